From an optimization exercise on the open Yosys and OpenROAD flow, aimed at small area, a short achievable clock period and few clock cycles per item; shortcuts taken in it are not production practice. Where RTL was checked, it was by simulation tests only, not by an equivalence proof against the original. Runs are listed by start time; runs that overlapped did not see each other's results, and the first one shown may already differ from the original design. Some runs may be left out. An edit can pass the tests and still lose a function that they never use. The RTL of runs 5 and 6 was laid out without a check of its function.

===== design/flow/run.sh =====
#!/bin/bash
# synth_recipe.tcl (not shown) runs the flow's synth.tcl, then flattens the netlist and writes it again
# the make line also repeats each setting of config.mk as NAME=value (left out here)
make -C /OpenROAD-flow-scripts/flow DESIGN_CONFIG=/design/flow/config.mk WORK_HOME=/design/flow/orfs CLKGATE_MAP_FILE= SYNTH_SCRIPT=/design/flow/synth_recipe.tcl finish

===== design/flow/constraint.sdc =====
create_clock -name core_clock -period 14.0 [get_ports {clk}]
set_input_delay 2.8000 -clock core_clock [delete_from_list [all_inputs] [get_ports {clk}]]
set_output_delay 2.8000 -clock core_clock [all_outputs]
set_load 0.01 [all_outputs]

===== design/flow/design.v =====
module l21_lane (
    input  wire       clk,
    input  wire       rst,           
    input  wire       in_valid,
    output wire       in_ready,
    input  wire [7:0] in_data,
    input  wire       in_last,
    input  wire       in_empty,      
    input  wire       in_err,        
    output wire       out_valid,
    input  wire       out_ready,
    output wire       out_ok,
    output wire [3:0] out_cause,
    output wire [7:0] out_byte0,
    output wire [7:0] out_byte1
);
    localparam WMAX = 256;           
    localparam IW   = 9;             
    localparam OW   = 12;            
    localparam C_NONE      = 4'd0;
    localparam C_BLANK     = 4'd1;
    localparam C_RUNIN_NF  = 4'd2;
    localparam C_RUNIN_OOR = 4'd3;
    localparam C_SANITY    = 4'd4;
    localparam C_OOR       = 4'd5;
    localparam C_PARITY    = 4'd6;
    localparam C_NOEDGE    = 4'd7;
    localparam C_ROW       = 4'd8;
    localparam S_LOAD     = 4'd0;
    localparam S_NORM     = 4'd1;
    localparam S_START    = 4'd2;
    localparam S_COUNT    = 4'd3;
    localparam S_CALIB    = 4'd4;
    localparam S_SANITY   = 4'd5;
    localparam S_ASSEMBLE = 4'd6;
    localparam S_VALIDATE = 4'd7;
    localparam S_OUT      = 4'd8;
    reg [3:0]    state;
    reg [7:0]    sr [0:WMAX-1];      
    reg          br [0:WMAX-1];      
    reg [IW-1:0] cnt;                
    reg          ovf;                
    reg [IW-1:0] w;                  
    reg [7:0]    maxluma;
    reg [IW-1:0] idx;                
    reg          prev;               
    reg [IW-1:0] start_ri;
    reg [IW-1:0] stop_ri;
    reg [3:0]    trans;              
    reg [7:0]    bw;                 
    reg signed [OW-1:0] off;         
    reg [4:0]    k;                  
    reg          oor;                
    reg [2:0]    sbits;              
    reg [15:0]   dbits;              
    reg          res_ok;
    reg [3:0]    res_cause;
    reg [7:0]    res_b0;
    reg [7:0]    res_b1;
    assign in_ready  = (state == S_LOAD);
    assign out_valid = (state == S_OUT);
    assign out_ok    = res_ok;
    assign out_cause = res_cause;
    assign out_byte0 = res_b0;
    assign out_byte1 = res_b1;
    wire [7:0] max_next = (in_data > maxluma) ? in_data : maxluma;
    wire [7:0]  s_cur = sr[idx[7:0]];
    wire [14:0] s100  = s_cur * 7'd100;
    wire [14:0] t45   = maxluma * 6'd45;
    wire [14:0] t56   = maxluma * 6'd56;
    wire        b_norm = (s100 >= t56) ? 1'b1 :
                         (s100 <  t45) ? 1'b0 : prev;
    wire        br_cur  = br[idx[7:0]];
    wire        br_prev = br[idx[7:0] - 8'd1];
    wire [IW+4:0] idx20   = idx * 5'd20;
    wire [IW+2:0] stop5   = idx * 3'd5;
    wire [IW+3:0] stop10  = idx * 4'd10;
    wire [IW+1:0] w3      = w * 2'd3;
    wire        stop_ok = ({3'b0, w} <= stop5) && (stop10 <= {2'b0, w3});
    wire [IW-1:0] run_len = stop_ri - start_ri;
    wire [15:0]   bw_num  = run_len * 6'd38 + 16'd250;
    wire [15:0]   bw_calc = bw_num / 16'd251;
    wire        off_out = (off < 0) || (off >= $signed({3'b0, w}));
    wire        br_off  = br[off[7:0]];
    wire        par0_ok = ^{dbits[7:0]};
    wire        par1_ok = ^{dbits[15:8]};
    always @(posedge clk) begin
        if (rst) begin
            state     <= S_LOAD;
            cnt       <= 0;
            ovf       <= 1'b0;
            maxluma   <= 8'd0;
            res_ok    <= 1'b0;
            res_cause <= C_NONE;
            res_b0    <= 8'd0;
            res_b1    <= 8'd0;
        end else begin
            case (state)
            S_LOAD: if (in_valid && (in_err || in_empty)) begin
                reject(in_err ? C_ROW : C_BLANK);
            end else if (in_valid) begin
                if (cnt < WMAX)
                    sr[cnt[7:0]] <= in_data;
                else
                    ovf <= 1'b1;
                if (cnt < WMAX)
                    cnt <= cnt + 1'b1;
                maxluma <= max_next;
                if (in_last) begin
                    w     <= cnt + 1'b1;
                    idx   <= 0;
                    prev  <= 1'b0;
                    if (ovf || cnt == WMAX)
                        reject(C_ROW);
                    else if (max_next < 8'd32)
                        reject(C_BLANK);
                    else
                        state <= S_NORM;
                end
            end
            S_NORM: begin
                br[idx[7:0]] <= b_norm;
                prev <= b_norm;
                if (idx == w - 1'b1) begin
                    idx   <= 0;
                    state <= S_START;
                end else
                    idx <= idx + 1'b1;
            end
            S_START: begin
                if (br_cur) begin
                    start_ri <= idx;
                    if (idx20 > {5'b0, w})
                        reject(C_RUNIN_OOR);
                    else begin
                        trans <= 0;
                        idx   <= idx + 1'b1;
                        state <= S_COUNT;
                    end
                end else if (idx == w - 1'b1)
                    reject(C_RUNIN_NF);
                else
                    idx <= idx + 1'b1;
            end
            S_COUNT: begin
                if (idx >= w)
                    reject(C_RUNIN_NF);
                else if (br_cur != br_prev) begin
                    if (trans == 4'd12) begin
                        stop_ri <= idx;
                        if (!stop_ok)
                            reject(C_RUNIN_OOR);
                        else
                            state <= S_CALIB;
                    end else begin
                        trans <= trans + 1'b1;
                        idx   <= idx + 1'b1;
                    end
                end else
                    idx <= idx + 1'b1;
            end
            S_CALIB: begin
                bw <= bw_calc[7:0];
                if (idx >= w)
                    reject(C_NOEDGE);
                else if (br_cur) begin
                    off   <= $signed({3'b0, idx}) - $signed({3'b0, bw_calc[7:0], 1'b0})
                             + $signed({4'b0, bw_calc[7:1]});
                    k     <= 0;
                    oor   <= 1'b0;
                    state <= S_SANITY;
                end else
                    idx <= idx + 1'b1;
            end
            S_SANITY: begin
                if (off_out)
                    oor <= 1'b1;
                sbits <= {sbits[1:0], off_out ? 1'b0 : br_off};
                off   <= off + $signed({4'b0, bw});
                if (k == 5'd2) begin
                    k     <= 0;
                    state <= S_ASSEMBLE;
                    if (oor || off_out)
                        reject(C_OOR);
                    else if ({sbits[1:0], br_off} != 3'b001)
                        reject(C_SANITY);
                end else
                    k <= k + 1'b1;
            end
            S_ASSEMBLE: begin
                if (off_out)
                    oor <= 1'b1;
                dbits <= {off_out ? 1'b0 : br_off, dbits[15:1]};
                off   <= off + $signed({4'b0, bw});
                if (k == 5'd15) begin
                    if (oor || off_out)
                        reject(C_OOR);
                    else
                        state <= S_VALIDATE;
                end else
                    k <= k + 1'b1;
            end
            S_VALIDATE: begin
                if (!par0_ok || !par1_ok)
                    reject(C_PARITY);
                else begin
                    res_ok    <= 1'b1;
                    res_cause <= C_NONE;
                    res_b0    <= {1'b0, dbits[6:0]};
                    res_b1    <= {1'b0, dbits[14:8]};
                    state     <= S_OUT;
                end
            end
            S_OUT: if (out_ready) begin
                state   <= S_LOAD;
                cnt     <= 0;
                ovf     <= 1'b0;
                maxluma <= 8'd0;
            end
            default: state <= S_LOAD;
            endcase
        end
    end
    task reject(input [3:0] cause);
        begin
            res_ok    <= 1'b0;
            res_cause <= cause;
            res_b0    <= 8'd0;
            res_b1    <= 8'd0;
            state     <= S_OUT;
        end
    endtask
endmodule
module line21_batch (
    input  wire        clk,
    input  wire        rst,             
    input  wire        csr_we,
    input  wire        csr_re,
    input  wire [2:0]  csr_num,
    input  wire [9:0]  csr_wdata,
    output reg  [9:0]  csr_rdata,
    input  wire        fl_we,
    input  wire [3:0]  fl_index,
    input  wire [7:0]  fl_handle,
    input  wire        cmd_valid,
    output wire        cmd_ready,
    input  wire [1:0]  cmd_op,
    output wire [1:0]  rs_req_valid,
    input  wire [1:0]  rs_req_ready,
    output wire [15:0] rs_req_handle,
    output wire [19:0] rs_req_row,
    input  wire [1:0]  rs_valid,
    output wire [1:0]  rs_ready,
    input  wire [15:0] rs_data,
    input  wire [1:0]  rs_last,
    input  wire [1:0]  rs_empty,
    input  wire [1:0]  rs_err,
    output wire        out_valid,
    input  wire        out_ready,
    output wire [7:0]  out_data,
    output wire        out_tag,
    output wire [3:0]  out_cause,
    output wire        out_first,
    output wire        out_last
);
    localparam P    = 2;
    localparam NMAX = 15;
    localparam L_IDLE = 2'd0;
    localparam L_REQ  = 2'd1;
    localparam L_RUN  = 2'd2;
    reg [7:0]  fl [0:15];
    reg [3:0]  batch_n;
    reg [9:0]  row;
    reg [1:0]  par_limit;
    reg        busy, done, row_error;
    reg [3:0]  err_index;
    reg [3:0]  next;
    reg [3:0]  disp;
    reg        beat;                    
    reg        rs_full  [0:15];
    reg        rs_valid_b [0:15];
    reg [3:0]  rs_cause [0:15];
    reg [7:0]  rs_b0    [0:15];
    reg [7:0]  rs_b1    [0:15];
    reg [1:0]  lstate [0:P-1];
    reg [3:0]  lfidx  [0:P-1];
    reg [7:0]  lhandle [0:P-1];
    wire [P-1:0] core_in_ready;
    wire [P-1:0] core_out_valid;
    wire [P-1:0] core_ok;
    wire [3:0]   core_cause [0:P-1];
    wire [7:0]   core_b0 [0:P-1];
    wire [7:0]   core_b1 [0:P-1];
    genvar g;
    generate
        for (g = 0; g < P; g = g + 1) begin : lane
            wire run = (lstate[g] == L_RUN);
            l21_lane u_lane (
                .clk       (clk),
                .rst       (rst),
                .in_valid  (run && rs_valid[g]),
                .in_ready  (core_in_ready[g]),
                .in_data   (rs_data[8*g +: 8]),
                .in_last   (rs_last[g]),
                .in_empty  (rs_empty[g]),
                .in_err    (rs_err[g]),
                .out_valid (core_out_valid[g]),
                .out_ready (run),
                .out_ok    (core_ok[g]),
                .out_cause (core_cause[g]),
                .out_byte0 (core_b0[g]),
                .out_byte1 (core_b1[g])
            );
            assign rs_req_valid[g]          = (lstate[g] == L_REQ);
            assign rs_req_handle[8*g +: 8]  = lhandle[g];
            assign rs_req_row[10*g +: 10]   = row;
            assign rs_ready[g]              = run && core_in_ready[g];
        end
    endgenerate
    wire       l0_idle = (lstate[0] == L_IDLE);
    wire       l1_idle = (lstate[1] == L_IDLE);
    wire [1:0] active  = {1'b0, !l0_idle} + {1'b0, !l1_idle};
    wire       can_disp = busy && (disp < batch_n) && (l0_idle || l1_idle)
                          && (active < par_limit);
    wire       disp_lane = l0_idle ? 1'b0 : 1'b1;
    wire [P-1:0] collect;
    assign collect[0] = (lstate[0] == L_RUN) && core_out_valid[0];
    assign collect[1] = (lstate[1] == L_RUN) && core_out_valid[1];
    wire       slot_ready = busy && (next < batch_n) && rs_full[next];
    assign out_valid = slot_ready;
    assign out_data  = beat ? rs_b1[next] : rs_b0[next];
    assign out_tag   = rs_valid_b[next];
    assign out_cause = rs_cause[next];
    assign out_first = !beat;
    assign out_last  = beat && (next == batch_n - 1'b1);
    assign cmd_ready = !busy;
    wire   bstart    = cmd_valid && cmd_ready && (cmd_op == 2'b01);
    always @(*) begin
        case (csr_num)
            3'd0:    csr_rdata = {6'd0, batch_n};
            3'd1:    csr_rdata = row;
            3'd2:    csr_rdata = {8'd0, par_limit};
            3'd3:    csr_rdata = {7'd0, row_error, done, busy};
            3'd4:    csr_rdata = {6'd0, err_index};
            3'd5:    csr_rdata = {6'd0, next};
            3'd6:    csr_rdata = {6'd0, disp};
            default: csr_rdata = 10'd0;
        endcase
    end
    wire       rerr0 = collect[0] && (core_cause[0] == 4'd8);
    wire       rerr1 = collect[1] && (core_cause[1] == 4'd8);
    wire [3:0] rerr_min = (rerr0 && rerr1) ? ((lfidx[0] < lfidx[1]) ? lfidx[0] : lfidx[1]) :
                          rerr0 ? lfidx[0] : lfidx[1];
    integer i, l;
    always @(posedge clk) begin
        if (rst) begin
            batch_n   <= 4'd0;
            row       <= 10'd0;
            par_limit <= P;
            busy      <= 1'b0;
            done      <= 1'b0;
            row_error <= 1'b0;
            err_index <= 4'd0;
            next      <= 4'd0;
            disp      <= 4'd0;
            beat      <= 1'b0;
            for (l = 0; l < P; l = l + 1)
                lstate[l] <= L_IDLE;
            for (i = 0; i < 16; i = i + 1)
                rs_full[i] <= 1'b0;
        end else begin
            if (!busy && fl_we && fl_index < NMAX)
                fl[fl_index] <= fl_handle;
            if (!busy && csr_we) begin
                case (csr_num)
                    3'd0: batch_n   <= (csr_wdata > NMAX) ? NMAX : csr_wdata[3:0];
                    3'd1: row       <= csr_wdata;
                    3'd2: par_limit <= (csr_wdata >= 10'd1 && csr_wdata <= P) ? csr_wdata[1:0] : P;
                    default: ;
                endcase
            end
            if (bstart) begin
                busy      <= 1'b1;
                done      <= 1'b0;
                row_error <= 1'b0;
                next      <= 4'd0;
                disp      <= 4'd0;
                beat      <= 1'b0;
                for (i = 0; i < 16; i = i + 1)
                    rs_full[i] <= 1'b0;
            end
            for (l = 0; l < P; l = l + 1) begin
                case (lstate[l])
                    L_REQ: if (rs_req_ready[l]) lstate[l] <= L_RUN;
                    L_RUN: if (collect[l]) begin
                        lstate[l] <= L_IDLE;
                        rs_full[lfidx[l]]    <= 1'b1;
                        rs_valid_b[lfidx[l]] <= core_ok[l];
                        rs_cause[lfidx[l]]   <= core_cause[l];
                        rs_b0[lfidx[l]]      <= core_b0[l];
                        rs_b1[lfidx[l]]      <= core_b1[l];
                    end
                    default: ;
                endcase
            end
            if (rerr0 || rerr1) begin
                row_error <= 1'b1;
                if (!row_error || rerr_min < err_index)
                    err_index <= rerr_min;
            end
            if (can_disp) begin
                lstate[disp_lane]  <= L_REQ;
                lfidx[disp_lane]   <= disp;
                lhandle[disp_lane] <= fl[disp];
                disp <= disp + 1'b1;
            end
            if (out_valid && out_ready) begin
                if (beat) begin
                    beat <= 1'b0;
                    next <= next + 1'b1;
                end else
                    beat <= 1'b1;
            end
            if (busy && next == batch_n) begin
                busy <= 1'b0;
                done <= 1'b1;
            end
        end
    end
endmodule

===== design/flow/config.mk =====
export PLATFORM = sky130hd
export DESIGN_NAME = line21_batch
export DESIGN_NICKNAME = line21_batch
export VERILOG_FILES = /design/flow/design.v
export SDC_FILE = /design/flow/constraint.sdc
export NUM_CORES = 4
export LEC_CHECK = 0
export CAP_MARGIN = 20
export CORE_MARGIN = 2
export CORE_UTILIZATION = 40
export SLEW_MARGIN = 20

==> impl_metrics.tcl, run 1 <==
set metrics [dict create \
    dieArea_sq_um 610000 \
    netlist_instances 13100 \
    drt_pass_1_iters 6 \
    crit_path_max_fanout 19 \
    timing.hold.worst_endpoint "rs_full[9]$_DFF_P_" \
    ys_top_cells_by_area "sky130_fd_sc_hd__edfxtp_1 (65%), sky130_fd_sc_hd__mux4_2 (19%), sky130_fd_sc_hd__ha_1 (2.6%)" \
    timing.max_slew.rel_slack_pct 15.6 \
    antenna_violations_before_repair 29 \
    placement_rows 285 \
    rsz0062_at_grt "false" \
    nNetsFinal 14000 \
    postSynth.topFlopCell "sky130_fd_sc_hd__edfxtp_1" \
    detailed_route_wl_um 611000 \
    floorplan.initialDensity_pct 40.1 \
    timing.hold.worst.class "register to register" \
    drt.antenna.violating_nets 0 \
    post-route-period-util_pct 94.0 \
    finalInstanceArea_sq_um 271000 \
    clock_skew_ps 69.1 \
    worst_setup_path_end_kind "register" \
    io_buffer_count 124 \
    groute.usage.overall_pct 19.7 \
    arrival_ps 13950 \
    clk-insertion-delay-late_ps 1120 \
    run_status "complete, no violations" \
    gp_congestion 0.800 \
    holdPathStages 1 \
    synth_seq_area_share_pct 66.5 \
    critical_path_class "register to register" \
    transition_at_the_pin_with_the_smallest_max_transition_slack_ps 1270 \
    cts.htree.levels 6 \
    horizontal_die_dimension_um 781 \
    post-route-worst-setup-slack_ps 839 \
    drv.max_cap_violation_count 0 \
    required_ps 14790 \
    totalNegativeSetupSlack_ps 0 \
    drc_errors 0 \
    post_route_cells_drive_above_1_share_pct 26.0 \
    worstReg2RegStart "lane[0].u_lane.start_ri[1]$_DFFE_PP_" \
    ctsHoldBuffers 0 \
    vias_per_cell 5.75 \
    total_via_count_in_the_routed_design 126000 \
    post-synth-top-area-fraction_pct 65.1 \
    core_region_area_sq_um 602000 \
    layout.filler_cells 51100 \
    yosys.cell_types.count 121 \
    gr-total-overflow 0 \
    period_minus_ws_final_ps 13160 \
    cts_sinks 5404 \
    setup-violations-final 0 \
    place_hpwl_um 379000 \
    yosys.area.top_type "sky130_fd_sc_hd__edfxtp_1" \
    synth-seq-cells 5404 \
    post-place-ws_ps 408 \
    synth_enable_flop_cells 5234 \
    syn-cell-area_sq_um 241000 \
    cp_max_delay_cell "sky130_fd_sc_hd__fa_1" \
    number_of_buffers_on_the_longest_clock_path 4 \
    setup.reg_to_reg.worst_slack_ps 840 \
    post-synth-top-count-cell "sky130_fd_sc_hd__edfxtp_1" \
    path_depth_of_the_worst_reg2reg_path 56 \
    clk_pin_slew_ps 60 \
    drtIter0Drc 13000 \
    crit_path_max_incr_delay_ps 520 \
    synth.avg_cell_area_sq_um 18.4 \
    detail_route.wl_per_cell_um 27.9 \
    timing.rr.end "lane[0].u_lane.off[9]$_DFFE_PP_" \
    asyncSetResetFlopFracSynth_pct 0 \
    maximum_number_of_pins_on_one_net_before_global_route_repair 258 \
    grt_first_pass_wirelength_um 894000 \
    area_growth_syn_to_layout_pct 12.4 \
    achievable-frequency_ghz 0.0760 \
    worstHoldStart "rs_full[9]$_DFF_P_" \
    fin_worst_hold_slack_ps 445 \
    post_synth_most_frequent_cells "sky130_fd_sc_hd__edfxtp_1 (5,234), sky130_fd_sc_hd__mux4_2 (2,010), sky130_fd_sc_hd__nor2_1 (1,381)" \
    critical_path.startpoint_type "register" \
    yosys_warnings 4 \
    finalHoldViolCount 0 \
    tritoncts "built" \
    root_buffer "sky130_fd_sc_hd__clkbuf_16" \
    grt_pass1_vias 127000 \
    cts_made_buffers 576 \
    fp.dieH_um 781 \
    place_area_sq_um 253000 \
    timing_max_transition_violations_final 0 \
    pin_count 127 \
]
[sequential cells by signal, indices dropped and copies added, names as in the netlist, 24 cells and up, named ones only]
register           flops
fl                   128
lane.u_lane.br       512
lane.u_lane.dbits     32
lane.u_lane.off       24
lane.u_lane.sr      4096
rs_b0                112
rs_b1                112
rs_cause              64
[logic make-up after synthesis]
group	share of synthesized area [%]
simple gates	4.33
fa+ha+maj	3.16
buf+inv	1.79
flops	66.5
mux	20.4
xor+xnor	1.13
other cells	0.00311
compound gates	2.60
[timing repair]
item	in CTS	in global routing
setup endpoints to repair	0	26
resized for setup	0	22
setup buffers	0	3
[worst max path at each step]
| stage | to | slack [ps] | cells after the start | startpoint |
|---|---|---|---|---|
| floorplan | lane[0].u_lane.prev$_SDFFCE_PN0P_ | 1990 | 27 | register |
| global placement | lane[1].u_lane.off[9]$_DFFE_PP_ | 470 | 53 | lane[1].u_lane.start_ri[1]$_DFFE_PP_ |
| detailed placement | lane[1].u_lane.off[9]$_DFFE_PP_ | 410 | 53 | lane[1].u_lane.start_ri[1]$_DFFE_PP_ |
| CTS | lane[1].u_lane.off[9]$_DFFE_PP_ | 370 | 53 | lane[1].u_lane.start_ri[1]$_DFFE_PP_ |
| global route | lane[0].u_lane.off[9]$_DFFE_PP_ | 20 | 56 | lane[0].u_lane.stop_ri[1]$_DFFE_PP_ |
| finish | lane[0].u_lane.off[9]$_DFFE_PP_ | 840 | 56 | lane[0].u_lane.start_ri[1]$_DFFE_PP_ |
[critical path, delay by kind of cell (launching register included)]
family	cells	cell delay, ps
compound gates	25	5570
xor+xnor	4	730
fa+ha+maj	7	2320
buf+inv	7	710
flops	1	410
mux	1	300
simple gates	12	2820
[metal layers]
| metal | GRT usage, % | vias to the layer above | part of all wire (%) |
|---|---|---|---|
| li1 | - | 53600 | - |
| met1 | 28.6 | 67000 | 43 |
| met2 | 31.5 | 4234 | 48 |
| met3 | 2.78 | 817 | 6.4 |
| met4 | 4.74 | 12 | 2.5 |
| met5 | 0 | - | 0.013 |
[cell usage in the layout, fill, tap and decap left out, types with 106 or more instances in the layout]
master,netlist,final
sky130_fd_sc_hd__nor2_1,1381,1372
sky130_fd_sc_hd__ha_1,505,501
sky130_fd_sc_hd__a21oi_1,250,249
sky130_fd_sc_hd__xnor2_1,214,208
sky130_fd_sc_hd__mux2_2,325,325
sky130_fd_sc_hd__dfxtp_1,170,148
sky130_fd_sc_hd__edfxtp_1,5234,5234
sky130_fd_sc_hd__inv_1,367,367
sky130_fd_sc_hd__clkinv_1,1,125
sky130_fd_sc_hd__mux4_2,2010,2010
sky130_fd_sc_hd__clkbuf_16,0,578
sky130_fd_sc_hd__clkbuf_1,537,128
sky130_fd_sc_hd__a21o_1,107,106
sky130_fd_sc_hd__o21ai_0,182,169
sky130_fd_sc_hd__nand2_1,417,409
sky130_fd_sc_hd__buf_4,12,234
sky130_fd_sc_hd__clkdlybuf4s50_1,0,107
[stage by stage]
stage / utilization (%) / std cells
5_1_grt: 45.1 / 21900
3_3_place_gp: 42.0 / 20800
3_5_place_dp: 42.0 / 20800
4_1_cts: 45.1 / 21900
2_1_floorplan: - / 13100
6_report: 45.1 / 21900
[layout make-up]
type	count	area [sq um]	share of cell area, %
inverter	375	1410	0.520
tap	8036	10100	3.71
multi-input combinational	6606	77000	28.4
sequential	5404	161000	59.2
clock buffer	718	15100	5.57
antenna	6	15.0	0.00553
timing repair buffer	394	3820	1.41
clock inverter	326	3320	1.23
Testbench counts, summed over its fixed seeds: cycles 136,640, frames 720.
Power of run 1 is not shown: the default activity estimate is doubtful for this run.
==> run 2, diff against run 1 <==
==> design/flow/design.v (replaced) <==
module l21_lane (
    input  wire        clk,
    input  wire        rst,           
    input  wire        go,            
    output wire        in_ready,
    input  wire        in_valid,
    input  wire [7:0]  in_data,
    input  wire        in_last,
    input  wire        in_empty,
    input  wire        in_err,
    output wire        res_valid,
    input  wire        res_take,
    output wire        res_tag,       
    output wire [13:0] res_pay        
);
    localparam C_BLANK     = 4'd1;
    localparam C_RUNIN_NF  = 4'd2;
    localparam C_RUNIN_OOR = 4'd3;
    localparam C_SANITY    = 4'd4;
    localparam C_OOR       = 4'd5;
    localparam C_PARITY    = 4'd6;
    localparam C_NOEDGE    = 4'd7;
    localparam C_ROW       = 4'd8;
    localparam D_START = 3'd0;      
    localparam D_COUNT = 3'd1;      
    localparam D_RISE  = 3'd2;      
    localparam D_SAN   = 3'd3;      
    localparam D_DATA  = 3'd4;      
    localparam D_OK    = 3'd5;      
    localparam D_SBIG  = 3'd6;      
    localparam D_FAIL  = 3'd7;      
    reg        loading;
    reg        sv;                   
    reg [7:0]  sd;
    reg        slast, sempty, serr;
    reg [8:0]  n;                    
    reg        ovf, err, empty, ldone;
    reg [7:0]  mx;                   
    reg [7:0]  t0, t1;               
    reg [7:0]  mem [0:255];
    assign in_ready = loading;
    wire       wr      = sv && !serr && !sempty;
    wire       grow    = wr && (sd > mx);
    wire [17:0] sd461  = sd * 10'd461 + 18'd971;
    wire [18:0] sd1147 = sd * 11'd1147 + 19'd1965;
    wire [7:0]  t0_sd  = sd461[17:10];
    wire [7:0]  t1_sd  = sd1147[18:11];
    wire [7:0]  t0n    = grow ? t0_sd : t0;
    wire [7:0]  t1n    = grow ? t1_sd : t1;
    reg [8:0]  j;
    reg [2:0]  ph;
    reg        prev;
    reg [7:0]  amin;                 
    reg [7:0]  rmin;                 
    reg [3:0]  start;
    reg [3:0]  tcnt;
    reg [6:0]  stop;
    reg [3:0]  bw;
    reg [17:0] hist;                 
    reg [3:0]  cd;
    reg [3:0]  k;
    reg [1:0]  s32;                  
    reg [15:0] db;
    wire       fin   = (ph == D_OK) || (ph == D_SBIG) || (ph == D_FAIL);
    wire       proc  = (j < n) && !fin;
    wire [7:0] s     = mem[j[7:0]];
    wire       c1    = (s >= t1);
    wire       c0    = (s < t0);
    wire       b     = c1 | (!c0 & prev);
    wire       rise1 = b & !prev;
    wire       flip  = grow && ((amin < t0n) || (rmin < t1n) ||
                                (proc && b && (s < t0n)) ||
                                (proc && rise1 && (s < t1n)));
    wire [8:0] lrun  = j - {5'd0, start};                
    wire [15:0] bwm  = lrun[6:0] * 9'd77 + 16'd527;
    wire [3:0] bw_l  = bwm[12:9];                         
    wire [2:0] h     = bw[3:1];
    wire [3:0] d2    = bw - {1'b0, h};                    
    wire [4:0] d3    = {1'b0, bw} + {1'b0, d2};           
    wire       b_m2  = hist[d2 - 1'b1];
    wire       b_m3  = hist[d3 - 1'b1];
    wire [9:0] w3    = {n, 1'b0} + {1'b0, n};            
    wire [9:0] s5    = {1'b0, stop, 2'b00} + {3'b0, stop};  
    wire [10:0] s10  = {stop, 3'b000} + {3'b0, stop, 1'b0};
    wire [8:0] st20  = {start, 4'b0000} + {2'b0, start, 2'b00};
    wire       st_bad   = (st20 > n);
    wire       stop_bad = !(({1'b0, n} <= s5) && (s10 <= {1'b0, w3}));
    reg  [3:0] cause;
    always @(*) begin
        if (err || ovf)                     cause = C_ROW;
        else if (empty || mx < 8'd32)       cause = C_BLANK;
        else if (ph == D_START)             cause = C_RUNIN_NF;
        else if (ph == D_SBIG || st_bad)    cause = C_RUNIN_OOR;
        else if (ph == D_COUNT)             cause = C_RUNIN_NF;
        else if (ph == D_FAIL && tcnt != 4'd15) cause = C_RUNIN_OOR;    
        else if (stop_bad)                  cause = C_RUNIN_OOR;
        else if (ph == D_RISE)              cause = C_NOEDGE;
        else if (ph == D_SAN)               cause = C_OOR;
        else if (ph == D_FAIL)              cause = C_SANITY;
        else if (ph == D_DATA)              cause = C_OOR;
        else if (!(^db[7:0]) || !(^db[15:8])) cause = C_PARITY;
        else                                cause = 4'd0;
    end
    assign res_valid = ldone && (err || ovf || empty || fin || (j == n));
    assign res_tag   = (cause == 4'd0);
    assign res_pay   = res_tag ? {db[14:8], db[6:0]} : {10'd0, cause};
    always @(posedge clk) begin
        if (wr && !n[8])
            mem[n[7:0]] <= sd;
    end
    always @(posedge clk) begin
        if (rst || res_take) begin
            loading <= 1'b0;
            sv      <= 1'b0;
            n       <= 9'd0;
            ovf     <= 1'b0;
            err     <= 1'b0;
            empty   <= 1'b0;
            ldone   <= 1'b0;
            mx      <= 8'd0;
            t0      <= 8'd0;
            t1      <= 8'd0;
            j       <= 9'd0;
            ph      <= D_START;
            prev    <= 1'b0;
            amin    <= 8'hff;
            rmin    <= 8'hff;
        end else begin
            if (go)
                loading <= 1'b1;
            sv <= loading && in_valid;
            if (loading && in_valid) begin
                sd     <= in_data;
                slast  <= in_last;
                sempty <= in_empty;
                serr   <= in_err;
                if (in_last || in_empty || in_err)
                    loading <= 1'b0;
            end
            if (sv) begin
                if (serr)
                    err <= 1'b1;
                else if (sempty)
                    empty <= 1'b1;
                else begin
                    if (n[8])
                        ovf <= 1'b1;
                    else
                        n <= n + 1'b1;
                end
                if (serr || sempty || slast)
                    ldone <= 1'b1;
            end
            if (grow) begin
                mx <= sd;
                t0 <= t0_sd;
                t1 <= t1_sd;
            end
            if (flip) begin
                j    <= 9'd0;
                ph   <= D_START;
                prev <= 1'b0;
                amin <= 8'hff;
                rmin <= 8'hff;
            end else if (proc) begin
                j    <= j + 1'b1;
                prev <= b;
                hist <= {hist[16:0], b};
                if (b && s < amin)  amin <= s;
                if (rise1 && s < rmin) rmin <= s;
                case (ph)
                D_START: if (b) begin
                    start <= j[3:0];
                    tcnt  <= 4'd0;
                    ph    <= (j >= 9'd13) ? D_SBIG : D_COUNT;
                end
                D_COUNT: if (b != prev) begin
                    if (tcnt == 4'd12) begin
                        stop <= j[6:0];
                        bw   <= bw_l;
                        if (j > 9'd76)
                            ph <= D_FAIL;           
                        else
                            ph <= D_RISE;
                    end else
                        tcnt <= tcnt + 1'b1;
                end
                D_RISE: if (b) begin
                    s32 <= {b_m3, b_m2};
                    cd  <= {1'b0, h} - 1'b1;
                    ph  <= D_SAN;
                end
                D_SAN: if (cd == 4'd0) begin
                    if ({s32, b} != 3'b001) begin
                        tcnt <= 4'd15;              
                        ph   <= D_FAIL;
                    end else begin
                        k  <= 4'd0;
                        cd <= bw - 1'b1;
                        ph <= D_DATA;
                    end
                end else
                    cd <= cd - 1'b1;
                D_DATA: if (cd == 4'd0) begin
                    db <= {b, db[15:1]};
                    k  <= k + 1'b1;
                    cd <= bw - 1'b1;
                    if (k == 4'd15)
                        ph <= D_OK;
                end else
                    cd <= cd - 1'b1;
                default: ;
                endcase
            end
        end
    end
endmodule
module line21_batch (
    input  wire        clk,
    input  wire        rst,             
    input  wire        csr_we,
    input  wire        csr_re,
    input  wire [2:0]  csr_num,
    input  wire [9:0]  csr_wdata,
    output reg  [9:0]  csr_rdata,
    input  wire        fl_we,
    input  wire [3:0]  fl_index,
    input  wire [7:0]  fl_handle,
    input  wire        cmd_valid,
    output wire        cmd_ready,
    input  wire [1:0]  cmd_op,
    output wire [1:0]  rs_req_valid,
    input  wire [1:0]  rs_req_ready,
    output wire [15:0] rs_req_handle,
    output wire [19:0] rs_req_row,
    input  wire [1:0]  rs_valid,
    output wire [1:0]  rs_ready,
    input  wire [15:0] rs_data,
    input  wire [1:0]  rs_last,
    input  wire [1:0]  rs_empty,
    input  wire [1:0]  rs_err,
    output wire        out_valid,
    input  wire        out_ready,
    output wire [7:0]  out_data,
    output wire        out_tag,
    output wire [3:0]  out_cause,
    output wire        out_first,
    output wire        out_last
);
    localparam NMAX = 15;
    reg [7:0]  fl [0:15];
    reg [3:0]  batch_n;
    reg [9:0]  row;
    reg [1:0]  par_limit;
    reg        busy, done, row_error;
    reg [3:0]  err_index;
    reg [3:0]  next;
    reg [3:0]  disp;
    reg        beat;                    
    reg [15:0] rfull;
    reg        rtag [0:15];
    reg [13:0] rpay [0:15];
    reg [1:0]  lreq;                    
    reg [1:0]  lrun;                    
    reg [3:0]  lfidx [0:1];
    reg [7:0]  lhandle [0:1];
    wire [1:0]  go = lreq & rs_req_ready;
    wire [1:0]  l_in_ready;
    wire [1:0]  l_res_valid;
    wire [1:0]  l_res_tag;
    wire [13:0] l_res_pay [0:1];
    wire [1:0]  take = lrun & l_res_valid;
    genvar g;
    generate
        for (g = 0; g < 2; g = g + 1) begin : lane
            l21_lane u_lane (
                .clk       (clk),
                .rst       (rst),
                .go        (go[g]),
                .in_ready  (l_in_ready[g]),
                .in_valid  (rs_valid[g]),
                .in_data   (rs_data[8*g +: 8]),
                .in_last   (rs_last[g]),
                .in_empty  (rs_empty[g]),
                .in_err    (rs_err[g]),
                .res_valid (l_res_valid[g]),
                .res_take  (take[g]),
                .res_tag   (l_res_tag[g]),
                .res_pay   (l_res_pay[g])
            );
            assign rs_req_valid[g]         = lreq[g];
            assign rs_req_handle[8*g +: 8] = lhandle[g];
            assign rs_req_row[10*g +: 10]  = row;
            assign rs_ready[g]             = l_in_ready[g];
        end
    endgenerate
    wire [1:0] hold   = (lreq | lrun) & ~take;
    wire [1:0] nhold  = {1'b0, hold[0]} + {1'b0, hold[1]};
    wire       more   = busy && (disp < batch_n);
    wire       d0     = more && !hold[0] && (nhold < {1'b0, par_limit});
    wire       d1     = more && !hold[1] && !d0 && (nhold < {1'b0, par_limit});
    wire       slot_ready = busy && (next < batch_n) && rfull[next];
    wire       ntag       = rtag[next];
    wire [13:0] npay      = rpay[next];
    assign out_valid = slot_ready;
    assign out_tag   = ntag;
    assign out_data  = !ntag ? 8'd0 : beat ? {1'b0, npay[13:7]} : {1'b0, npay[6:0]};
    assign out_cause = ntag ? 4'd0 : npay[3:0];
    assign out_first = !beat;
    assign out_last  = beat && (next == batch_n - 1'b1);
    assign cmd_ready = !busy;
    wire   bstart    = cmd_valid && !busy && (cmd_op == 2'b01);
    always @(*) begin
        case (csr_num)
            3'd0:    csr_rdata = {6'd0, batch_n};
            3'd1:    csr_rdata = row;
            3'd2:    csr_rdata = {8'd0, par_limit};
            3'd3:    csr_rdata = {7'd0, row_error, done, busy};
            3'd4:    csr_rdata = {6'd0, err_index};
            3'd5:    csr_rdata = {6'd0, next};
            3'd6:    csr_rdata = {6'd0, disp};
            default: csr_rdata = 10'd0;
        endcase
    end
    wire       rerr0 = take[0] && !l_res_tag[0] && (l_res_pay[0][3:0] == 4'd8);
    wire       rerr1 = take[1] && !l_res_tag[1] && (l_res_pay[1][3:0] == 4'd8);
    wire [3:0] rerr_min = (rerr0 && rerr1) ? ((lfidx[0] < lfidx[1]) ? lfidx[0] : lfidx[1]) :
                          rerr0 ? lfidx[0] : lfidx[1];
    integer l;
    always @(posedge clk) begin
        if (rst) begin
            batch_n   <= 4'd0;
            row       <= 10'd0;
            par_limit <= 2'd2;
            busy      <= 1'b0;
            done      <= 1'b0;
            row_error <= 1'b0;
            err_index <= 4'd0;
            next      <= 4'd0;
            disp      <= 4'd0;
            beat      <= 1'b0;
            lreq      <= 2'b00;
            lrun      <= 2'b00;
            rfull     <= 16'd0;
        end else begin
            if (!busy && fl_we && fl_index != 4'd15)
                fl[fl_index] <= fl_handle;
            if (!busy && csr_we) begin
                case (csr_num)
                    3'd0: batch_n   <= (csr_wdata > NMAX) ? NMAX : csr_wdata[3:0];
                    3'd1: row       <= csr_wdata;
                    3'd2: par_limit <= (csr_wdata == 10'd1) ? 2'd1 : 2'd2;
                    default: ;
                endcase
            end
            if (bstart) begin
                busy      <= 1'b1;
                done      <= 1'b0;
                row_error <= 1'b0;
                next      <= 4'd0;
                disp      <= 4'd0;
                beat      <= 1'b0;
                rfull     <= 16'd0;
            end
            for (l = 0; l < 2; l = l + 1) begin
                if (go[l]) begin
                    lreq[l] <= 1'b0;
                    lrun[l] <= 1'b1;
                end
                if (take[l]) begin
                    lrun[l] <= 1'b0;
                    rfull[lfidx[l]] <= 1'b1;
                    rtag[lfidx[l]]  <= l_res_tag[l];
                    rpay[lfidx[l]]  <= l_res_pay[l];
                end
            end
            if (rerr0 || rerr1) begin
                row_error <= 1'b1;
                if (!row_error || rerr_min < err_index)
                    err_index <= rerr_min;
            end
            if (d0) begin
                lreq[0]    <= 1'b1;
                lfidx[0]   <= disp;
                lhandle[0] <= fl[disp];
                disp       <= disp + 1'b1;
            end
            if (d1) begin
                lreq[1]    <= 1'b1;
                lfidx[1]   <= disp;
                lhandle[1] <= fl[disp];
                disp       <= disp + 1'b1;
            end
            if (out_valid && out_ready) begin
                if (beat) begin
                    beat <= 1'b0;
                    next <= next + 1'b1;
                end else
                    beat <= 1'b1;
            end
            if (busy && next == batch_n) begin
                busy <= 1'b0;
                done <= 1'b1;
            end
        end
    end
endmodule
==> run 2 against run 1 <==
Still clean. Hold slack worse by 20 ps. Register-to-register slack improved by 4200 ps. Area after synthesis down 14%. Critical path depth fell by 35. Routed wire length decreased by 16%. Die area fell by 14%. Clock skew increased by 81 ps. Critical path type unchanged.
==> impl_metrics.tcl, run 2 <==
set metrics [dict create \
    cts_repair_resize_count 0 \
    timing.hold.worst.class "register to register" \
    asyncSetResetFlopFracSynth_pct 0 \
    drt_pass_1_iters 6 \
    cts.htree.levels 5 \
    antenna_violations_before_repair 27 \
    most_common_library_cell_in_the_layout_ignoring_fill_and_taps "sky130_fd_sc_hd__edfxtp_1" \
    ctsHoldBuffers 0 \
    drtIter0Drc 12000 \
    setup-violations-final 0 \
    detail_route.wl_per_cell_um 27.4 \
    layout.cells.most_common_list "sky130_fd_sc_hd__edfxtp_1 (4,636), sky130_fd_sc_hd__mux4_2 (1,373), sky130_fd_sc_hd__nor2_1 (890)" \
    tritoncts "built" \
    drc_errors 0 \
    gp_congestion 0.833 \
    netlist_instances 11300 \
    post_synth_most_frequent_cells "sky130_fd_sc_hd__edfxtp_1 (4,636), sky130_fd_sc_hd__mux4_2 (1,373), sky130_fd_sc_hd__nor2_1 (892)" \
    crit_path_max_incr_delay_ps 930 \
    worst_setup_path_end_kind "register" \
    post_route_cells_drive_above_1_share_pct 19.9 \
    totalNegativeSetupSlack_ps 0 \
    drv.max_cap_violation_count 0 \
    run_status "complete, no violations" \
    nNetsFinal 12200 \
    dieArea_sq_um 523000 \
    detailed_route_wl_um 515000 \
    fp.dieH_um 723 \
    rsz0062_at_grt "false" \
    number_of_buffers_on_the_longest_clock_path 4 \
    root_buffer "sky130_fd_sc_hd__clkbuf_16" \
    post-synth-top-count-cell "sky130_fd_sc_hd__edfxtp_1" \
    regArea_sq_um 143000 \
    synth_enable_flop_cells 4636 \
    clk-insertion-delay-late_ps 1100 \
    transition_at_the_pin_with_the_smallest_max_transition_slack_ps 1250 \
    grt_pass1_vias 109000 \
    maximum_number_of_pins_on_one_net_before_global_route_repair 257 \
    place_hpwl_um 317000 \
    post-synth-top-area-fraction_pct 67.3 \
    flip_flop_count_of_the_largest_register_after_layout 4096 \
    yosys.cell_types.count 89 \
    grt_first_pass_wirelength_um 750000 \
    io_buffer_count 124 \
    achievable-frequency_ghz 0.112 \
    cts_made_buffers 478 \
    clk_pin_slew_ps 60 \
    synth-seq-cells 4844 \
    vias_per_cell 5.70 \
    synth.avg_cell_area_sq_um 18.3 \
    period_minus_ws_final_ps 8920 \
    required_ps 14590 \
    placement_rows 264 \
    postSynth.topFlopCell "sky130_fd_sc_hd__edfxtp_1" \
    horizontal_die_dimension_um 723 \
    post-cts-setup-buffer-count 0 \
    syn-cell-area_sq_um 207000 \
    critical_path.startpoint_type "register" \
    finalHoldViolCount 0 \
    final_util_pct 44.9 \
    multi_input_area_sq_um 59300 \
    yosys.area.top_type "sky130_fd_sc_hd__edfxtp_1" \
    core_region_area_sq_um 516000 \
    area_growth_syn_to_layout_pct 12.2 \
    cp_cell_sequence "buf_12 -> buf_12 -> mux4_2 -> mux2i_1 -> o221ai_1 -> nor4_1 -> nor2_1 -> nand2_1 -> ha_1 -> nand2b_1 -> a21o_1 -> a21o_1 -> a211oi_1 -> o21ai_0 -> a21oi_1 -> a221oi_2 -> nand2_1 -> a211oi_1 -> o21a_1 -> buf_4 -> nor4b_1" \
    floorplan.initialDensity_pct 40.1 \
    gr-total-overflow 0 \
    clock_skew_ps 150 \
    timing.max_slew.rel_slack_pct 16.4 \
    yosys_warnings 6 \
    pin_count 127 \
    drt.antenna.violating_nets 0 \
    cp_max_delay_cell "sky130_fd_sc_hd__nor4b_1" \
    groute.usage.overall_pct 19.3 \
    post-route-period-util_pct 63.7 \
    ys_top_cells_by_area "sky130_fd_sc_hd__edfxtp_1 (67%), sky130_fd_sc_hd__mux4_2 (15%), sky130_fd_sc_hd__ha_1 (3.4%)" \
    layout.filler_cells 43500 \
    crit_path_max_fanout 96 \
    critical_path_class "register to register" \
    synth_seq_area_share_pct 69.3 \
    arrival_ps 9510 \
    cts_sinks 4844 \
    total_via_count_in_the_routed_design 107000 \
    timing_max_transition_violations_final 0 \
]
-- run 2: cell types whose count changed in the layout (fill, tap and decap cells not counted), moves of 51 or more --
cell,change
sky130_fd_sc_hd__mux4_2,-637
sky130_fd_sc_hd__edfxtp_1,-598
sky130_fd_sc_hd__nor2_1,-482
sky130_fd_sc_hd__mux2_2,-304
sky130_fd_sc_hd__nand3_1,+153
sky130_fd_sc_hd__o21ai_0,+150
sky130_fd_sc_hd__mux2i_1,+106
sky130_fd_sc_hd__clkbuf_16,-95
sky130_fd_sc_hd__buf_4,-83
sky130_fd_sc_hd__xnor2_1,-81
sky130_fd_sc_hd__ha_1,+53
sky130_fd_sc_hd__nand2_1,-51
-- run 2: layout make-up --
cell class / instances / share of cell area, %
clock inverters: 305 / 1.45
repair buffers: 308 / 1.29
diodes: 7 / 0.00755
multi-input cells: 5428 / 25.6
inverters: 414 / 0.673
flip-flops and latches: 4844 / 61.8
well taps: 6916 / 3.73
clock buffers: 586 / 5.41
-- run 2: cells by family (layout without fill, tap and decap cells) --
logic type	Yosys count	count (layout)	synth area share [%]
AO/OA/AOI/OAI	1086	1086	3.40
XOR/XNOR	185	185	0.784
flip-flops	4844	4844	69.3
AND/OR/NAND/NOR	1948	1948	4.24
adder cells (fa/ha/maj)	665	665	4.41
other	1	16	0.00181
buffers and inverters	1023	1613	2.06
multiplexers	1535	1535	15.8
-- run 2: routing by layer --
layer / up-vias / share of wire (%) / global-route usage, %
met2: 4165 / 48 / 31.7
met3: 803 / 7.3 / 3.22
met4: 6 / 2.9 / 5.33
met5: - / 0.034 / 0.194
li1: 45700 / - / -
met1: 56600 / 41 / 26.6
-- run 2: per-stage QoR --
step | hold WS [ps] | setup WS [ps] | instance area (sq um) | std cells
after floorplan | 420 | 1880 | 207000 | 11300
after global placement | 437 | 5090 | 216000 | 17900
after detailed placement | 449 | 5010 | 216000 | 17900
after CTS | 422 | 5010 | 232000 | 18800
after global routing | 439 | 4730 | 232000 | 18800
final | 426 | 5080 | 232000 | 18800
-- run 2: critical path, delay by kind of cell (launching register included) --
family / cells / cell delay, ps
fa+ha+maj: 1 / 300
compound gates: 9 / 1960
mux: 2 / 840
buf+inv: 3 / 1400
flops: 1 / 850
simple gates: 6 / 2870
-- run 2: worst paths after layout --
kind / start / endpoint / slack [ps] / cells after the start
worst min register to register: lane[1].u_lane.hist[16]$_DFFE_PP_ / lane[1].u_lane.hist[17]$_DFFE_PP_ / 430 / 0
worst max register to register: register / lane[1].u_lane.start[0]$_DFFE_PP_ / 5080 / 21
worst min-delay path: lane[1].u_lane.hist[16]$_DFFE_PP_ / lane[1].u_lane.hist[17]$_DFFE_PP_ / 430 / 0
worst max-delay path: register / lane[1].u_lane.start[0]$_DFFE_PP_ / 5080 / 21
Testbench counts for the RTL of run 2, summed over its fixed seeds: cycles 60,832, frames 720.
Power of run 2 is not shown: the default activity estimate is doubtful for this run.
==> run 3, diff against run 2 <==
--- a/design/flow/design.v
+++ b/design/flow/design.v
@@ -37,17 +37,21 @@
     reg        ovf, err, empty, ldone;
     reg [7:0]  mx;                   
     reg [7:0]  t0, t1;               
-    reg [7:0]  mem [0:255];
+    reg [1791:0] sr;                 
+    reg [8:0]  jsw;                  
     assign in_ready = loading;
     wire       wr      = sv && !serr && !sempty;
     wire       grow    = wr && (sd > mx);
+    wire       modeb   = (sd >= 8'd36) || (mx >= 8'd36);
+    wire [6:0] code    = !modeb       ? sd[6:0] :
+                         (sd < 8'd17) ? 7'd0 :
+                         (sd > 8'd142) ? 7'd127 : sd[6:0] - 7'd16;
     wire [17:0] sd461  = sd * 10'd461 + 18'd971;
     wire [18:0] sd1147 = sd * 11'd1147 + 19'd1965;
     wire [7:0]  t0_sd  = sd461[17:10];
     wire [7:0]  t1_sd  = sd1147[18:11];
-    wire [7:0]  t0n    = grow ? t0_sd : t0;
-    wire [7:0]  t1n    = grow ? t1_sd : t1;
     reg [8:0]  j;
+    reg [8:0]  lag;                  
     reg [2:0]  ph;
     reg        prev;
     reg [7:0]  amin;                 
@@ -61,16 +65,31 @@
     reg [3:0]  k;
     reg [1:0]  s32;                  
     reg [15:0] db;
+    wire       flip  = (amin < t0) || (rmin < t1);
     wire       fin   = (ph == D_OK) || (ph == D_SBIG) || (ph == D_FAIL);
-    wire       proc  = (j < n) && !fin;
-    wire [7:0] s     = mem[j[7:0]];
+    wire       wr_ok = wr && !n[8];
+    wire       dend  = fin || (j == n);
+    wire       drain = ldone && !dend && !flip && !(err || ovf || empty);
+    wire       sh    = wr_ok || drain;
+    wire       direct = lag[8];
+    wire [223:0] taps;                
+    genvar q;
+    generate
+        for (q = 0; q < 32; q = q + 1) begin : tp
+            assign taps[7*q +: 7] = sr[56*q + 49 +: 7];
+        end
+    endgenerate
+    wire [6:0] tapc  = taps[7*lag[7:3] +: 7];
+    wire [7:0] tapv  = (j < jsw)        ? {1'b0, tapc} :
+                       (tapc == 7'd0)   ? 8'd0 :
+                       (tapc == 7'd127) ? 8'd255 : {1'b0, tapc} + 8'd16;
+    wire       vis   = direct ? wr_ok : (sh && (lag[2:0] == 3'b111));
+    wire       proc  = vis && (j < n || direct) && !fin;
+    wire [7:0] s     = direct ? sd : tapv;
     wire       c1    = (s >= t1);
     wire       c0    = (s < t0);
     wire       b     = c1 | (!c0 & prev);
     wire       rise1 = b & !prev;
-    wire       flip  = grow && ((amin < t0n) || (rmin < t1n) ||
-                                (proc && b && (s < t0n)) ||
-                                (proc && rise1 && (s < t1n)));
     wire [8:0] lrun  = j - {5'd0, start};                
     wire [15:0] bwm  = lrun[6:0] * 9'd77 + 16'd527;
     wire [3:0] bw_l  = bwm[12:9];                         
@@ -101,12 +120,12 @@
         else if (!(^db[7:0]) || !(^db[15:8])) cause = C_PARITY;
         else                                cause = 4'd0;
     end
-    assign res_valid = ldone && (err || ovf || empty || fin || (j == n));
+    assign res_valid = ldone && (err || ovf || empty || (mx < 8'd32) || (dend && !flip));
     assign res_tag   = (cause == 4'd0);
     assign res_pay   = res_tag ? {db[14:8], db[6:0]} : {10'd0, cause};
     always @(posedge clk) begin
-        if (wr && !n[8])
-            mem[n[7:0]] <= sd;
+        if (sh)
+            sr <= {sr[1784:0], code};
     end
     always @(posedge clk) begin
         if (rst || res_take) begin
@@ -121,6 +140,8 @@
             t0      <= 8'd0;
             t1      <= 8'd0;
             j       <= 9'd0;
+            lag     <= 9'h1ff;
+            jsw     <= 9'h100;
             ph      <= D_START;
             prev    <= 1'b0;
             amin    <= 8'hff;
@@ -151,6 +172,8 @@
                 if (serr || sempty || slast)
                     ldone <= 1'b1;
             end
+            if (wr_ok && modeb && jsw[8])
+                jsw <= n;
             if (grow) begin
                 mx <= sd;
                 t0 <= t0_sd;
@@ -158,11 +181,16 @@
             end
             if (flip) begin
                 j    <= 9'd0;
+                lag  <= n - !wr_ok;
                 ph   <= D_START;
                 prev <= 1'b0;
                 amin <= 8'hff;
                 rmin <= 8'hff;
-            end else if (proc) begin
+            end else begin
+                if (sh && !proc && !direct)
+                    lag <= lag + 1'b1;
+            end
+            if (!flip && proc) begin
                 j    <= j + 1'b1;
                 prev <= b;
                 hist <= {hist[16:0], b};
@@ -248,6 +276,8 @@
     output wire        out_last
 );
     localparam NMAX = 15;
+    localparam RD   = 4;                
+    localparam RB   = 2;
     reg [7:0]  fl [0:15];
     reg [3:0]  batch_n;
     reg [9:0]  row;
@@ -257,9 +287,9 @@
     reg [3:0]  next;
     reg [3:0]  disp;
     reg        beat;                    
-    reg [15:0] rfull;
-    reg        rtag [0:15];
-    reg [13:0] rpay [0:15];
+    reg [RD-1:0] rfull;
+    reg        rtag [0:RD-1];
+    reg [13:0] rpay [0:RD-1];
     reg [1:0]  lreq;                    
     reg [1:0]  lrun;                    
     reg [3:0]  lfidx [0:1];
@@ -296,12 +326,14 @@
     endgenerate
     wire [1:0] hold   = (lreq | lrun) & ~take;
     wire [1:0] nhold  = {1'b0, hold[0]} + {1'b0, hold[1]};
-    wire       more   = busy && (disp < batch_n);
+    wire [3:0] ahead  = disp - next;
+    wire       more   = busy && (disp < batch_n) && (ahead < RD);
     wire       d0     = more && !hold[0] && (nhold < {1'b0, par_limit});
     wire       d1     = more && !hold[1] && !d0 && (nhold < {1'b0, par_limit});
-    wire       slot_ready = busy && (next < batch_n) && rfull[next];
-    wire       ntag       = rtag[next];
-    wire [13:0] npay      = rpay[next];
+    wire [RB-1:0] nslot   = next[RB-1:0];
+    wire       slot_ready = busy && (next < batch_n) && rfull[nslot];
+    wire       ntag       = rtag[nslot];
+    wire [13:0] npay      = rpay[nslot];
     assign out_valid = slot_ready;
     assign out_tag   = ntag;
     assign out_data  = !ntag ? 8'd0 : beat ? {1'b0, npay[13:7]} : {1'b0, npay[6:0]};
@@ -341,7 +373,7 @@
             beat      <= 1'b0;
             lreq      <= 2'b00;
             lrun      <= 2'b00;
-            rfull     <= 16'd0;
+            rfull     <= {RD{1'b0}};
         end else begin
             if (!busy && fl_we && fl_index != 4'd15)
                 fl[fl_index] <= fl_handle;
@@ -360,7 +392,7 @@
                 next      <= 4'd0;
                 disp      <= 4'd0;
                 beat      <= 1'b0;
-                rfull     <= 16'd0;
+                rfull     <= {RD{1'b0}};
             end
             for (l = 0; l < 2; l = l + 1) begin
                 if (go[l]) begin
@@ -369,9 +401,9 @@
                 end
                 if (take[l]) begin
                     lrun[l] <= 1'b0;
-                    rfull[lfidx[l]] <= 1'b1;
-                    rtag[lfidx[l]]  <= l_res_tag[l];
-                    rpay[lfidx[l]]  <= l_res_pay[l];
+                    rfull[lfidx[l][RB-1:0]] <= 1'b1;
+                    rtag[lfidx[l][RB-1:0]]  <= l_res_tag[l];
+                    rpay[lfidx[l][RB-1:0]]  <= l_res_pay[l];
                 end
             end
             if (rerr0 || rerr1) begin
@@ -395,6 +427,7 @@
                 if (beat) begin
                     beat <= 1'b0;
                     next <= next + 1'b1;
+                    rfull[nslot] <= 1'b0;
                 end else
                     beat <= 1'b1;
             end
==> run 3 against run 2 <==
Routed wire length shrank 50%. Die area shrank 26%. Global-route usage shrank 6.2 points. Fmax grew 9.9%. Still clean. Synthesized cell count shrank 32%. Non-clock buffer count shrank 102. Critical path type is now input port to output pin. Design area shrank 25%.
==> impl_metrics.tcl, run 3 <==
set metrics [dict create \
    synth-seq-cells 4160 \
    placement_rows 226 \
    synth.avg_cell_area_sq_um 19.7 \
    post-synth-top-area-fraction_pct 77.8 \
    drt.antenna.violating_nets 0 \
    yosys_warnings 6 \
    area_growth_syn_to_layout_pct 13.9 \
    post_synth_most_frequent_cells "sky130_fd_sc_hd__edfxtp_1 (3,944), sky130_fd_sc_hd__ha_1 (569), sky130_fd_sc_hd__inv_1 (432)" \
    post-route-period-util_pct 58.0 \
    grt_first_pass_wirelength_um 395000 \
    drtIter0Drc 6104 \
    detailed_route_wl_um 257000 \
    dieArea_sq_um 385000 \
    cts.htree.levels 5 \
    post-place-ws_ps 5790 \
    drc_errors 0 \
    synth_mux_area_share_pct 4.30 \
    ys_top_cells_by_area "sky130_fd_sc_hd__edfxtp_1 (78%), sky130_fd_sc_hd__ha_1 (4.7%), sky130_fd_sc_hd__mux4_2 (3.0%)" \
    floorplan.initialDensity_pct 40.2 \
    total_via_count_in_the_routed_design 66700 \
    tritoncts "built" \
    horizontal_die_dimension_um 621 \
    post-cts-setup-buffer-count 0 \
    timing.max_slew.rel_slack_pct 27.9 \
    syn-cell-area_sq_um 152000 \
    setup-violations-final 0 \
    flip_flop_count_of_the_largest_register_after_layout 3584 \
    post-synth-top-count-cell "sky130_fd_sc_hd__edfxtp_1" \
    critical_path.startpoint_type "input port" \
    post_route_cells_drive_above_1_share_pct 12.1 \
    cts_sinks 4160 \
    timing_max_transition_violations_final 0 \
    io_buffer_count 124 \
    postSynth.topFlopCell "sky130_fd_sc_hd__edfxtp_1" \
    fp.dieH_um 621 \
    crit_path_max_fanout 11 \
    most_common_library_cell_in_the_layout_ignoring_fill_and_taps "sky130_fd_sc_hd__edfxtp_1" \
    number_of_buffers_on_the_longest_clock_path 4 \
    required_ps 11200 \
    maximum_number_of_pins_on_one_net_before_global_route_repair 234 \
    adder_cell_area_share_of_the_yosys_netlist_pct 6.10 \
    period_minus_ws_final_ps 8120 \
    achievable-frequency_ghz 0.123 \
    cp_top_family "buffers and inverters" \
    crit_path_max_incr_delay_ps 750 \
    post-route-worst-setup-slack_ps 5880 \
    worst_setup_path_end_kind "output pin" \
    cts_made_buffers 408 \
    timing.hold.worst.class "register to register" \
    grt_pass1_vias 67100 \
    cp_cell_sequence "clkdlybuf4s50_1 -> nor2b_1 -> nor2b_1 -> and2_1 -> clkdlybuf4s50_1" \
    drv.max_cap_violation_count 0 \
    yosys.cell_types.count 90 \
    clock_skew_ps 107 \
    cp_max_delay_cell "sky130_fd_sc_hd__nor2b_1" \
    totalNegativeSetupSlack_ps 0 \
    pin_count 127 \
    ctsHoldBuffers 0 \
    arrival_ps 5320 \
    finalNonFillerCells 13600 \
    asyncSetResetFlopFracSynth_pct 0 \
    rsz0062_at_grt "false" \
    layout.cells.most_common_list "sky130_fd_sc_hd__edfxtp_1 (3,944), sky130_fd_sc_hd__ha_1 (560), sky130_fd_sc_hd__inv_1 (422)" \
    synth_seq_area_share_pct 80.7 \
    synth_compound_gate_area_share_pct 2.86 \
    synth_enable_flop_cells 3944 \
    run_status "complete, no violations" \
    dp.cells 12800 \
    core_region_area_sq_um 379000 \
    nNetsFinal 8929 \
    netlist_instances 7718 \
    detail_route.wl_per_cell_um 19.0 \
    transition_at_the_pin_with_the_smallest_max_transition_slack_ps 1080 \
    clk_pin_slew_ps 60 \
    gr-total-overflow 0 \
    vias_per_cell 4.92 \
    antenna_violations_before_repair 9 \
    groute.usage.overall_pct 13.1 \
    root_buffer "sky130_fd_sc_hd__clkbuf_16" \
    finalHoldViolCount 0 \
    synth_xor_xnor_area_share_pct 1.29 \
    yosys.area.top_type "sky130_fd_sc_hd__edfxtp_1" \
    final_util_pct 45.7 \
    crit_buf_inv 2 \
    yosys.area_share.simple_pct 3.24 \
    critical_path_class "input port to output pin" \
    clk-insertion-delay-late_ps 940 \
    cts_repair_resize_count 0 \
    gp_congestion 0.839 \
    place_hpwl_um 154000 \
    combinational_family_with_the_most_area_after_synthesis "adder cells" \
    drt_pass_1_iters 6 \
]
==> run 3: layout make-up <==
cell class,count,area [sq um]
fillers,31700,206000
flip-flops and latches,4160,123000
multi-input cells,2978,27400
clock buffers,496,10700
well taps,5016,6280
clock inverters,254,2470
repair buffers,206,2010
inverters,438,1680
diodes,4,10.0
==> run 3: worst paths after layout <==
path                                            from                                end  slack [ps]  cells after the start
hold reg to reg    lane[0].u_lane.sr[1390]$_DFFE_PN_  lane[0].u_lane.sr[1397]$_DFFE_PN_         340                      0
hold / removal     lane[0].u_lane.sr[1390]$_DFFE_PN_  lane[0].u_lane.sr[1397]$_DFFE_PN_         340                      0
setup / recovery                          csr_num[0]                       csr_rdata[4]        5880                      5
setup reg to reg  lane[1].u_lane.lag[3]$_SDFFE_PP1P_  lane[1].u_lane.k[2]$_SDFFCE_PN0P_        6210                     20
==> run 3: layer usage <==
layer | GRT usage [%] | share of wire [%] | up-vias | wire length [um]
li1 | - | - | 30700 | -
met1 | 19.3 | 48 | 34200 | 122000
met2 | 20.2 | 46 | 1312 | 118000
met3 | 2.13 | 4.2 | 410 | 10700
met4 | 3.54 | 2.3 | 0 | 5840
met5 | 0 | 0 | - | 0
==> run 3: cells by family (layout without fill, tap and decap cells) <==
logic type                 after synthesis  in the layout
AOI/OAI and AO/OA                      674            674
muxes                                  366            366
and+or+nand+nor                       1028           1028
DFF                                   4160           4160
buffers and inverters                  588           1394
adders and majority gates              677            677
xor gates and xnor gates               224            224
other                                    1             13
==> run 3: stage by stage <==
stage / hold slack (ps) / cell area, sq um
final: 340 / 173000
after global routing: 343 / 173000
after CTS: 321 / 173000
after detailed placement: 405 / 160000
after global placement: 400 / 160000
after floorplan: 400 / 153000
Testbench counts for the RTL of run 3, summed over its fixed seeds: cycles 61,085, frames 720.
Power of run 3 is not shown: the default activity estimate is doubtful for this run.
==> run 4, diff against run 3 <==
--- a/design/flow/design.v
+++ b/design/flow/design.v
@@ -52,6 +52,10 @@
     wire [7:0]  t1_sd  = sd1147[18:11];
     reg [8:0]  j;
     reg [8:0]  lag;                  
+    reg [8:0]  jf;                   
+    reg        fv;                   
+    reg [7:0]  fs;
+    reg        fc1, fc0;             
     reg [2:0]  ph;
     reg        prev;
     reg [7:0]  amin;                 
@@ -80,14 +84,14 @@
         end
     endgenerate
     wire [6:0] tapc  = taps[7*lag[7:3] +: 7];
-    wire [7:0] tapv  = (j < jsw)        ? {1'b0, tapc} :
+    wire [7:0] tapv  = (jf < jsw)       ? {1'b0, tapc} :
                        (tapc == 7'd0)   ? 8'd0 :
                        (tapc == 7'd127) ? 8'd255 : {1'b0, tapc} + 8'd16;
-    wire       vis   = direct ? wr_ok : (sh && (lag[2:0] == 3'b111));
-    wire       proc  = vis && (j < n || direct) && !fin;
-    wire [7:0] s     = direct ? sd : tapv;
-    wire       c1    = (s >= t1);
-    wire       c0    = (s < t0);
+    wire       fetch = !direct && sh && (lag[2:0] == 3'b111) && (jf < n) && !flip;
+    wire       proc  = (direct ? wr_ok : fv) && !fin;
+    wire [7:0] s     = direct ? sd : fs;
+    wire       c1    = direct ? (sd >= t1) : fc1;
+    wire       c0    = direct ? (sd < t0) : fc0;
     wire       b     = c1 | (!c0 & prev);
     wire       rise1 = b & !prev;
     wire [8:0] lrun  = j - {5'd0, start};                
@@ -141,6 +145,8 @@
             t1      <= 8'd0;
             j       <= 9'd0;
             lag     <= 9'h1ff;
+            jf      <= 9'd0;
+            fv      <= 1'b0;
             jsw     <= 9'h100;
             ph      <= D_START;
             prev    <= 1'b0;
@@ -179,15 +185,23 @@
                 t0 <= t0_sd;
                 t1 <= t1_sd;
             end
+            fv <= fetch;
+            if (fetch) begin
+                fs  <= tapv;
+                fc1 <= (tapv >= t1);
+                fc0 <= (tapv < t0);
+                jf  <= jf + 1'b1;
+            end
             if (flip) begin
                 j    <= 9'd0;
+                jf   <= 9'd0;
                 lag  <= n - !wr_ok;
                 ph   <= D_START;
                 prev <= 1'b0;
                 amin <= 8'hff;
                 rmin <= 8'hff;
             end else begin
-                if (sh && !proc && !direct)
+                if (sh && !fetch && !direct)
                     lag <= lag + 1'b1;
             end
             if (!flip && proc) begin
==> run 4 against run 3 <==
Non-clock buffer count up 9. Fmax up 5.0%. Register-to-register slack better by 1300 ps. First-iteration DRC count up 2.0%. Core utilization up 0.096 points. Design area up 1.3%. Hold slack better by 20 ps. Critical path depth up 1. Highest routed layer unchanged.
==> impl_metrics.tcl, run 4 <==
set metrics [dict create \
    totalNegativeSetupSlack_ps 0 \
    timing.hold.worst.class "register to register" \
    cts_sinks 4200 \
    root_buffer "sky130_fd_sc_hd__clkbuf_16" \
    critical_path.startpoint_type "input port" \
    most_common_library_cell_in_the_layout_ignoring_fill_and_taps "sky130_fd_sc_hd__edfxtp_1" \
    horizontal_die_dimension_um 625 \
    rsz0062_at_grt "false" \
    yosys.area.top_type "sky130_fd_sc_hd__edfxtp_1" \
    layout.cells.most_common_list "sky130_fd_sc_hd__edfxtp_1 (3,964), sky130_fd_sc_hd__ha_1 (601), sky130_fd_sc_hd__inv_1 (440)" \
    syn-cell-area_sq_um 154000 \
    critical_path_class "input port to output pin" \
    fp.dieH_um 625 \
    setup-violations-final 0 \
    placement_rows 227 \
    groute.usage.overall_pct 12.9 \
    drv.max_cap_violation_count 0 \
    yosys.cell_types.count 88 \
    floorplan.initialDensity_pct 40.3 \
    number_of_buffers_on_the_longest_clock_path 4 \
    detail_route.wl_per_cell_um 18.7 \
    nNetsFinal 9118 \
    grt_pass1_vias 68300 \
    asyncSetResetFlopFracSynth_pct 0 \
    vias_per_cell 4.95 \
    postSynth.topFlopCell "sky130_fd_sc_hd__edfxtp_1" \
    dieArea_sq_um 390000 \
    antenna_violations_before_repair 2 \
    synth_seq_area_share_pct 80.3 \
    drc_errors 0 \
    post-synth-top-area-fraction_pct 77.2 \
    gr-total-overflow 0 \
    required_ps 11200 \
    clk_pin_slew_ps 60 \
    cts_repair_resize_count 0 \
    ys_top_cells_by_area "sky130_fd_sc_hd__edfxtp_1 (77%), sky130_fd_sc_hd__ha_1 (4.9%), sky130_fd_sc_hd__mux4_2 (3.1%)" \
    cp_top_family "buffers and inverters" \
    layout.filler_cells 31900 \
    cp_max_delay_cell "sky130_fd_sc_hd__clkdlybuf4s50_1" \
    total_via_count_in_the_routed_design 68100 \
    period_minus_ws_final_ps 7730 \
    post-synth-top-count-cell "sky130_fd_sc_hd__edfxtp_1" \
    grt_first_pass_wirelength_um 400000 \
    worst_setup_path_end_kind "output pin" \
    place_hpwl_um 152000 \
    drtIter0Drc 6225 \
    flip_flop_count_of_the_largest_register_after_layout 3584 \
    timing_max_transition_violations_final 0 \
    arrival_ps 4930 \
    io_buffer_count 124 \
    synth_enable_flop_cells 3964 \
    drt.antenna.violating_nets 0 \
    post_route_cells_drive_above_1_share_pct 11.8 \
    timing.max_slew.rel_slack_pct 23.2 \
    post_synth_most_frequent_cells "sky130_fd_sc_hd__edfxtp_1 (3,964), sky130_fd_sc_hd__ha_1 (602), sky130_fd_sc_hd__inv_1 (442)" \
    core_region_area_sq_um 383000 \
    drt_pass_1_iters 6 \
    area_growth_syn_to_layout_pct 13.8 \
    netlist_instances 7880 \
    final_util_pct 45.8 \
    crit_buf_inv 2 \
    place_area_sq_um 162000 \
    path_common_cell "sky130_fd_sc_hd__clkdlybuf4s50_1" \
    gp_congestion 0.835 \
    ctsHoldBuffers 0 \
    post-cts-setup-buffer-count 0 \
    tritoncts "built" \
    finalInstanceArea_sq_um 175000 \
    pin_count 127 \
    synth-seq-cells 4200 \
    crit_path_max_fanout 12 \
    transition_at_the_pin_with_the_smallest_max_transition_slack_ps 1150 \
    synth.avg_cell_area_sq_um 19.6 \
    cts_made_buffers 409 \
    cts.htree.levels 5 \
    post-route-period-util_pct 55.2 \
    finalHoldViolCount 0 \
    clock_skew_ps 105 \
    crit_path_max_incr_delay_ps 630 \
    achievable-frequency_ghz 0.129 \
    cp_cell_sequence "clkdlybuf4s50_1 -> nor2b_1 -> a221oi_1 -> a21oi_1 -> a311o_1 -> clkdlybuf4s50_1" \
    detailed_route_wl_um 257000 \
    maximum_number_of_pins_on_one_net_before_global_route_repair 212 \
    run_status "complete, no violations" \
    clk-insertion-delay-late_ps 970 \
    yosys_warnings 6 \
]
## run 4: changes by cell type in the layout (fill, tap and decap cells not counted), moves of 17 or more
cell and delta:
sky130_fd_sc_hd__nand2_1 -53, sky130_fd_sc_hd__a21o_1 +44, sky130_fd_sc_hd__ha_1 +41, sky130_fd_sc_hd__dfxtp_1 +34, sky130_fd_sc_hd__mux2_2 -26, sky130_fd_sc_hd__mux2i_1 +24, sky130_fd_sc_hd__o21a_1 +22, sky130_fd_sc_hd__edfxtp_1 +20
sky130_fd_sc_hd__inv_1 +18, sky130_fd_sc_hd__nand2b_1 +18, sky130_fd_sc_hd__nor2_1 -18, sky130_fd_sc_hd__clkinv_1 -17, sky130_fd_sc_hd__mux4_1 -17
## run 4: final timing paths
kind | start | to | slack [ps] | cells after the start
setup / recovery | csr_num[2] | csr_rdata[1] | 6270 | 6
hold / removal | lane[1].u_lane.sr[113]$_DFFE_PN_ | lane[1].u_lane.sr[120]$_DFFE_PN_ | 360 | 0
setup reg to reg | lane[0].u_lane.stop[0]$_DFFE_PP_ | err_index[2]$_SDFFE_PP0P_ | 7510 | 22
hold reg to reg | lane[1].u_lane.sr[113]$_DFFE_PN_ | lane[1].u_lane.sr[120]$_DFFE_PN_ | 360 | 0
## run 4: final cells by class
cell class	instances	area (sq um)	area share (%)
Sequential cell	4200	124000	70.5
Multi-Input combinational cell	3078	28200	16.1
Clock buffer	495	10700	6.12
Tap cell	5038	6300	3.59
Clock inverter	264	2710	1.54
Timing Repair Buffer	215	2080	1.18
Inverter	445	1670	0.952
Antenna cell	3	7.51	0.00428
## run 4: worst reg2reg max path: stages (launching register included)
cell and delay, ps:
sky130_fd_sc_hd__edfxtp_1 470, sky130_fd_sc_hd__ha_1 280, sky130_fd_sc_hd__fa_1 410, sky130_fd_sc_hd__a21o_1 180, sky130_fd_sc_hd__a21oi_1 240, sky130_fd_sc_hd__xnor2_1 210, sky130_fd_sc_hd__inv_1 80, sky130_fd_sc_hd__ha_1 290
sky130_fd_sc_hd__and3_1 200, sky130_fd_sc_hd__a221oi_1 330, sky130_fd_sc_hd__a21boi_0 180, sky130_fd_sc_hd__a2111oi_2 650, sky130_fd_sc_hd__nor2_1 110, sky130_fd_sc_hd__or3_1 440, sky130_fd_sc_hd__or4b_1 610, sky130_fd_sc_hd__o2111ai_2 140
sky130_fd_sc_hd__nor2_1 130, sky130_fd_sc_hd__mux2i_1 270, sky130_fd_sc_hd__ha_1 300, sky130_fd_sc_hd__o2111ai_1 270, sky130_fd_sc_hd__a41oi_2 100, sky130_fd_sc_hd__or2_1 280, sky130_fd_sc_hd__o211a_1 220
## run 4: kinds of logic after synthesis
group	share of synthesized area, %
DFF	80.3
and+or+nand+nor	3.20
AOI/OAI and AO/OA	3.25
adders and majority gates	6.28
buffers and inverters	1.52
muxes	4.11
xor gates and xnor gates	1.35
other	0.00243
## run 4: routing by layer
metal	vias to the layer above	wire (um)	part of all wire [%]	global-route usage (%)
li1	31400	-	-	-
met1	34900	124000	48	19.4
met2	1370	115000	45	19.5
met5	-	0	0	0
met4	0	5610	2.2	3.42
met3	388	11400	4.5	2.08
## run 4: per-stage QoR
stage,setup WS [ps],std cells,hold slack (ps)
after CTS,6270,13700,337
after detailed placement,6280,13000,405
after global routing,6160,13700,352
final,6270,13700,360
after global placement,6250,13000,400
after floorplan,-41070,7888,400
Testbench counts for the RTL of run 4, summed over its fixed seeds: cycles 61,182, frames 720.
Power of run 4 is not shown: the default activity estimate is doubtful for this run.
==> run 5, diff against run 4 <==
--- a/design/flow/design.v
+++ b/design/flow/design.v
@@ -46,10 +46,339 @@
     wire [6:0] code    = !modeb       ? sd[6:0] :
                          (sd < 8'd17) ? 7'd0 :
                          (sd > 8'd142) ? 7'd127 : sd[6:0] - 7'd16;
-    wire [17:0] sd461  = sd * 10'd461 + 18'd971;
-    wire [18:0] sd1147 = sd * 11'd1147 + 19'd1965;
-    wire [7:0]  t0_sd  = sd461[17:10];
-    wire [7:0]  t1_sd  = sd1147[18:11];
+    function [15:0] thr(input [7:0] x);
+        case (x)
+        8'd0: thr = {8'd0, 8'd0};
+        8'd1: thr = {8'd1, 8'd1};
+        8'd2: thr = {8'd2, 8'd1};
+        8'd3: thr = {8'd2, 8'd2};
+        8'd4: thr = {8'd3, 8'd2};
+        8'd5: thr = {8'd3, 8'd3};
+        8'd6: thr = {8'd4, 8'd3};
+        8'd7: thr = {8'd4, 8'd4};
+        8'd8: thr = {8'd5, 8'd4};
+        8'd9: thr = {8'd6, 8'd5};
+        8'd10: thr = {8'd6, 8'd5};
+        8'd11: thr = {8'd7, 8'd5};
+        8'd12: thr = {8'd7, 8'd6};
+        8'd13: thr = {8'd8, 8'd6};
+        8'd14: thr = {8'd8, 8'd7};
+        8'd15: thr = {8'd9, 8'd7};
+        8'd16: thr = {8'd9, 8'd8};
+        8'd17: thr = {8'd10, 8'd8};
+        8'd18: thr = {8'd11, 8'd9};
+        8'd19: thr = {8'd11, 8'd9};
+        8'd20: thr = {8'd12, 8'd9};
+        8'd21: thr = {8'd12, 8'd10};
+        8'd22: thr = {8'd13, 8'd10};
+        8'd23: thr = {8'd13, 8'd11};
+        8'd24: thr = {8'd14, 8'd11};
+        8'd25: thr = {8'd14, 8'd12};
+        8'd26: thr = {8'd15, 8'd12};
+        8'd27: thr = {8'd16, 8'd13};
+        8'd28: thr = {8'd16, 8'd13};
+        8'd29: thr = {8'd17, 8'd14};
+        8'd30: thr = {8'd17, 8'd14};
+        8'd31: thr = {8'd18, 8'd14};
+        8'd32: thr = {8'd18, 8'd15};
+        8'd33: thr = {8'd19, 8'd15};
+        8'd34: thr = {8'd20, 8'd16};
+        8'd35: thr = {8'd20, 8'd16};
+        8'd36: thr = {8'd21, 8'd17};
+        8'd37: thr = {8'd21, 8'd17};
+        8'd38: thr = {8'd22, 8'd18};
+        8'd39: thr = {8'd22, 8'd18};
+        8'd40: thr = {8'd23, 8'd18};
+        8'd41: thr = {8'd23, 8'd19};
+        8'd42: thr = {8'd24, 8'd19};
+        8'd43: thr = {8'd25, 8'd20};
+        8'd44: thr = {8'd25, 8'd20};
+        8'd45: thr = {8'd26, 8'd21};
+        8'd46: thr = {8'd26, 8'd21};
+        8'd47: thr = {8'd27, 8'd22};
+        8'd48: thr = {8'd27, 8'd22};
+        8'd49: thr = {8'd28, 8'd23};
+        8'd50: thr = {8'd28, 8'd23};
+        8'd51: thr = {8'd29, 8'd23};
+        8'd52: thr = {8'd30, 8'd24};
+        8'd53: thr = {8'd30, 8'd24};
+        8'd54: thr = {8'd31, 8'd25};
+        8'd55: thr = {8'd31, 8'd25};
+        8'd56: thr = {8'd32, 8'd26};
+        8'd57: thr = {8'd32, 8'd26};
+        8'd58: thr = {8'd33, 8'd27};
+        8'd59: thr = {8'd34, 8'd27};
+        8'd60: thr = {8'd34, 8'd27};
+        8'd61: thr = {8'd35, 8'd28};
+        8'd62: thr = {8'd35, 8'd28};
+        8'd63: thr = {8'd36, 8'd29};
+        8'd64: thr = {8'd36, 8'd29};
+        8'd65: thr = {8'd37, 8'd30};
+        8'd66: thr = {8'd37, 8'd30};
+        8'd67: thr = {8'd38, 8'd31};
+        8'd68: thr = {8'd39, 8'd31};
+        8'd69: thr = {8'd39, 8'd32};
+        8'd70: thr = {8'd40, 8'd32};
+        8'd71: thr = {8'd40, 8'd32};
+        8'd72: thr = {8'd41, 8'd33};
+        8'd73: thr = {8'd41, 8'd33};
+        8'd74: thr = {8'd42, 8'd34};
+        8'd75: thr = {8'd42, 8'd34};
+        8'd76: thr = {8'd43, 8'd35};
+        8'd77: thr = {8'd44, 8'd35};
+        8'd78: thr = {8'd44, 8'd36};
+        8'd79: thr = {8'd45, 8'd36};
+        8'd80: thr = {8'd45, 8'd36};
+        8'd81: thr = {8'd46, 8'd37};
+        8'd82: thr = {8'd46, 8'd37};
+        8'd83: thr = {8'd47, 8'd38};
+        8'd84: thr = {8'd48, 8'd38};
+        8'd85: thr = {8'd48, 8'd39};
+        8'd86: thr = {8'd49, 8'd39};
+        8'd87: thr = {8'd49, 8'd40};
+        8'd88: thr = {8'd50, 8'd40};
+        8'd89: thr = {8'd50, 8'd41};
+        8'd90: thr = {8'd51, 8'd41};
+        8'd91: thr = {8'd51, 8'd41};
+        8'd92: thr = {8'd52, 8'd42};
+        8'd93: thr = {8'd53, 8'd42};
+        8'd94: thr = {8'd53, 8'd43};
+        8'd95: thr = {8'd54, 8'd43};
+        8'd96: thr = {8'd54, 8'd44};
+        8'd97: thr = {8'd55, 8'd44};
+        8'd98: thr = {8'd55, 8'd45};
+        8'd99: thr = {8'd56, 8'd45};
+        8'd100: thr = {8'd56, 8'd45};
+        8'd101: thr = {8'd57, 8'd46};
+        8'd102: thr = {8'd58, 8'd46};
+        8'd103: thr = {8'd58, 8'd47};
+        8'd104: thr = {8'd59, 8'd47};
+        8'd105: thr = {8'd59, 8'd48};
+        8'd106: thr = {8'd60, 8'd48};
+        8'd107: thr = {8'd60, 8'd49};
+        8'd108: thr = {8'd61, 8'd49};
+        8'd109: thr = {8'd62, 8'd50};
+        8'd110: thr = {8'd62, 8'd50};
+        8'd111: thr = {8'd63, 8'd50};
+        8'd112: thr = {8'd63, 8'd51};
+        8'd113: thr = {8'd64, 8'd51};
+        8'd114: thr = {8'd64, 8'd52};
+        8'd115: thr = {8'd65, 8'd52};
+        8'd116: thr = {8'd65, 8'd53};
+        8'd117: thr = {8'd66, 8'd53};
+        8'd118: thr = {8'd67, 8'd54};
+        8'd119: thr = {8'd67, 8'd54};
+        8'd120: thr = {8'd68, 8'd54};
+        8'd121: thr = {8'd68, 8'd55};
+        8'd122: thr = {8'd69, 8'd55};
+        8'd123: thr = {8'd69, 8'd56};
+        8'd124: thr = {8'd70, 8'd56};
+        8'd125: thr = {8'd70, 8'd57};
+        8'd126: thr = {8'd71, 8'd57};
+        8'd127: thr = {8'd72, 8'd58};
+        8'd128: thr = {8'd72, 8'd58};
+        8'd129: thr = {8'd73, 8'd59};
+        8'd130: thr = {8'd73, 8'd59};
+        8'd131: thr = {8'd74, 8'd59};
+        8'd132: thr = {8'd74, 8'd60};
+        8'd133: thr = {8'd75, 8'd60};
+        8'd134: thr = {8'd76, 8'd61};
+        8'd135: thr = {8'd76, 8'd61};
+        8'd136: thr = {8'd77, 8'd62};
+        8'd137: thr = {8'd77, 8'd62};
+        8'd138: thr = {8'd78, 8'd63};
+        8'd139: thr = {8'd78, 8'd63};
+        8'd140: thr = {8'd79, 8'd63};
+        8'd141: thr = {8'd79, 8'd64};
+        8'd142: thr = {8'd80, 8'd64};
+        8'd143: thr = {8'd81, 8'd65};
+        8'd144: thr = {8'd81, 8'd65};
+        8'd145: thr = {8'd82, 8'd66};
+        8'd146: thr = {8'd82, 8'd66};
+        8'd147: thr = {8'd83, 8'd67};
+        8'd148: thr = {8'd83, 8'd67};
+        8'd149: thr = {8'd84, 8'd68};
+        8'd150: thr = {8'd84, 8'd68};
+        8'd151: thr = {8'd85, 8'd68};
+        8'd152: thr = {8'd86, 8'd69};
+        8'd153: thr = {8'd86, 8'd69};
+        8'd154: thr = {8'd87, 8'd70};
+        8'd155: thr = {8'd87, 8'd70};
+        8'd156: thr = {8'd88, 8'd71};
+        8'd157: thr = {8'd88, 8'd71};
+        8'd158: thr = {8'd89, 8'd72};
+        8'd159: thr = {8'd90, 8'd72};
+        8'd160: thr = {8'd90, 8'd72};
+        8'd161: thr = {8'd91, 8'd73};
+        8'd162: thr = {8'd91, 8'd73};
+        8'd163: thr = {8'd92, 8'd74};
+        8'd164: thr = {8'd92, 8'd74};
+        8'd165: thr = {8'd93, 8'd75};
+        8'd166: thr = {8'd93, 8'd75};
+        8'd167: thr = {8'd94, 8'd76};
+        8'd168: thr = {8'd95, 8'd76};
+        8'd169: thr = {8'd95, 8'd77};
+        8'd170: thr = {8'd96, 8'd77};
+        8'd171: thr = {8'd96, 8'd77};
+        8'd172: thr = {8'd97, 8'd78};
+        8'd173: thr = {8'd97, 8'd78};
+        8'd174: thr = {8'd98, 8'd79};
+        8'd175: thr = {8'd98, 8'd79};
+        8'd176: thr = {8'd99, 8'd80};
+        8'd177: thr = {8'd100, 8'd80};
+        8'd178: thr = {8'd100, 8'd81};
+        8'd179: thr = {8'd101, 8'd81};
+        8'd180: thr = {8'd101, 8'd81};
+        8'd181: thr = {8'd102, 8'd82};
+        8'd182: thr = {8'd102, 8'd82};
+        8'd183: thr = {8'd103, 8'd83};
+        8'd184: thr = {8'd104, 8'd83};
+        8'd185: thr = {8'd104, 8'd84};
+        8'd186: thr = {8'd105, 8'd84};
+        8'd187: thr = {8'd105, 8'd85};
+        8'd188: thr = {8'd106, 8'd85};
+        8'd189: thr = {8'd106, 8'd86};
+        8'd190: thr = {8'd107, 8'd86};
+        8'd191: thr = {8'd107, 8'd86};
+        8'd192: thr = {8'd108, 8'd87};
+        8'd193: thr = {8'd109, 8'd87};
+        8'd194: thr = {8'd109, 8'd88};
+        8'd195: thr = {8'd110, 8'd88};
+        8'd196: thr = {8'd110, 8'd89};
+        8'd197: thr = {8'd111, 8'd89};
+        8'd198: thr = {8'd111, 8'd90};
+        8'd199: thr = {8'd112, 8'd90};
+        8'd200: thr = {8'd112, 8'd90};
+        8'd201: thr = {8'd113, 8'd91};
+        8'd202: thr = {8'd114, 8'd91};
+        8'd203: thr = {8'd114, 8'd92};
+        8'd204: thr = {8'd115, 8'd92};
+        8'd205: thr = {8'd115, 8'd93};
+        8'd206: thr = {8'd116, 8'd93};
+        8'd207: thr = {8'd116, 8'd94};
+        8'd208: thr = {8'd117, 8'd94};
+        8'd209: thr = {8'd118, 8'd95};
+        8'd210: thr = {8'd118, 8'd95};
+        8'd211: thr = {8'd119, 8'd95};
+        8'd212: thr = {8'd119, 8'd96};
+        8'd213: thr = {8'd120, 8'd96};
+        8'd214: thr = {8'd120, 8'd97};
+        8'd215: thr = {8'd121, 8'd97};
+        8'd216: thr = {8'd121, 8'd98};
+        8'd217: thr = {8'd122, 8'd98};
+        8'd218: thr = {8'd123, 8'd99};
+        8'd219: thr = {8'd123, 8'd99};
+        8'd220: thr = {8'd124, 8'd99};
+        8'd221: thr = {8'd124, 8'd100};
+        8'd222: thr = {8'd125, 8'd100};
+        8'd223: thr = {8'd125, 8'd101};
+        8'd224: thr = {8'd126, 8'd101};
+        8'd225: thr = {8'd126, 8'd102};
+        8'd226: thr = {8'd127, 8'd102};
+        8'd227: thr = {8'd128, 8'd103};
+        8'd228: thr = {8'd128, 8'd103};
+        8'd229: thr = {8'd129, 8'd104};
+        8'd230: thr = {8'd129, 8'd104};
+        8'd231: thr = {8'd130, 8'd104};
+        8'd232: thr = {8'd130, 8'd105};
+        8'd233: thr = {8'd131, 8'd105};
+        8'd234: thr = {8'd132, 8'd106};
+        8'd235: thr = {8'd132, 8'd106};
+        8'd236: thr = {8'd133, 8'd107};
+        8'd237: thr = {8'd133, 8'd107};
+        8'd238: thr = {8'd134, 8'd108};
+        8'd239: thr = {8'd134, 8'd108};
+        8'd240: thr = {8'd135, 8'd108};
+        8'd241: thr = {8'd135, 8'd109};
+        8'd242: thr = {8'd136, 8'd109};
+        8'd243: thr = {8'd137, 8'd110};
+        8'd244: thr = {8'd137, 8'd110};
+        8'd245: thr = {8'd138, 8'd111};
+        8'd246: thr = {8'd138, 8'd111};
+        8'd247: thr = {8'd139, 8'd112};
+        8'd248: thr = {8'd139, 8'd112};
+        8'd249: thr = {8'd140, 8'd113};
+        8'd250: thr = {8'd140, 8'd113};
+        8'd251: thr = {8'd141, 8'd113};
+        8'd252: thr = {8'd142, 8'd114};
+        8'd253: thr = {8'd142, 8'd114};
+        8'd254: thr = {8'd143, 8'd115};
+        8'd255: thr = {8'd143, 8'd115};
+        default: thr = 16'd0;
+        endcase
+    endfunction
+    function [3:0] bwt(input [6:0] l);
+        case (l)
+        7'd13: bwt = 4'd2;
+        7'd14: bwt = 4'd3;
+        7'd15: bwt = 4'd3;
+        7'd16: bwt = 4'd3;
+        7'd17: bwt = 4'd3;
+        7'd18: bwt = 4'd3;
+        7'd19: bwt = 4'd3;
+        7'd20: bwt = 4'd4;
+        7'd21: bwt = 4'd4;
+        7'd22: bwt = 4'd4;
+        7'd23: bwt = 4'd4;
+        7'd24: bwt = 4'd4;
+        7'd25: bwt = 4'd4;
+        7'd26: bwt = 4'd4;
+        7'd27: bwt = 4'd5;
+        7'd28: bwt = 4'd5;
+        7'd29: bwt = 4'd5;
+        7'd30: bwt = 4'd5;
+        7'd31: bwt = 4'd5;
+        7'd32: bwt = 4'd5;
+        7'd33: bwt = 4'd5;
+        7'd34: bwt = 4'd6;
+        7'd35: bwt = 4'd6;
+        7'd36: bwt = 4'd6;
+        7'd37: bwt = 4'd6;
+        7'd38: bwt = 4'd6;
+        7'd39: bwt = 4'd6;
+        7'd40: bwt = 4'd7;
+        7'd41: bwt = 4'd7;
+        7'd42: bwt = 4'd7;
+        7'd43: bwt = 4'd7;
+        7'd44: bwt = 4'd7;
+        7'd45: bwt = 4'd7;
+        7'd46: bwt = 4'd7;
+        7'd47: bwt = 4'd8;
+        7'd48: bwt = 4'd8;
+        7'd49: bwt = 4'd8;
+        7'd50: bwt = 4'd8;
+        7'd51: bwt = 4'd8;
+        7'd52: bwt = 4'd8;
+        7'd53: bwt = 4'd9;
+        7'd54: bwt = 4'd9;
+        7'd55: bwt = 4'd9;
+        7'd56: bwt = 4'd9;
+        7'd57: bwt = 4'd9;
+        7'd58: bwt = 4'd9;
+        7'd59: bwt = 4'd9;
+        7'd60: bwt = 4'd10;
+        7'd61: bwt = 4'd10;
+        7'd62: bwt = 4'd10;
+        7'd63: bwt = 4'd10;
+        7'd64: bwt = 4'd10;
+        7'd65: bwt = 4'd10;
+        7'd66: bwt = 4'd10;
+        7'd67: bwt = 4'd11;
+        7'd68: bwt = 4'd11;
+        7'd69: bwt = 4'd11;
+        7'd70: bwt = 4'd11;
+        7'd71: bwt = 4'd11;
+        7'd72: bwt = 4'd11;
+        7'd73: bwt = 4'd12;
+        7'd74: bwt = 4'd12;
+        7'd75: bwt = 4'd12;
+        7'd76: bwt = 4'd12;
+        default: bwt = 4'd0;
+        endcase
+    endfunction
+    wire [15:0] thr_sd = thr(sd);
+    wire [7:0]  t0_sd  = thr_sd[7:0];
+    wire [7:0]  t1_sd  = thr_sd[15:8];
     reg [8:0]  j;
     reg [8:0]  lag;                  
     reg [8:0]  jf;                   
@@ -95,8 +424,7 @@
     wire       b     = c1 | (!c0 & prev);
     wire       rise1 = b & !prev;
     wire [8:0] lrun  = j - {5'd0, start};                
-    wire [15:0] bwm  = lrun[6:0] * 9'd77 + 16'd527;
-    wire [3:0] bw_l  = bwm[12:9];                         
+    wire [3:0] bw_l  = bwt(lrun[6:0]);                   
     wire [2:0] h     = bw[3:1];
     wire [3:0] d2    = bw - {1'b0, h};                    
     wire [4:0] d3    = {1'b0, bw} + {1'b0, d2};           
==> design/flow/flow/run.sh (new file) <==
#!/bin/bash
# The standard layout (standard synthesis, floorplan, placement, CTS,
# routing, finish) with a larger setup margin for ORFS's repair_timing, so
# that the resizer keeps improving paths that already meet the 14 ns clock.
# The clock, constraints and every other setting are the standard flow's own.
set -euo pipefail
bash standard.sh SETUP_SLACK_MARGIN=7.6 finish > standard_flow.log 2>&1
==> design/flow/standard.sh (new file) <==
#!/bin/bash
# synth_recipe.tcl (not shown) runs the flow's synth.tcl, then flattens the netlist and writes it again
# the make line also repeats each setting of config.mk as NAME=value (left out here)
make -C /OpenROAD-flow-scripts/flow DESIGN_CONFIG=/design/flow/config.mk WORK_HOME=/design/flow/orfs CLKGATE_MAP_FILE= SYNTH_SCRIPT=/design/flow/synth_recipe.tcl "${@:-finish}"
removed: design/flow/run.sh
==> run 5 against run 4 <==
First-iteration DRC count increased by 16%. Still clean on timing, DRC and antenna. Hold slack improved by 23 ps. Setup slack improved by 1200 ps. Global-route usage is 0.34 points higher. Critical path depth down 1. Sequential cell count is 2 lower. Count of clock-buffer cells in the layout grew 7. Routed wire length grew 1.8%. Design area is 2.0% lower. Synthesized cell count grew 0.94%. Final cell count shrank 0.45%. Clock skew decreased by 43 ps.
==> impl_metrics.tcl, run 5 <==
set metrics [dict create \
    timing.rr.end "lane[1].u_lane.sr[1228]$_DFFE_PN_" \
    synth_enable_flop_cells 3964 \
    timing.max_slew.rel_slack_pct 25.3 \
    finalHoldViolCount 0 \
    post_synth_most_frequent_cells "sky130_fd_sc_hd__edfxtp_1 (3,964), sky130_fd_sc_hd__nor2_1 (381), sky130_fd_sc_hd__ha_1 (378)" \
    arrival_ps 3710 \
    drt.antenna.violating_nets 0 \
    vias_per_cell 5.10 \
    post_route_cells_drive_above_1_share_pct 11.9 \
    horizontal_die_dimension_um 620 \
    finalInstanceArea_sq_um 172000 \
    placement_rows 226 \
    setup-violations-final 0 \
    pin_count 127 \
    run_status "complete, no violations" \
    synth_seq_area_share_pct 81.6 \
    drv.max_cap_violation_count 0 \
    clk_pin_slew_ps 60 \
    cts_sinks 4198 \
    total_via_count_in_the_routed_design 69800 \
    antenna_violations_before_repair 6 \
    place_hpwl_um 152000 \
    detail_route.wl_per_cell_um 19.1 \
    period_minus_ws_final_ps 6510 \
    worstReg2RegStart "lane[1].u_lane.ph[1]$_SDFF_PP0_" \
    postSynth.topFlopCell "sky130_fd_sc_hd__edfxtp_1" \
    post-route-period-util_pct 46.5 \
    layout.cells.most_common_list "sky130_fd_sc_hd__edfxtp_1 (3,964), sky130_fd_sc_hd__clkbuf_16 (399), sky130_fd_sc_hd__nor2_1 (378)" \
    clk-insertion-delay-late_ps 900 \
    synth.avg_cell_area_sq_um 19.1 \
    drt_pass_1_iters 6 \
    grt_first_pass_wirelength_um 404000 \
    post-synth-top-count-cell "sky130_fd_sc_hd__edfxtp_1" \
    transition_at_the_pin_with_the_smallest_max_transition_slack_ps 1120 \
    asyncSetResetFlopFracSynth_pct 0 \
    worst_setup_path_endpoint "csr_rdata[2]" \
    dieArea_sq_um 384000 \
    worst_setup_path_startpoint "csr_num[1]" \
    syn-cell-area_sq_um 152000 \
    required_ps 11200 \
    crit_path_max_incr_delay_ps 310 \
    yosys.cell_types.count 95 \
    flip_flop_count_of_the_largest_register_after_layout 3584 \
    drc_errors 0 \
    number_of_buffers_on_the_longest_clock_path 4 \
    maximum_number_of_pins_on_one_net_before_global_route_repair 219 \
    crit_path_max_fanout 7 \
    place_area_sq_um 159000 \
    path_depth_of_the_worst_reg2reg_path 10 \
    grt_pass1_vias 68600 \
    synth-seq-cells 4198 \
    netlist_instances 7954 \
    most_common_library_cell_in_the_layout_ignoring_fill_and_taps "sky130_fd_sc_hd__edfxtp_1" \
    yosys.area.top_type "sky130_fd_sc_hd__edfxtp_1" \
    yosys_warnings 6 \
    nNetsFinal 8781 \
    holdPathStages 0 \
    floorplan.initialDensity_pct 40.1 \
    rsz0062_at_grt "true" \
    cts_made_buffers 396 \
    io_buffer_count 124 \
    core_region_area_sq_um 378000 \
    area_growth_syn_to_layout_pct 13.4 \
    groute.usage.overall_pct 13.2 \
    critical_path.startpoint_type "input port" \
    critical_path_class "input port to output pin" \
    worst_setup_path_end_kind "output pin" \
    tritoncts "built" \
    cp_max_delay_cell "sky130_fd_sc_hd__mux2_4" \
    fp.dieH_um 620 \
    setup.reg_to_reg.worst_slack_ps 8230 \
    timing.hold.worst.class "register to register" \
    drtIter0Drc 7221 \
    achievable-frequency_ghz 0.154 \
    post-place-ws_ps 6180 \
    gr-total-overflow 0 \
    post-route-worst-setup-slack_ps 7490 \
    cp_cell_sequence "buf_12 -> mux2_4 -> a221oi_4 -> a21oi_2 -> buf_2" \
    detailed_route_wl_um 261000 \
    fin_worst_hold_slack_ps 383 \
    clock_skew_ps 61.5 \
    root_buffer "sky130_fd_sc_hd__clkbuf_16" \
    gp_congestion 0.841 \
    post-synth-top-area-fraction_pct 78.5 \
    totalNegativeSetupSlack_ps 0 \
    cts.htree.levels 5 \
    ys_top_cells_by_area "sky130_fd_sc_hd__edfxtp_1 (78%), sky130_fd_sc_hd__mux4_2 (3.3%), sky130_fd_sc_hd__ha_1 (3.1%)" \
    timing_max_transition_violations_final 0 \
]
run 5: cell types whose count changed in the layout (fill, tap and decap cells not counted), moves of 66 or more:
cell | before | now
sky130_fd_sc_hd__fa_1 | 107 | 12
sky130_fd_sc_hd__nor2_1 | 297 | 378
sky130_fd_sc_hd__inv_1 | 440 | 256
sky130_fd_sc_hd__a21oi_1 | 214 | 281
sky130_fd_sc_hd__nand2_1 | 201 | 309
sky130_fd_sc_hd__o21ai_0 | 144 | 210
sky130_fd_sc_hd__ha_1 | 601 | 375
run 5: area by class of cell:
class	count	area, sq um
Antenna cell	7	17.5
Clock buffer	502	10500
Clock inverter	218	2040
Fill cell	31800	206000
Inverter	271	1020
Multi-Input combinational cell	3220	26000
Sequential cell	4198	124000
Tap cell	5016	6280
Timing Repair Buffer	244	2350
run 5: cells by family (layout without fill, tap and decap cells):
family | Yosys count | after routing | share of synthesized area, %
other | 1 | 16 | 0.00247
flip-flops | 4198 | 4198 | 81.6
buffers and inverters | 544 | 1235 | 1.43
AO/OA/AOI/OAI | 1038 | 1038 | 4.50
XOR/XNOR | 183 | 183 | 1.06
adder cells (fa/ha/maj) | 390 | 390 | 3.28
multiplexers | 369 | 369 | 4.31
AND/OR/NAND/NOR | 1231 | 1231 | 3.87
run 5: metal layers:
metal	vias to the layer above	part of all wire, %	GRT usage, %
met4	6	2.4	3.79
met1	35600	47	20.0
met5	-	0.015	0
met2	1870	45	19.6
met3	480	5.5	2.46
li1	31900	-	-
run 5: worst max-delay path, delay by kind of cell:
kind / cells / cell delay, ps
buffers and inverters: 2 / 260
multiplexers: 1 / 310
AO/OA/AOI/OAI: 2 / 330
run 5: how the worst min path moves through the flow:
stage                                            from                                 to  slack [ps]
floorplan            lane[0].u_lane.sr[993]$_DFFE_PN_  lane[0].u_lane.sr[1000]$_DFFE_PN_         400
global placement     lane[0].u_lane.sr[187]$_DFFE_PN_   lane[0].u_lane.sr[194]$_DFFE_PN_         400
detailed placement  lane[0].u_lane.sr[1020]$_DFFE_PN_  lane[0].u_lane.sr[1027]$_DFFE_PN_         400
CTS                  lane[0].u_lane.sr[952]$_DFFE_PN_   lane[0].u_lane.sr[959]$_DFFE_PN_         380
global route         lane[0].u_lane.sr[952]$_DFFE_PN_   lane[0].u_lane.sr[959]$_DFFE_PN_         380
finish               lane[0].u_lane.sr[245]$_DFFE_PN_   lane[0].u_lane.sr[252]$_DFFE_PN_         380
run 5: per-stage QoR:
| stage | util, % | instances |
|---|---|---|
| after global routing | 45.5 | 13700 |
| after detailed placement | 42.1 | 12900 |
| after floorplan | - | 7962 |
| after global placement | 42.0 | 12900 |
| final | 45.5 | 13700 |
| after CTS | 45.4 | 13700 |
run 5: repair_timing:
action	4_1_cts	5_1_grt
endpoints found under the setup margin	11	10
setup buffers	14	2
resized for setup	88	9
hold buffers	0	0
pin swaps	2	1
Power of run 5 is not shown: the default activity estimate is doubtful for this run.
==> run 6, diff against run 5 <==
--- a/design/flow/config.mk
+++ b/design/flow/config.mk
@@ -7,5 +7,6 @@
 export LEC_CHECK = 0
 export CAP_MARGIN = 20
 export CORE_MARGIN = 2
-export CORE_UTILIZATION = 40
+export CORE_UTILIZATION = 55
+export CTS_BUF_LIST = sky130_fd_sc_hd__clkbuf_8
 export SLEW_MARGIN = 20
==> run 6 against run 5 <==
Core utilization up 16 points. Global-route usage up 4.9 points. Design area down 1.5%. Area after synthesis unchanged. Final cell count down 6.6%. Setup slack worse by 25 ps. Register-to-register slack better by 110 ps. Critical endpoint unchanged. Largest cell class unchanged.
==> impl_metrics.tcl, run 6 <==
set metrics [dict create \
    cts.htree.levels 6 \
    rsz0062_at_grt "true" \
    cts_sinks 4198 \
    post_synth_most_frequent_cells "sky130_fd_sc_hd__edfxtp_1 (3,964), sky130_fd_sc_hd__nor2_1 (381), sky130_fd_sc_hd__ha_1 (378)" \
    timing.max_slew.rel_slack_pct 22.1 \
    finalInstanceArea_sq_um 169000 \
    detail_route.wl_per_cell_um 20.1 \
    syn-cell-area_sq_um 152000 \
    flip_flop_count_of_the_largest_register_after_layout 3584 \
    total_via_count_in_the_routed_design 70600 \
    most_common_library_cell_in_the_layout_ignoring_fill_and_taps "sky130_fd_sc_hd__edfxtp_1" \
    drc_errors 0 \
    placement_rows 192 \
    layout.filler_cells 19400 \
    ys_top_cells_by_area "sky130_fd_sc_hd__edfxtp_1 (78%), sky130_fd_sc_hd__mux4_2 (3.3%), sky130_fd_sc_hd__ha_1 (3.1%)" \
    clock_skew_ps 77.1 \
    arrival_ps 3730 \
    detailed_route_wl_um 257000 \
    core_region_area_sq_um 274000 \
    required_ps 11200 \
    post-synth-top-area-fraction_pct 78.5 \
    post-synth-top-count-cell "sky130_fd_sc_hd__edfxtp_1" \
    multi_input_area_sq_um 26000 \
    yosys_warnings 6 \
    period_minus_ws_final_ps 6530 \
    synth_xor_xnor_area_share_pct 1.06 \
    antenna_violations_before_repair 9 \
    post-route-worst-setup-slack_ps 7470 \
    area_growth_syn_to_layout_pct 11.6 \
    asyncSetResetFlopFracSynth_pct 0 \
    run_status "complete, no violations" \
    regArea_sq_um 124000 \
    worst_setup_path_end_kind "output pin" \
    number_of_buffers_on_the_longest_clock_path 4 \
    clk-insertion-delay-late_ps 1130 \
    drt.antenna.violating_nets 0 \
    place_area_sq_um 157000 \
    grt_pass1_vias 69500 \
    grt_first_pass_wirelength_um 398000 \
    synth_enable_flop_cells 3964 \
    layout.cells.most_common_list "sky130_fd_sc_hd__edfxtp_1 (3,964), sky130_fd_sc_hd__clkbuf_8 (669), sky130_fd_sc_hd__inv_1 (494)" \
    synth-seq-cells 4198 \
    ctsHoldBuffers 0 \
    timing_max_transition_violations_final 0 \
    place_hpwl_um 146000 \
    drtIter0Drc 7073 \
    post-place-ws_ps 6190 \
    post-route-period-util_pct 46.7 \
    vias_per_cell 5.52 \
    synth_compound_gate_area_share_pct 4.50 \
    gp_congestion 0.866 \
    yosys.cell_types.count 95 \
    combinational_family_with_the_most_area_after_synthesis "compound AO/OA/AOI/OAI gates" \
    adder_cell_area_share_of_the_yosys_netlist_pct 3.28 \
    horizontal_die_dimension_um 529 \
    groute.usage.overall_pct 18.1 \
    synth.avg_cell_area_sq_um 19.1 \
    synth_mux_area_share_pct 4.31 \
    achievable-frequency_ghz 0.153 \
    nNetsFinal 9019 \
    finalHoldViolCount 0 \
    postSynth.topFlopCell "sky130_fd_sc_hd__edfxtp_1" \
    maximum_number_of_pins_on_one_net_before_global_route_repair 233 \
    critical_path_class "input port to output pin" \
    gr-total-overflow 0 \
    pin_count 127 \
    post_route_cells_drive_above_1_share_pct 13.7 \
    setup-violations-final 0 \
    transition_at_the_pin_with_the_smallest_max_transition_slack_ps 1170 \
    drt_pass_1_iters 6 \
    root_buffer "sky130_fd_sc_hd__clkbuf_8" \
    netlist_instances 7954 \
    synth_seq_area_share_pct 81.6 \
    fp.dieH_um 529 \
    crit_path_max_fanout 8 \
    dieArea_sq_um 280000 \
    yosys.area_share.simple_pct 3.87 \
    critical_path.startpoint_type "input port" \
    clk_pin_slew_ps 60 \
    totalNegativeSetupSlack_ps 0 \
    cts_made_buffers 653 \
    io_buffer_count 124 \
    tritoncts "built" \
    drv.max_cap_violation_count 0 \
    floorplan.initialDensity_pct 55.3 \
    timing.hold.worst.class "register to register" \
    yosys.area.top_type "sky130_fd_sc_hd__edfxtp_1" \
]
-- run 6: cell counts after synthesis --
No cell type changed its count.
-- run 6: through the flow --
step	hold WS, ps	instances	utilization [%]
2_1_floorplan	400	7962	-
3_3_place_gp	400	11600	57.4
3_5_place_dp	405	11600	57.4
4_1_cts	353	12800	61.7
5_1_grt	357	12800	61.8
6_report	369	12800	61.8
-- run 6: final timing paths --
check	to	cells past startpoint	start	slack [ps]
worst max-delay path	csr_rdata[2]	5	csr_num[1]	7470
worst min-delay path	lane[1].u_lane.sr[821]$_DFFE_PN_	0	lane[1].u_lane.sr[814]$_DFFE_PN_	370
worst max register to register	lane[0].u_lane.sr[1179]$_DFFE_PN_	8	lane[0].u_lane.ph[1]$_SDFF_PP0_	8340
worst min register to register	lane[1].u_lane.sr[821]$_DFFE_PN_	0	lane[1].u_lane.sr[814]$_DFFE_PN_	370
-- run 6: logic make-up after synthesis --
group,count (synthesis)
buffers and inverters,544
flip-flops,4198
adder cells (fa/ha/maj),390
other,1
multiplexers,369
XOR/XNOR,183
AND/OR/NAND/NOR,1231
AO/OA/AOI/OAI,1038
-- run 6: worst max-delay path, stage by stage --
cell                       delay [ps]
sky130_fd_sc_hd__buf_12           100
sky130_fd_sc_hd__mux2_2           340
sky130_fd_sc_hd__a221oi_2         250
sky130_fd_sc_hd__a21oi_1           90
sky130_fd_sc_hd__buf_2            150
-- run 6: area by class of cell --
| cell class | instances | area share [%] |
|---|---|---|
| tap | 3686 | 2.72 |
| inverter | 271 | 0.601 |
| antenna | 8 | 0.0118 |
| sequential | 4198 | 73.1 |
| multi-input combinational | 3220 | 15.4 |
| clock inverter | 498 | 1.46 |
| clock buffer | 669 | 5.44 |
| timing repair buffer | 225 | 1.32 |
-- run 6: layer usage --
metal	vias to the layer above	GRT usage [%]	part of all wire (%)
met2	1913	25.3	43
met4	6	5.58	2.2
li1	32500	-	-
met3	485	3.46	5.6
met1	35600	28.9	49
met5	-	0	0.016
-- run 6: what timing repair did --
item | 4_1_cts | 5_1_grt
gates cloned | 1 | 0
endpoints found under the setup margin | 19 | 12
setup buffers | 9 | 2
gates resized for setup | 76 | 14
pin swaps | 0 | 2
Power of run 6 is not shown: the default activity estimate is doubtful for this run.
==> run 7, diff against run 6 <==
--- a/design/flow/design.v
+++ b/design/flow/design.v
@@ -39,7 +39,7 @@
     reg [7:0]  t0, t1;               
     reg [1791:0] sr;                 
     reg [8:0]  jsw;                  
-    assign in_ready = loading;
+    assign in_ready = loading && (!ldone || res_take);
     wire       wr      = sv && !serr && !sempty;
     wire       grow    = wr && (sd > mx);
     wire       modeb   = (sd >= 8'd36) || (mx >= 8'd36);
@@ -460,9 +460,23 @@
             sr <= {sr[1784:0], code};
     end
     always @(posedge clk) begin
-        if (rst || res_take) begin
+        if (rst) begin
             loading <= 1'b0;
             sv      <= 1'b0;
+        end else begin
+            if (go)
+                loading <= 1'b1;
+            sv <= in_ready && in_valid;
+            if (in_ready && in_valid) begin
+                sd     <= in_data;
+                slast  <= in_last;
+                sempty <= in_empty;
+                serr   <= in_err;
+                if (in_last || in_empty || in_err)
+                    loading <= 1'b0;
+            end
+        end
+        if (rst || res_take) begin
             n       <= 9'd0;
             ovf     <= 1'b0;
             err     <= 1'b0;
@@ -481,17 +495,6 @@
             amin    <= 8'hff;
             rmin    <= 8'hff;
         end else begin
-            if (go)
-                loading <= 1'b1;
-            sv <= loading && in_valid;
-            if (loading && in_valid) begin
-                sd     <= in_data;
-                slast  <= in_last;
-                sempty <= in_empty;
-                serr   <= in_err;
-                if (in_last || in_empty || in_err)
-                    loading <= 1'b0;
-            end
             if (sv) begin
                 if (serr)
                     err <= 1'b1;
@@ -633,15 +636,18 @@
     reg        rtag [0:RD-1];
     reg [13:0] rpay [0:RD-1];
     reg [1:0]  lreq;                    
-    reg [1:0]  lrun;                    
-    reg [3:0]  lfidx [0:1];
+    reg [1:0]  lload;                   
+    reg [1:0]  lcnt [0:1];              
+    reg [3:0]  lf0 [0:1];               
+    reg [3:0]  lf1 [0:1];               
     reg [7:0]  lhandle [0:1];
     wire [1:0]  go = lreq & rs_req_ready;
     wire [1:0]  l_in_ready;
     wire [1:0]  l_res_valid;
     wire [1:0]  l_res_tag;
     wire [13:0] l_res_pay [0:1];
-    wire [1:0]  take = lrun & l_res_valid;
+    wire [1:0]  take = {lcnt[1] != 2'd0, lcnt[0] != 2'd0} & l_res_valid;
+    wire [1:0]  fbeat = rs_ready & rs_valid & (rs_last | rs_empty | rs_err);
     genvar g;
     generate
         for (g = 0; g < 2; g = g + 1) begin : lane
@@ -666,12 +672,17 @@
             assign rs_ready[g]             = l_in_ready[g];
         end
     endgenerate
-    wire [1:0] hold   = (lreq | lrun) & ~take;
+    wire [1:0] cnt0   = lcnt[0] - {1'b0, take[0]};
+    wire [1:0] cnt1   = lcnt[1] - {1'b0, take[1]};
+    wire [1:0] hold   = {cnt1 != 2'd0, cnt0 != 2'd0};
     wire [1:0] nhold  = {1'b0, hold[0]} + {1'b0, hold[1]};
+    wire [1:0] pfree  = ~lreq & (~lload | fbeat);
+    wire       can0   = pfree[0] && !cnt0[1] && (hold[0] || (nhold < {1'b0, par_limit}));
+    wire       can1   = pfree[1] && !cnt1[1] && (hold[1] || (nhold < {1'b0, par_limit}));
     wire [3:0] ahead  = disp - next;
     wire       more   = busy && (disp < batch_n) && (ahead < RD);
-    wire       d0     = more && !hold[0] && (nhold < {1'b0, par_limit});
-    wire       d1     = more && !hold[1] && !d0 && (nhold < {1'b0, par_limit});
+    wire       d0     = more && can0 && (!hold[0] || !(can1 && !hold[1]));
+    wire       d1     = more && can1 && !d0;
     wire [RB-1:0] nslot   = next[RB-1:0];
     wire       slot_ready = busy && (next < batch_n) && rfull[nslot];
     wire       ntag       = rtag[nslot];
@@ -698,8 +709,8 @@
     end
     wire       rerr0 = take[0] && !l_res_tag[0] && (l_res_pay[0][3:0] == 4'd8);
     wire       rerr1 = take[1] && !l_res_tag[1] && (l_res_pay[1][3:0] == 4'd8);
-    wire [3:0] rerr_min = (rerr0 && rerr1) ? ((lfidx[0] < lfidx[1]) ? lfidx[0] : lfidx[1]) :
-                          rerr0 ? lfidx[0] : lfidx[1];
+    wire [3:0] rerr_min = (rerr0 && rerr1) ? ((lf0[0] < lf0[1]) ? lf0[0] : lf0[1]) :
+                          rerr0 ? lf0[0] : lf0[1];
     integer l;
     always @(posedge clk) begin
         if (rst) begin
@@ -714,7 +725,9 @@
             disp      <= 4'd0;
             beat      <= 1'b0;
             lreq      <= 2'b00;
-            lrun      <= 2'b00;
+            lload     <= 2'b00;
+            lcnt[0]   <= 2'd0;
+            lcnt[1]   <= 2'd0;
             rfull     <= {RD{1'b0}};
         end else begin
             if (!busy && fl_we && fl_index != 4'd15)
@@ -738,16 +751,20 @@
             end
             for (l = 0; l < 2; l = l + 1) begin
                 if (go[l]) begin
-                    lreq[l] <= 1'b0;
-                    lrun[l] <= 1'b1;
+                    lreq[l]  <= 1'b0;
+                    lload[l] <= 1'b1;
                 end
+                if (fbeat[l])
+                    lload[l] <= 1'b0;
                 if (take[l]) begin
-                    lrun[l] <= 1'b0;
-                    rfull[lfidx[l][RB-1:0]] <= 1'b1;
-                    rtag[lfidx[l][RB-1:0]]  <= l_res_tag[l];
-                    rpay[lfidx[l][RB-1:0]]  <= l_res_pay[l];
+                    rfull[lf0[l][RB-1:0]] <= 1'b1;
+                    rtag[lf0[l][RB-1:0]]  <= l_res_tag[l];
+                    rpay[lf0[l][RB-1:0]]  <= l_res_pay[l];
+                    lf0[l] <= lf1[l];
                 end
             end
+            lcnt[0] <= cnt0 + {1'b0, d0};
+            lcnt[1] <= cnt1 + {1'b0, d1};
             if (rerr0 || rerr1) begin
                 row_error <= 1'b1;
                 if (!row_error || rerr_min < err_index)
@@ -755,13 +772,13 @@
             end
             if (d0) begin
                 lreq[0]    <= 1'b1;
-                lfidx[0]   <= disp;
+                if (cnt0 == 2'd0) lf0[0] <= disp; else lf1[0] <= disp;
                 lhandle[0] <= fl[disp];
                 disp       <= disp + 1'b1;
             end
             if (d1) begin
                 lreq[1]    <= 1'b1;
-                lfidx[1]   <= disp;
+                if (cnt1 == 2'd0) lf0[1] <= disp; else lf1[1] <= disp;
                 lhandle[1] <= fl[disp];
                 disp       <= disp + 1'b1;
             end
--- a/design/flow/config.mk
+++ b/design/flow/config.mk
@@ -7,6 +7,5 @@
 export LEC_CHECK = 0
 export CAP_MARGIN = 20
 export CORE_MARGIN = 2
-export CORE_UTILIZATION = 55
-export CTS_BUF_LIST = sky130_fd_sc_hd__clkbuf_8
+export CORE_UTILIZATION = 40
 export SLEW_MARGIN = 20
==> run 7 against run 6 <==
First-iteration DRC count fell by 5.5%. Register-to-register slack got worse by 260 ps. Sequential share of layout area fell by 1.5 points. Final cell count rose by 7.1%. Routed wire length rose by 3.6%. Design area rose by 2.4%. Critical path depth did not move.
==> impl_metrics.tcl, run 7 <==
set metrics [dict create \
    path_depth_of_the_worst_reg2reg_path 23 \
    grt_pass1_vias 68600 \
    holdPathStages 0 \
    yosys.cell_types.count 106 \
    asyncSetResetFlopFracSynth_pct 0 \
    post_synth_most_frequent_cells "sky130_fd_sc_hd__edfxtp_1 (3,972), sky130_fd_sc_hd__nor2_1 (388), sky130_fd_sc_hd__ha_1 (379)" \
    detail_route.wl_per_cell_um 19.4 \
    most_common_library_cell_in_the_layout_ignoring_fill_and_taps "sky130_fd_sc_hd__edfxtp_1" \
    cts.htree.levels 5 \
    vias_per_cell 5.10 \
    root_buffer "sky130_fd_sc_hd__clkbuf_16" \
    floorplan.initialDensity_pct 40.2 \
    totalNegativeSetupSlack_ps 0 \
    timing.hold.worst_endpoint "lane[1].u_lane.sr[1338]$_DFFE_PN_" \
    dp.cells 12900 \
    drv.max_cap_violation_count 0 \
    clock_skew_ps 141 \
    gp_congestion 0.845 \
    grt_first_pass_wirelength_um 409000 \
    cts_sinks 4210 \
    worstReg2RegStart "lane[0].u_lane.t1[3]$_SDFFE_PP0P_" \
    synth-seq-cells 4210 \
    yosys.area.top_type "sky130_fd_sc_hd__edfxtp_1" \
    gr-total-overflow 0 \
    pin_count 127 \
    clk-insertion-delay-late_ps 980 \
    drt_pass_1_iters 6 \
    post-synth-top-area-fraction_pct 78.4 \
    worstHoldStart "lane[1].u_lane.sr[1331]$_DFFE_PN_" \
    crit_path_max_fanout 5 \
    postSynth.topFlopCell "sky130_fd_sc_hd__edfxtp_1" \
    timing_max_transition_violations_final 0 \
    number_of_buffers_on_the_longest_clock_path 4 \
    run_status "complete, no violations" \
    arrival_ps 3830 \
    synth_seq_area_share_pct 81.5 \
    rsz0062_at_grt "true" \
    post-synth-top-count-cell "sky130_fd_sc_hd__edfxtp_1" \
    flip_flop_count_of_the_largest_register_after_layout 3584 \
    achievable-frequency_ghz 0.151 \
    finalHoldViolCount 0 \
    detailed_route_wl_um 266000 \
    setup-violations-final 0 \
    tritoncts "built" \
    maximum_number_of_pins_on_one_net_before_global_route_repair 220 \
    antenna_violations_before_repair 7 \
    placement_rows 226 \
    synth.avg_cell_area_sq_um 19.2 \
    syn-cell-area_sq_um 152000 \
    period_minus_ws_final_ps 6630 \
    timing.hold.worst.class "register to register" \
    timing.max_slew.rel_slack_pct 22.4 \
    finalInstanceArea_sq_um 173000 \
    groute.usage.overall_pct 13.5 \
    place_hpwl_um 154000 \
    ys_top_cells_by_area "sky130_fd_sc_hd__edfxtp_1 (78%), sky130_fd_sc_hd__mux4_2 (3.3%), sky130_fd_sc_hd__dfxtp_1 (3.1%)" \
    drtIter0Drc 6682 \
    area_growth_syn_to_layout_pct 13.9 \
    critical_path_class "input port to output pin" \
    fp.dieH_um 621 \
    required_ps 11200 \
    post-route-period-util_pct 47.3 \
    synth_enable_flop_cells 3972 \
    timing.rr.end "lf0[1][3]$_DFFE_PN_" \
    horizontal_die_dimension_um 621 \
    finalNonFillerCells 13700 \
    layout.cells.most_common_list "sky130_fd_sc_hd__edfxtp_1 (3,972), sky130_fd_sc_hd__clkbuf_16 (415), sky130_fd_sc_hd__nor2_1 (384)" \
    post_route_cells_drive_above_1_share_pct 12.6 \
    dieArea_sq_um 385000 \
    final_util_pct 45.8 \
    io_buffer_count 124 \
    cts_made_buffers 410 \
    clk_pin_slew_ps 60 \
    yosys_warnings 10 \
    drt.antenna.violating_nets 0 \
    worst_setup_path_end_kind "output pin" \
    place_area_sq_um 159000 \
    nNetsFinal 8772 \
    core_region_area_sq_um 379000 \
    total_via_count_in_the_routed_design 69800 \
    setup.reg_to_reg.worst_slack_ps 8080 \
    drc_errors 0 \
    critical_path.startpoint_type "input port" \
    netlist_instances 7936 \
    transition_at_the_pin_with_the_smallest_max_transition_slack_ps 1150 \
]
-- run 7: changes by cell type after synthesis, moves of 9 or more --
cell	change
sky130_fd_sc_hd__nand2b_1	+10
sky130_fd_sc_hd__inv_1	-22
sky130_fd_sc_hd__o311ai_0	-10
sky130_fd_sc_hd__o21ai_1	+27
sky130_fd_sc_hd__nand3_1	-15
sky130_fd_sc_hd__a2111oi_0	+9
sky130_fd_sc_hd__o221ai_1	-9
sky130_fd_sc_hd__a32o_1	-32
sky130_fd_sc_hd__nand2_1	-36
sky130_fd_sc_hd__and2_1	-20
sky130_fd_sc_hd__buf_2	-14
sky130_fd_sc_hd__a22o_1	+23
sky130_fd_sc_hd__a211oi_1	+25
sky130_fd_sc_hd__a21oi_1	-11
-- run 7: critical path, cell delays in order --
cell                        delay, ps
sky130_fd_sc_hd__bufbuf_16        230
sky130_fd_sc_hd__nor2b_2          170
sky130_fd_sc_hd__a22oi_2           90
sky130_fd_sc_hd__a21oi_4          360
sky130_fd_sc_hd__buf_6            160
-- run 7: per-layer routing --
metal	wire length [um]	track usage [%]	vias up
met3	13600	2.23	510
met4	7990	4.32	2
li1	-	-	31900
met5	12	0	-
met1	127000	20.4	35600
met2	118000	19.8	1847
-- run 7: cell type report --
class | count | area [sq um]
fill | 31600 | 206000
sequential | 4210 | 124000
multi-input combinational | 3219 | 26400
clock buffer | 517 | 10900
tap | 5016 | 6280
timing repair buffer | 229 | 2370
clock inverter | 237 | 2360
inverter | 251 | 955
antenna | 4 | 10.0
-- run 7: worst max path at each step --
stage / cells after the start / to / start / slack, ps
6_report: 5 / csr_rdata[2] / csr_num[2] / 7370
5_1_grt: 5 / csr_rdata[2] / csr_num[2] / 7360
4_1_cts: 4 / csr_rdata[0] / csr_num[0] / 7360
3_5_place_dp: 5 / csr_rdata[2] / csr_num[0] / 5570
3_3_place_gp: 5 / csr_rdata[3] / csr_num[2] / 5470
2_1_floorplan: 11 / lane[0].u_lane.lag[8]$_SDFFE_PP1P_ / lane[0].u_lane.t1[2]$_SDFFE_PP0P_ / -24530
-- run 7: cells by family (layout without fill, tap and decap cells) --
logic type / after synthesis / in the layout / share of synthesized area, %
xor+xnor: 191 / 191 / 1.10
flops: 4210 / 4210 / 81.5
fa+ha+maj: 393 / 393 / 3.29
simple gates: 1175 / 1175 / 3.70
other cells: 1 / 13 / 0.00246
mux: 390 / 390 / 4.46
buf+inv: 515 / 1234 / 1.37
compound gates: 1061 / 1061 / 4.56
-- run 7: per-stage QoR --
stage          setup slack (ps)  hold slack [ps]
2_1_floorplan            -24530              400
3_3_place_gp               5470              400
5_1_grt                    7360              306
3_5_place_dp               5570              405
4_1_cts                    7360              281
6_report                   7370              295
-- run 7: what timing repair did --
action / 4_1_cts / 5_1_grt
hold buffers: 0 / 0
setup buffers: 9 / 4
pin swaps: 9 / 3
gates resized for setup: 136 / 11
endpoints found under the setup margin: 26 / 103
cloned: 2 / 0
Testbench counts for the RTL of run 7, summed over its fixed seeds: cycles 60,557, frames 720.
Power of run 7 is not shown: the default activity estimate is doubtful for this run.
==> run 8, diff against run 7 <==
--- a/design/flow/design.v
+++ b/design/flow/design.v
@@ -42,10 +42,14 @@
     assign in_ready = loading && (!ldone || res_take);
     wire       wr      = sv && !serr && !sempty;
     wire       grow    = wr && (sd > mx);
-    wire       modeb   = (sd >= 8'd36) || (mx >= 8'd36);
-    wire [6:0] code    = !modeb       ? sd[6:0] :
-                         (sd < 8'd17) ? 7'd0 :
-                         (sd > 8'd142) ? 7'd127 : sd[6:0] - 7'd16;
+    wire       sd_ge36 = sd[7] | sd[6] | (sd[5] & (sd[4] | sd[3] | sd[2]));
+    wire       sd_lt17 = !(sd[7] | sd[6] | sd[5] | (sd[4] & (sd[3] | sd[2] | sd[1] | sd[0])));
+    wire       sd_gt142 = sd[7] & (sd[6] | sd[5] | sd[4] | (sd[3] & sd[2] & sd[1] & sd[0]));
+    wire       mx_lt32 = !(mx[7] | mx[6] | mx[5]);
+    wire       modeb   = sd_ge36 || !jsw[8];
+    wire [6:0] code    = !modeb   ? sd[6:0] :
+                         sd_lt17  ? 7'd0 :
+                         sd_gt142 ? 7'd127 : {sd[6:4] - 3'd1, sd[3:0]};
     function [15:0] thr(input [7:0] x);
         case (x)
         8'd0: thr = {8'd0, 8'd0};
@@ -415,7 +419,7 @@
     wire [6:0] tapc  = taps[7*lag[7:3] +: 7];
     wire [7:0] tapv  = (jf < jsw)       ? {1'b0, tapc} :
                        (tapc == 7'd0)   ? 8'd0 :
-                       (tapc == 7'd127) ? 8'd255 : {1'b0, tapc} + 8'd16;
+                       (tapc == 7'd127) ? 8'd255 : {{1'b0, tapc[6:4]} + 4'd1, tapc[3:0]};
     wire       fetch = !direct && sh && (lag[2:0] == 3'b111) && (jf < n) && !flip;
     wire       proc  = (direct ? wr_ok : fv) && !fin;
     wire [7:0] s     = direct ? sd : fs;
@@ -439,7 +443,7 @@
     reg  [3:0] cause;
     always @(*) begin
         if (err || ovf)                     cause = C_ROW;
-        else if (empty || mx < 8'd32)       cause = C_BLANK;
+        else if (empty || mx_lt32)          cause = C_BLANK;
         else if (ph == D_START)             cause = C_RUNIN_NF;
         else if (ph == D_SBIG || st_bad)    cause = C_RUNIN_OOR;
         else if (ph == D_COUNT)             cause = C_RUNIN_NF;
@@ -452,7 +456,7 @@
         else if (!(^db[7:0]) || !(^db[15:8])) cause = C_PARITY;
         else                                cause = 4'd0;
     end
-    assign res_valid = ldone && (err || ovf || empty || (mx < 8'd32) || (dend && !flip));
+    assign res_valid = ldone && (err || ovf || empty || mx_lt32 || (dend && !flip));
     assign res_tag   = (cause == 4'd0);
     assign res_pay   = res_tag ? {db[14:8], db[6:0]} : {10'd0, cause};
     always @(posedge clk) begin
@@ -545,13 +549,13 @@
                 D_START: if (b) begin
                     start <= j[3:0];
                     tcnt  <= 4'd0;
-                    ph    <= (j >= 9'd13) ? D_SBIG : D_COUNT;
+                    ph    <= (j[8:4] != 5'd0 || (j[3] & j[2] & (j[1] | j[0]))) ? D_SBIG : D_COUNT;
                 end
                 D_COUNT: if (b != prev) begin
                     if (tcnt == 4'd12) begin
                         stop <= j[6:0];
                         bw   <= bw_l;
-                        if (j > 9'd76)
+                        if (j[8] | j[7] | (j[6] & (j[5] | j[4] | (j[3] & j[2] & (j[1] | j[0])))))
                             ph <= D_FAIL;           
                         else
                             ph <= D_RISE;
@@ -623,7 +627,7 @@
     localparam NMAX = 15;
     localparam RD   = 4;                
     localparam RB   = 2;
-    reg [7:0]  fl [0:15];
+    reg [7:0]  fl [0:14];
     reg [3:0]  batch_n;
     reg [9:0]  row;
     reg [1:0]  par_limit;
@@ -790,7 +794,7 @@
                 end else
                     beat <= 1'b1;
             end
-            if (busy && next == batch_n) begin
+            if (busy && (next == batch_n || (out_valid && out_ready && out_last))) begin
                 busy <= 1'b0;
                 done <= 1'b1;
             end
--- a/design/flow/config.mk
+++ b/design/flow/config.mk
@@ -7,5 +7,7 @@
 export LEC_CHECK = 0
 export CAP_MARGIN = 20
 export CORE_MARGIN = 2
-export CORE_UTILIZATION = 40
+export CORE_UTILIZATION = 55
+export CTS_CLUSTER_DIAMETER = 60
+export CTS_CLUSTER_SIZE = 24
 export SLEW_MARGIN = 20
==> run 8 against run 7 <==
Critical endpoint unchanged. Fmax grew 1.7%. Sequential cell count shrank 8. Core utilization grew 15 points. Clock skew shrank 90 ps. Non-clock buffer count grew 5.
==> impl_metrics.tcl, run 8 <==
set metrics [dict create \
    run_status "complete, no violations" \
    critical_path.startpoint_type "input port" \
    detail_route.wl_per_cell_um 20.8 \
    asyncSetResetFlopFracSynth_pct 0 \
    drt_pass_1_iters 7 \
    totalNegativeSetupSlack_ps 0 \
    timing.hold.worst.class "register to register" \
    dieArea_sq_um 280000 \
    worst_setup_path_startpoint "csr_num[0]" \
    drt.antenna.violating_nets 0 \
    place_hpwl_um 146000 \
    yosys_warnings 10 \
    maximum_number_of_pins_on_one_net_before_global_route_repair 198 \
    horizontal_die_dimension_um 529 \
    synth_enable_flop_cells 3964 \
    clk_pin_slew_ps 90 \
    arrival_ps 3710 \
    post_route_cells_drive_above_1_share_pct 10.7 \
    setup-violations-final 0 \
    postSynth.topFlopCell "sky130_fd_sc_hd__edfxtp_1" \
    worstReg2RegStart "lane[1].u_lane.ph[1]$_SDFF_PP0_" \
    flip_flop_count_of_the_largest_register_after_layout 3584 \
    post-route-period-util_pct 46.5 \
    most_common_library_cell_in_the_layout_ignoring_fill_and_taps "sky130_fd_sc_hd__edfxtp_1" \
    timing.max_slew.rel_slack_pct 24.4 \
    fp.dieH_um 529 \
    cp_cell_sequence "buf_12 -> mux4_2 -> nor2_2 -> a21oi_2 -> buf_2" \
    tritoncts "built" \
    finalHoldViolCount 0 \
    floorplan.initialDensity_pct 55.3 \
    syn-cell-area_sq_um 152000 \
    required_ps 11200 \
    yosys.area.top_type "sky130_fd_sc_hd__edfxtp_1" \
    highest-signal-layer "met4" \
    area_growth_syn_to_layout_pct 9.74 \
    drtIter0Drc 7087 \
    cts.htree.levels 5 \
    critical_path_class "input port to output pin" \
    multi_input_area_sq_um 25800 \
    gp_congestion 0.829 \
    yosys.cell_types.count 94 \
    timing_max_transition_violations_final 0 \
    cp_max_delay_cell "sky130_fd_sc_hd__mux4_2" \
    rsz0062_at_grt "true" \
    wl_met1_um 123000 \
    antenna_violations_before_repair 7 \
    synth_seq_area_share_pct 81.7 \
    synth-seq-cells 4202 \
    ys_top_cells_by_area "sky130_fd_sc_hd__edfxtp_1 (79%), sky130_fd_sc_hd__mux4_2 (3.2%), sky130_fd_sc_hd__dfxtp_1 (3.1%)" \
    clk-insertion-delay-late_ps 890 \
    cp_top_family "multiplexers" \
    groute.usage.overall_pct 17.7 \
    grt_pass1_vias 66100 \
    crit_buf_inv 2 \
    post-synth-top-count-cell "sky130_fd_sc_hd__edfxtp_1" \
    layout.cells.most_common_list "sky130_fd_sc_hd__edfxtp_1 (3,964), sky130_fd_sc_hd__nor2_1 (439), sky130_fd_sc_hd__ha_1 (365)" \
    post-synth-top-area-fraction_pct 78.5 \
    achievable-frequency_ghz 0.154 \
    vias_per_cell 5.70 \
    met3WireLength_um 11900 \
    number_of_buffers_on_the_longest_clock_path 4 \
    gr-total-overflow 0 \
    pin_count 127 \
    post_synth_most_frequent_cells "sky130_fd_sc_hd__edfxtp_1 (3,964), sky130_fd_sc_hd__nor2_1 (446), sky130_fd_sc_hd__ha_1 (370)" \
    synth.avg_cell_area_sq_um 18.9 \
    worstHoldStart "lane[1].u_lane.sr[627]$_DFFE_PN_" \
    clock_skew_ps 51.0 \
    total_via_count_in_the_routed_design 68600 \
    io_buffer_count 124 \
    cts_sinks 4202 \
    nNetsFinal 8716 \
    crit_path_max_incr_delay_ps 490 \
    placement_rows 192 \
    cts_made_buffers 270 \
    regArea_sq_um 124000 \
    worst_setup_path_end_kind "output pin" \
    transition_at_the_pin_with_the_smallest_max_transition_slack_ps 1130 \
    drv.max_cap_violation_count 0 \
    period_minus_ws_final_ps 6510 \
    wl_met2_um 110000 \
    crit_path_max_fanout 6 \
    netlist_instances 8035 \
    drc_errors 0 \
    grt_first_pass_wirelength_um 388000 \
    core_region_area_sq_um 274000 \
    detailed_route_wl_um 250000 \
    layout.filler_cells 19600 \
    root_buffer "sky130_fd_sc_hd__clkbuf_16" \
]
==> run 8: per-layer routing <==
metal	up-vias	global-route usage, %
li1	31600	-
met3	389	2.41
met2	1684	25.4
met4	0	4.40
met5	-	0
met1	34900	28.7
==> run 8: path summary, 6_finish.rpt <==
kind                                                          end  slack [ps]  cells past startpoint
worst max register to register  lane[1].u_lane.sr[1676]$_DFFE_PN_        8000                      9
worst min register to register   lane[1].u_lane.sr[634]$_DFFE_PN_         390                      0
worst max-delay path                                 csr_rdata[2]        7490                      5
worst min-delay path             lane[1].u_lane.sr[634]$_DFFE_PN_         390                      0
==> run 8: per-stage QoR <==
step | utilization (%) | instances | hold slack [ps] | setup slack, ps | cell area, sq um
3_5_place_dp | 57.4 | 11600 | 405 | 6130 | 157000
3_3_place_gp | 57.4 | 11600 | 400 | 6200 | 157000
6_report | 60.7 | 12000 | 393 | 7490 | 166000
2_1_floorplan | - | 8035 | 400 | -18260 | 152000
5_1_grt | 60.7 | 12000 | 372 | 7450 | 166000
4_1_cts | 60.7 | 12000 | 393 | 7470 | 166000
==> run 8: cells by family (layout without fill, tap and decap cells) <==
kind of cell / count (synthesis) / in the layout / synth area share (%)
flops: 4202 / 4202 / 81.7
other cells: 1 / 3 / 0.00247
xor+xnor: 195 / 195 / 1.13
mux: 372 / 372 / 4.27
simple gates: 1284 / 1284 / 3.95
compound gates: 1054 / 1054 / 4.30
buf+inv: 545 / 957 / 1.47
fa+ha+maj: 382 / 382 / 3.21
==> run 8: cell type report <==
class / instances / area share [%]
well taps: 3589 / 2.70
clock buffers: 290 / 4.23
clock inverters: 155 / 1.14
flip-flops and latches: 4202 / 74.5
repair buffers: 234 / 1.31
multi-input cells: 3288 / 15.5
diodes: 2 / 0.00301
inverters: 278 / 0.630
==> run 8: timing repair <==
action,4_1_cts,5_1_grt
setup buffers,9,2
cloned,0,0
hold buffers,0,0
hold endpoints to repair,0,0
endpoints found under the setup margin,30,110
pin swaps,2,2
resized for setup,74,21
Testbench counts for the RTL of run 8, summed over its fixed seeds: cycles 60,509, frames 720.
Power of run 8 is not shown: the default activity estimate is doubtful for this run.
==> run 9, diff against run 8 <==
--- a/design/flow/config.mk
+++ b/design/flow/config.mk
@@ -7,7 +7,7 @@
 export LEC_CHECK = 0
 export CAP_MARGIN = 20
 export CORE_MARGIN = 2
-export CORE_UTILIZATION = 55
-export CTS_CLUSTER_DIAMETER = 60
-export CTS_CLUSTER_SIZE = 24
+export CORE_UTILIZATION = 40
+export CTS_CLUSTER_DIAMETER = 80
+export CTS_CLUSTER_SIZE = 28
 export SLEW_MARGIN = 20
==> run 9 against run 8 <==
Still clean. Synthesized cell count is the same. Core utilization shrank 17 points. Critical path depth grew 3. Register-to-register slack gained 80 ps. Largest cell class unchanged. Highest routed layer unchanged.
==> impl_metrics.tcl, run 9 <==
set metrics [dict create \
    tritoncts "built" \
    grt_pass1_vias 66200 \
    finalInstanceArea_sq_um 165000 \
    root_buffer "sky130_fd_sc_hd__clkbuf_16" \
    crit_path_max_fanout 7 \
    asyncSetResetFlopFracSynth_pct 0 \
    io_buffer_count 124 \
    flip_flop_count_of_the_largest_register_after_layout 3584 \
    gr-total-overflow 0 \
    ys_top_cells_by_area "sky130_fd_sc_hd__edfxtp_1 (79%), sky130_fd_sc_hd__mux4_2 (3.2%), sky130_fd_sc_hd__dfxtp_1 (3.1%)" \
    yosys_warnings 10 \
    maximum_number_of_pins_on_one_net_before_global_route_repair 229 \
    gp_congestion 0.842 \
    drc_errors 0 \
    met3WireLength_um 10900 \
    placement_rows 226 \
    totalNegativeSetupSlack_ps 0 \
    synth.avg_cell_area_sq_um 18.9 \
    timing.hold.worst.class "register to register" \
    drv.max_cap_violation_count 0 \
    place_hpwl_um 151000 \
    transition_at_the_pin_with_the_smallest_max_transition_slack_ps 1180 \
    layout.filler_cells 32000 \
    nNetsFinal 8630 \
    wl_met1_um 121000 \
    finalHoldViolCount 0 \
    yosys.cell_types.count 94 \
    cts.htree.levels 4 \
    grt_first_pass_wirelength_um 393000 \
    horizontal_die_dimension_um 620 \
    arrival_ps 3800 \
    period_minus_ws_final_ps 6600 \
    post-route-period-util_pct 47.1 \
    cts_sinks 4202 \
    syn-cell-area_sq_um 152000 \
    post_route_cells_drive_above_1_share_pct 8.77 \
    yosys.area.top_type "sky130_fd_sc_hd__edfxtp_1" \
    clock_skew_ps 103 \
    critical_path.startpoint_type "input port" \
    drtIter0Drc 7012 \
    achievable-frequency_ghz 0.152 \
    detail_route.wl_per_cell_um 19.2 \
    synth_seq_area_share_pct 81.7 \
    worst_setup_path_end_kind "output pin" \
    post_synth_most_frequent_cells "sky130_fd_sc_hd__edfxtp_1 (3,964), sky130_fd_sc_hd__nor2_1 (446), sky130_fd_sc_hd__ha_1 (370)" \
    wl_met2_um 117000 \
    clk-insertion-delay-late_ps 930 \
    timing_max_transition_violations_final 0 \
    cts_made_buffers 193 \
    postSynth.topFlopCell "sky130_fd_sc_hd__edfxtp_1" \
    drt.antenna.violating_nets 0 \
    most_common_library_cell_in_the_layout_ignoring_fill_and_taps "sky130_fd_sc_hd__edfxtp_1" \
    critical_path_class "input port to output pin" \
    fp.dieH_um 620 \
    number_of_buffers_on_the_longest_clock_path 4 \
    drt_pass_1_iters 9 \
    setup-violations-final 0 \
    total_via_count_in_the_routed_design 68000 \
    area_growth_syn_to_layout_pct 8.96 \
    synth-seq-cells 4202 \
    run_status "complete, no violations" \
    netlist_instances 8035 \
    highest-signal-layer "met4" \
    core_region_area_sq_um 378000 \
    detailed_route_wl_um 256000 \
    final_util_pct 43.7 \
    dieArea_sq_um 384000 \
    pin_count 127 \
    post-synth-top-area-fraction_pct 78.5 \
    post-synth-top-count-cell "sky130_fd_sc_hd__edfxtp_1" \
    timing.max_slew.rel_slack_pct 21.5 \
    synth_enable_flop_cells 3964 \
    rsz0062_at_grt "true" \
    vias_per_cell 5.11 \
    groute.usage.overall_pct 12.9 \
    place_area_sq_um 159000 \
    antenna_violations_before_repair 5 \
    required_ps 11200 \
    layout.cells.most_common_list "sky130_fd_sc_hd__edfxtp_1 (3,964), sky130_fd_sc_hd__nor2_1 (440), sky130_fd_sc_hd__ha_1 (365)" \
    floorplan.initialDensity_pct 40.1 \
    clk_pin_slew_ps 100 \
]
run 9: final cells by class:
cell class	count	area, sq um	area share (%)
timing repair buffer	225	2150	1.30
tap	5016	6280	3.80
antenna	2	5.00	0.00303
multi-input combinational	3288	25900	15.7
clock buffer	233	5090	3.08
inverter	278	1040	0.633
sequential	4202	124000	75.0
clock inverter	52	871	0.527
run 9: critical path, stage by stage:
cell and delay, ps:
sky130_fd_sc_hd__buf_12 110, sky130_fd_sc_hd__nor2b_4 120, sky130_fd_sc_hd__nor2b_4 120, sky130_fd_sc_hd__buf_8 140, sky130_fd_sc_hd__buf_6 120, sky130_fd_sc_hd__buf_6 100, sky130_fd_sc_hd__and2_4 140, sky130_fd_sc_hd__buf_6 110
run 9: what timing repair did:
item,4_1_cts,5_1_grt
hold buffers,0,0
pin swaps,2,1
setup endpoints to repair,65,52
setup buffers,7,0
gates resized for setup,89,14
run 9: path summary, 6_finish.rpt:
check / slack, ps / endpoint / cells after the start / start
setup / recovery: 7400 / csr_rdata[8] / 8 / csr_num[0]
hold / removal: 350 / lane[1].u_lane.sr[1669]$_DFFE_PN_ / 0 / lane[1].u_lane.sr[1662]$_DFFE_PN_
setup reg to reg: 8080 / lane[1].u_lane.sr[1227]$_DFFE_PN_ / 11 / lane[1].u_lane.t1[2]$_SDFFE_PP0P_
hold reg to reg: 350 / lane[1].u_lane.sr[1669]$_DFFE_PN_ / 0 / lane[1].u_lane.sr[1662]$_DFFE_PN_
run 9: cell families after synthesis:
group | synth area share [%]
buffers and inverters | 1.47
muxes | 4.27
DFF | 81.7
adders and majority gates | 3.21
other | 0.00247
AOI/OAI and AO/OA | 4.30
and+or+nand+nor | 3.95
xor gates and xnor gates | 1.13
run 9: layer usage:
layer,vias to the layer above,global-route usage (%)
met4,0,3.68
li1,31300,-
met5,-,0
met1,34800,19.2
met3,389,1.70
met2,1537,20.0
run 9: through the flow:
step,setup slack [ps],hold slack [ps],std cells
after floorplan,-18260,400,8035
after global placement,6200,400,13000
after detailed placement,6220,405,13000
after CTS,7400,350,13300
after global routing,7380,369,13300
final,7400,346,13300
Power of run 9 is not shown: the default activity estimate is doubtful for this run.
==> run 10, diff against run 9 <==
--- a/design/flow/config.mk
+++ b/design/flow/config.mk
@@ -5,6 +5,7 @@
 export SDC_FILE = /design/flow/constraint.sdc
 export NUM_CORES = 4
 export LEC_CHECK = 0
+export ABC_AREA = 1
 export CAP_MARGIN = 20
 export CORE_MARGIN = 2
 export CORE_UTILIZATION = 40
==> run 10 against run 9 <==
Final cell count up 9.0%. Count of clock-buffer cells in the layout is 9 lower. Via count is 9.7% higher. Sequential share of layout area is 0.25 points higher. Routed wire length increased by 6.5%. Sequential cell count did not move. Synthesized cell count increased by 15%. Core utilization increased by 0.076 points. Die area is 0.19% lower. Clock skew decreased by 29 ps. Global-route usage is 0.89 points higher. First-iteration DRC count up 11%. Critical path type unchanged.
==> impl_metrics.tcl, run 10 <==
set metrics [dict create \
    run_status "complete, no violations" \
    worst_setup_path_end_kind "output pin" \
    dp.cells 14200 \
    timing.max_slew.rel_slack_pct 26.4 \
    finalHoldViolCount 0 \
    gr-total-overflow 0 \
    groute.usage.overall_pct 13.8 \
    clock_skew_ps 73.8 \
    post-route-period-util_pct 46.1 \
    maximum_number_of_pins_on_one_net_before_global_route_repair 208 \
    io_buffer_count 124 \
    drt_pass_1_iters 6 \
    critical_path_class "input port to output pin" \
    placement_rows 225 \
    fp.dieH_um 619 \
    core_region_area_sq_um 376000 \
    worstHoldStart "lane[0].u_lane.sr[496]$_DFFE_PN_" \
    syn-cell-area_sq_um 151000 \
    yosys_warnings 10 \
    flip_flop_count_of_the_largest_register_after_layout 3584 \
    worstReg2RegStart "lane[1].u_lane.t0[1]$_SDFFE_PP0P_" \
    grt_first_pass_wirelength_um 422000 \
    transition_at_the_pin_with_the_smallest_max_transition_slack_ps 1100 \
    timing.hold.worst_endpoint "lane[0].u_lane.sr[503]$_DFFE_PN_" \
    detailed_route_wl_um 273000 \
    finalNonFillerCells 14500 \
    timing.hold.worst.class "register to register" \
    most_common_library_cell_in_the_layout_ignoring_fill_and_taps "sky130_fd_sc_hd__edfxtp_1" \
    floorplan.initialDensity_pct 40.2 \
    place_hpwl_um 160000 \
    cts.htree.levels 4 \
    crit_path_max_fanout 5 \
    path_depth_of_the_worst_reg2reg_path 16 \
    met3WireLength_um 13800 \
    post-synth-top-count-cell "sky130_fd_sc_hd__edfxtp_1" \
    vias_per_cell 5.14 \
    critical_path.startpoint_type "input port" \
    synth.avg_cell_area_sq_um 16.4 \
    achievable-frequency_ghz 0.155 \
    clk_pin_slew_ps 100 \
    post-synth-top-area-fraction_pct 78.7 \
    highest-signal-layer "met4" \
    cts_sinks 4202 \
    post-route-worst-setup-slack_ps 7550 \
    synth_enable_flop_cells 3964 \
    synth_seq_area_share_pct 81.8 \
    yosys.cell_types.count 79 \
    setup-violations-final 0 \
    clk-insertion-delay-late_ps 900 \
    layout.filler_cells 32700 \
    root_buffer "sky130_fd_sc_hd__clkbuf_16" \
    post_route_cells_drive_above_1_share_pct 5.72 \
    rsz0062_at_grt "true" \
    drtIter0Drc 7771 \
    ys_top_cells_by_area "sky130_fd_sc_hd__edfxtp_1 (79%), sky130_fd_sc_hd__dfxtp_1 (3.1%), sky130_fd_sc_hd__ha_1 (3.1%)" \
    period_minus_ws_final_ps 6450 \
    ctsHoldBuffers 0 \
    nNetsFinal 9862 \
    grt_pass1_vias 72100 \
    synth-seq-cells 4202 \
    wl_met2_um 121000 \
    wl_met1_um 131000 \
    timing.rr.end "lane[1].u_lane.sr[1533]$_DFFE_PN_" \
    postSynth.topFlopCell "sky130_fd_sc_hd__edfxtp_1" \
    detail_route.wl_per_cell_um 18.8 \
    number_of_buffers_on_the_longest_clock_path 4 \
    arrival_ps 3650 \
    drt.antenna.violating_nets 0 \
    asyncSetResetFlopFracSynth_pct 0 \
    post_synth_most_frequent_cells "sky130_fd_sc_hd__edfxtp_1 (3,964), sky130_fd_sc_hd__nand2_1 (857), sky130_fd_sc_hd__nor2_1 (752)" \
    totalNegativeSetupSlack_ps 0 \
    gp_congestion 0.865 \
    cts_made_buffers 189 \
    total_via_count_in_the_routed_design 74500 \
    setup.reg_to_reg.worst_slack_ps 8040 \
    pin_count 127 \
    drv.max_cap_violation_count 0 \
    horizontal_die_dimension_um 619 \
    yosys.area.top_type "sky130_fd_sc_hd__edfxtp_1" \
    netlist_instances 9248 \
    holdPathStages 0 \
    required_ps 11200 \
    tritoncts "built" \
    antenna_violations_before_repair 5 \
    timing_max_transition_violations_final 0 \
    area_growth_syn_to_layout_pct 8.80 \
    drc_errors 0 \
    layout.cells.most_common_list "sky130_fd_sc_hd__edfxtp_1 (3,964), sky130_fd_sc_hd__nand2_1 (850), sky130_fd_sc_hd__nor2_1 (746)" \
    post-place-ws_ps 6400 \
    dieArea_sq_um 383000 \
]
[run 10: area by class of cell]
class | instances | area [sq um] | share of cell area, %
Clock inverter | 39 | 602 | 0.366
Antenna cell | 3 | 7.51 | 0.00456
Inverter | 652 | 2490 | 1.52
Sequential cell | 4202 | 124000 | 75.2
Tap cell | 4994 | 6250 | 3.80
Timing Repair Buffer | 238 | 2260 | 1.37
Multi-Input combinational cell | 4137 | 24200 | 14.7
Clock buffer | 224 | 4910 | 2.99
[run 10: cell families (layout without fill, tap and decap cells)]
family | after synthesis | count (layout) | synth area share (%)
AO/OA/AOI/OAI | 1573 | 1573 | 6.12
XOR/XNOR | 140 | 140 | 0.811
adder cells (fa/ha/maj) | 382 | 382 | 3.22
buffers and inverters | 909 | 1153 | 2.30
flip-flops | 4202 | 4202 | 81.8
multiplexers | 4 | 4 | 0.0265
other | 1 | 4 | 0.00248
AND/OR/NAND/NOR | 2037 | 2037 | 5.68
[run 10: worst max-delay path by stage]
stage	cells after the start	startpoint	slack, ps	endpoint
after floorplan	18	lane[0].u_lane.t1[1]$_SDFFE_PP0P_	-33660	lane[0].u_lane.lag[3]$_SDFFE_PP1P_
after global placement	6	csr_num[0]	6410	csr_rdata[7]
after detailed placement	6	csr_num[0]	6400	csr_rdata[7]
after CTS	6	csr_num[0]	7550	csr_rdata[7]
after global routing	7	csr_num[1]	7470	csr_rdata[1]
final	7	csr_num[1]	7550	csr_rdata[1]
[run 10: critical path, stage by stage]
cell and delay [ps]:
sky130_fd_sc_hd__buf_12 110, sky130_fd_sc_hd__inv_6 40, sky130_fd_sc_hd__nand3_4 90, sky130_fd_sc_hd__o22ai_2 80, sky130_fd_sc_hd__a221oi_2 200, sky130_fd_sc_hd__o2111ai_1 150
sky130_fd_sc_hd__buf_2 170
[run 10: per-layer routing]
| layer | up-vias | global-route usage (%) |
|---|---|---|
| met4 | 0 | 3.63 |
| met2 | 1945 | 20.8 |
| li1 | 34500 | - |
| met5 | - | 0 |
| met1 | 37600 | 21.1 |
| met3 | 437 | 1.86 |
[run 10: timing repair]
action	in CTS	in global routing
pin swaps	7	4
setup endpoints to repair	25	96
resized for setup	121	9
setup buffers	6	2
[run 10: stage by stage]
step                util [%]  instance area, sq um  hold slack (ps)
global route            43.8                165000              361
finish                  43.8                165000              374
detailed placement      42.2                159000              405
floorplan                  -                151000              400
CTS                     43.7                164000              354
global placement        42.2                159000              400
Power of run 10 is not shown: the default activity estimate is doubtful for this run.
==> run 11, diff against run 10 <==
--- a/design/flow/config.mk
+++ b/design/flow/config.mk
@@ -8,7 +8,7 @@
 export ABC_AREA = 1
 export CAP_MARGIN = 20
 export CORE_MARGIN = 2
-export CORE_UTILIZATION = 40
+export CORE_UTILIZATION = 50
 export CTS_CLUSTER_DIAMETER = 80
-export CTS_CLUSTER_SIZE = 28
+export CTS_CLUSTER_SIZE = 30
 export SLEW_MARGIN = 20
==> run 11 against run 10 <==
Setup slack worse by 33 ps. Die area decreased by 20%. Register-to-register slack better by 60 ps. Fmax shrank 0.50%. Final cell count decreased by 7.1%. Synthesized cell count is the same. Sequential cell count did not move. Critical path type unchanged. Highest routed layer is now met5.
==> impl_metrics.tcl, run 11 <==
set metrics [dict create \
    area_growth_syn_to_layout_pct 7.98 \
    yosys_warnings 10 \
    adder_cell_area_share_of_the_yosys_netlist_pct 3.22 \
    synth_mux_area_share_pct 0.0265 \
    post-place-ws_ps 6350 \
    yosys.area_share.simple_pct 5.68 \
    postSynth.topFlopCell "sky130_fd_sc_hd__edfxtp_1" \
    post-synth-top-count-cell "sky130_fd_sc_hd__edfxtp_1" \
    io_buffer_count 124 \
    synth_enable_flop_cells 3964 \
    gp_congestion 0.875 \
    yosys.area.top_type "sky130_fd_sc_hd__edfxtp_1" \
    synth-seq-cells 4202 \
    ctsHoldBuffers 0 \
    post-route-period-util_pct 46.3 \
    grt_pass1_vias 71600 \
    most_common_library_cell_in_the_layout_ignoring_fill_and_taps "sky130_fd_sc_hd__edfxtp_1" \
    cts_sinks 4202 \
    drc_errors 0 \
    netlist_instances 9248 \
    combinational_family_with_the_most_area_after_synthesis "compound AO/OA/AOI/OAI gates" \
    synth.avg_cell_area_sq_um 16.4 \
    achievable-frequency_ghz 0.154 \
    clk-insertion-delay-late_ps 900 \
    totalNegativeSetupSlack_ps 0 \
    syn-cell-area_sq_um 151000 \
    gr-total-overflow 0 \
    synth_xor_xnor_area_share_pct 0.811 \
    detailed_route_wl_um 272000 \
    ys_top_cells_by_area "sky130_fd_sc_hd__edfxtp_1 (79%), sky130_fd_sc_hd__dfxtp_1 (3.1%), sky130_fd_sc_hd__ha_1 (3.1%)" \
    worst_setup_path_end_kind "output pin" \
    rsz0062_at_grt "true" \
    root_buffer "sky130_fd_sc_hd__clkbuf_16" \
    synth_compound_gate_area_share_pct 6.12 \
    groute.usage.overall_pct 17.3 \
    placement_rows 201 \
    transition_at_the_pin_with_the_smallest_max_transition_slack_ps 1090 \
    cts_made_buffers 181 \
    antenna_violations_before_repair 4 \
    number_of_buffers_on_the_longest_clock_path 4 \
    finalInstanceArea_sq_um 163000 \
    cts.htree.levels 4 \
    holdPathStages 0 \
    clk_pin_slew_ps 110 \
    core_region_area_sq_um 301000 \
    layout.filler_cells 23200 \
    post_route_cells_drive_above_1_share_pct 5.88 \
    final_util_pct 54.4 \
    asyncSetResetFlopFracSynth_pct 0 \
    vias_per_cell 5.53 \
    nNetsFinal 9847 \
    worstReg2RegStart "lane[1].u_lane.serr$_DFFE_PP_" \
    drv.max_cap_violation_count 0 \
    timing.hold.worst.class "register to register" \
    post-route-worst-setup-slack_ps 7520 \
    total_via_count_in_the_routed_design 74400 \
    grt_first_pass_wirelength_um 418000 \
    timing.rr.end "lane[1].u_lane.sr[1618]$_DFFE_PN_" \
    synth_seq_area_share_pct 81.8 \
    post-synth-top-area-fraction_pct 78.7 \
    critical_path_class "input port to output pin" \
    layout.cells.most_common_list "sky130_fd_sc_hd__edfxtp_1 (3,964), sky130_fd_sc_hd__nand2_1 (849), sky130_fd_sc_hd__nor2_1 (742)" \
    period_minus_ws_final_ps 6480 \
    worstHoldStart "lane[0].u_lane.sr[467]$_DFFE_PN_" \
    post_synth_most_frequent_cells "sky130_fd_sc_hd__edfxtp_1 (3,964), sky130_fd_sc_hd__nand2_1 (857), sky130_fd_sc_hd__nor2_1 (752)" \
    drt.antenna.violating_nets 0 \
    arrival_ps 3680 \
    drt_pass_1_iters 6 \
    critical_path.startpoint_type "input port" \
    required_ps 11200 \
    flip_flop_count_of_the_largest_register_after_layout 3584 \
    horizontal_die_dimension_um 554 \
    timing.max_slew.rel_slack_pct 27.5 \
    fp.dieH_um 554 \
    yosys.cell_types.count 79 \
    maximum_number_of_pins_on_one_net_before_global_route_repair 209 \
    crit_path_max_fanout 4 \
    timing_max_transition_violations_final 0 \
    pin_count 127 \
    setup-violations-final 0 \
    clock_skew_ps 57.4 \
    dieArea_sq_um 307000 \
    finalHoldViolCount 0 \
    detail_route.wl_per_cell_um 20.2 \
    setup.reg_to_reg.worst_slack_ps 8100 \
    tritoncts "built" \
    run_status "complete, no violations" \
    timing.hold.worst_endpoint "lane[0].u_lane.sr[474]$_DFFE_PN_" \
    place_hpwl_um 161000 \
    floorplan.initialDensity_pct 50.3 \
    place_area_sq_um 157000 \
    path_depth_of_the_worst_reg2reg_path 11 \
    drtIter0Drc 8351 \
]
-- run 11: changes by cell type in the layout (fill, tap and decap cells not counted), sizes merged --
cell           delta
inv               +4
diode             +4
clkinvlp          +1
clkinv           +15
dlygate4sd2       +1
bufinv            +1
clkdlybuf4s50     -1
clkbuf           -15
buf               -6
-- run 11: what timing repair did --
item / 4_1_cts / 5_1_grt
setup buffers: 7 / 0
endpoints found under the setup margin: 114 / 413
pin swaps: 5 / 4
resized for setup: 125 / 32
-- run 11: critical path: stages --
cell,delay [ps]
sky130_fd_sc_hd__buf_12,110
sky130_fd_sc_hd__nor2_4,50
sky130_fd_sc_hd__nand2_2,80
sky130_fd_sc_hd__inv_4,50
sky130_fd_sc_hd__a221oi_2,260
sky130_fd_sc_hd__o2111ai_1,160
sky130_fd_sc_hd__buf_2,170
-- run 11: cell type report --
type	instances	area [sq um]	share of cell area, %
timing repair buffer	231	2250	1.38
multi-input combinational	4137	24300	14.9
clock buffer	210	4720	2.89
antenna	7	17.5	0.0107
sequential	4202	124000	75.8
clock inverter	60	816	0.499
inverter	652	2490	1.52
tap	3958	4950	3.03
-- run 11: metrics by stage --
step                hold WS (ps)  cells
global placement             400  13200
finish                       391  13500
global route                 399  13500
floorplan                    400   9248
CTS                          395  13400
detailed placement           405  13200
-- run 11: kinds of logic after synthesis --
| kind of cell | count (synthesis) |
|---|---|
| AND/OR/NAND/NOR | 2037 |
| multiplexers | 4 |
| adder cells (fa/ha/maj) | 382 |
| flip-flops | 4202 |
| AO/OA/AOI/OAI | 1573 |
| buffers and inverters | 909 |
| other | 1 |
| XOR/XNOR | 140 |
-- run 11: per-layer routing --
metal | share of wire [%] | track usage (%) | up-vias | wire [um]
li1 | - | - | 34500 | -
met1 | 48 | 27.0 | 37600 | 131000
met2 | 44 | 25.9 | 1978 | 121000
met3 | 5.4 | 2.32 | 371 | 14700
met4 | 2.1 | 3.96 | 2 | 5810
met5 | 0.0048 | 0 | - | 13
-- run 11: how the worst max path moves through the flow --
stage	to	start	slack, ps	cells after the start
2_1_floorplan	lane[0].u_lane.lag[3]$_SDFFE_PP1P_	lane[0].u_lane.t1[1]$_SDFFE_PP0P_	-33660	18
3_3_place_gp	csr_rdata[4]	csr_num[0]	6450	6
3_5_place_dp	csr_rdata[9]	csr_num[0]	6350	6
4_1_cts	csr_rdata[2]	csr_num[0]	7540	8
5_1_grt	out_data[4]	next[0]$_SDFF_PP0_	7490	6
6_report	csr_rdata[1]	csr_num[0]	7520	7
Power of run 11 is not shown: the default activity estimate is doubtful for this run.

-- what the ideal ports hide --
No port has a modelled driver above. Below, the same layouts with a new extraction and two added sets of constraints.
Step 1 (the two cells are an assumption about what drives the block):
set clk [get_ports {clk}]
set_driving_cell -lib_cell sky130_fd_sc_hd__clkbuf_16 $clk
set_driving_cell -lib_cell sky130_fd_sc_hd__buf_2 [delete_from_list [all_inputs] $clk]
Step 2 adds t to the input delays and takes it off the output delays; t is the mean of the earliest and latest rising clock arrival at the registers after step 1. Input paths then give back, and output paths get back, about the clock's delay inside the block.
Three values: ideal ports, drivers, drivers and shift; two values: the first two.
run	t (ns)	slack for setup (ns)	worst hold slack (ns)	worst setup path at the end	cell pins on the clock port's net
run 1	1.196	0.839 / 0.839 / 0.839	0.445 / 0.445 / 0.445	register to register	1
run 2	1.127	5.085 / 5.085 / 5.085	0.426 / 0.426 / 0.426	register to register	1
run 3	0.996	5.885 / 5.764 / 5.764	0.340 / 0.340 / 0.340	input to output	1
run 4	1.021	6.268 / 6.248 / 6.248	0.360 / 0.360 / 0.360	input to output	1
run 5	0.981	7.491 / 7.429 / 7.429	0.383 / 0.383 / 0.383	input to output	1
run 6	1.204	7.466 / 7.400 / 7.400	0.369 / 0.369 / 0.369	input to output	1
run 7	1.002	7.374 / 7.238 / 7.238	0.295 / 0.295 / 0.295	input to output	1
run 8	0.962	7.486 / 7.397 / 7.397	0.393 / 0.393 / 0.393	input to output	1
run 9	0.997	7.403 / 7.333 / 7.333	0.346 / 0.346 / 0.346	input to output	1
run 10	0.964	7.548 / 7.484 / 7.484	0.374 / 0.374 / 0.374	input to output	1
run 11	0.974	7.516 / 7.450 / 7.450	0.391 / 0.391 / 0.391	input to output	1
After both steps every run listed still meets setup and hold. The setup slack of run 7, which loses most, moves by -0.136 ns with the drivers and by -0.136 ns with both steps.
